This is an optimization exercise on Yosys and OpenROAD, whose aim is small area, a short achievable clock period and few clock cycles, not a production implementation. RTL that was checked went through simulation tests only; none was proved equivalent to the original. The runs stand in the order in which they began. Some may have run side by side, so a run need not build on the results above it, and the first need not be the original design. Not every run is shown, and edits may drop behaviour that the tests do not exercise. No functional check of the RTL was part of runs 1 to 3, 5, 6 and 8. Power figures rest on the tool's default switching activity, not on a simulated workload.

--- flow/run.sh ---
#!/bin/bash
# synth_recipe.tcl (not shown) runs the flow's synth.tcl, then flattens the netlist and writes it again
# the make line also repeats each setting of config.mk as NAME=value (left out here)
make -C /OpenROAD-flow-scripts/flow DESIGN_CONFIG=/design/flow/config.mk WORK_HOME=/design/flow/orfs CLKGATE_MAP_FILE= SYNTH_SCRIPT=/design/flow/synth_recipe.tcl finish
--- flow/config.mk ---
export PLATFORM = sky130hd
export DESIGN_NAME = osi_cfs
export DESIGN_NICKNAME = osi_cfs
export VERILOG_FILES = /design/flow/design.v
export SDC_FILE = /design/flow/constraint.sdc
export NUM_CORES = 4
export LEC_CHECK = 0
export CAP_MARGIN = 20
export CORE_MARGIN = 2
export CORE_UTILIZATION = 40
export PLACE_DENSITY = 0.6
export SLEW_MARGIN = 20
--- flow/constraint.sdc ---
create_clock -name core_clock -period 5.0 [get_ports {clk}]
set_input_delay 1.0000 -clock core_clock [delete_from_list [all_inputs] [get_ports {clk}]]
set_output_delay 1.0000 -clock core_clock [all_outputs]
set_load 0.01 [all_outputs]
--- flow/design.v ---
module cfs_crc_byte (
    input  wire [31:0] c,
    input  wire [7:0]  b,
    output reg  [31:0] r
);
    integer i;
    always @* begin
        r = c ^ {b, 24'h000000};
        for (i = 0; i < 8; i = i + 1)
            r = r[31] ? ({r[30:0], 1'b0} ^ 32'h04C11DB7) : {r[30:0], 1'b0};
    end
endmodule
module cfs_frame (
    input  wire [7:0]  opc,
    input  wire [31:0] n,
    input  wire [2:0]  s,
    output reg  [7:0]  b
);
    always @* begin
        case (s)
            3'd0:    b = opc;
            3'd1:    b = n[7:0];
            3'd2:    b = n[15:8];
            3'd3:    b = n[23:16];
            default: b = n[31:24];
        endcase
    end
endmodule
module cfs_payload (
    input  wire         clk,
    input  wire [3:0]   phase,    
    input  wire         we,       
    input  wire [9:0]   wcnt,     
    input  wire [7:0]   wdata,
    output wire [255:0] row,      
    output wire [255:0] r0        
);
    reg [4095:0] ring;
    reg [127:0]  stg;
    wire [5:0] h   = wcnt[9:4];
    wire [3:0] ptr = wcnt[3:0];
    wire [4:0] hlo = {phase, 1'b0};
    wire [4:0] hhi = {phase, 1'b1};
    wire cur_lo = (h[4:0] == hlo) && !h[5];
    wire cur_hi = (h[4:0] == hhi) && !h[5];
    wire prv_lo = (h - 6'd1 == {1'b0, hlo}) && (h != 6'd0);
    wire prv_hi = (h - 6'd1 == {1'b0, hhi}) && (h != 6'd0);
    wire [255:0] r15 = ring[4095:3840];
    genvar j;
    generate
        for (j = 0; j < 16; j = j + 1) begin : g_lane
            wire lt = (j < ptr);
            wire en_lo = lt ? cur_lo : prv_lo;
            wire en_hi = lt ? cur_hi : prv_hi;
            assign row[8*j +: 8]       = en_lo ? stg[8*j +: 8] : r15[8*j +: 8];
            assign row[128+8*j +: 8]   = en_hi ? stg[8*j +: 8] : r15[128+8*j +: 8];
            always @(posedge clk)
                if (we && ptr == j)
                    stg[8*j +: 8] <= wdata;
        end
    endgenerate
    always @(posedge clk)
        ring <= {ring[3839:0], row};
    assign r0 = ring[255:0];
endmodule
module osi_cfs (
    input  wire         clk,
    input  wire         rst,
    input  wire         cmd_valid,
    output wire         cmd_ready,
    input  wire [43:0]  cmd_word,
    output reg          rsp_valid,
    output reg  [2:0]   rsp_code,
    output wire [255:0] rsp_data
);
    localparam [7:0] OPC_READ  = 8'h01;
    localparam [7:0] OPC_WRITE = 8'h03 - OPC_READ;
    localparam [3:0] OP_NOP = 4'h0, OP_CRC_INIT = 4'h1, OP_CRC_BYTE = 4'h2, OP_CRC_READ = 4'h3,
                     OP_FRAME_RAW = 4'h4, OP_FRAME_QUIT = 4'h5, OP_FRAME_READ = 4'h6,
                     OP_FRAME_WRITE = 4'h7, OP_RX_START = 4'h8, OP_RX_BYTE = 4'h9,
                     OP_RX_STATUS = 4'hA, OP_PAY_READ = 4'hB, OP_SMP_COUNT = 4'hC,
                     OP_SMP_GET = 4'hD, OP_CFG_SETVPS = 4'hE, OP_CFG_GETVPS = 4'hF;
    localparam [2:0] E_OK = 3'd0, E_LENGTH = 3'd1, E_CHECKSUM = 3'd2, E_CONFIG = 3'd4,
                     E_NOT_ARMED = 3'd5;
    localparam [1:0] SD_IDLE = 2'd0, SD_RECEIVING = 2'd1, SD_DONE = 2'd2;
    localparam [3:0] PHASE_START = 4'd8;
    reg         cmdv_q;
    reg  [43:0] cmd_q;
    reg         ready_q;
    reg  [2:0]  step_q;
    assign cmd_ready = ready_q;
    wire accept = cmd_valid & ready_q & ~rst;
    wire [3:0]  op = cmd_q[43:40];
    wire [7:0]  a  = cmd_q[39:32];
    wire [31:0] w  = cmd_q[31:0];
    reg [31:0] crc_q;
    reg [31:0] rxcrc_q;
    reg [31:0] rxsum_q;
    reg [9:0]  rxcnt_q;
    reg [9:0]  plen_q;      
    reg [1:0]  sdst_q;
    reg        valid_q;
    reg [15:0] vps_q;
    reg [3:0]  phase_q;     
    reg [31:0] f_q;         
    wire is_frame = (op[3:2] == 2'b01);
    wire armed    = (sdst_q == SD_RECEIVING);
    wire vps_ok   = (vps_q == 16'd16);
    wire pay_ok   = (sdst_q == SD_DONE) && valid_q;
    wire [3:0] row_k = (op == OP_SMP_GET) ? w[3:0] : w[8:5];
    wire needs_row = ((op == OP_PAY_READ) || (op == OP_SMP_GET && vps_ok)) && pay_ok;
    wire frame_last = (step_q == 3'd4);
    wire done = cmdv_q & (is_frame ? frame_last : (!needs_row || row_k == phase_q));
    reg [7:0] frame_opc;
    always @* begin
        case (op[1:0])
            2'd1:    frame_opc = 8'h00;
            2'd2:    frame_opc = OPC_READ;
            2'd3:    frame_opc = OPC_WRITE;
            default: frame_opc = a;
        endcase
    end
    wire [31:0] frame_n = (frame_opc == 8'h00) ? 32'h0 : w;
    wire [7:0]  frame_b;
    cfs_frame u_frame (.opc(frame_opc), .n(frame_n), .s(step_q), .b(frame_b));
    wire fmode = cmdv_q & is_frame;
    wire [31:0] step_out, rxstep_out;
    cfs_crc_byte u_crc   (.c(fmode ? f_q : crc_q), .b(fmode ? frame_b : a), .r(step_out));
    cfs_crc_byte u_rxcrc (.c(rxcrc_q), .b(a), .r(rxstep_out));
    wire        rx_lead    = (rxcnt_q == 10'd0);
    wire        rx_payload = !rx_lead && !plen_q[9];
    wire        rx_trailer = plen_q[9];
    wire        rx_last    = (rxcnt_q == 10'd516);
    wire [31:0] rxsum_new  = {rxsum_q[23:0], a};
    wire        verdict    = (~rxcrc_q == rxsum_new);
    wire        do_rxbyte  = done && (op == OP_RX_BYTE) && armed;
    wire [255:0] row, r0;
    cfs_payload u_payload (
        .clk(clk), .phase(phase_q), .we(do_rxbyte && rx_payload), .wcnt(plen_q),
        .wdata(a), .row(row), .r0(r0)
    );
    always @(posedge clk) begin
        if (rst) begin
            crc_q   <= 32'hFFFFFFFF;
            rxcrc_q <= 32'hFFFFFFFF;
            rxsum_q <= 32'h0;
            rxcnt_q <= 10'd0;
            plen_q  <= 10'd0;
            sdst_q  <= SD_IDLE;
            valid_q <= 1'b0;
            vps_q   <= 16'd16;
            phase_q <= 4'd0;
        end else begin
            phase_q <= phase_q + 4'd1;
            if (done) begin
                case (op)
                    OP_CRC_INIT: crc_q <= 32'hFFFFFFFF;
                    OP_CRC_BYTE: crc_q <= step_out;
                    OP_RX_START: begin
                        sdst_q  <= SD_RECEIVING;
                        rxcnt_q <= 10'd0;
                        plen_q  <= 10'd0;
                        rxcrc_q <= 32'hFFFFFFFF;
                        rxsum_q <= 32'h0;
                        valid_q <= 1'b0;
                        phase_q <= PHASE_START;
                    end
                    OP_RX_BYTE: if (armed) begin
                        if (rx_payload) begin
                            rxcrc_q <= rxstep_out;
                            plen_q  <= plen_q + 10'd1;
                        end
                        if (rx_trailer) rxsum_q <= rxsum_new;
                        rxcnt_q <= rxcnt_q + 10'd1;
                        if (rx_last) begin
                            sdst_q  <= SD_DONE;
                            valid_q <= verdict;
                        end
                    end
                    OP_CFG_SETVPS: vps_q <= w[15:0];
                    default: ;
                endcase
            end
        end
    end
    always @(posedge clk)
        f_q <= (fmode && !frame_last && !rst) ? step_out : 32'hFFFFFFFF;
    wire [3:0]  in_op   = cmd_word[43:40];
    wire        in_read = (in_op == OP_PAY_READ) || (in_op == OP_SMP_GET);
    wire [3:0]  in_row  = (in_op == OP_SMP_GET) ? cmd_word[3:0] : cmd_word[8:5];
    wire [3:0]  phase_n = (done && op == OP_RX_START) ? PHASE_START : phase_q + 4'd1;
    wire [2:0]  step_n  = (fmode && !frame_last) ? step_q + 3'd1 : 3'd0;
    wire in_done_next   = !(in_op[3:2] == 2'b01) && !(in_read && in_row != phase_n);
    wire held_done_next = is_frame ? (step_n == 3'd4) : (row_k == phase_n);
    always @(posedge clk) begin
        if (rst) begin
            cmdv_q  <= 1'b0;
            ready_q <= 1'b1;
            step_q  <= 3'd0;
        end else begin
            step_q <= step_n;
            if (accept) begin
                cmd_q   <= cmd_word;
                cmdv_q  <= 1'b1;
                ready_q <= in_done_next;
            end else if (cmdv_q && !done) begin
                ready_q <= held_done_next;
            end else begin
                cmdv_q  <= 1'b0;
                ready_q <= 1'b1;
            end
        end
    end
    reg [2:0]   code;
    reg [104:0] data;
    wire [7:0]  pay_byte = row[8*w[4:0] +: 8];
    always @* begin
        code = E_OK;
        data = 105'b0;
        case (op)
            OP_CRC_READ: data[31:0] = ~crc_q;
            OP_FRAME_RAW, OP_FRAME_QUIT, OP_FRAME_READ, OP_FRAME_WRITE:
                data[71:0] = {~step_out, frame_n, frame_opc};
            OP_RX_BYTE:
                if (!armed) begin
                    code      = E_NOT_ARMED;
                    data[1:0] = sdst_q;
                end else if (rx_last) begin
                    data[0] = 1'b1;
                    data[1] = verdict;
                end
            OP_RX_STATUS: begin
                data[31:0]  = rxsum_q;
                data[63:32] = ~rxcrc_q;
                data[73:64] = rxcnt_q;
                data[89:80] = plen_q;
                data[97:96] = sdst_q;
                data[104]   = valid_q;
            end
            OP_PAY_READ:
                if (sdst_q != SD_DONE) begin
                    code        = E_LENGTH;
                    data[31:0]  = 32'd512;
                    data[41:32] = plen_q;
                end else if (!valid_q) begin
                    code        = E_CHECKSUM;
                    data[31:0]  = rxsum_q;
                    data[63:32] = ~rxcrc_q;
                end else begin
                    data[7:0] = pay_byte;
                end
            OP_SMP_COUNT:
                if (!vps_ok) begin
                    code       = E_CONFIG;
                    data[15:0] = vps_q;
                end else begin
                    data[31:0] = 32'd16;
                end
            OP_SMP_GET:
                if (!vps_ok) begin
                    code       = E_CONFIG;
                    data[15:0] = vps_q;
                end else if (sdst_q != SD_DONE) begin
                    code        = E_LENGTH;
                    data[31:0]  = 32'd512;
                    data[41:32] = plen_q;
                end else if (!valid_q) begin
                    code        = E_CHECKSUM;
                    data[31:0]  = rxsum_q;
                    data[63:32] = ~rxcrc_q;
                end else begin
                    data = row[104:0];
                end
            OP_CFG_GETVPS: data[15:0] = vps_q;
            default: ;
        endcase
    end
    reg [104:0] data_q;
    always @(posedge clk) begin
        rsp_valid <= done && !rst;
        rsp_code  <= code;
        data_q    <= data;
    end
    assign rsp_data = {r0[255:105], data_q};
endmodule
==> out/metrics.cfg, run 1 <==
[outcome]
outcome=no timing/DRC/antenna violations

[placement]
hpwl_microns=208800
dpl_cell_area_sq_mm=0.1160
io_buffers=307
post-place-ws_ns=0.4696
place.gp.congestion=0.9570

[synth]
syn-cell-area_sq_mm=0.1086
yosys.area.top_type=dfxtp_1
seq_area_frac_synth=0.8553
syn-num-nets=6949
postSynthCellCount=6888
yosys.cell_count.top_type=dfxtp_1
synth_edf_count=172
synthFlopType=dfxtp_1
yosys.cell_types.count=95
ys_async_sr_fraction=0
synth.area.top_cells=dfxtp_1 81%, edfxtp_1 4.8%, mux2_2 1.8%, mux2i_1 1.5%, xnor2_1 1.1%
synth_warnings=4
syn_avg_cell_area_sq_um=15.76
synthTopCellsByCount=4,381 x dfxtp_1, 244 x nor2_1, 224 x nand2_1, 173 x mux2_2, 172 x edfxtp_1
synth_seq_cells=4553
synth_top_area_frac=0.8077

[flow_run]
cap_violations=0

[setup_path]
cp_data_required_time_ns=5.81
regToRegSetupSlack_ns=0.34
timing.rr.start=plen_q[4]
rr_endpoint=data_q[6]
startpoint_type=register
worstSetupEndpointType=register
cp-endpoint=data_q[6]
path_cells=inv_1 > ha_1 > or4b_1 > o221ai_1 > a211oi_4 > buf_12 > mux2i_2 > mux2i_1 > buf_4 > mux2i_1 > a22oi_1 > a31oi_1 > a211o_1
crit_start=plen_q[4]
critPathArrivalTime_ns=5.47
critPathSlowestCell=mux2i_2
crit_top_cell=mux2i_1
slowest_delay_ns=0.79
path_class=reg -> reg
worst-path-max-fanout=24
r2r_cells=13

[power]
p_per_area_mw_per_mm2=534.2
p_leak_nw=51.63
finalPower_mw=69.45
ir_drop_mv=0.3424

[clock_network]
postCtsHoldBufs=0
cts_max_level=5
cts_sinks=4553
cts_resized=0
clk_pin_slew_worst_paths_ns=0.07
post_cts_buffers=0
cts_max_path_buffers=4
cts_tree=built
insertion_delay_ns=0.96
cts_root_buf=clkbuf_16
numCtsBuffers=405

[sta]
fin_skew_ns=0.08555
rsz0062_at_grt=no
fin_ws_ns=0.3385
drv_slew=0
finalHoldViolations=0
fmax_ghz=0.2145
slew_headroom=0.2037
finalSetupTns_ns=0
fin_crit_ns=4.661
setup_viol=0
worst_pin_slew_ns=1.185
period_share=0.9323

[route]
viasPerCell=4.507
finalWirelength_microns=287100
routedWlPerCell_microns=25.16
antenna_left=0
drc=0
vias=51430
drt_pre_antenna_iters=6
drtIter0Drc=4601

[grt]
grtUsageMet3=0.03753
antenna_found_initial=48
grt_max_degree=65
grtUsageMet2=0.3135
track_usage=0.2024
grt_pass1_wl_microns=390000
first_global_vias=50330
use_met1=0.2786
overflow=0
busiest_layer=met2

[layout]
drive_above_1_share=0.1459
fin_nets=7543
final_area_sq_mm=0.1300
area_growth_pct=19.74

[floorplan]
die-area_sq_mm=0.2756
fp.dieW_microns=525.0
die_h_microns=525.0
rows=191
core_area_sq_mm=0.2703
initial_core_util=0.4017
ios=308

[worst_hold_path]
hold_path.class=reg -> reg

final cells by class:
type / instances / area [sq um]
sequential: 4553 / 92870
inverter: 112 / 420.4
multi-input combinational: 1906 / 13590
antenna: 30 / 75.07
clock inverter: 160 / 2117
tap: 3570 / 4467
clock buffer: 576 / 11860
fill: 22730 / 140300
timing repair buffer: 504 / 4609
how the worst min path moves through the flow:
stage                                     from              endpoint  cells past startpoint
after CTS                 u_payload.ring[2041]  u_payload.ring[2297]                      0
after global routing      u_payload.ring[2041]  u_payload.ring[2297]                      0
after detailed placement  u_payload.ring[2705]  u_payload.ring[2961]                      0
after floorplan            u_payload.ring[744]  u_payload.ring[1000]                      0
final                     u_payload.ring[2041]  u_payload.ring[2297]                      0
after global placement    u_payload.ring[1192]  u_payload.ring[1448]                      0
critical path: cells and delay by family (launching register included):
kind,cells,cell delay (ns)
adder cells (fa/ha/maj),1,0.15
AND/OR/NAND/NOR,1,0.45
multiplexers,3,1.63
buffers and inverters,3,0.69
flip-flops,1,0.44
AO/OA/AOI/OAI,5,1.14
state kept, by name, summed over array words and instances (netlist names), 2 cells and up:
name	flops
cmd_q	44
crc_q	32
data_q	105
f_q	32
phase_q	4
plen_q	10
rsp_code	3
rxcnt_q	10
rxcrc_q	32
rxsum_q	32
sdst_q	2
step_q	3
u_payload.ring	4096
u_payload.stg	128
vps_q	16
cells by family after synthesis:
group | count (synthesis) | share of synthesized area
compound gates | 567 | 0.03640
xor+xnor | 211 | 0.01780
fa+ha+maj | 14 | 0.001613
buf+inv | 429 | 0.02048
flops | 4553 | 0.8553
mux | 347 | 0.03486
simple gates | 767 | 0.03356
layout by cell type (no fill, tap or decap), types with 19 or more instances in the layout:
master	netlist	routed
a211oi_1	25	24
a21oi_1	116	116
a221oi_1	38	38
a22oi_1	43	43
buf_4	154	192
bufinv_16	0	25
clkbuf_1	125	74
clkbuf_16	0	416
clkbuf_8	0	85
clkdlybuf4s50_1	0	306
clkinv_2	0	61
dfxtp_1	4381	4381
diode_2	0	30
edfxtp_1	172	172
inv_1	110	110
mux2_2	173	173
mux2i_1	158	157
nand2_1	224	223
nand2b_1	47	47
nand3_1	87	87
nor2_1	244	237
nor3_1	33	33
o211ai_1	19	19
o21ai_0	137	136
o221ai_1	28	28
or2_2	27	27
xnor2_1	142	140
xor2_1	61	61
metal layers:
metal,wire [microns],up-vias,part of all wire
met5,43,-,0.00015
met4,11920,6,0.042
met3,17250,481,0.060
met2,127800,1861,0.45
met1,130100,25330,0.45
li1,-,23750,-
report_power, final:
| group | total, mW | internal (mW) | switching, mW |
|---|---|---|---|
| combinational | 1.16 | 0.393 | 0.763 |
| clock | 31.5 | 18.0 | 13.4 |
| sequential | 36.8 | 36.7 | 0.172 |
per-stage QoR:
stage / util / hold WS [ns] / instances
final: 0.4810 / 0.2588 / 11410
after global placement: 0.4289 / 0.3095 / 10640
after CTS: 0.4807 / 0.2523 / 11380
after detailed placement: 0.4290 / 0.3121 / 10650
after global routing: 0.4809 / 0.2605 / 11400
after floorplan: - / 0.3096 / 6888
==> run 2: changes to the inputs <==
--- a/flow/design.v
+++ b/flow/design.v
@@ -30,8 +30,9 @@
     input  wire         clk,
-    input  wire [3:0]   phase,    
-    input  wire         we,       
-    input  wire [9:0]   wcnt,     
+    input  wire [3:0]   phase_n,   
+    input  wire         we,        
+    input  wire [9:0]   wcnt,      
+    input  wire [9:0]   wcnt_n,    
     input  wire [7:0]   wdata,
-    output wire [255:0] row,      
-    output wire [255:0] r0        
+    output wire [255:0] row,       
+    output wire [255:0] r0         
 );
@@ -39,10 +40,10 @@
     reg [127:0]  stg;
-    wire [5:0] h   = wcnt[9:4];
-    wire [3:0] ptr = wcnt[3:0];
-    wire [4:0] hlo = {phase, 1'b0};
-    wire [4:0] hhi = {phase, 1'b1};
-    wire cur_lo = (h[4:0] == hlo) && !h[5];
-    wire cur_hi = (h[4:0] == hhi) && !h[5];
-    wire prv_lo = (h - 6'd1 == {1'b0, hlo}) && (h != 6'd0);
-    wire prv_hi = (h - 6'd1 == {1'b0, hhi}) && (h != 6'd0);
+    reg [31:0]   en_q;
+    wire [5:0] h   = wcnt_n[9:4];
+    wire [5:0] hm1 = h - 6'd1;
+    wire [3:0] ptr = wcnt_n[3:0];
+    wire cur_lo = (h == {1'b0, phase_n, 1'b0});
+    wire cur_hi = (h == {1'b0, phase_n, 1'b1});
+    wire prv_lo = (hm1 == {1'b0, phase_n, 1'b0});
+    wire prv_hi = (hm1 == {1'b0, phase_n, 1'b1});
     wire [255:0] r15 = ring[4095:3840];
@@ -52,9 +53,10 @@
             wire lt = (j < ptr);
-            wire en_lo = lt ? cur_lo : prv_lo;
-            wire en_hi = lt ? cur_hi : prv_hi;
-            assign row[8*j +: 8]       = en_lo ? stg[8*j +: 8] : r15[8*j +: 8];
-            assign row[128+8*j +: 8]   = en_hi ? stg[8*j +: 8] : r15[128+8*j +: 8];
-            always @(posedge clk)
-                if (we && ptr == j)
+            always @(posedge clk) begin
+                en_q[j]      <= lt ? cur_lo : prv_lo;
+                en_q[16 + j] <= lt ? cur_hi : prv_hi;
+                if (we && wcnt[3:0] == j)
                     stg[8*j +: 8] <= wdata;
+            end
+            assign row[8*j +: 8]     = en_q[j]      ? stg[8*j +: 8] : r15[8*j +: 8];
+            assign row[128+8*j +: 8] = en_q[16 + j] ? stg[8*j +: 8] : r15[128+8*j +: 8];
         end
@@ -105,8 +107,8 @@
     reg [31:0] f_q;         
+    reg        vps16_q;     
     wire is_frame = (op[3:2] == 2'b01);
     wire armed    = (sdst_q == SD_RECEIVING);
-    wire vps_ok   = (vps_q == 16'd16);
-    wire pay_ok   = (sdst_q == SD_DONE) && valid_q;
+    wire vps_ok   = vps16_q;
     wire [3:0] row_k = (op == OP_SMP_GET) ? w[3:0] : w[8:5];
-    wire needs_row = ((op == OP_PAY_READ) || (op == OP_SMP_GET && vps_ok)) && pay_ok;
+    wire needs_row = ((op == OP_PAY_READ) || (op == OP_SMP_GET && vps_ok)) && valid_q;
     wire frame_last = (step_q == 3'd4);
@@ -135,6 +137,10 @@
     wire        verdict    = (~rxcrc_q == rxsum_new);
-    wire        do_rxbyte  = done && (op == OP_RX_BYTE) && armed;
+    wire        do_rxstart = cmdv_q && (op == OP_RX_START);
+    wire        do_rxbyte  = cmdv_q && (op == OP_RX_BYTE) && armed;
+    wire        pay_we     = do_rxbyte && rx_payload;
+    wire [9:0]  plen_n  = (rst || do_rxstart) ? 10'd0 : pay_we ? plen_q + 10'd1 : plen_q;
+    wire [3:0]  phase_n = rst ? 4'd0 : do_rxstart ? PHASE_START : phase_q + 4'd1;
     wire [255:0] row, r0;
     cfs_payload u_payload (
-        .clk(clk), .phase(phase_q), .we(do_rxbyte && rx_payload), .wcnt(plen_q),
+        .clk(clk), .phase_n(phase_n), .we(pay_we), .wcnt(plen_q), .wcnt_n(plen_n),
         .wdata(a), .row(row), .r0(r0)
@@ -147,3 +153,2 @@
             rxcnt_q <= 10'd0;
-            plen_q  <= 10'd0;
             sdst_q  <= SD_IDLE;
@@ -151,6 +156,5 @@
             vps_q   <= 16'd16;
-            phase_q <= 4'd0;
+            vps16_q <= 1'b1;
         end else begin
-            phase_q <= phase_q + 4'd1;
-            if (done) begin
+            if (cmdv_q) begin
                 case (op)
@@ -161,3 +165,2 @@
                         rxcnt_q <= 10'd0;
-                        plen_q  <= 10'd0;
                         rxcrc_q <= 32'hFFFFFFFF;
@@ -165,9 +168,5 @@
                         valid_q <= 1'b0;
-                        phase_q <= PHASE_START;
                     end
                     OP_RX_BYTE: if (armed) begin
-                        if (rx_payload) begin
-                            rxcrc_q <= rxstep_out;
-                            plen_q  <= plen_q + 10'd1;
-                        end
+                        if (rx_payload) rxcrc_q <= rxstep_out;
                         if (rx_trailer) rxsum_q <= rxsum_new;
@@ -179,3 +178,6 @@
                     end
-                    OP_CFG_SETVPS: vps_q <= w[15:0];
+                    OP_CFG_SETVPS: begin
+                        vps_q   <= w[15:0];
+                        vps16_q <= (w[15:0] == 16'd16);
+                    end
                     default: ;
@@ -184,2 +186,6 @@
         end
+    end
+    always @(posedge clk) begin
+        plen_q  <= plen_n;
+        phase_q <= phase_n;
     end
@@ -190,3 +196,2 @@
     wire [3:0]  in_row  = (in_op == OP_SMP_GET) ? cmd_word[3:0] : cmd_word[8:5];
-    wire [3:0]  phase_n = (done && op == OP_RX_START) ? PHASE_START : phase_q + 4'd1;
     wire [2:0]  step_n  = (fmode && !frame_last) ? step_q + 3'd1 : 3'd0;
--- a/flow/config.mk
+++ b/flow/config.mk
@@ -7,6 +7,8 @@
 export LEC_CHECK = 0
+export ABC_CLOCK_PERIOD_IN_PS = 2600
 export CAP_MARGIN = 20
 export CORE_MARGIN = 2
-export CORE_UTILIZATION = 40
-export PLACE_DENSITY = 0.6
+export CORE_UTILIZATION = 60
+export PLACE_DENSITY = 0.75
+export SETUP_SLACK_MARGIN = 2.4
 export SLEW_MARGIN = 20
==> run 2 against run 1 <==
  * Sequential power about the same
  * Setup slack improved by 1.2 ns
  * Via count increased by 3.0%
  * Die area decreased by 33%
  * Final cell count decreased by 11%
  * Largest cell class unchanged
==> out/metrics.cfg, run 2 <==
[outcome]
outcome=no timing/DRC/antenna violations

[setup_path]
rr_endpoint=u_payload.en_q[15]
critPathArrivalTime_ns=4.36  ; -1.11 ns
path_cells=inv_2 > ha_4 > or4b_4 > or4_4 > nand4_1 > xor2_1 > nand2b_4 > ha_4 > and2_4 > a21bo_4 > a211oi_4 > o21ai_2 > nand2_2 > nand4b_4 > buf_12 > buf_4 > nor2_2
critPathTopFamily=simple AND/OR/NAND/NOR gates
worstSetupEndpointType=register
cp_num_buf_inv=3  ; unchanged
timing.rr.start=rxcnt_q[1]
cp_data_required_time_ns=5.90  ; +0.09 ns
crit_top_cell=ha_4
regToRegSetupSlack_ns=1.53  ; +1.20 ns
path_class=reg -> reg
worst-path-max-fanout=8  ; -67%
critPathSlowestCell=or4_4
startpoint_type=register
slowest_delay_ns=0.49  ; -0.30 ns
r2r_cells=17  ; +4

[sta]
finalSetupTns_ns=0  ; unchanged
rsz0062_at_grt=yes
setup_viol=0  ; unchanged
fmax_ghz=0.2886  ; +35%
drv_slew=0  ; unchanged
slew_headroom=0.2357  ; +0.03197
fin_crit_ns=3.465  ; -1.196 ns
fin_ws_ns=1.535  ; +1.196 ns
worst_pin_slew_ns=1.146  ; -0.03884 ns
fin_skew_ns=0.1041  ; +0.01851 ns
period_share=0.6931  ; -0.2392
finalHoldViolations=0  ; unchanged

[layout]
fin_nets=7494  ; -0.65%
reg.largest.list=u_payload.ring (4096), u_payload.stg (128), data_q (105)
mostFrequentLayoutCell=dfxtp_1
top_register=u_payload.ring
largest_reg_flops=4096  ; unchanged
multi_input_area_sq_mm=0.01548  ; +14%
finish.utilization=0.7323  ; +0.2512
seqCellArea_sq_mm=0.09395  ; +1.2%
final_area_sq_mm=0.1321  ; +1.6%
n_fill_cell=10050  ; -56%
drive_above_1_share=0.2435  ; +0.09754
area_growth_pct=21.42
layout_common_cells=4,232 x dfxtp_1, 417 x clkbuf_16, 224 x nor2_1

[synth]
synth_warnings=4  ; unchanged
seq_area_frac_synth=0.8599  ; +0.004618
synth_comb_area_leader=multiplexers
yosys.cell_types.count=92  ; -3.2%
synth_edf_count=172  ; unchanged
synthTopCellsByCount=4,414 x dfxtp_1, 253 x nor2_1, 226 x nand2_1, 190 x mux2_2, 172 x edfxtp_1
postSynthCellCount=6755  ; -1.9%
synth_fa_ha_area_frac=0.001495  ; -0.0001178
syn-num-nets=6815  ; -1.9%
synth_seq_cells=4586  ; +0.72%
yosys.cell_count.top_type=dfxtp_1
synth_top_area_frac=0.8124  ; +0.004699
synth-compound-area-share=0.02851  ; -0.007896
syn_avg_cell_area_sq_um=16.10  ; +2.1%
synthFlopType=dfxtp_1
synthSimpleGateAreaFrac=0.03027  ; -0.003290
synthMuxAreaShare=0.04086  ; +0.006003
syn-cell-area_sq_mm=0.1088  ; +0.17%
synth-xor-area-share=0.01820  ; +0.0003953
yosys.area.top_type=dfxtp_1
synth.area.top_cells=dfxtp_1 81%, edfxtp_1 4.7%, mux2_2 2.0%, mux2i_1 1.3%, xnor2_1 1.1%
ys_async_sr_fraction=0  ; unchanged

[route]
drt_pre_antenna_iters=6  ; unchanged
antenna_left=0  ; unchanged
finalWirelength_microns=293800  ; +2.3%
drc=0  ; unchanged
routedWlPerCell_microns=28.98  ; +15%
drtIter0Drc=4979  ; +8.2%
viasPerCell=5.223  ; +16%
vias=52950  ; +3.0%

[grt]
antenna_found_initial=34  ; -29%
overflow=0  ; unchanged
grt_max_degree=56  ; -14%
first_global_vias=54430  ; +8.1%
track_usage=0.3061  ; +0.1037
grt_pass1_wl_microns=398800  ; +2.3%

[clock_network]
insertion_delay_ns=0.99  ; +0.03 ns
cts_tree=built
postCtsHoldBufs=0  ; unchanged
numCtsBuffers=404  ; -0.25%
cts_max_level=5  ; unchanged
cts_sinks=4586  ; +0.72%
clk_pin_slew_worst_paths_ns=0.07  ; about the same
cts_max_path_buffers=4  ; unchanged
cts_root_buf=clkbuf_16

[placement]
dpl_cell_area_sq_mm=0.1141  ; -1.6%
post-place-ws_ns=0.9809  ; +0.5113 ns
place.gp.congestion=0.9494  ; -0.79%
hpwl_microns=172400  ; -17%
io_buffers=307  ; unchanged

[power]
combPwrFrac=0.025  ; +0.008
power_frac_seq=0.526  ; -0.004
p_per_area_mw_per_mm2=533.1  ; -0.19%
clkPwrFrac=0.449  ; -0.004
switching_power_mw=14.72  ; +2.4%
p_sw_frac=0.2090  ; +0.002091
cell_internal_pwr_mw=55.70  ; +1.1%
ir_drop_mv=0.5851  ; +71%
finalPower_mw=70.41  ; +1.4%
p_leak_nw=52.81  ; +2.3%

[worst_hold_path]
hold_path.class=reg -> reg
min_to=u_payload.ring[3414]
hold_start=u_payload.ring[3158]
min_delay_path_depth=0  ; unchanged

[floorplan]
die_h_microns=429.8  ; -18%
initial_core_util=0.6031  ; +0.2013
die-area_sq_mm=0.1847  ; -33%
core_area_sq_mm=0.1804  ; -33%
fp.dieW_microns=429.8  ; -18%
ios=308  ; unchanged
rows=156  ; -18%

[flow_run]
cap_violations=0  ; unchanged

run 2: cell types whose count changed after synthesis, moves of 23 or more:
| cell | before | now |
|---|---|---|
| nand2b_1 | 47 | 23 |
| a22oi_1 | 43 | 7 |
| nand3_1 | 87 | 54 |
| o22ai_1 | 15 | 38 |
| dfxtp_1 | 4381 | 4414 |
| mux4_2 | 3 | 41 |
| a221o_1 | 13 | 47 |
| nor3_1 | 33 | 60 |
| a21oi_1 | 116 | 76 |
| o21ai_0 | 137 | 83 |
run 2: how the worst max path moves through the flow:
stage	start	slack (ns)	to	cells past startpoint
5_1_grt	rxcnt_q[0]	1.43	u_payload.en_q[15]	17
3_5_place_dp	cmd_q[42]	0.98	u_payload.en_q[28]	13
3_3_place_gp	cmd_q[42]	1.01	u_payload.en_q[30]	13
4_1_cts	rxcnt_q[0]	1.46	u_payload.en_q[11]	18
6_report	rxcnt_q[1]	1.53	u_payload.en_q[15]	17
2_1_floorplan	rxcnt_q[0]	1.60	u_payload.en_q[0]	18
run 2: timing repair:
action | 4_1_cts | 5_1_grt
gates resized for setup | 1385 | 193
endpoints found under the setup margin | 662 | 300
setup buffers | 149 | 54
pin swaps | 113 | 57
cloned | 10 | 1
run 2: logic make-up after synthesis:
logic type / count (synthesis)
AOI/OAI and AO/OA: 431
xor gates and xnor gates: 204
adders and majority gates: 13
buffers and inverters: 439
DFF: 4586
muxes: 369
and+or+nand+nor: 713
run 2: layout make-up:
cell class                      count  area share
Multi-Input combinational cell   1736      0.1172
Inverter                          108    0.003524
Timing Repair Buffer              598     0.04329
Clock inverter                    134     0.01185
Sequential cell                  4586      0.7114
Antenna cell                       13   0.0002463
Clock buffer                      592     0.09003
Tap cell                         2370     0.02245
run 2: metal layers:
| layer | vias to the layer above | GRT usage | part of all wire |
|---|---|---|---|
| met5 | - | 0 | 0.00028 |
| met4 | 12 | 0.1649 | 0.067 |
| met3 | 742 | 0.05902 | 0.064 |
| met2 | 2203 | 0.5004 | 0.48 |
| met1 | 26560 | 0.3867 | 0.39 |
| li1 | 23430 | - | - |
run 2: power by group through the flow:
stage	clock (mW)	combinational [mW]	sequential, mW
3_3_place_gp	0	1.19	37.9
5_1_grt	33.2	1.77	37.0
2_1_floorplan	0	0.646	37.8
3_5_place_dp	0	1.20	37.9
6_report	31.6	1.73	37.0
4_1_cts	31.7	1.54	37.0
run 2: stage by stage:
stage	cells	hold slack, ns
after floorplan	6755	0.3096
after global placement	9183	0.3095
after detailed placement	9184	0.3121
after CTS	10070	0.2498
after global routing	10130	0.2336
final	10140	0.2390
==> run 3: changes to the inputs <==
==> flow/design.v (replaced) <==
module cfs_crc_byte (
    input  wire [31:0] c,
    input  wire [7:0]  b,
    output reg  [31:0] r
);
    integer i;
    always @* begin
        r = c ^ {b, 24'h000000};
        for (i = 0; i < 8; i = i + 1)
            r = r[31] ? ({r[30:0], 1'b0} ^ 32'h04C11DB7) : {r[30:0], 1'b0};
    end
endmodule
module cfs_frame_opc (
    input  wire [1:0] op,      
    input  wire [7:0] a,
    output reg  [7:0] opc
);
    always @* begin
        case (op)
            2'd1:    opc = 8'h00;    
            2'd2:    opc = 8'h01;    
            2'd3:    opc = 8'h02;    
            default: opc = a;        
        endcase
    end
endmodule
module cfs_payload (
    input  wire         clk,
    input  wire         clr,       
    input  wire [3:0]   phase_n,   
    input  wire         we,        
    input  wire [9:0]   wcnt,      
    input  wire [7:0]   wdata,
    output wire [255:0] row,       
    output wire [255:0] r0         
);
    reg [4095:0] ring;
    reg [127:0]  stg;
    reg [31:0]   en_q;
    wire [3:0] ptr   = wcnt[3:0];
    wire [5:0] h     = wcnt[9:4];
    wire       wrap  = we && (ptr == 4'd15);
    wire [3:0] ph    = phase_n;
    wire [4:0] ph1   = {1'b0, ph} + 5'd1;
    wire cl_a = (h == {1'b0, ph, 1'b0});
    wire ch_a = (h == {1'b0, ph, 1'b1});
    wire ph_a = (h == {ph1, 1'b0});
    wire [5:0] h1 = h + 6'd1;
    wire cl_b = (h1 == {1'b0, ph, 1'b0});
    wire ch_b = (h1 == {1'b0, ph, 1'b1});
    wire ph_b = (h1 == {ph1, 1'b0});
    wire cur_lo = wrap ? cl_b : cl_a;
    wire cur_hi = wrap ? ch_b : ch_a;
    wire prv_hi = wrap ? ph_b : ph_a;
    reg [15:0] thr;     
    reg [31:0] en_n;
    integer k;
    always @* begin
        for (k = 0; k < 16; k = k + 1) begin
            thr[k]       = we ? (!wrap && k <= ptr) : (k < ptr);
            en_n[k]      = thr[k] ? cur_lo : cur_hi;
            en_n[16 + k] = thr[k] ? cur_hi : prv_hi;
        end
    end
    always @(posedge clk)
        en_q <= clr ? 32'h0 : en_n;
    wire [255:0] r15 = ring[4095:3840];
    genvar j;
    generate
        for (j = 0; j < 16; j = j + 1) begin : g_lane
            always @(posedge clk)
                if (we && wcnt[3:0] == j)
                    stg[8*j +: 8] <= wdata;
            assign row[8*j +: 8]     = en_q[j]      ? stg[8*j +: 8] : r15[8*j +: 8];
            assign row[128+8*j +: 8] = en_q[16 + j] ? stg[8*j +: 8] : r15[128+8*j +: 8];
        end
    endgenerate
    always @(posedge clk)
        ring <= {ring[3839:0], row};
    assign r0 = ring[255:0];
endmodule
module osi_cfs (
    input  wire         clk,
    input  wire         rst,
    input  wire         cmd_valid,
    output wire         cmd_ready,
    input  wire [43:0]  cmd_word,
    output reg          rsp_valid,
    output reg  [2:0]   rsp_code,
    output wire [255:0] rsp_data
);
    localparam [3:0] OP_NOP = 4'h0, OP_CRC_INIT = 4'h1, OP_CRC_BYTE = 4'h2, OP_CRC_READ = 4'h3,
                     OP_FRAME_RAW = 4'h4, OP_FRAME_QUIT = 4'h5, OP_FRAME_READ = 4'h6,
                     OP_FRAME_WRITE = 4'h7, OP_RX_START = 4'h8, OP_RX_BYTE = 4'h9,
                     OP_RX_STATUS = 4'hA, OP_PAY_READ = 4'hB, OP_SMP_COUNT = 4'hC,
                     OP_SMP_GET = 4'hD, OP_CFG_SETVPS = 4'hE, OP_CFG_GETVPS = 4'hF;
    localparam [2:0] E_OK = 3'd0, E_LENGTH = 3'd1, E_CHECKSUM = 3'd2, E_CONFIG = 3'd4,
                     E_NOT_ARMED = 3'd5;
    localparam [1:0] SD_IDLE = 2'd0, SD_RECEIVING = 2'd1, SD_DONE = 2'd2;
    localparam [3:0] PHASE_START = 4'd8;
    localparam [31:0] CRC_OPC_READ  = 32'h4AC9A203;
    localparam [31:0] CRC_OPC_WRITE = 32'h478A84DA;
    localparam [31:0] QUIT_CSUM     = 32'hB8EF4463;
    reg         cmdv_q;
    reg  [15:0] opd_q;      
    reg  [43:0] cmd_q;
    reg  [7:0]  a_q;        
    reg         ready_q;
    reg  [3:0]  wait_q;
    reg  [4:0]  bsel_q;     
    assign cmd_ready = ready_q;
    wire accept = cmd_valid & ready_q & ~rst;
    wire [7:0]  a  = cmd_q[39:32];
    wire [31:0] w  = cmd_q[31:0];
    reg [31:0] crc_q;
    reg [31:0] rxcrc_q;
    reg [31:0] rxsum_q;
    reg [9:0]  rxcnt_q;
    reg [9:0]  plen_q;      
    reg [1:0]  sdst_q;
    reg        valid_q;     
    reg [15:0] vps_q;
    reg        vps16_q;     
    reg        rxpay_q;     
    reg [3:0]  phase_q;     
    wire armed    = (sdst_q == SD_RECEIVING);
    wire sd_done  = (sdst_q == SD_DONE);
    wire read_err = (opd_q[OP_PAY_READ] && !valid_q) ||
                    (opd_q[OP_SMP_GET] && !(valid_q && vps16_q));
    wire done     = cmdv_q && (wait_q == 4'd0 || read_err);
    wire [31:0] crc_step;
    cfs_crc_byte u_crc (.c(crc_q), .b(a_q), .r(crc_step));
    reg  [7:0]   fb_q;
    reg  [104:0] data_q;
    wire [7:0]   frame_opc;
    cfs_frame_opc u_fopc (.op(cmd_q[41:40]), .a(a), .opc(frame_opc));
    wire         frame_nz = opd_q[OP_FRAME_RAW] && a == 8'h00;    
    wire [31:0]  frame_n  = frame_nz ? 32'h0 : w;
    wire         fstep0   = (wait_q == 4'd4) || (wait_q == 4'd3 && cmd_q[41]);
    wire [31:0]  fr_init  = !cmd_q[41] ? 32'hFFFFFFFF :      
                            cmd_q[40]  ? CRC_OPC_WRITE : CRC_OPC_READ;
    wire [31:0]  fr_c     = fstep0 ? fr_init : ~data_q[71:40];
    wire [31:0]  fr_step;
    cfs_crc_byte u_fr (.c(fr_c), .b(fb_q), .r(fr_step));
    wire        rx_lead    = (rxcnt_q == 10'd0);
    wire        rx_last    = (rxcnt_q == 10'd516);
    wire [31:0] rxsum_new  = {rxsum_q[23:0], a_q};
    wire        verdict    = (~rxcrc_q == rxsum_new);
    wire [31:0] rx_step;
    cfs_crc_byte u_rxcrc (.c(rxcrc_q), .b(a_q), .r(rx_step));
    wire        do_rxstart = opd_q[OP_RX_START];
    wire        do_rxbyte  = opd_q[OP_RX_BYTE] && armed;
    wire        pay_we     = opd_q[OP_RX_BYTE] && rxpay_q;
    wire        clr_n   = rst || do_rxstart;
    wire [3:0]  phase_n = rst ? 4'd0 : do_rxstart ? PHASE_START : phase_q + 4'd1;
    wire [255:0] row, r0;
    cfs_payload u_payload (
        .clk(clk), .clr(clr_n), .phase_n(phase_q + 4'd1), .we(pay_we), .wcnt(plen_q),
        .wdata(a_q), .row(row), .r0(r0)
    );
    always @(posedge clk) begin
        phase_q <= phase_n;
        if (rst) begin
            crc_q   <= 32'hFFFFFFFF;
            rxcrc_q <= 32'hFFFFFFFF;
            rxsum_q <= 32'h0;
            rxcnt_q <= 10'd0;
            plen_q  <= 10'd0;
            sdst_q  <= SD_IDLE;
            valid_q <= 1'b0;
            vps_q   <= 16'd16;
            vps16_q <= 1'b1;
            rxpay_q <= 1'b0;
        end else begin
            if (opd_q[OP_CRC_INIT]) crc_q <= 32'hFFFFFFFF;
            if (opd_q[OP_CRC_BYTE]) crc_q <= crc_step;
            if (do_rxstart) begin
                sdst_q  <= SD_RECEIVING;
                rxcnt_q <= 10'd0;
                plen_q  <= 10'd0;
                rxcrc_q <= 32'hFFFFFFFF;
                rxsum_q <= 32'h0;
                valid_q <= 1'b0;
                rxpay_q <= 1'b0;
            end
            if (do_rxbyte) begin
                if (rxpay_q) begin
                    rxcrc_q <= rx_step;
                    plen_q  <= plen_q + 10'd1;
                end
                rxpay_q <= rx_lead || (rxpay_q && plen_q != 10'd511);
                if (plen_q[9]) rxsum_q <= rxsum_new;
                rxcnt_q <= rxcnt_q + 10'd1;
                if (rx_last) begin
                    sdst_q  <= SD_DONE;
                    valid_q <= verdict;
                end
            end
            if (opd_q[OP_CFG_SETVPS]) begin
                vps_q   <= w[15:0];
                vps16_q <= (w[15:0] == 16'd16);
            end
        end
    end
    wire [3:0]  in_op    = cmd_word[43:40];
    wire        in_read  = (in_op == OP_PAY_READ) || (in_op == OP_SMP_GET);
    wire [3:0]  in_row   = (in_op == OP_SMP_GET) ? cmd_word[3:0] : cmd_word[8:5];
    wire [3:0]  in_dist  = in_row + ~phase_q;
    wire [3:0]  in_wait  = (in_op == OP_FRAME_RAW) ? 4'd4 :
                           (in_op == OP_FRAME_READ || in_op == OP_FRAME_WRITE) ? 4'd3 :
                           in_read ? in_dist : 4'd0;
    reg [7:0] fb_next;
    always @* begin
        case (wait_q[2:0])
            3'd4:    fb_next = frame_n[7:0];
            3'd3:    fb_next = frame_n[15:8];
            3'd2:    fb_next = frame_n[23:16];
            default: fb_next = frame_n[31:24];
        endcase
    end
    always @(posedge clk) begin
        a_q <= cmd_word[39:32];
        if (accept) begin
            cmd_q  <= cmd_word;
            bsel_q <= cmd_word[4:0];
        end
        fb_q <= !accept ? fb_next : in_op[1] ? cmd_word[7:0] : cmd_word[39:32];
        if (rst) begin
            cmdv_q  <= 1'b0;
            opd_q   <= 16'h0;
            ready_q <= 1'b1;
            wait_q  <= 4'd0;
        end else if (accept) begin
            cmdv_q  <= 1'b1;
            opd_q   <= 16'h1 << in_op;
            ready_q <= (in_wait == 4'd0);
            wait_q  <= in_wait;
        end else begin
            cmdv_q  <= cmdv_q && !done;
            opd_q   <= done ? 16'h0 : opd_q;
            ready_q <= !cmdv_q || done || wait_q == 4'd1;
            wait_q  <= (wait_q == 4'd0) ? 4'd0 : wait_q - 4'd1;
        end
    end
    reg [2:0]   code;
    reg [104:0] data;
    wire [7:0]  pay_byte = row[8*bsel_q +: 8];
    wire        rd_len   = (opd_q[OP_PAY_READ] || (opd_q[OP_SMP_GET] && vps16_q)) && !sd_done;
    wire        rd_cks   = (opd_q[OP_PAY_READ] || (opd_q[OP_SMP_GET] && vps16_q)) && sd_done && !valid_q;
    wire        rd_cfg   = (opd_q[OP_SMP_COUNT] || opd_q[OP_SMP_GET]) && !vps16_q;
    always @* begin
        code = E_OK;
        if (rd_cfg) code = E_CONFIG;
        if (rd_len) code = E_LENGTH;
        if (rd_cks) code = E_CHECKSUM;
        if (opd_q[OP_RX_BYTE] && !armed) code = E_NOT_ARMED;
        data = 105'b0;
        if (opd_q[OP_CRC_READ]) data[31:0] = ~crc_q;
        if (opd_q[OP_FRAME_QUIT]) data[71:40] = QUIT_CSUM;
        if (opd_q[OP_FRAME_RAW] || opd_q[OP_FRAME_READ] || opd_q[OP_FRAME_WRITE])
            data[71:0] = {~fr_step, frame_n, frame_opc};
        if (opd_q[OP_RX_BYTE]) begin
            if (!armed) data[1:0] = sdst_q;
            else if (rx_last) data[1:0] = {verdict, 1'b1};
        end
        if (opd_q[OP_RX_STATUS]) begin
            data[31:0]  = rxsum_q;
            data[63:32] = ~rxcrc_q;
            data[73:64] = rxcnt_q;
            data[89:80] = plen_q;
            data[97:96] = sdst_q;
            data[104]   = valid_q;
        end
        if (rd_len) begin
            data[31:0]  = 32'd512;
            data[41:32] = plen_q;
        end
        if (rd_cks) begin
            data[31:0]  = rxsum_q;
            data[63:32] = ~rxcrc_q;
        end
        if (opd_q[OP_PAY_READ] && valid_q) data[7:0] = pay_byte;
        if (opd_q[OP_SMP_COUNT] && vps16_q) data[31:0] = 32'd16;
        if (rd_cfg || opd_q[OP_CFG_GETVPS]) data[15:0] = vps_q;
        if (opd_q[OP_SMP_GET] && vps16_q && valid_q) data = row[104:0];
    end
    always @(posedge clk) begin
        rsp_valid <= done && !rst;
        rsp_code  <= code;
        data_q    <= data;
    end
    assign rsp_data = {r0[255:105], data_q[104], r0[103:98], data_q[97:96], r0[95:90],
                       data_q[89:80], r0[79:74], data_q[73:0]};
endmodule
--- a/flow/config.mk
+++ b/flow/config.mk
@@ -7,3 +7,3 @@
 export LEC_CHECK = 0
-export ABC_CLOCK_PERIOD_IN_PS = 2600
+export ABC_CLOCK_PERIOD_IN_PS = 2400
 export CAP_MARGIN = 20
@@ -11,4 +11,6 @@
 export CORE_UTILIZATION = 60
+export CTS_CLUSTER_DIAMETER = 80
+export CTS_CLUSTER_SIZE = 30
 export PLACE_DENSITY = 0.75
-export SETUP_SLACK_MARGIN = 2.4
+export SETUP_SLACK_MARGIN = 2.6
 export SLEW_MARGIN = 20
==> run 3 against run 2 <==
  * Now fails the layout checks on antenna violations
  * Non-clock buffer count increased by 42
  * Clock skew decreased by 0.046 ns
  * Hold slack improved by 0.062 ns
  * Sequential share of layout area increased by 3.8 points
  * Critical path type unchanged
==> out/metrics.cfg, run 3 <==
[synth]
synth_top_area_frac=0.8032  ; -0.009190
postSynthCellCount=6930  ; +2.6%
yosys.area.top_type=dfxtp_1
syn_avg_cell_area_sq_um=15.81  ; -1.8%
synth_fa_ha_area_frac=0.001553  ; +0.00005730
seq_area_frac_synth=0.8498  ; -0.01009
ys_async_sr_fraction=0  ; unchanged
synth_edf_count=170  ; -1.2%
synthSimpleGateAreaFrac=0.03106  ; +0.0007895
synthFlopType=dfxtp_1
synth_seq_cells=4567  ; -0.41%
synth-compound-area-share=0.02996  ; +0.001453
syn-num-nets=6990  ; +2.6%
synth-xor-area-share=0.02333  ; +0.005127
synthTopCellsByCount=4,397 x dfxtp_1, 255 x nand2_1, 238 x nor2_1, 231 x mux2_2, 178 x clkbuf_1
synth_comb_area_leader=multiplexers
yosys.cell_count.top_type=dfxtp_1
synth.area.top_cells=dfxtp_1 80%, edfxtp_1 4.7%, mux2_2 2.4%, xnor2_1 1.4%, mux4_2 1.3%
synth_warnings=4  ; unchanged
synthMuxAreaShare=0.04369  ; +0.002834
yosys.cell_types.count=84  ; -8.7%
syn-cell-area_sq_mm=0.1096  ; +0.75%

[power]
p_per_area_mw_per_mm2=491.7  ; -7.8%
power_frac_seq=0.646  ; +0.120
finalPower_mw=61.64  ; -12%
combPwrFrac=0.059  ; +0.034
clkPwrFrac=0.295  ; -0.154
switching_power_mw=13.68  ; -7.0%
p_leak_nw=49.55  ; -6.2%
cell_internal_pwr_mw=47.96  ; -14%
p_sw_frac=0.2219  ; +0.01295
ir_drop_mv=0.4145  ; -29%

[setup_path]
cp_data_required_time_ns=5.78  ; -0.12 ns
startpoint_type=register
critPathTopFamily=simple AND/OR/NAND/NOR gates
slowest_delay_ns=0.59  ; +0.10 ns
critPathSlowestCell=or4b_4
cp_num_buf_inv=0  ; -3
timing.rr.start=wait_q[3]
worst-path-max-fanout=5  ; -3
rr_endpoint=data_q[50]
critPathArrivalTime_ns=3.60  ; -0.76 ns
worstSetupEndpointType=register
regToRegSetupSlack_ns=2.18  ; +0.65 ns
r2r_cells=8  ; -9
path_cells=or4b_4 > o311a_4 > or3_4 > and4_4 > or4_4 > nand4_1 > or3b_1 > a22o_1
crit_start=wait_q[3]
path_class=reg -> reg

[route]
antenna_left=1  ; +1
drc=0  ; unchanged
viasPerCell=5.100  ; -2.4%
routedWlPerCell_microns=25.61  ; -12%
finalWirelength_microns=252900  ; -14%
vias=50350  ; -4.9%
drtIter0Drc=4659  ; -6.4%
drt_pre_antenna_iters=6  ; unchanged

[clock_network]
numCtsBuffers=183  ; -55%
cts_root_buf=clkbuf_16
postCtsHoldBufs=0  ; unchanged
cts_sinks=4567  ; -0.41%
cts_max_path_buffers=3  ; -1
cts_max_level=4  ; -1
clk_pin_slew_worst_paths_ns=0.11  ; +0.04 ns
insertion_delay_ns=0.89  ; -0.10 ns
cts_tree=built

[sta]
fin_ws_ns=2.181  ; +0.6466 ns
fin_crit_ns=2.819  ; -0.6466 ns
period_share=0.5637  ; -0.1293
setup_viol=0  ; unchanged
drv_slew=0  ; unchanged
finalSetupTns_ns=0  ; unchanged
rsz0062_at_grt=yes
fmax_ghz=0.3548  ; +23%
worst_pin_slew_ns=1.048  ; -0.09890 ns
finalHoldViolations=0  ; unchanged
slew_headroom=0.2942  ; +0.05855
fin_skew_ns=0.05787  ; -0.04619 ns

[placement]
place.gp.congestion=0.9477  ; -0.18%
dpl_cell_area_sq_mm=0.1145  ; +0.36%
hpwl_microns=163400  ; -5.2%
io_buffers=307  ; unchanged
post-place-ws_ns=1.121  ; +0.1404 ns

[outcome]
so_faults=antenna violations
outcome=finished with violations

[layout]
reg.largest.list=u_payload.ring (4096), u_payload.stg (128), data_q (87)
area_growth_pct=14.38
fin_nets=7449  ; -0.60%
layout_common_cells=4,106 x dfxtp_1, 271 x buf_6, 249 x nand2_1
drive_above_1_share=0.2242  ; -0.01931
largest_reg_flops=4096  ; unchanged
final_area_sq_mm=0.1253  ; -5.1%
top_register=u_payload.ring
mostFrequentLayoutCell=dfxtp_1

[floorplan]
rows=156  ; unchanged
core_area_sq_mm=0.1811  ; +0.43%
fp.dieW_microns=431.4  ; +0.37%
initial_core_util=0.6050  ; +0.001932
die_h_microns=431.4  ; +0.37%
ios=308  ; unchanged
die-area_sq_mm=0.1861  ; +0.75%

[grt]
grt_pass1_wl_microns=352300  ; -12%
track_usage=0.2671  ; -0.03899
antenna_found_initial=32  ; -5.9%
overflow=0  ; unchanged
grt_max_degree=66  ; +18%
first_global_vias=49590  ; -8.9%

[worst_hold_path]
min_delay_path_depth=0  ; unchanged
hold_path.class=reg -> reg
hold_start=u_payload.ring[1970]
min_to=u_payload.ring[2226]

[flow_run]
cap_violations=0  ; unchanged

## run 3: changes by cell type in the layout (fill, tap and decap cells not counted), moves of 63 or more
| cell | previous run | this run |
|---|---|---|
| a21oi_1 | 68 | 144 |
| buf_2 | 106 | 43 |
| buf_4 | 161 | 241 |
| buf_6 | 84 | 271 |
| clkbuf_16 | 417 | 186 |
| clkbuf_8 | 84 | 2 |
| clkdlybuf4s15_2 | 98 | 0 |
| clkinv_2 | 65 | 1 |
| dfxtp_1 | 4232 | 4106 |
| dfxtp_4 | 77 | 168 |
## run 3: metal layers
metal | GRT usage | vias up | wire length, microns
li1 | - | 23330 | -
met1 | 0.3765 | 24900 | 111600
met2 | 0.4215 | 1682 | 115900
met3 | 0.03552 | 438 | 13530
met4 | 0.1083 | 0 | 11780
met5 | 0 | - | 0
## run 3: power by group through the flow
stage	Sequential [mW]	Combinational (mW)	Clock [mW]
3_3_place_gp	40.5	2.68	0
6_report	39.8	3.63	18.2
5_1_grt	40.0	3.76	19.7
2_1_floorplan	40.1	1.84	0
4_1_cts	39.8	3.34	18.4
3_5_place_dp	40.6	2.67	0
## run 3: stage by stage
| step | hold WS, ns | utilization | instances |
|---|---|---|---|
| 2_1_floorplan | 0.3096 | - | 6930 |
| 3_3_place_gp | 0.3095 | 0.6319 | 9310 |
| 3_5_place_dp | 0.3121 | 0.6320 | 9310 |
| 4_1_cts | 0.3030 | 0.6846 | 9781 |
| 5_1_grt | 0.2987 | 0.6919 | 9861 |
| 6_report | 0.3005 | 0.6920 | 9873 |
## run 3: final cells by class
type	instances	area (sq um)
fill	11510	55780
timing repair buffer	640	6372
antenna	18	45.04
clock inverter	36	738.2
multi-input combinational	1939	16160
inverter	57	254.0
timing repair inverter	1	5.005
tap	2370	2965
sequential	4567	93910
clock buffer	245	4896
## run 3: worst max-delay path by stage
stage / endpoint / cells past startpoint
4_1_cts: data_q[50] / 8
2_1_floorplan: wait_q[3] / 12
5_1_grt: data_q[50] / 8
6_report: data_q[50] / 8
3_3_place_gp: wait_q[3] / 13
3_5_place_dp: wait_q[3] / 13
## run 3: repair_timing
item,in CTS,in global routing
gates resized for setup,2041,147
cloned,8,3
setup buffers,182,70
hold endpoints to repair,0,0
pin swaps,66,100
setup endpoints to repair,498,296
## run 3: kinds of logic (layout without fill, tap and decap cells)
kind of cell / after synthesis / in the layout
buffers and inverters: 427 / 979
multiplexers: 372 / 372
other: 0 / 18
adder cells (fa/ha/maj): 13 / 13
XOR/XNOR: 270 / 270
AND/OR/NAND/NOR: 757 / 760
AO/OA/AOI/OAI: 524 / 524
flip-flops: 4567 / 4567
==> run 4: changes to the inputs <==
--- a/flow/design.v
+++ b/flow/design.v
@@ -32,2 +32,4 @@
     input  wire [9:0]   wcnt,      
+    input  wire [5:0]   hp1,       
+    input  wire [5:0]   hm1,       
     input  wire [7:0]   wdata,
@@ -42,14 +44,9 @@
     wire       wrap  = we && (ptr == 4'd15);
-    wire [3:0] ph    = phase_n;
-    wire [4:0] ph1   = {1'b0, ph} + 5'd1;
-    wire cl_a = (h == {1'b0, ph, 1'b0});
-    wire ch_a = (h == {1'b0, ph, 1'b1});
-    wire ph_a = (h == {ph1, 1'b0});
-    wire [5:0] h1 = h + 6'd1;
-    wire cl_b = (h1 == {1'b0, ph, 1'b0});
-    wire ch_b = (h1 == {1'b0, ph, 1'b1});
-    wire ph_b = (h1 == {ph1, 1'b0});
-    wire cur_lo = wrap ? cl_b : cl_a;
-    wire cur_hi = wrap ? ch_b : ch_a;
-    wire prv_hi = wrap ? ph_b : ph_a;
+    wire [4:0] ph    = {1'b0, phase_n};
+    wire e_a = (h[5:1] == ph);
+    wire e_b = (hp1[5:1] == ph);
+    wire e_m = (hm1[5:1] == ph);
+    wire cur_lo = wrap ? (e_b && !hp1[0]) : (e_a && !h[0]);
+    wire cur_hi = wrap ? (e_b && hp1[0])  : (e_a && h[0]);
+    wire prv_hi = wrap ? (e_a && h[0])    : (e_m && hm1[0]);
     reg [15:0] thr;     
@@ -125,2 +122,6 @@
     reg [3:0]  phase_q;     
+    reg [3:0]  phase1_q;    
+    reg [5:0]  hp1_q;       
+    reg [5:0]  hm1_q;       
+    reg        fstep0_q;    
     wire armed    = (sdst_q == SD_RECEIVING);
@@ -138,3 +139,3 @@
     wire [31:0]  frame_n  = frame_nz ? 32'h0 : w;
-    wire         fstep0   = (wait_q == 4'd4) || (wait_q == 4'd3 && cmd_q[41]);
+    wire         fstep0   = fstep0_q;
     wire [31:0]  fr_init  = !cmd_q[41] ? 32'hFFFFFFFF :      
@@ -154,10 +155,16 @@
     wire        clr_n   = rst || do_rxstart;
-    wire [3:0]  phase_n = rst ? 4'd0 : do_rxstart ? PHASE_START : phase_q + 4'd1;
+    wire [3:0]  phase_n = rst ? 4'd0 : do_rxstart ? PHASE_START : phase1_q;
     wire [255:0] row, r0;
     cfs_payload u_payload (
-        .clk(clk), .clr(clr_n), .phase_n(phase_q + 4'd1), .we(pay_we), .wcnt(plen_q),
+        .clk(clk), .clr(clr_n), .phase_n(phase1_q), .we(pay_we), .wcnt(plen_q),
+        .hp1(hp1_q), .hm1(hm1_q),
         .wdata(a_q), .row(row), .r0(r0)
     );
+    wire [9:0] plen_n = (rst || do_rxstart) ? 10'd0 :
+                        (do_rxbyte && rxpay_q) ? plen_q + 10'd1 : plen_q;
     always @(posedge clk) begin
-        phase_q <= phase_n;
+        phase_q  <= phase_n;
+        phase1_q <= phase_n + 4'd1;
+        hp1_q    <= plen_n[9:4] + 6'd1;
+        hm1_q    <= plen_n[9:4] - 6'd1;
         if (rst) begin
@@ -207,3 +214,3 @@
     wire [3:0]  in_row   = (in_op == OP_SMP_GET) ? cmd_word[3:0] : cmd_word[8:5];
-    wire [3:0]  in_dist  = in_row + ~phase_q;
+    wire [3:0]  in_dist  = in_row - phase1_q;
     wire [3:0]  in_wait  = (in_op == OP_FRAME_RAW) ? 4'd4 :
@@ -230,2 +237,3 @@
             opd_q   <= 16'h0;
+            fstep0_q <= 1'b0;
             ready_q <= 1'b1;
@@ -235,2 +243,3 @@
             opd_q   <= 16'h1 << in_op;
+            fstep0_q <= (in_op == OP_FRAME_RAW || in_op == OP_FRAME_READ || in_op == OP_FRAME_WRITE);
             ready_q <= (in_wait == 4'd0);
@@ -240,2 +249,3 @@
             opd_q   <= done ? 16'h0 : opd_q;
+            fstep0_q <= 1'b0;
             ready_q <= !cmdv_q || done || wait_q == 4'd1;
==> run 4 against run 3 <==
  * The run now finishes clean
  * Largest cell class unchanged
  * Core utilization is 1.3 points lower
  * Critical path type unchanged
  * Synthesized cell count grew 0.84%
  * Via count decreased by 1.7%
==> out/metrics.cfg, run 4 <==
[outcome]
outcome=no timing/DRC/antenna violations

[synth]
synthFlopType=dfxtp_1
syn-num-nets=7048  ; +0.83%
postSynthCellCount=6988  ; +0.84%
synth_edf_count=170  ; unchanged
synth.area.top_cells=dfxtp_1 80%, edfxtp_1 4.6%, mux2_2 2.5%, xnor2_1 1.5%, mux2i_1 1.2%
synth_top_area_frac=0.7993  ; -0.003886
ys_async_sr_fraction=0  ; unchanged
syn-cell-area_sq_mm=0.1104  ; +0.76%
seq_area_frac_synth=0.8456  ; -0.004238
synth_seq_cells=4579  ; +0.26%
synthTopCellsByCount=4,409 x dfxtp_1, 246 x nor2_1, 243 x mux2_2, 190 x a21oi_1, 183 x xnor2_1
yosys.cell_types.count=82  ; -2.4%
yosys.cell_count.top_type=dfxtp_1
yosys.area.top_type=dfxtp_1
synth_warnings=4  ; unchanged
syn_avg_cell_area_sq_um=15.80  ; about the same

[setup_path]
critPathTopFamily=multiplexers
worstSetupEndpointType=register
cp_num_buf_inv=1  ; +1
critPathSlowestCell=dfxtp_2
cp_data_required_time_ns=5.76  ; -0.02 ns
path_class=reg -> reg
slowest_delay_ns=0.54  ; -0.05 ns
crit_top_cell=mux4_2
worst-path-max-fanout=8  ; +3
critPathArrivalTime_ns=3.38  ; -0.22 ns
path_cells=mux2i_2 > inv_1 > mux4_2 > mux4_2 > o21a_1 > a221o_1
startpoint_type=register

[clock_network]
numCtsBuffers=183  ; unchanged
cts_sinks=4579  ; +0.26%
postCtsHoldBufs=0  ; unchanged
insertion_delay_ns=0.89  ; about the same
cts_max_path_buffers=3  ; unchanged
cts_max_level=4  ; unchanged
clk_pin_slew_worst_paths_ns=0.11  ; about the same
cts_tree=built
cts_root_buf=clkbuf_16

[route]
finalWirelength_microns=244000  ; -3.5%
drtIter0Drc=4701  ; +0.90%
vias=49510  ; -1.7%
antenna_left=0  ; -1
drc=0  ; unchanged
drt_pre_antenna_iters=8  ; +2
viasPerCell=5.000  ; -2.0%
routedWlPerCell_microns=24.64  ; -3.8%

[sta]
period_share=0.5249  ; -0.03882
fmax_ghz=0.3810  ; +7.4%
finalSetupTns_ns=0  ; unchanged
rsz0062_at_grt=yes
setup_viol=0  ; unchanged
drv_slew=0  ; unchanged
fin_crit_ns=2.625  ; -0.1941 ns
worst_pin_slew_ns=1.099  ; +0.05120 ns
slew_headroom=0.2635  ; -0.03074
fin_skew_ns=0.05084  ; -0.007035 ns
finalHoldViolations=0  ; unchanged

[layout]
drive_above_1_share=0.2071  ; -0.01707
layout_common_cells=4,100 x dfxtp_1, 250 x buf_6, 232 x mux2_2
mostFrequentLayoutCell=dfxtp_1
final_area_sq_mm=0.1243  ; -0.86%
fin_nets=7392  ; -0.77%
largest_reg_flops=4096  ; unchanged
reg.largest.list=u_payload.ring (4096), u_payload.stg (128), data_q (87)
instances_no_fill=9902  ; +0.29%
area_growth_pct=12.54
top_register=u_payload.ring

[worst_hold_path]
hold_path.class=reg -> reg

[power]
p_leak_nw=48.82  ; -1.5%
p_per_area_mw_per_mm2=462.8  ; -5.9%
finalPower_mw=57.51  ; -6.7%
ir_drop_mv=0.4486  ; +8.2%

[floorplan]
die_h_microns=433.0  ; +0.38%
fp.dieW_microns=433.0  ; +0.38%
ios=308  ; unchanged
initial_core_util=0.6038  ; -0.001234
die-area_sq_mm=0.1875  ; +0.75%
rows=157  ; +0.64%
core_area_sq_mm=0.1829  ; +0.97%

[placement]
dpl_cell_area_sq_mm=0.1151  ; +0.57%
place.gp.congestion=0.9644  ; +1.8%
io_buffers=307  ; unchanged
dp_cells=9450  ; +1.5%
hpwl_microns=161100  ; -1.4%

[grt]
track_usage=0.2562  ; -0.01093
antenna_found_initial=43  ; +34%
grt_pass1_wl_microns=340100  ; -3.5%
overflow=0  ; unchanged
grt_max_degree=66  ; unchanged
first_global_vias=48660  ; -1.9%

[flow_run]
cap_violations=0  ; unchanged

run 4: changes by cell type after synthesis, sizes merged, moves of 28 or more:
cell	previous run	this run
nand2	255	177
mux2i	79	132
o31ai	37	2
a21oi	161	192
nand3b	5	35
or2	9	38
nand3	80	52
run 4: worst register-to-register path, cell delays in order (launching register included):
cell and delay, ns:
dfxtp_2 0.54, mux2i_2 0.45, inv_1 0.13, mux4_2 0.48
mux4_2 0.45, o21a_1 0.18, a221o_1 0.28
run 4: final cells by class:
cell class / instances / area (sq um)
flip-flops and latches: 4579 / 94150
fillers: 11940 / 58610
multi-input cells: 1961 / 15850
repair buffers: 530 / 5394
clock buffers: 240 / 4878
well taps: 2464 / 3083
clock inverters: 34 / 566.8
inverters: 76 / 305.3
diodes: 17 / 42.54
repair inverters: 1 / 5.005
run 4: power breakdown:
| group | leakage, nW | internal, mW | switching [mW] |
|---|---|---|---|
| clock network | 2.62 | 7.15 | 10.8 |
| registers | 37.3 | 36.8 | 0.231 |
| logic | 8.93 | 1.22 | 1.31 |
| total | 48.8 | 45.2 | 12.3 |
run 4: kinds of logic (layout without fill, tap and decap cells):
family / count (synthesis) / in the layout / synth area share
DFF: 4579 / 4579 / 0.8456
other: 0 / 17 / 0
AOI/OAI and AO/OA: 519 / 519 / 0.02891
and+or+nand+nor: 724 / 726 / 0.03080
adders and majority gates: 13 / 13 / 0.001541
muxes: 421 / 421 / 0.04616
buffers and inverters: 450 / 881 / 0.02184
xor gates and xnor gates: 282 / 282 / 0.02518
run 4: path summary, 6_finish.rpt:
| kind | startpoint | to | slack (ns) | cells past startpoint |
|---|---|---|---|---|
| worst max-delay path | u_payload.en_q[0] | data_q[5] | 2.38 | 6 |
| worst min-delay path | u_payload.ring[63] | u_payload.ring[319] | 0.29 | 0 |
| worst max register to register | u_payload.en_q[0] | data_q[5] | 2.38 | 6 |
| worst min register to register | u_payload.ring[63] | u_payload.ring[319] | 0.29 | 0 |
run 4: what timing repair did:
item | 4_1_cts | 5_1_grt
endpoints found under the hold margin | 0 | 0
resized for setup | 1882 | 126
setup buffers | 117 | 37
cloned | 6 | 1
endpoints found under the setup margin | 477 | 264
pin swaps | 35 | 35
run 4: metrics by stage:
| step | setup slack, ns | utilization | hold slack, ns |
|---|---|---|---|
| after floorplan | 2.173 | - | 0.3096 |
| after global routing | 2.335 | 0.6793 | 0.2910 |
| after detailed placement | 1.298 | 0.6295 | 0.3121 |
| final | 2.375 | 0.6795 | 0.2944 |
| after global placement | 1.207 | 0.6295 | 0.3095 |
| after CTS | 2.389 | 0.6743 | 0.2959 |
run 4: per-layer routing:
layer | routed length, microns | share of wire | global-route usage | vias to the layer above
met4 | 12970 | 0.053 | 0.1184 | 16
met3 | 14130 | 0.058 | 0.04467 | 473
met5 | 98 | 0.00040 | 0 | -
li1 | - | - | - | 23190
met1 | 106900 | 0.44 | 0.3529 | 24210
met2 | 109900 | 0.45 | 0.3981 | 1623
Testbench counts for the RTL of run 4, summed over its fixed seeds: cycles 35,722.
==> run 5: changes to the inputs <==
--- a/flow/design.v
+++ b/flow/design.v
@@ -35,4 +35,4 @@
     input  wire [7:0]   wdata,
-    output wire [255:0] row,       
-    output wire [255:0] r0         
+    output wire [255:0] r0,        
+    output wire [255:0] r1         
 );
@@ -64,2 +64,3 @@
     wire [255:0] r15 = ring[4095:3840];
+    wire [255:0] row;
     genvar j;
@@ -77,2 +78,3 @@
     assign r0 = ring[255:0];
+    assign r1 = ring[511:256];
 endmodule
@@ -96,3 +98,3 @@
     localparam [1:0] SD_IDLE = 2'd0, SD_RECEIVING = 2'd1, SD_DONE = 2'd2;
-    localparam [3:0] PHASE_START = 4'd8;
+    localparam [3:0] PHASE_START = 4'd9;
     localparam [31:0] CRC_OPC_READ  = 32'h4AC9A203;
@@ -156,3 +158,3 @@
     wire [3:0]  phase_n = rst ? 4'd0 : do_rxstart ? PHASE_START : phase1_q;
-    wire [255:0] row, r0;
+    wire [255:0] r0, r1;
     cfs_payload u_payload (
@@ -160,3 +162,3 @@
         .hp1(hp1_q), .hm1(hm1_q),
-        .wdata(a_q), .row(row), .r0(r0)
+        .wdata(a_q), .r0(r0), .r1(r1)
     );
@@ -212,8 +214,7 @@
     wire [3:0]  in_op    = cmd_word[43:40];
-    wire        in_read  = (in_op == OP_PAY_READ) || (in_op == OP_SMP_GET);
     wire [3:0]  in_row   = (in_op == OP_SMP_GET) ? cmd_word[3:0] : cmd_word[8:5];
-    wire [3:0]  in_dist  = in_row - phase1_q;
+    wire [3:0]  in_dist  = in_row - phase_q;
     wire [3:0]  in_wait  = (in_op == OP_FRAME_RAW) ? 4'd4 :
                            (in_op == OP_FRAME_READ || in_op == OP_FRAME_WRITE) ? 4'd3 :
-                           in_read ? in_dist : 4'd0;
+                           (in_op == OP_PAY_READ || in_op == OP_SMP_GET) ? in_dist : 4'd0;
     reg [7:0] fb_next;
@@ -256,3 +257,3 @@
     reg [104:0] data;
-    wire [7:0]  pay_byte = row[8*bsel_q +: 8];
+    wire [7:0]  pay_byte = r0[8*bsel_q +: 8];
     wire        rd_len   = (opd_q[OP_PAY_READ] || (opd_q[OP_SMP_GET] && vps16_q)) && !sd_done;
@@ -294,3 +295,3 @@
         if (rd_cfg || opd_q[OP_CFG_GETVPS]) data[15:0] = vps_q;
-        if (opd_q[OP_SMP_GET] && vps16_q && valid_q) data = row[104:0];
+        if (opd_q[OP_SMP_GET] && vps16_q && valid_q) data = r0[104:0];
     end
@@ -301,4 +302,4 @@
     end
-    assign rsp_data = {r0[255:105], data_q[104], r0[103:98], data_q[97:96], r0[95:90],
-                       data_q[89:80], r0[79:74], data_q[73:0]};
+    assign rsp_data = {r1[255:105], data_q[104], r1[103:98], data_q[97:96], r1[95:90],
+                       data_q[89:80], r1[79:74], data_q[73:0]};
 endmodule
--- a/flow/config.mk
+++ b/flow/config.mk
@@ -12,3 +12,3 @@
 export CTS_CLUSTER_DIAMETER = 80
-export CTS_CLUSTER_SIZE = 30
+export CTS_CLUSTER_SIZE = 24
 export PLACE_DENSITY = 0.75
==> run 5 against run 4 <==
  * Critical path depth unchanged
  * Routed wire length up 1.4%
  * Area after synthesis down 0.28%
  * Power up 1.4%
  * Clock skew up 0.0053 ns
  * Critical path type unchanged
  * Critical endpoint is now data_q[6]
  * Largest power group unchanged
==> out/metrics.cfg, run 5 <==
[outcome]
outcome=no timing/DRC/antenna violations

[layout]
fin_nets=7325  ; -0.91%
reg.largest.list=u_payload.ring (4096), u_payload.stg (128), data_q (87)
area_growth_pct=12.60  ; about the same
layout_common_cells=4,137 x dfxtp_1, 259 x mux2_2, 257 x buf_6
mostFrequentLayoutCell=dfxtp_1
n_fill_cell=11670  ; -2.3%
instances_no_fill=9780  ; -1.2%
largest_reg_flops=4096  ; unchanged
top_register=u_payload.ring
drive_above_1_share=0.1967  ; -0.01037

[power]
p_per_area_mw_per_mm2=470.5  ; +1.7%
p_sw_frac=0.2110  ; -0.003767
finalPower_mw=58.34  ; +1.4%
cell_internal_pwr_mw=46.03  ; +1.9%
clkPwrFrac=0.330  ; +0.018
combPwrFrac=0.035  ; -0.009
power_frac_seq=0.636  ; -0.008
ir_drop_mv=0.3678  ; -18%
p_leak_nw=48.59  ; -0.47%
switching_power_mw=12.31  ; -0.35%

[clock_network]
cts_max_level=4  ; unchanged
insertion_delay_ns=0.92  ; +0.03 ns
cts_sinks=4583  ; +0.087%
numCtsBuffers=216  ; +18%
clk_pin_slew_worst_paths_ns=0.09  ; -0.02 ns
cts_root_buf=clkbuf_16
postCtsHoldBufs=0  ; unchanged
cts_tree=built
cts_max_path_buffers=3  ; unchanged

[placement]
dp_cells=9306  ; -1.5%
io_buffers=307  ; unchanged
hpwl_microns=162800  ; +1.0%
place.gp.congestion=0.9610  ; -0.35%

[floorplan]
initial_core_util=0.6027  ; -0.001036
die-area_sq_mm=0.1870  ; -0.27%
ios=308  ; unchanged
fp.dieW_microns=432.4  ; -0.14%
rows=157  ; unchanged
die_h_microns=432.4  ; -0.14%
core_area_sq_mm=0.1827  ; -0.11%

[route]
viasPerCell=5.072  ; +1.4%
drtIter0Drc=4653  ; -1.0%
finalWirelength_microns=247400  ; +1.4%
routedWlPerCell_microns=25.29  ; +2.7%
antenna_left=0  ; unchanged
vias=49610  ; +0.20%
drt_pre_antenna_iters=7  ; -1
drc=0  ; unchanged

[setup_path]
cp_data_required_time_ns=5.75  ; about the same
startpoint_type=register
worstSetupEndpointType=register
worst-path-max-fanout=10  ; +2
regToRegSetupSlack_ns=1.65  ; -0.73 ns
critPathArrivalTime_ns=4.10  ; +0.72 ns
path_class=reg -> reg

[synth]
syn_avg_cell_area_sq_um=15.90  ; +0.61%
synth-xor-area-share=0.02398  ; -0.001202
synthSimpleGateAreaFrac=0.03158  ; +0.0007792
synth_top_area_frac=0.8023  ; +0.002962
synth_fa_ha_area_frac=0.001545  ; +0.000004308
syn-num-nets=6986  ; -0.88%
synth_edf_count=170  ; unchanged
yosys.cell_count.top_type=dfxtp_1
synthFlopType=dfxtp_1
synthTopCellsByCount=4,413 x dfxtp_1, 260 x mux2_2, 233 x nor2_1, 226 x nand2_1, 202 x xnor2_1
synthMuxAreaShare=0.04786  ; +0.001697
yosys.area.top_type=dfxtp_1
synth-compound-area-share=0.02635  ; -0.002555
synth_comb_area_leader=multiplexers
seq_area_frac_synth=0.8487  ; +0.003091
yosys.cell_types.count=79  ; -3.7%
synth_seq_cells=4583  ; +0.087%
postSynthCellCount=6926  ; -0.89%
syn-cell-area_sq_mm=0.1101  ; -0.28%
ys_async_sr_fraction=0  ; unchanged
synth_warnings=4  ; unchanged
synth.area.top_cells=dfxtp_1 80%, edfxtp_1 4.6%, mux2_2 2.7%, xnor2_1 1.6%, mux4_2 1.5%

[grt]
track_usage=0.2604  ; +0.004180
grt_pass1_wl_microns=344000  ; +1.1%
antenna_found_initial=47  ; +9.3%
grt_max_degree=85  ; +29%
first_global_vias=49010  ; +0.72%
overflow=0  ; unchanged

[sta]
setup_viol=0  ; unchanged
worst_pin_slew_ns=1.271  ; +0.1727 ns
period_share=0.6702  ; +0.1453
fin_skew_ns=0.05618  ; +0.005346 ns
fin_crit_ns=3.351  ; +0.7263 ns
fmax_ghz=0.2984  ; -22%
drv_slew=0  ; unchanged
slew_headroom=0.1512  ; -0.1123
finalSetupTns_ns=0  ; unchanged
finalHoldViolations=0  ; unchanged
rsz0062_at_grt=yes

[flow_run]
cap_violations=0  ; unchanged

[worst_hold_path]
hold_path.class=reg -> reg

==> run 5: cell count changes in the layout (fill, tap and decap cells not counted), sizes merged, moves of 11 or more <==
cell | before | now
nor2 | 247 | 233
clkbuf | 242 | 302
nand2 | 177 | 227
inv | 94 | 54
a21oi | 192 | 157
nor3 | 79 | 66
o21ai | 124 | 162
mux2 | 243 | 261
o31ai | 2 | 13
o22ai | 19 | 4
mux2i | 132 | 66
a311oi | 14 | 1
mux4 | 46 | 74
buf | 483 | 441
==> run 5: per-layer routing <==
layer / global-route usage / share of wire / routed length, microns
met3: 0.04446 / 0.056 / 13740
met2: 0.4062 / 0.45 / 112400
met1: 0.3545 / 0.43 / 107300
met4: 0.1291 / 0.056 / 13820
met5: 0 / 0.00012 / 29
==> run 5: through the flow <==
step | area, sq um | setup WS (ns) | hold WS [ns] | utilization
CTS | 123200 | 1.695 | 0.3001 | 0.6745
detailed placement | 114700 | 1.223 | 0.3121 | 0.6280
global route | 124000 | 1.708 | 0.3099 | 0.6785
global placement | 114700 | 1.201 | 0.3095 | 0.6278
finish | 124000 | 1.649 | 0.3008 | 0.6787
floorplan | 110200 | 2.103 | 0.3096 | -
==> run 5: timing repair <==
action                      CTS  global route
gates cloned                  6             4
setup buffers                86            30
resized for setup          1782           105
setup endpoints to repair   461           313
pin swaps                    27            32
==> run 5: power groups by stage <==
stage	clock (mW)	sequential (mW)	combinational [mW]
2_1_floorplan	0	37.8	1.12
3_3_place_gp	0	38.0	1.62
3_5_place_dp	0	38.0	1.62
4_1_cts	19.5	37.1	1.88
5_1_grt	20.8	37.1	2.13
6_report	19.2	37.1	2.02
==> run 5: critical path, stage by stage, from the launching register on <==
cell      delay (ns)
edfxtp_1        0.42
buf_12          0.19
mux4_2          0.64
mux4_2          0.62
o211ai_1        0.76
o22ai_1         0.18
a221o_1         0.35
==> run 5: logic make-up after synthesis <==
family,count (synthesis)
xor gates and xnor gates,287
and+or+nand+nor,750
muxes,401
DFF,4583
AOI/OAI and AO/OA,480
adders and majority gates,13
buffers and inverters,412
==> run 5: cell type report <==
class / count / area (sq um) / area share
Tap cell: 2385 / 2984 / 0.02407
Antenna cell: 20 / 50.05 / 0.0004036
Timing Repair Buffer: 494 / 5039 / 0.04064
Clock buffer: 298 / 5777 / 0.04659
Clock inverter: 30 / 490.5 / 0.003956
Sequential cell: 4583 / 94040 / 0.7584
Inverter: 36 / 138.9 / 0.001120
Multi-Input combinational cell: 1934 / 15470 / 0.1248
==> run 5: worst paths after layout <==
| kind | start | endpoint | cells past startpoint |
|---|---|---|---|
| hold reg to reg | u_payload.ring[2896] | u_payload.ring[3152] | 0 |
| setup / recovery | cmd_q[0] | data_q[6] | 6 |
| setup reg to reg | cmd_q[0] | data_q[6] | 6 |
| hold / removal | u_payload.ring[2896] | u_payload.ring[3152] | 0 |
==> run 6: changes to the inputs <==
==> flow/flow/run.sh (new file) <==
#!/bin/bash
# Layout: the standard flow (standard.sh) unchanged, except that the
# port buffers ORFS inserts at placement are buf_8 cells instead of the
# default delay-buffer cells. The full make output goes to flow_make.log.
set -euo pipefail
bash standard.sh "BUFFER_PORTS_ARGS=-buffer_cell sky130_fd_sc_hd__buf_8" finish > flow_make.log 2>&1
==> flow/standard.sh (new file) <==
#!/bin/bash
# synth_recipe.tcl (not shown) runs the flow's synth.tcl, then flattens the netlist and writes it again
# the make line also repeats each setting of config.mk as NAME=value (left out here)
make -C /OpenROAD-flow-scripts/flow DESIGN_CONFIG=/design/flow/config.mk WORK_HOME=/design/flow/orfs CLKGATE_MAP_FILE= SYNTH_SCRIPT=/design/flow/synth_recipe.tcl "${@:-finish}"
removed: flow/run.sh
==> run 6 against run 5 <==
  * Die area did not move
  * Setup slack better by 0.39 ns
  * Clock skew rose by 0.0073 ns
  * Register-to-register slack better by 0.39 ns
  * Still clean
  * Global-route usage up 0.91 points
  * Highest routed layer is now met4
  * Area after synthesis unchanged
  * Critical path type unchanged
  * Hold slack worse by 0.086 ns
  * Final area rose by 0.89%
  * Synthesized cell count unchanged
  * First-iteration DRC count increased by 2.9%
  * Critical endpoint is now data_q[2]
  * Non-clock buffer count fell by 19
  * Largest cell class unchanged
  * Combinational power is essentially flat
==> out/metrics.cfg, run 6 <==
[clock_network]
postCtsHoldBufs=0  ; unchanged
cts_tree=built
cts_max_level=4  ; unchanged
cts_max_path_buffers=3  ; unchanged
numCtsBuffers=217  ; +0.46%
cts_sinks=4583  ; unchanged
cts_root_buf=clkbuf_16
clk_pin_slew_worst_paths_ns=0.10  ; about the same
insertion_delay_ns=0.92  ; about the same

[layout]
layout_common_cells=4,135 x dfxtp_1, 307 x buf_8, 260 x mux2_2
n_fill_cell=11620  ; -0.40%
instances_no_fill=9751  ; -0.30%
mostFrequentLayoutCell=dfxtp_1
top_register=u_payload.ring
area_growth_pct=13.61
largest_reg_flops=4096  ; unchanged
reg.largest.list=u_payload.ring (4096), u_payload.stg (128), data_q (87)
fin_nets=7308  ; -0.23%
final_area_sq_mm=0.1251  ; +0.89%
drive_above_1_share=0.2001  ; +0.003390

[sta]
worst_pin_slew_ns=1.185  ; -0.08638 ns
fin_skew_ns=0.06344  ; +0.007254 ns
drv_slew=0  ; unchanged
setup_viol=0  ; unchanged
rsz0062_at_grt=yes
finalSetupTns_ns=0  ; unchanged
finalHoldViolations=0  ; unchanged
fin_crit_ns=2.963  ; -0.3878 ns
fmax_ghz=0.3375  ; +13%
period_share=0.5926  ; -0.07756
slew_headroom=0.2032  ; +0.05199

[synth]
syn-cell-area_sq_mm=0.1101  ; unchanged
ys_async_sr_fraction=0  ; unchanged
synth_top_area_frac=0.8023  ; unchanged
seq_area_frac_synth=0.8487  ; unchanged
yosys.cell_count.top_type=dfxtp_1
syn_avg_cell_area_sq_um=15.90  ; unchanged
synth_warnings=4  ; unchanged
synthTopCellsByCount=4,413 x dfxtp_1, 260 x mux2_2, 233 x nor2_1, 226 x nand2_1, 202 x xnor2_1
syn-num-nets=6986  ; unchanged
synthFlopType=dfxtp_1
yosys.area.top_type=dfxtp_1
synth_seq_cells=4583  ; unchanged
yosys.cell_types.count=79  ; unchanged
postSynthCellCount=6926  ; unchanged
synth_edf_count=170  ; unchanged
synth.area.top_cells=dfxtp_1 80%, edfxtp_1 4.6%, mux2_2 2.7%, xnor2_1 1.6%, mux4_2 1.5%

[setup_path]
critPathArrivalTime_ns=3.73  ; -0.37 ns
worst-path-max-fanout=5  ; -5
regToRegSetupSlack_ns=2.04  ; +0.39 ns
startpoint_type=register
timing.rr.start=cmd_q[0]
crit_start=cmd_q[0]
rr_endpoint=data_q[2]
path_class=reg -> reg
r2r_cells=7  ; +1
worstSetupEndpointType=register
cp_data_required_time_ns=5.76  ; about the same

[floorplan]
rows=157  ; unchanged
core_area_sq_mm=0.1827  ; unchanged
ios=308  ; unchanged
initial_core_util=0.6027  ; unchanged
die_h_microns=432.4  ; unchanged
die-area_sq_mm=0.1870  ; unchanged
fp.dieW_microns=432.4  ; unchanged

[route]
finalWirelength_microns=254200  ; +2.8%
drc=0  ; unchanged
antenna_left=0  ; unchanged
routedWlPerCell_microns=26.07  ; +3.1%
drt_pre_antenna_iters=6  ; -1
drtIter0Drc=4788  ; +2.9%
viasPerCell=5.097  ; +0.48%
vias=49700  ; +0.18%

[placement]
dpl_cell_area_sq_mm=0.1163  ; +1.3%
io_buffers=307  ; unchanged
hpwl_microns=168600  ; +3.6%
dp_cells=9302  ; -0.043%
place.gp.congestion=0.9718  ; +1.1%

[power]
ir_drop_mv=0.3618  ; -1.6%
p_leak_nw=48.94  ; +0.72%
finalPower_mw=58.48  ; +0.25%
p_per_area_mw_per_mm2=467.5  ; -0.64%

[grt]
grtUsageMet2=0.4266  ; +0.02047
antenna_found_initial=34  ; -28%
grt_max_degree=89  ; +4.7%
track_usage=0.2695  ; +0.009113
first_global_vias=49340  ; +0.67%
busiest_layer=met2
overflow=0  ; unchanged
grtUsageMet3=0.04290  ; -0.001553
use_met1=0.3666  ; +0.01215
grt_pass1_wl_microns=354300  ; +3.0%

[worst_hold_path]
hold_start=cmd_word[37]
min_to=a_q[5]
min_delay_path_depth=1  ; +1
hold_path.class=in -> reg

[flow_run]
cap_violations=0  ; unchanged

[outcome]
outcome=no timing/DRC/antenna violations

[run 6: through the flow]
| step | utilization | hold slack, ns | setup slack (ns) |
|---|---|---|---|
| final | 0.6848 | 0.2149 | 2.037 |
| after global routing | 0.6846 | 0.1582 | 2.058 |
| after CTS | 0.6816 | 0.1464 | 2.178 |
| after detailed placement | 0.6363 | 0.3121 | 1.286 |
| after global placement | 0.6362 | 0.3095 | 1.481 |
| after floorplan | - | 0.3096 | 2.103 |
[run 6: critical path, cell delays in order (launching register included)]
cell      delay [ns]
edfxtp_1        0.40
buf_6           0.18
buf_12          0.18
mux4_2          0.61
mux4_2          0.49
o211ai_1        0.43
o22ai_1         0.15
a221o_1         0.34
[run 6: repair_timing]
item                                    4_1_cts  5_1_grt
endpoints found under the setup margin      449      358
pin swaps                                    14       15
setup buffers                                85       20
gates resized for setup                     464       83
cloned                                        6        1
[run 6: cells by family after synthesis]
family          synth area share
compound gates           0.02635
xor+xnor                 0.02398
fa+ha+maj               0.001545
buf+inv                  0.02002
flops                     0.8487
mux                      0.04786
simple gates             0.03158
[run 6: worst max path at each step]
stage / to / slack [ns] / cells past startpoint
finish: data_q[2] / 2.04 / 7
global route: data_q[2] / 2.06 / 7
CTS: data_q[6] / 2.18 / 7
detailed placement: u_payload.en_q[4] / 1.29 / 8
global placement: u_payload.en_q[19] / 1.48 / 8
floorplan: wait_q[1] / 2.10 / 7
[run 6: layout make-up]
type | instances | area [sq um] | area share
Timing Repair inverter | 1 | 7.507 | 0.00006001
Clock inverter | 33 | 616.8 | 0.004931
Inverter | 36 | 142.6 | 0.001140
Tap cell | 2385 | 2984 | 0.02385
Multi-Input combinational cell | 1934 | 15290 | 0.1223
Clock buffer | 288 | 5749 | 0.04596
Sequential cell | 4583 | 94150 | 0.7526
Timing Repair Buffer | 475 | 6116 | 0.04889
Antenna cell | 16 | 40.04 | 0.0003201
[run 6: power breakdown]
part | switching, mW | internal [mW]
clock | 11.2 | 8.28
sequential | 0.231 | 36.8
combinational | 1.07 | 0.929
total | 12.5 | 46.0
[run 6: layer usage]
layer  share of wire  vias up
li1                -    23030
met1            0.43    24550
met2            0.46     1678
met3           0.058      442
met4           0.049        0
met5               0        -
==> run 7: changes to the inputs <==
--- a/flow/design.v
+++ b/flow/design.v
@@ -35,4 +35,4 @@
     input  wire [7:0]   wdata,
-    output wire [255:0] r0,        
-    output wire [255:0] r1         
+    output wire [255:0] row,       
+    output wire [255:0] r0         
 );
@@ -64,3 +64,2 @@
     wire [255:0] r15 = ring[4095:3840];
-    wire [255:0] row;
     genvar j;
@@ -78,3 +77,2 @@
     assign r0 = ring[255:0];
-    assign r1 = ring[511:256];
 endmodule
@@ -98,3 +96,3 @@
     localparam [1:0] SD_IDLE = 2'd0, SD_RECEIVING = 2'd1, SD_DONE = 2'd2;
-    localparam [3:0] PHASE_START = 4'd9;
+    localparam [3:0] PHASE_START = 4'd8;
     localparam [31:0] CRC_OPC_READ  = 32'h4AC9A203;
@@ -158,3 +156,3 @@
     wire [3:0]  phase_n = rst ? 4'd0 : do_rxstart ? PHASE_START : phase1_q;
-    wire [255:0] r0, r1;
+    wire [255:0] row, r0;
     cfs_payload u_payload (
@@ -162,3 +160,3 @@
         .hp1(hp1_q), .hm1(hm1_q),
-        .wdata(a_q), .r0(r0), .r1(r1)
+        .wdata(a_q), .row(row), .r0(r0)
     );
@@ -214,7 +212,8 @@
     wire [3:0]  in_op    = cmd_word[43:40];
+    wire        in_read  = (in_op == OP_PAY_READ) || (in_op == OP_SMP_GET);
     wire [3:0]  in_row   = (in_op == OP_SMP_GET) ? cmd_word[3:0] : cmd_word[8:5];
-    wire [3:0]  in_dist  = in_row - phase_q;
+    wire [3:0]  in_dist  = in_row - phase1_q;
     wire [3:0]  in_wait  = (in_op == OP_FRAME_RAW) ? 4'd4 :
                            (in_op == OP_FRAME_READ || in_op == OP_FRAME_WRITE) ? 4'd3 :
-                           (in_op == OP_PAY_READ || in_op == OP_SMP_GET) ? in_dist : 4'd0;
+                           in_read ? in_dist : 4'd0;
     reg [7:0] fb_next;
@@ -257,3 +256,3 @@
     reg [104:0] data;
-    wire [7:0]  pay_byte = r0[8*bsel_q +: 8];
+    wire [7:0]  pay_byte = row[8*bsel_q +: 8];
     wire        rd_len   = (opd_q[OP_PAY_READ] || (opd_q[OP_SMP_GET] && vps16_q)) && !sd_done;
@@ -295,3 +294,3 @@
         if (rd_cfg || opd_q[OP_CFG_GETVPS]) data[15:0] = vps_q;
-        if (opd_q[OP_SMP_GET] && vps16_q && valid_q) data = r0[104:0];
+        if (opd_q[OP_SMP_GET] && vps16_q && valid_q) data = row[104:0];
     end
@@ -302,4 +301,4 @@
     end
-    assign rsp_data = {r1[255:105], data_q[104], r1[103:98], data_q[97:96], r1[95:90],
-                       data_q[89:80], r1[79:74], data_q[73:0]};
+    assign rsp_data = {r0[255:105], data_q[104], r0[103:98], data_q[97:96], r0[95:90],
+                       data_q[89:80], r0[79:74], data_q[73:0]};
 endmodule
--- a/flow/config.mk
+++ b/flow/config.mk
@@ -10,6 +10,6 @@
 export CORE_MARGIN = 2
-export CORE_UTILIZATION = 60
+export CORE_UTILIZATION = 75
 export CTS_CLUSTER_DIAMETER = 80
 export CTS_CLUSTER_SIZE = 24
-export PLACE_DENSITY = 0.75
+export PLACE_DENSITY = 0.85
 export SETUP_SLACK_MARGIN = 2.6
==> run 7 against run 6 <==
  * The run now fails in global routing
  * Area after synthesis rose by 0.28%
  * Synthesized cell count rose by 0.90%
==> out/metrics.cfg, run 7 <==
[outcome]
flow.stopped_at=global routing
error_line=[ERROR GRT-0232] Routing congestion too high. Check the congestion heatmap in the GUI.
outcome=aborted with a tool error

[sta]
worst-ep-kind=register input
postGrtWorstEndpoint=data_q[3]$_DFF_P_/D

[floorplan]
ios=308  ; unchanged
rows=140  ; -11%
die_h_microns=387.7  ; -10%
initial_core_util=0.7567  ; +0.1540
fp.dieW_microns=387.7  ; -10%

[synth]
synth_top_area_frac=0.7993  ; -0.002962
yosys.area.top_type=dfxtp_1
yosys.cell_count.top_type=dfxtp_1
synthFlopType=dfxtp_1
syn-num-nets=7048  ; +0.89%
synth_edf_count=170  ; unchanged
synth_warnings=4  ; unchanged
seq_area_frac_synth=0.8456  ; -0.003091
ys_async_sr_fraction=0  ; unchanged
syn_avg_cell_area_sq_um=15.80  ; -0.61%
synth_seq_cells=4579  ; -0.087%
yosys.cell_types.count=82  ; +3.8%
postSynthCellCount=6988  ; +0.90%
synth.area.top_cells=dfxtp_1 80%, edfxtp_1 4.6%, mux2_2 2.5%, xnor2_1 1.5%, mux2i_1 1.2%
synthTopCellsByCount=4,409 x dfxtp_1, 246 x nor2_1, 243 x mux2_2, 190 x a21oi_1, 183 x xnor2_1
syn-cell-area_sq_mm=0.1104  ; +0.28%

[grt]
grt_max_degree=92
track_usage=0.6866
overflow=50
antenna_found_initial=127

[clock_network]
cts_max_path_buffers=3  ; unchanged
numCtsBuffers=212  ; -2.3%
cts_sinks=4579  ; -0.087%
cts_root_buf=clkbuf_16
cts_max_level=4  ; unchanged

[placement]
dpl_cell_area_sq_mm=0.1160  ; -0.19%
io_buffers=307  ; unchanged
place.gp.congestion=0.9881  ; +1.7%
hpwl_microns=193600  ; +15%

==> run 7: worst max path at each step <==
stage,endpoint,cells past startpoint
after CTS,data_q[3],9
after floorplan,wait_q[3],12
after detailed placement,data_q[7],7
after global placement,u_payload.en_q[20],7
==> run 7: metrics by stage <==
stage | std cells | hold slack [ns] | setup WS, ns | utilization | total power [mW]
2_1_floorplan | 6988 | 0.3096 | 2.173 | - | 39.05
3_3_place_gp | 8909 | 0.3096 | 1.513 | 0.7951 | 39.88
3_5_place_dp | 8910 | 0.3121 | 1.597 | 0.7952 | 39.91
4_1_cts | 9355 | 0.2130 | 2.447 | 0.8604 | 58.74
==> run 7: power by group through the flow <==
stage,Clock [mW],Combinational [mW],Sequential (mW)
3_3_place_gp,0,1.96,37.9
2_1_floorplan,0,1.26,37.8
3_5_place_dp,0,1.99,37.9
4_1_cts,19.3,2.43,37.0
==> run 7: repair_timing <==
action / in CTS
setup buffers: 145
resized for setup: 757
gates cloned: 8
pin swaps: 48
endpoints found under the setup margin: 520
hold buffers: 0
==> run 7: cells by family after synthesis <==
kind of cell / after synthesis / synth area share
flops: 4579 / 0.8456
fa+ha+maj: 13 / 0.001541
compound gates: 519 / 0.02891
mux: 421 / 0.04616
simple gates: 724 / 0.03080
buf+inv: 450 / 0.02184
xor+xnor: 282 / 0.02518
==> run 7: metal layers <==
metal | GRT overflow | GRT usage
met2 | 27 | 0.8707
met4 | 18 | 0.6441
met5 | 0 | 0.2887
met3 | 5 | 0.5326
met1 | 0 | 0.6803
Testbench counts for the RTL of run 7, summed over its fixed seeds: cycles 35,722.
==> run 8: changes to the inputs <==
--- a/flow/design.v
+++ b/flow/design.v
@@ -126,2 +126,3 @@
     reg        fstep0_q;    
+    reg        pstep_q;     
     wire armed    = (sdst_q == SD_RECEIVING);
@@ -130,3 +131,5 @@
                     (opd_q[OP_SMP_GET] && !(valid_q && vps16_q));
-    wire done     = cmdv_q && (wait_q == 4'd0 || read_err);
+    wire pay_ok   = opd_q[OP_PAY_READ] && valid_q;
+    wire pstep1   = pay_ok && wait_q == 4'd0 && !pstep_q;
+    wire done     = cmdv_q && ((wait_q == 4'd0 && !pstep1) || read_err);
     wire [31:0] crc_step;
@@ -244,4 +247,5 @@
             fstep0_q <= (in_op == OP_FRAME_RAW || in_op == OP_FRAME_READ || in_op == OP_FRAME_WRITE);
-            ready_q <= (in_wait == 4'd0);
+            ready_q <= (in_wait == 4'd0) && (in_op != OP_PAY_READ);
             wait_q  <= in_wait;
+            pstep_q <= 1'b0;
         end else begin
@@ -250,3 +254,4 @@
             fstep0_q <= 1'b0;
-            ready_q <= !cmdv_q || done || wait_q == 4'd1;
+            ready_q <= !cmdv_q || done || pstep1 || (wait_q == 4'd1 && !pay_ok);
+            pstep_q <= pstep1;
             wait_q  <= (wait_q == 4'd0) ? 4'd0 : wait_q - 4'd1;
@@ -256,3 +261,4 @@
     reg [104:0] data;
-    wire [7:0]  pay_byte = row[8*bsel_q +: 8];
+    wire [63:0] pay_grp  = row[64*bsel_q[4:3] +: 64];
+    wire [7:0]  pay_byte = data_q[8*bsel_q[2:0] +: 8];
     wire        rd_len   = (opd_q[OP_PAY_READ] || (opd_q[OP_SMP_GET] && vps16_q)) && !sd_done;
@@ -291,3 +297,3 @@
         end
-        if (opd_q[OP_PAY_READ] && valid_q) data[7:0] = pay_byte;
+        if (pay_ok) data[63:0] = pstep_q ? {56'h0, pay_byte} : pay_grp;
         if (opd_q[OP_SMP_COUNT] && vps16_q) data[31:0] = 32'd16;
--- a/flow/config.mk
+++ b/flow/config.mk
@@ -10,6 +10,6 @@
 export CORE_MARGIN = 2
-export CORE_UTILIZATION = 75
+export CORE_UTILIZATION = 60
 export CTS_CLUSTER_DIAMETER = 80
 export CTS_CLUSTER_SIZE = 24
-export PLACE_DENSITY = 0.85
+export PLACE_DENSITY = 0.75
 export SETUP_SLACK_MARGIN = 2.6
==> run 8 against run 7 <==
  * Now clean on timing, DRC and antenna
  * Area after synthesis grew 0.13%
  * Synthesized cell count grew 0.63%
==> out/metrics.cfg, run 8 <==
[outcome]
outcome=no timing/DRC/antenna violations

[placement]
post-place-ws_ns=1.530  ; -0.06657 ns
io_buffers=307  ; unchanged
hpwl_microns=168300  ; -13%
dpl_cell_area_sq_mm=0.1167  ; +0.56%
place.gp.congestion=1.028  ; +4.0%

[synth]
synth_seq_cells=4580  ; +0.022%
ys_async_sr_fraction=0  ; unchanged
syn-num-nets=7092  ; +0.62%
synth_edf_count=179  ; +5.3%
postSynthCellCount=7032  ; +0.63%
synthTopCellsByCount=4,401 x dfxtp_1, 231 x nor2_1, 224 x nand2_1, 219 x mux2_2, 192 x a21oi_1
synthFlopType=dfxtp_1
syn_avg_cell_area_sq_um=15.72  ; -0.50%
seq_area_frac_synth=0.8455  ; about the same
synth_top_area_frac=0.7969  ; -0.002462
yosys.cell_count.top_type=dfxtp_1
synth_warnings=4  ; unchanged
yosys.area.top_type=dfxtp_1
yosys.cell_types.count=73  ; -11%
synth.area.top_cells=dfxtp_1 80%, edfxtp_1 4.9%, mux2_2 2.2%, mux4_2 1.4%, xnor2_1 1.3%
syn-cell-area_sq_mm=0.1106  ; +0.13%

[layout]
top_register=u_payload.ring
fin_nets=7447
mostFrequentLayoutCell=dfxtp_1
largest_reg_flops=4096
reg.largest.list=u_payload.ring (4096), u_payload.stg (128), data_q (87)
drive_above_1_share=0.2020
area_growth_pct=13.85
layout_common_cells=4,106 x dfxtp_1, 309 x buf_8, 219 x mux2_2
final_area_sq_mm=0.1259

[setup_path]
worst-path-max-fanout=1
path_class=reg -> out
cp_num_buf_inv=1
cp_data_required_time_ns=4.00
cp-endpoint=rsp_data[1]
critPathSlowestCell=edfxtp_1
startpoint_type=register
crit_start=data_q[1]
rr_endpoint=rsp_code[2]
worstSetupEndpointType=output pin
regToRegSetupSlack_ns=2.56
critPathTopFamily=flip-flops
timing.rr.start=opd_q[13]
critPathArrivalTime_ns=1.63
path_cells=buf_8
cp.depth=1
r2r_cells=5
slowest_delay_ns=0.54

[route]
routed.top_layer=met5
routedWlPerCell_microns=25.35
drt_pre_antenna_iters=6
antenna_left=0
route.met3.wl_microns=14430
viasPerCell=5.057
drc=0
wl_met2_microns=116400
vias=50280
finalWirelength_microns=252100
drtIter0Drc=4280
wl_met1_microns=105100

[power]
combPwrFrac=0.041
p_leak_nw=49.45
clkPwrFrac=0.325
p_sw_frac=0.2130
cell_internal_pwr_mw=45.95
p_per_area_mw_per_mm2=463.8
ir_drop_mv=0.4070
switching_power_mw=12.43
power_frac_seq=0.634

[floorplan]
ios=308  ; unchanged
rows=157  ; +12%
core_area_sq_mm=0.1831
fp.dieW_microns=433.3  ; +12%
die_h_microns=433.3  ; +12%
initial_core_util=0.6039  ; -0.1529
die-area_sq_mm=0.1877

[clock_network]
clk_pin_slew_worst_paths_ns=0.09
cts_sinks=4580  ; +0.022%
postCtsHoldBufs=0  ; unchanged
cts_max_path_buffers=3  ; unchanged
numCtsBuffers=214  ; +0.94%
insertion_delay_ns=0.90
cts_tree=built
cts_root_buf=clkbuf_16
cts_max_level=4  ; unchanged

[sta]
period_share=0.5254
fin_ws_ns=2.373
setup_viol=0
finalSetupTns_ns=0
fmax_ghz=0.3807
rsz0062_at_grt=yes
holdWs_ns=0.2245
worst_pin_slew_ns=1.025
fin_skew_ns=0.05765
slew_headroom=0.3140
finalHoldViolations=0
drv_slew=0
fin_crit_ns=2.627

[worst_hold_path]
hold_path.class=in -> reg
hold_start=cmd_word[39]

[grt]
track_usage=0.2673
first_global_vias=50220
grt_pass1_wl_microns=354600
overflow=0
grt_max_degree=89
antenna_found_initial=24

[flow_run]
cap_violations=0

## run 8: final cells by class
cell class              instances  area [sq um]
multi-input cells            1992         15670
well taps                    2464          3083
flip-flops and latches       4580         94250
inverters                      78         304.0
fillers                     11720         57210
clock inverters                29         505.5
diodes                          7         17.52
repair buffers                519          6445
repair inverters                2         15.01
clock buffers                 272          5583
## run 8: worst min-delay path by stage
stage,to,slack [ns],depth (start not counted)
final,a_q[7],0.22,1
after global routing,a_q[7],0.18,1
after CTS,a_q[7],0.14,1
after detailed placement,u_payload.ring[1056],0.31,0
after global placement,u_payload.ring[3253],0.31,0
after floorplan,u_payload.ring[1000],0.31,0
## run 8: power by group through the flow
stage	clock network (mW)	logic [mW]	registers [mW]
finish	19.0	2.39	37.0
global route	20.6	2.48	37.0
CTS	19.3	2.26	37.0
detailed placement	0	1.90	37.9
global placement	0	1.91	37.9
floorplan	0	1.21	37.8
## run 8: through the flow
stage / util / total power, mW / std cells
floorplan: - / 38.98 / 7032
global placement: 0.6373 / 39.85 / 9474
detailed placement: 0.6373 / 39.83 / 9474
CTS: 0.6842 / 58.61 / 9911
global route: 0.6874 / 60.09 / 9936
finish: 0.6875 / 58.38 / 9943
## run 8: per-layer routing
layer / track usage / vias up
met5: 0 / -
met4: 0.1479 / 6
met3: 0.04612 / 530
met2: 0.4240 / 1690
met1: 0.3509 / 24620
li1: - / 23440
## run 8: kinds of logic after synthesis
logic type | synth area share
simple gates | 0.02888
mux | 0.04609
fa+ha+maj | 0.001539
xor+xnor | 0.02438
flops | 0.8455
buf+inv | 0.02164
compound gates | 0.03197
## run 8: repair_timing
action	4_1_cts	5_1_grt
pin swaps	18	21
setup buffers	133	24
gates resized for setup	574	81
setup endpoints to repair	572	391
gates cloned	3	1
endpoints found under the hold margin	0	0
==> run 9: changes to the inputs <==
--- a/flow/design.v
+++ b/flow/design.v
@@ -262,3 +262,4 @@
     wire [63:0] pay_grp  = row[64*bsel_q[4:3] +: 64];
-    wire [7:0]  pay_byte = data_q[8*bsel_q[2:0] +: 8];
+    wire [63:0] pay_held = data_q[71:8];
+    wire [7:0]  pay_byte = pay_held[8*bsel_q[2:0] +: 8];
     wire        rd_len   = (opd_q[OP_PAY_READ] || (opd_q[OP_SMP_GET] && vps16_q)) && !sd_done;
@@ -297,3 +298,3 @@
         end
-        if (pay_ok) data[63:0] = pstep_q ? {56'h0, pay_byte} : pay_grp;
+        if (pay_ok) data[71:0] = pstep_q ? {64'h0, pay_byte} : {pay_grp, 8'h0};
         if (opd_q[OP_SMP_COUNT] && vps16_q) data[31:0] = 32'd16;
==> run 9 against run 8 <==
  * Global-route usage up 2.1 points
  * Clock power increased by 4%
  * Die area is 0.43% higher
  * Sequential power is essentially flat
  * Hold slack improved by 0.016 ns
  * Sequential cell count did not move
  * Final cell count is 0.44% higher
  * Core utilization grew 0.43 points
  * Sequential share of layout area decreased by 0.68 points
  * Critical endpoint is now rsp_data[61]
  * Largest power group unchanged
==> out/metrics.cfg, run 9 <==
[floorplan]
die_h_microns=434.2  ; +0.21%
core_area_sq_mm=0.1835  ; +0.21%
ios=308  ; unchanged
die-area_sq_mm=0.1885  ; +0.43%
rows=157  ; unchanged
fp.dieW_microns=434.2  ; +0.21%
initial_core_util=0.6052  ; +0.001298

[sta]
slew_headroom=0.08287  ; -0.2312
worst_pin_slew_ns=1.361  ; +0.3362 ns
finalHoldViolations=0  ; unchanged
rsz0062_at_grt=yes
fin_crit_ns=2.472  ; -0.1554 ns
fmax_ghz=0.4046  ; +6.3%
drv_slew=0  ; unchanged
fin_ws_ns=2.528  ; +0.1554 ns
period_share=0.4943  ; -0.03109
finalSetupTns_ns=0  ; unchanged
fin_skew_ns=0.07439  ; +0.01675 ns
setup_viol=0  ; unchanged

[setup_path]
path_cells=buf_8
cp_data_required_time_ns=4.00  ; about the same
critPathSlowestCell=dfxtp_4
path_class=reg -> out
critPathTopFamily=flip-flops
worst-path-max-fanout=2  ; +1
startpoint_type=register
worstSetupEndpointType=output pin
slowest_delay_ns=0.45  ; -0.09 ns
critPathArrivalTime_ns=1.47  ; -0.16 ns
cp_num_buf_inv=1  ; unchanged

[layout]
top_register=u_payload.ring
instances_no_fill=9987  ; +0.44%
layout_common_cells=4,093 x dfxtp_1, 309 x buf_8, 228 x nor2_1
finish.utilization=0.6918  ; +0.004277
area_growth_pct=14.31
largest_reg_flops=4096  ; unchanged
reg.largest.list=u_payload.ring (4096), u_payload.stg (128), data_q (87)
fin_nets=7469  ; +0.30%
mostFrequentLayoutCell=dfxtp_1
drive_above_1_share=0.2142  ; +0.01227

[flow_run]
cap_violations=0  ; unchanged

[clock_network]
insertion_delay_ns=0.91  ; about the same
cts_tree=built
clk_pin_slew_worst_paths_ns=0.09  ; about the same
cts_max_level=4  ; unchanged
numCtsBuffers=220  ; +2.8%
postCtsHoldBufs=0  ; unchanged
cts_max_path_buffers=3  ; unchanged
cts_sinks=4580  ; unchanged
cts_root_buf=clkbuf_16

[placement]
io_buffers=307  ; unchanged
dp_cells=9461  ; -0.14%
post-place-ws_ns=1.444  ; -0.08635 ns
place.gp.congestion=0.9775  ; -4.9%
hpwl_microns=180000  ; +7.0%

[synth]
synth_warnings=4  ; unchanged
synth.area.top_cells=dfxtp_1 79%, edfxtp_1 4.6%, mux2_2 2.2%, mux4_2 1.6%, xnor2_1 1.3%
yosys.cell_count.top_type=dfxtp_1
synth_edf_count=171  ; -4.5%
ys_async_sr_fraction=0  ; unchanged
syn_avg_cell_area_sq_um=15.85  ; +0.82%
postSynthCellCount=7005  ; -0.38%
synth_seq_cells=4580  ; unchanged
syn-cell-area_sq_mm=0.1110  ; +0.43%
yosys.cell_types.count=84  ; +15%
synthTopCellsByCount=4,409 x dfxtp_1, 240 x nor2_1, 216 x mux2_2, 207 x nand2_1, 176 x clkbuf_1
yosys.area.top_type=dfxtp_1
synthFlopType=dfxtp_1
syn-num-nets=7065  ; -0.38%
synth_top_area_frac=0.7949  ; -0.001970
seq_area_frac_synth=0.8412  ; -0.004342

[power]
power_frac_seq=0.626  ; -0.008
p_leak_nw=49.98  ; +1.1%
p_sw_frac=0.2173  ; +0.004299
ir_drop_mv=0.4089  ; +0.47%
p_per_area_mw_per_mm2=467.1  ; +0.71%
clkPwrFrac=0.332  ; +0.007
combPwrFrac=0.041  ; about the same
cell_internal_pwr_mw=46.40  ; +0.99%
switching_power_mw=12.88  ; +3.6%

[route]
drt_pre_antenna_iters=5  ; -1
drtIter0Drc=4525  ; +5.7%
vias=51210  ; +1.8%
drc=0  ; unchanged
routedWlPerCell_microns=27.42  ; +8.2%
antenna_left=0  ; unchanged
viasPerCell=5.128  ; +1.4%
finalWirelength_microns=273900  ; +8.6%

[grt]
grt_max_degree=68  ; -24%
overflow=0  ; unchanged
track_usage=0.2885  ; +0.02126
first_global_vias=51800  ; +3.2%
antenna_found_initial=34  ; +42%
grt_pass1_wl_microns=380600  ; +7.3%

[outcome]
outcome=no timing/DRC/antenna violations

[worst_hold_path]
hold_path.class=in -> reg

[run 9: changes by cell type after synthesis, sizes merged, moves of 18 or more]
cell    change
buf        +20
nand3      -42
clkbuf     -18
xnor2      +25
nand3b     +27
a311oi     +40
nor3       +31
o21ai      -48
a21oi      -37
nor3b      +30
xor2       -27
[run 9: worst register-to-register path, delay by kind of cell, from the launching register on]
| family | cells | cell delay [ns] |
|---|---|---|
| AOI/OAI and AO/OA | 3 | 1.34 |
| DFF | 1 | 0.40 |
| and+or+nand+nor | 2 | 0.57 |
[run 9: through the flow]
step	cell area [sq um]	power, mW	hold slack (ns)
global placement	117300	40.15	0.3095
finish	126900	59.29	0.2405
detailed placement	117300	40.11	0.3121
floorplan	111100	39.17	0.3096
CTS	126100	59.38	0.1846
global route	126900	60.90	0.2039
[run 9: layout make-up]
type | instances | area, sq um
timing repair buffer | 560 | 6773
multi-input combinational | 1964 | 16060
antenna | 17 | 42.54
timing repair inverter | 1 | 5.005
inverter | 82 | 347.8
sequential | 4580 | 94180
clock inverter | 35 | 629.4
tap | 2464 | 3083
fill | 11680 | 56550
clock buffer | 284 | 5809
[run 9: worst paths after layout]
kind,slack (ns),cells after the start,from,to
setup reg to reg,2.54,5,opd_q[12],data_q[1]
hold reg to reg,0.28,0,u_payload.ring[829],u_payload.ring[1085]
hold / removal,0.24,1,cmd_word[33],a_q[1]
setup / recovery,2.53,1,data_q[61],rsp_data[61]
[run 9: repair_timing]
action | 4_1_cts | 5_1_grt
pin swaps | 24 | 19
gates cloned | 7 | 3
endpoints found under the setup margin | 470 | 296
setup buffers | 133 | 47
resized for setup | 536 | 86
[run 9: cell families after synthesis]
| kind of cell | synth area share |
|---|---|
| DFF | 0.8412 |
| adders and majority gates | 0.001532 |
| AOI/OAI and AO/OA | 0.03084 |
| buffers and inverters | 0.02184 |
| muxes | 0.04637 |
| xor gates and xnor gates | 0.02683 |
| and+or+nand+nor | 0.03143 |
[run 9: metal layers]
metal	track usage	share of wire	vias up	wire, microns
li1	-	-	23580	-
met1	0.3860	0.43	25520	117000
met2	0.4644	0.47	1631	127900
met3	0.04310	0.052	484	14330
met4	0.1378	0.053	2	14650
met5	0	0.000047	-	13
[run 9: power groups by stage]
stage	combinational (mW)	sequential (mW)	clock, mW
2_1_floorplan	1.31	37.9	0
3_3_place_gp	2.08	38.1	0
3_5_place_dp	2.05	38.1	0
4_1_cts	2.29	37.1	19.9
5_1_grt	2.53	37.1	21.2
6_report	2.44	37.1	19.7
Testbench counts for the RTL of run 9, summed over its fixed seeds: cycles 35,930.
==> run 10: changes to the inputs <==
==> flow/flow/run.sh (replaced) <==
#!/bin/bash
# Layout: the standard flow (standard.sh) unchanged, except that
#  - the port buffers ORFS inserts at placement are buf_8 cells instead of
#    the default delay-buffer cells, and
#  - clock tree synthesis inserts no dummy loads (same clustering settings as
#    config.mk's CTS_CLUSTER_SIZE / CTS_CLUSTER_DIAMETER).
# The full make output goes to flow_make.log.
set -euo pipefail
bash standard.sh "BUFFER_PORTS_ARGS=-buffer_cell sky130_fd_sc_hd__buf_8" \
  "CTS_ARGS=-sink_clustering_enable -repair_clock_nets -sink_clustering_size 24 -sink_clustering_max_diameter 80 -dont_use_dummy_load" \
  finish > flow_make.log 2>&1
==> run 10 against run 9 <==
  * Global-route usage fell by 0.48 points
  * Sequential power barely moved
  * Hold slack worse by 0.018 ns
  * Register-to-register slack about the same
  * Final cell count fell by 1.3%
==> out/metrics.cfg, run 10 <==
[power]
clkPwrFrac=0.316  ; -0.016
p_per_area_mw_per_mm2=460.4  ; -1.4%
finalPower_mw=57.89  ; -2.4%
ir_drop_mv=0.4305  ; +5.3%
combPwrFrac=0.043  ; +0.002
p_leak_nw=49.44  ; -1.1%
p_sw_frac=0.2085  ; -0.008829
cell_internal_pwr_mw=45.82  ; -1.3%
power_frac_seq=0.642  ; +0.016
switching_power_mw=12.07  ; -6.3%

[synth]
synthSimpleGateAreaFrac=0.03143  ; unchanged
seq_area_frac_synth=0.8412  ; unchanged
synth_warnings=4  ; unchanged
synth_comb_area_leader=multiplexers
synthMuxAreaShare=0.04637  ; unchanged
ys_async_sr_fraction=0  ; unchanged
yosys.area.top_type=dfxtp_1
synth-xor-area-share=0.02683  ; unchanged
postSynthCellCount=7005  ; unchanged
yosys.cell_types.count=84  ; unchanged
synth_seq_cells=4580  ; unchanged
yosys.cell_count.top_type=dfxtp_1
synth_fa_ha_area_frac=0.001532  ; unchanged
synthTopCellsByCount=4,409 x dfxtp_1, 240 x nor2_1, 216 x mux2_2, 207 x nand2_1, 176 x clkbuf_1
synth.area.top_cells=dfxtp_1 79%, edfxtp_1 4.6%, mux2_2 2.2%, mux4_2 1.6%, xnor2_1 1.3%
syn-cell-area_sq_mm=0.1110  ; unchanged
synthFlopType=dfxtp_1
syn-num-nets=7065  ; unchanged
synth-compound-area-share=0.03084  ; unchanged
synth_top_area_frac=0.7949  ; unchanged
syn_avg_cell_area_sq_um=15.85  ; unchanged
synth_edf_count=171  ; unchanged

[flow_run]
cap_violations=0  ; unchanged

[layout]
instances_no_fill=9856  ; -1.3%
area_growth_pct=13.24
layout_common_cells=4,118 x dfxtp_1, 309 x buf_8, 227 x nor2_1
final_area_sq_mm=0.1257  ; -0.94%
top_register=u_payload.ring
n_fill_cell=11840  ; +1.4%
reg.largest.list=u_payload.ring (4096), u_payload.stg (128), data_q (87)
fin_nets=7441  ; -0.37%
mostFrequentLayoutCell=dfxtp_1
multi_input_area_sq_mm=0.01608  ; +0.14%
seqCellArea_sq_mm=0.09412  ; about the same
drive_above_1_share=0.2056  ; -0.008645
largest_reg_flops=4096  ; unchanged

[clock_network]
numCtsBuffers=220  ; unchanged
cts_max_level=4  ; unchanged
cts_sinks=4580  ; unchanged
insertion_delay_ns=0.89  ; -0.02 ns
clk_pin_slew_worst_paths_ns=0.09  ; about the same
cts_max_path_buffers=3  ; unchanged
cts_root_buf=clkbuf_16
cts_tree=built

[setup_path]
worstSetupEndpointType=register
path_cells=o21ai_0 > nand2b_4 > nand3_1 > o21ai_0 > a31o_2
cp_data_required_time_ns=5.66  ; +1.66 ns
crit_top_cell=o21ai_0
regToRegSetupSlack_ns=2.54  ; about the same
cp-endpoint=data_q[1]
crit_start=opd_q[12]
critPathSlowestCell=o21ai_0
rr_endpoint=data_q[1]
r2r_cells=5  ; unchanged
timing.rr.start=opd_q[12]
worst-path-max-fanout=16  ; +14
slowest_delay_ns=0.56  ; +0.11 ns
critPathArrivalTime_ns=3.12  ; +1.65 ns
path_class=reg -> reg
startpoint_type=register

[floorplan]
die_h_microns=434.2  ; unchanged
initial_core_util=0.6052  ; unchanged
die-area_sq_mm=0.1885  ; unchanged
rows=157  ; unchanged
fp.dieW_microns=434.2  ; unchanged
core_area_sq_mm=0.1835  ; unchanged
ios=308  ; unchanged

[sta]
setup_viol=0  ; unchanged
drv_slew=0  ; unchanged
finalHoldViolations=0  ; unchanged
worst_pin_slew_ns=1.138  ; -0.2237 ns
holdWs_ns=0.2223  ; -0.01816 ns
slew_headroom=0.2364  ; +0.1536
finalSetupTns_ns=0  ; unchanged
fmax_ghz=0.4073  ; +0.68%
fin_crit_ns=2.455  ; -0.01659 ns
period_share=0.4910  ; -0.003318
fin_skew_ns=0.1251  ; +0.05071 ns
rsz0062_at_grt=yes

[worst_hold_path]
min_delay_path_depth=0  ; -1
hold_path.class=reg -> reg

[grt]
track_usage=0.2837  ; -0.004835
grt_pass1_wl_microns=374500  ; -1.6%
grt_max_degree=68  ; unchanged
first_global_vias=51170  ; -1.2%
antenna_found_initial=32  ; -5.9%
overflow=0  ; unchanged

[route]
antenna_left=0  ; unchanged
drt_pre_antenna_iters=5  ; unchanged
drc=0  ; unchanged
viasPerCell=5.155  ; +0.52%
drtIter0Drc=4441  ; -1.9%
routedWlPerCell_microns=27.26  ; -0.59%
vias=50800  ; -0.80%
finalWirelength_microns=268700  ; -1.9%

[placement]
io_buffers=307  ; unchanged
place.gp.congestion=0.9775  ; unchanged
dp_cells=9461  ; unchanged
dpl_cell_area_sq_mm=0.1173  ; unchanged
hpwl_microns=180000  ; unchanged

[outcome]
outcome=no timing/DRC/antenna violations

-- run 10: cell families after synthesis --
family | after synthesis
AO/OA/AOI/OAI | 530
XOR/XNOR | 285
adder cells (fa/ha/maj) | 13
buffers and inverters | 467
flip-flops | 4580
multiplexers | 387
AND/OR/NAND/NOR | 743
-- run 10: per-layer routing --
layer | global-route usage | up-vias | wire (microns)
li1 | - | 23400 | -
met1 | 0.3797 | 25330 | 115100
met2 | 0.4564 | 1608 | 125500
met3 | 0.04407 | 468 | 14240
met4 | 0.1326 | 4 | 13780
met5 | 0 | - | 32
-- run 10: worst min path at each step --
stage                               from                   end  slack (ns)
global placement    u_payload.ring[2399]  u_payload.ring[2655]        0.31
detailed placement   u_payload.ring[786]  u_payload.ring[1042]        0.31
floorplan            u_payload.ring[744]  u_payload.ring[1000]        0.31
global route         u_payload.ring[829]  u_payload.ring[1085]        0.21
CTS                         cmd_word[26]             cmd_q[26]        0.21
finish               u_payload.ring[829]  u_payload.ring[1085]        0.22
-- run 10: power groups by stage --
stage	logic, mW	registers, mW	clock network, mW
4_1_cts	2.27	37.1	18.6
3_3_place_gp	2.08	38.1	0
2_1_floorplan	1.31	37.9	0
5_1_grt	2.57	37.2	19.8
6_report	2.47	37.1	18.3
3_5_place_dp	2.05	38.1	0
-- run 10: cell type report --
class | instances | area share
diodes | 13 | 0.0002587
clock buffers | 220 | 0.04378
inverters | 82 | 0.002737
multi-input cells | 1963 | 0.1279
flip-flops and latches | 4580 | 0.7485
well taps | 2464 | 0.02452
repair buffers | 533 | 0.05224
repair inverters | 1 | 0.00003980
-- run 10: metrics by stage --
step | setup WS (ns) | utilization
finish | 2.545 | 0.6853
global route | 2.515 | 0.6851
CTS | 2.388 | 0.6813
detailed placement | 1.444 | 0.6393
global placement | 0.9330 | 0.6391
floorplan | 2.124 | -
-- run 10: what timing repair did --
action,CTS,global route
cloned,7,1
setup buffers,113,41
resized for setup,514,75
hold buffers,0,0
pin swaps,20,23
setup endpoints to repair,430,181
-- run 10: worst max-delay path: cells and delay by family, from the launching register on --
family / cells / cell delay (ns)
AOI/OAI and AO/OA: 3 / 1.32
DFF: 1 / 0.40
and+or+nand+nor: 2 / 0.55
==> run 11: changes to the inputs <==
==> flow/flow/run.sh (replaced) <==
#!/bin/bash
# Layout: the standard flow (standard.sh) unchanged, except that
#  - the port buffers ORFS inserts at placement are buf_4 cells instead of
#    the default delay-buffer cells, and
#  - clock tree synthesis inserts no dummy loads (same clustering settings as
#    config.mk's CTS_CLUSTER_SIZE / CTS_CLUSTER_DIAMETER).
# The full make output goes to flow_make.log.
set -euo pipefail
bash standard.sh "BUFFER_PORTS_ARGS=-buffer_cell sky130_fd_sc_hd__buf_4" \
  "CTS_ARGS=-sink_clustering_enable -repair_clock_nets -sink_clustering_size 24 -sink_clustering_max_diameter 80 -dont_use_dummy_load" \
  finish > flow_make.log 2>&1
==> run 11 against run 10 <==
  * Final cell count is 0.13% lower
  * Critical endpoint is now hm1_q[5]
  * Core utilization is 0.94 points lower
  * Global-route usage is 0.99 points lower
  * Highest routed layer unchanged
  * Largest cell class unchanged
==> out/metrics.cfg, run 11 <==
[setup_path]
path_class=reg -> reg
r2r_cells=7  ; +2
critPathArrivalTime_ns=3.26  ; +0.14 ns
critPathSlowestCell=buf_4
cp_num_buf_inv=2  ; +2
slowest_delay_ns=0.67  ; +0.11 ns
timing.rr.start=opd_q[8]
rr_endpoint=hm1_q[5]
critPathTopFamily=simple AND/OR/NAND/NOR gates
worst-path-max-fanout=67  ; +51
path_cells=buf_4 > nor2_1 > o21ai_1 > inv_1 > nor3_1 > nor3b_1 > xnor2_1
worstSetupEndpointType=register
startpoint_type=register
cp_data_required_time_ns=5.79  ; +0.13 ns
regToRegSetupSlack_ns=2.53  ; -0.02 ns

[synth]
syn_avg_cell_area_sq_um=15.85  ; unchanged
synth_edf_count=171  ; unchanged
synth_warnings=4  ; unchanged
synthFlopType=dfxtp_1
syn-num-nets=7065  ; unchanged
ys_async_sr_fraction=0  ; unchanged
yosys.cell_types.count=84  ; unchanged
synth.area.top_cells=dfxtp_1 79%, edfxtp_1 4.6%, mux2_2 2.2%, mux4_2 1.6%, xnor2_1 1.3%
seq_area_frac_synth=0.8412  ; unchanged
yosys.area.top_type=dfxtp_1
synthTopCellsByCount=4,409 x dfxtp_1, 240 x nor2_1, 216 x mux2_2, 207 x nand2_1, 176 x clkbuf_1
synth_top_area_frac=0.7949  ; unchanged
postSynthCellCount=7005  ; unchanged
syn-cell-area_sq_mm=0.1110  ; unchanged
synth_seq_cells=4580  ; unchanged
yosys.cell_count.top_type=dfxtp_1

[power]
switching_power_mw=12.01  ; -0.51%
combPwrFrac=0.041  ; -0.002
ir_drop_mv=0.4071  ; -5.4%
p_leak_nw=48.93  ; -1.0%
p_per_area_mw_per_mm2=465.0  ; +0.99%
finalPower_mw=57.66  ; -0.40%
cell_internal_pwr_mw=45.65  ; -0.37%
p_sw_frac=0.2082  ; -0.0002321
power_frac_seq=0.644  ; +0.002
clkPwrFrac=0.315  ; about the same

[clock_network]
insertion_delay_ns=0.91  ; +0.02 ns
cts_max_level=4  ; unchanged
cts_max_path_buffers=3  ; unchanged
postCtsHoldBufs=0  ; unchanged
cts_tree=built
cts_root_buf=clkbuf_16
cts_sinks=4580  ; unchanged
clk_pin_slew_worst_paths_ns=0.10  ; about the same
numCtsBuffers=217  ; -1.4%

[layout]
finish.utilization=0.6759  ; -0.009439
drive_above_1_share=0.2050  ; -0.0006153
layout_common_cells=4,107 x dfxtp_1, 306 x buf_4, 229 x nor2_1
top_register=u_payload.ring
largest_reg_flops=4096  ; unchanged
area_growth_pct=11.68
fin_nets=7429  ; -0.16%
reg.largest.list=u_payload.ring (4096), u_payload.stg (128), data_q (87)
mostFrequentLayoutCell=dfxtp_1

[worst_hold_path]
min_to=a_q[7]
hold_start=cmd_word[39]
hold_path.class=in -> reg
min_delay_path_depth=1  ; +1

[route]
finalWirelength_microns=259700  ; -3.3%
drtIter0Drc=4191  ; -5.6%
viasPerCell=5.122  ; -0.63%
drc=0  ; unchanged
antenna_left=0  ; unchanged
vias=50420  ; -0.76%
drt_pre_antenna_iters=6  ; +1
routedWlPerCell_microns=26.38  ; -3.2%

[floorplan]
initial_core_util=0.6052  ; unchanged
die_h_microns=434.2  ; unchanged
die-area_sq_mm=0.1885  ; unchanged
fp.dieW_microns=434.2  ; unchanged
core_area_sq_mm=0.1835  ; unchanged
ios=308  ; unchanged
rows=157  ; unchanged

[sta]
finalHoldViolations=0  ; unchanged
drv_slew=0  ; unchanged
rsz0062_at_grt=yes
slew_headroom=0.2871  ; +0.05063
setup_viol=0  ; unchanged
worst_pin_slew_ns=1.068  ; -0.06939 ns
fin_skew_ns=0.1185  ; -0.006558 ns
period_share=0.4943  ; +0.003298
fin_crit_ns=2.472  ; +0.01649 ns
finalSetupTns_ns=0  ; unchanged
fmax_ghz=0.4046  ; -0.67%

[grt]
overflow=0  ; unchanged
first_global_vias=50430  ; -1.5%
grt_max_degree=78  ; +15%
antenna_found_initial=35  ; +9.4%
track_usage=0.2739  ; -0.009851
grt_pass1_wl_microns=363100  ; -3.0%

[flow_run]
cap_violations=0  ; unchanged

[placement]
io_buffers=307  ; unchanged
place.gp.congestion=0.9655  ; -1.2%
hpwl_microns=173700  ; -3.5%

[outcome]
outcome=no timing/DRC/antenna violations

==> run 11: cell counts after synthesis <==
Identical to the previous run, type by type.
==> run 11: worst register-to-register path: cells and delay by family, from the launching register on <==
family,cells,cell delay (ns)
and+or+nand+nor,3,0.89
buffers and inverters,2,0.79
DFF,1,0.41
AOI/OAI and AO/OA,1,0.23
xor gates and xnor gates,1,0.15
==> run 11: power groups by stage <==
stage | sequential, mW | combinational, mW | clock (mW)
CTS | 37.1 | 2.17 | 18.4
finish | 37.1 | 2.36 | 18.2
floorplan | 37.9 | 1.31 | 0
global route | 37.1 | 2.48 | 19.7
global placement | 38.1 | 1.95 | 0
detailed placement | 38.1 | 1.93 | 0
==> run 11: timing repair <==
action,CTS,global route
gates cloned,3,1
pin swaps,19,11
setup buffers,130,31
endpoints found under the setup margin,518,201
resized for setup,688,93
==> run 11: through the flow <==
step	instance area, sq um	hold slack, ns	cells	worst slack [ns]
finish	124000	0.2610	9843	2.528
global route	124000	0.2180	9831	2.486
CTS	123300	0.1915	9799	2.509
detailed placement	114900	0.3121	9449	1.179
global placement	114900	0.3096	9447	0.8775
floorplan	111100	0.3096	7005	2.124
==> run 11: area by class of cell <==
| class | count | area, sq um |
|---|---|---|
| Antenna cell | 12 | 30.03 |
| Clock buffer | 217 | 5430 |
| Fill cell | 11950 | 59470 |
| Inverter | 82 | 339.1 |
| Multi-Input combinational cell | 1960 | 16080 |
| Sequential cell | 4580 | 94100 |
| Tap cell | 2464 | 3083 |
| Timing Repair Buffer | 527 | 4938 |
| Timing Repair inverter | 1 | 7.507 |
==> run 11: how the worst max path moves through the flow <==
stage | startpoint | end | slack (ns) | depth (start not counted)
finish | opd_q[8] | hm1_q[5] | 2.53 | 7
global route | rxcnt_q[1] | data_q[1] | 2.49 | 9
CTS | opd_q[13] | data_q[17] | 2.51 | 7
detailed placement | rst | cmd_q[22] | 1.18 | 5
global placement | plen_q[2] | u_payload.en_q[0] | 0.88 | 6
floorplan | cmd_word[41] | ready_q | 2.12 | 10
==> run 11: layer usage <==
| layer | GRT usage | up-vias | routed length [microns] |
|---|---|---|---|
| li1 | - | 23340 | - |
| met1 | 0.3679 | 25110 | 111800 |
| met2 | 0.4424 | 1493 | 121500 |
| met3 | 0.03509 | 471 | 12170 |
| met4 | 0.1328 | 8 | 14190 |
| met5 | 0 | - | 47 |
==> run 11: kinds of logic after synthesis <==
group	count (synthesis)	synth area share
buf+inv	467	0.02184
simple gates	743	0.03143
compound gates	530	0.03084
fa+ha+maj	13	0.001532
xor+xnor	285	0.02683
flops	4580	0.8412
mux	387	0.04637
==> run 12: changes to the inputs <==
==> flow/flow/run.sh (replaced) <==
#!/bin/bash
# Layout: the standard flow (standard.sh) unchanged, except that
#  - the port buffers ORFS inserts at placement are buf_8 cells instead of
#    the default delay-buffer cells, and
#  - clock tree synthesis inserts no dummy loads (same clustering settings as
#    config.mk's CTS_CLUSTER_SIZE / CTS_CLUSTER_DIAMETER).
# The full make output goes to flow_make.log.
set -euo pipefail
bash standard.sh "BUFFER_PORTS_ARGS=-buffer_cell sky130_fd_sc_hd__buf_8" \
  "CTS_ARGS=-sink_clustering_enable -repair_clock_nets -sink_clustering_size 28 -sink_clustering_max_diameter 80 -dont_use_dummy_load" \
  finish > flow_make.log 2>&1
--- a/flow/config.mk
+++ b/flow/config.mk
@@ -10,6 +10,6 @@
 export CORE_MARGIN = 2
-export CORE_UTILIZATION = 60
+export CORE_UTILIZATION = 65
 export CTS_CLUSTER_DIAMETER = 80
-export CTS_CLUSTER_SIZE = 24
-export PLACE_DENSITY = 0.75
+export CTS_CLUSTER_SIZE = 28
+export PLACE_DENSITY = 0.8
 export SETUP_SLACK_MARGIN = 2.6
==> run 12 against run 11 <==
  * Fmax is 0.28% higher
  * Sequential power hardly changed
  * Clock skew is 0.015 ns higher
  * Final area is 0.35% higher
  * Largest power group unchanged
  * Highest routed layer unchanged
==> out/metrics.cfg, run 12 <==
[placement]
io_buffers=307  ; unchanged
place.gp.congestion=0.9866  ; +2.2%
dpl_cell_area_sq_mm=0.1169  ; +1.7%
dp_cells=9204  ; -2.6%
hpwl_microns=183600  ; +5.7%

[route]
routedWlPerCell_microns=29.54  ; +12%
drt_pre_antenna_iters=5  ; -1
drtIter0Drc=4768  ; +14%
vias=51480  ; +2.1%
viasPerCell=5.391  ; +5.2%
drc=0  ; unchanged
antenna_left=0  ; unchanged
finalWirelength_microns=282100  ; +8.6%

[synth]
synthFlopType=dfxtp_1
synth_edf_count=171  ; unchanged
syn-cell-area_sq_mm=0.1110  ; unchanged
yosys.cell_types.count=84  ; unchanged
synth_seq_cells=4580  ; unchanged
synth.area.top_cells=dfxtp_1 79%, edfxtp_1 4.6%, mux2_2 2.2%, mux4_2 1.6%, xnor2_1 1.3%
synth_warnings=4  ; unchanged
syn-num-nets=7065  ; unchanged
yosys.cell_count.top_type=dfxtp_1
postSynthCellCount=7005  ; unchanged
synth_top_area_frac=0.7949  ; unchanged
seq_area_frac_synth=0.8412  ; unchanged
yosys.area.top_type=dfxtp_1
ys_async_sr_fraction=0  ; unchanged
synthTopCellsByCount=4,409 x dfxtp_1, 240 x nor2_1, 216 x mux2_2, 207 x nand2_1, 176 x clkbuf_1
syn_avg_cell_area_sq_um=15.85  ; unchanged

[power]
ir_drop_mv=0.5008  ; +23%
p_leak_nw=48.88  ; -0.10%
finalPower_mw=56.75  ; -1.6%
p_per_area_mw_per_mm2=456.0  ; -1.9%

[clock_network]
insertion_delay_ns=0.88  ; -0.03 ns
numCtsBuffers=189  ; -13%
cts_tree=built
cts_root_buf=clkbuf_16
cts_sinks=4580  ; unchanged
cts_max_level=4  ; unchanged
clk_pin_slew_worst_paths_ns=0.10  ; about the same
cts_max_path_buffers=3  ; unchanged

[sta]
fin_skew_ns=0.1331  ; +0.01458 ns
period_share=0.4929  ; -0.001358
rsz0062_at_grt=yes
slew_headroom=0.2961  ; +0.009058
fin_crit_ns=2.465  ; -0.006790 ns
drv_slew=0  ; unchanged
finalHoldViolations=0  ; unchanged
worst_pin_slew_ns=1.052  ; -0.01632 ns
setup_viol=0  ; unchanged
finalSetupTns_ns=0  ; unchanged
holdWs_ns=0.2639  ; +0.002939 ns
fmax_ghz=0.4057  ; +0.28%

[floorplan]
initial_core_util=0.6552  ; +0.05000
core_area_sq_mm=0.1695  ; -7.6%
die_h_microns=417.3  ; -3.9%
ios=308  ; unchanged
die-area_sq_mm=0.1741  ; -7.6%
fp.dieW_microns=417.3  ; -3.9%
rows=151  ; -3.8%

[worst_hold_path]
hold_path.class=reg -> reg

[setup_path]
critPathTopFamily=multiplexers
worstSetupEndpointType=register
slowest_delay_ns=0.55  ; -0.12 ns
critPathArrivalTime_ns=3.15  ; -0.11 ns
path_class=reg -> reg
worst-path-max-fanout=17  ; -75%
path_cells=buf_6 > mux4_2 > mux2i_1 > o32ai_1 > a221oi_2 > a21oi_1
cp_data_required_time_ns=5.68  ; -0.11 ns
startpoint_type=register
cp_num_buf_inv=1  ; -1
critPathSlowestCell=edfxtp_1

[outcome]
outcome=no timing/DRC/antenna violations

[layout]
instances_no_fill=9550  ; -3.0%
area_growth_pct=12.06
reg.largest.list=u_payload.ring (4096), u_payload.stg (128), data_q (87)
layout_common_cells=4,103 x dfxtp_1, 312 x buf_8, 224 x nor2_1
drive_above_1_share=0.2018  ; -0.003165
fin_nets=7381  ; -0.65%
mostFrequentLayoutCell=dfxtp_1
largest_reg_flops=4096  ; unchanged
final_area_sq_mm=0.1244  ; +0.35%
n_fill_cell=9510  ; -20%
top_register=u_payload.ring

[grt]
first_global_vias=52650  ; +4.4%
track_usage=0.3209  ; +0.04704
overflow=0  ; unchanged
grt_pass1_wl_microns=390800  ; +7.6%
grt_max_degree=68  ; -13%
antenna_found_initial=31  ; -11%

[flow_run]
cap_violations=0  ; unchanged

## run 12: worst paths after layout
kind	cells after the start	endpoint	start	slack, ns
worst max-delay path	6	data_q[2]	cmd_q[1]	2.54
worst min-delay path	0	u_payload.ring[574]	u_payload.ring[318]	0.26
worst min register to register	0	u_payload.ring[574]	u_payload.ring[318]	0.26
worst max register to register	6	data_q[2]	cmd_q[1]	2.54
## run 12: layout make-up
type	count	area, sq um	area share
antenna	13	32.53	0.0002614
clock buffer	189	4730	0.03801
inverter	82	339.1	0.002725
multi-input combinational	1961	16090	0.1293
sequential	4580	94140	0.7566
tap	2218	2775	0.02230
timing repair buffer	506	6321	0.05080
timing repair inverter	1	5.005	0.00004022
## run 12: cells by family (layout without fill, tap and decap cells)
group / Yosys count / in the layout / synth area share
multiplexers: 387 / 387 / 0.04637
buffers and inverters: 467 / 778 / 0.02184
other: 0 / 13 / 0
AO/OA/AOI/OAI: 530 / 530 / 0.03084
flip-flops: 4580 / 4580 / 0.8412
XOR/XNOR: 285 / 285 / 0.02683
adder cells (fa/ha/maj): 13 / 13 / 0.001532
AND/OR/NAND/NOR: 743 / 746 / 0.03143
## run 12: through the flow
| step | setup WS (ns) | util |
|---|---|---|
| finish | 2.535 | 0.7342 |
| global route | 2.500 | 0.7341 |
| global placement | 1.089 | 0.6897 |
| floorplan | 2.124 | - |
| CTS | 2.422 | 0.7305 |
| detailed placement | 1.361 | 0.6900 |
## run 12: report_power, final
part / internal, mW / leakage, nW / switching (mW)
combinational: 1.11 / 9.27 / 1.23
clock: 6.79 / 2.33 / 10.5
sequential: 36.9 / 37.3 / 0.302
## run 12: metal layers
layer / vias to the layer above / wire length, microns / track usage
met5: - / 59 / 0
met4: 10 / 15580 / 0.1544
met3: 585 / 15430 / 0.05263
met2: 1901 / 137600 / 0.5375
met1: 25700 / 113400 / 0.4082
li1: 23280 / - / -
## run 12: timing repair
item,in CTS,in global routing
endpoints found under the setup margin,413,240
hold buffers,0,0
gates resized for setup,523,97
setup buffers,112,27
gates cloned,4,1
pin swaps,20,19
==> run 13: changes to the inputs <==
--- a/flow/flow/run.sh
+++ b/flow/flow/run.sh
@@ -9,3 +9,3 @@
 bash standard.sh "BUFFER_PORTS_ARGS=-buffer_cell sky130_fd_sc_hd__buf_8" \
-  "CTS_ARGS=-sink_clustering_enable -repair_clock_nets -sink_clustering_size 28 -sink_clustering_max_diameter 80 -dont_use_dummy_load" \
+  "CTS_ARGS=-sink_clustering_enable -repair_clock_nets -sink_clustering_size 24 -sink_clustering_max_diameter 80 -dont_use_dummy_load" \
   finish > flow_make.log 2>&1
==> flow/config.mk (replaced) <==
export PLATFORM = sky130hd
export DESIGN_NAME = osi_cfs
export DESIGN_NICKNAME = osi_cfs
export VERILOG_FILES = /design/flow/design.v
export SDC_FILE = /design/flow/constraint.sdc
export NUM_CORES = 4
export LEC_CHECK = 0
export ABC_CLOCK_PERIOD_IN_PS = 2200
export CAP_MARGIN = 20
export CORE_MARGIN = 2
export CORE_UTILIZATION = 60
export CTS_CLUSTER_DIAMETER = 80
export CTS_CLUSTER_SIZE = 24
export PLACE_DENSITY = 0.75
export SETUP_SLACK_MARGIN = 2.8
export SLEW_MARGIN = 20
==> run 13 against run 12 <==
  * Clock skew decreased by 0.0054 ns
  * Synthesized cell count did not move
  * Largest cell class unchanged
  * Final cell count up 4.3%
  * Sequential power about the same
  * Non-clock buffer count up 137
  * Setup slack worse by 0.0092 ns
==> out/metrics.cfg, run 13 <==
[sta]
fmax_ghz=0.4042  ; -0.37%
worst_pin_slew_ns=1.042  ; -0.009537 ns
fin_skew_ns=0.1277  ; -0.005434 ns
finalSetupTns_ns=0  ; unchanged
rsz0062_at_grt=yes
slew_headroom=0.2977  ; +0.001605
setup_viol=0  ; unchanged
period_share=0.4948  ; +0.001848
fin_crit_ns=2.474  ; +0.009240 ns
finalHoldViolations=0  ; unchanged
drv_slew=0  ; unchanged

[power]
cell_internal_pwr_mw=46.02  ; +2.8%
power_frac_seq=0.637  ; -0.018
p_per_area_mw_per_mm2=455.3  ; -0.15%
combPwrFrac=0.051  ; +0.010
p_sw_frac=0.2098  ; -0.001491
switching_power_mw=12.21  ; +1.9%
p_leak_nw=50.37  ; +3.1%
ir_drop_mv=0.4061  ; -19%
clkPwrFrac=0.312  ; +0.008
finalPower_mw=58.23  ; +2.6%

[route]
drtIter0Drc=4311  ; -9.6%
drt_pre_antenna_iters=6  ; +1
drc=0  ; unchanged
routedWlPerCell_microns=27.06  ; -8.4%
vias=51530  ; +0.087%
antenna_left=0  ; unchanged
viasPerCell=5.172  ; -4.1%
finalWirelength_microns=269600  ; -4.4%

[layout]
fin_nets=7547  ; +2.2%
largest_reg_flops=4096  ; unchanged
n_fill_cell=11620  ; +22%
mostFrequentLayoutCell=dfxtp_1
reg.largest.list=u_payload.ring (4096), u_payload.stg (128), data_q (87)
layout_common_cells=4,087 x dfxtp_1, 313 x buf_8, 278 x buf_4
area_growth_pct=15.17
drive_above_1_share=0.2346  ; +0.03280
top_register=u_payload.ring

[clock_network]
cts_max_level=4  ; unchanged
postCtsHoldBufs=0  ; unchanged
numCtsBuffers=217  ; +15%
clk_pin_slew_worst_paths_ns=0.09  ; about the same
insertion_delay_ns=0.89  ; about the same
cts_root_buf=clkbuf_16
cts_max_path_buffers=3  ; unchanged
cts_tree=built
cts_sinks=4580  ; unchanged

[synth]
syn-num-nets=7065  ; unchanged
yosys.area.top_type=dfxtp_1
ys_async_sr_fraction=0  ; unchanged
synthTopCellsByCount=4,409 x dfxtp_1, 240 x nor2_1, 216 x mux2_2, 207 x nand2_1, 176 x clkbuf_1
syn_avg_cell_area_sq_um=15.85  ; unchanged
synth_warnings=4  ; unchanged
synth_edf_count=171  ; unchanged
seq_area_frac_synth=0.8412  ; unchanged
yosys.cell_count.top_type=dfxtp_1
synth_seq_cells=4580  ; unchanged
postSynthCellCount=7005  ; unchanged
synth.area.top_cells=dfxtp_1 79%, edfxtp_1 4.6%, mux2_2 2.2%, mux4_2 1.6%, xnor2_1 1.3%
synthFlopType=dfxtp_1
yosys.cell_types.count=84  ; unchanged
synth_top_area_frac=0.7949  ; unchanged
syn-cell-area_sq_mm=0.1110  ; unchanged

[setup_path]
cp_data_required_time_ns=4.00  ; -1.68 ns
critPathTopFamily=flip-flops
slowest_delay_ns=0.48  ; -0.07 ns
cp_num_buf_inv=1  ; unchanged
path_class=reg -> out
r2r_cells=7  ; +1
path_cells=buf_8
cp-endpoint=rsp_data[61]
worstSetupEndpointType=output pin
critPathSlowestCell=dfxtp_4
cp.depth=1  ; -5
startpoint_type=register
worst-path-max-fanout=2  ; -15
rr_endpoint=data_q[1]
regToRegSetupSlack_ns=2.64  ; +0.10 ns
critPathArrivalTime_ns=1.47  ; -1.68 ns
timing.rr.start=rxcrc_q[29]
crit_start=data_q[61]

[worst_hold_path]
hold_path.class=reg -> reg
hold_start=u_payload.ring[523]
min_delay_path_depth=0  ; unchanged

[placement]
place.gp.congestion=0.9648  ; -2.2%
hpwl_microns=177000  ; -3.6%
io_buffers=307  ; unchanged

[grt]
grt_pass1_wl_microns=370700  ; -5.1%
overflow=0  ; unchanged
antenna_found_initial=48  ; +55%
track_usage=0.2803  ; -0.04063
first_global_vias=51280  ; -2.6%
grt_max_degree=57  ; -16%

[flow_run]
cap_violations=0  ; unchanged

[floorplan]
rows=157  ; +4.0%
ios=308  ; unchanged
core_area_sq_mm=0.1835  ; +8.3%
initial_core_util=0.6052  ; -0.05000
die-area_sq_mm=0.1885  ; +8.3%
die_h_microns=434.2  ; +4.0%
fp.dieW_microns=434.2  ; +4.0%

[outcome]
outcome=no timing/DRC/antenna violations

==> run 13: cell count changes in the layout (fill, tap and decap cells not counted), moves of 13 or more <==
| cell | previous run | this run |
|---|---|---|
| a311oi_1 | 35 | 17 |
| clkbuf_16 | 190 | 223 |
| dfxtp_2 | 162 | 144 |
| buf_4 | 172 | 278 |
| dfxtp_1 | 4103 | 4087 |
| dfxtp_4 | 144 | 178 |
| a311oi_2 | 4 | 18 |
| o21ai_0 | 111 | 89 |
| o21ai_1 | 19 | 32 |
==> run 13: timing repair <==
| action | 4_1_cts | 5_1_grt |
|---|---|---|
| gates resized for setup | 722 | 147 |
| setup buffers | 192 | 73 |
| pin swaps | 54 | 56 |
| gates cloned | 10 | 7 |
| setup endpoints to repair | 571 | 401 |
==> run 13: cells by family (layout without fill, tap and decap cells) <==
| family | Yosys count | after routing | share of synthesized area |
|---|---|---|---|
| fa+ha+maj | 13 | 13 | 0.001532 |
| flops | 4580 | 4580 | 0.8412 |
| buf+inv | 467 | 943 | 0.02184 |
| mux | 387 | 387 | 0.04637 |
| other cells | 0 | 14 | 0 |
| compound gates | 530 | 530 | 0.03084 |
| simple gates | 743 | 747 | 0.03143 |
| xor+xnor | 285 | 285 | 0.02683 |
==> run 13: power by group through the flow <==
stage,Sequential [mW],Clock (mW),Combinational [mW]
4_1_cts,37.1,18.5,2.61
2_1_floorplan,37.9,0,1.32
3_3_place_gp,38.1,0,2.08
5_1_grt,37.1,19.7,3.05
6_report,37.1,18.2,2.96
3_5_place_dp,38.1,0,2.05
==> run 13: metal layers <==
layer  up-vias  track usage  routed length (microns)
li1      23630            -                        -
met1     25510       0.3720                   112500
met2      1816       0.4496                   125500
met3       558      0.04297                    15250
met4         8       0.1423                    16240
met5         -            0                       63
==> run 13: worst min path at each step <==
stage                           endpoint
finish               u_payload.ring[779]
global route                      a_q[5]
CTS                               a_q[5]
detailed placement  u_payload.ring[1841]
global placement    u_payload.ring[3154]
floorplan           u_payload.ring[1000]
==> run 13: cell type report <==
class,count,area (sq um),share of cell area
timing repair inverter,1,7.507,0.00005871
clock buffer,217,5430,0.04246
sequential,4580,94250,0.7370
inverter,82,344.1,0.002691
tap,2464,3083,0.02411
antenna,14,35.03,0.0002740
timing repair buffer,643,7736,0.06050
multi-input combinational,1962,17000,0.1329
==> run 13: per-stage QoR <==
step	cells	hold WS, ns	setup slack, ns	utilization	cell area (sq um)
6_report	9963	0.2682	2.526	0.6970	127900
3_3_place_gp	9448	0.3095	1.022	0.6387	117200
5_1_grt	9950	0.2386	2.529	0.6968	127800
2_1_floorplan	7005	0.3096	2.124	-	111100
3_5_place_dp	9450	0.3121	1.455	0.6389	117200
4_1_cts	9869	0.2249	2.493	0.6891	126400

==> what the ideal ports hide <==
In the flow no input, the clock included, has a driving cell. The finished layouts below were timed again as built, in two steps.
Step 1 (the two cells are an assumption about what drives the block):
set clk [get_ports {clk}]
set_driving_cell -lib_cell sky130_fd_sc_hd__clkbuf_16 $clk
set_driving_cell -lib_cell sky130_fd_sc_hd__buf_2 [delete_from_list [all_inputs] $clk]
Step 2 times the ports against the registers' clock, not the clock port: input delays grow and output delays shrink by t, the midpoint of the rising clock arrivals with the driver on.
a / b / c = ideal / step 1 / step 2; a / b = the first two.
run | shift t [ns] | slack for setup (ns) | worst setup path after step 2 | latest minus earliest clock arrival (ns) | worst data-port slew with drivers (ns)
run 1 | 1.014 | 0.339 / 0.339 / 0.339 | register to register | 0.098 / 0.097 | 0.05
run 2 | 1.032 | 1.535 / 1.535 / 1.470 | input to register | 0.105 / 0.105 | 0.23
run 3 | 0.953 | 2.181 / 2.181 / 1.649 | input to register | 0.065 / 0.066 | 0.16
run 4 | 0.962 | 2.375 / 2.375 / 1.769 | input to register | 0.056 / 0.055 | 0.13
run 5 | 0.980 | 1.649 / 1.649 / 1.649 | register to register | 0.057 / 0.057 | 0.22
run 6 | 0.972 | 2.037 / 2.037 / 1.747 | input to register | 0.071 / 0.072 | 0.21
run 8 | 0.966 | 2.373 / 2.281 / 1.629 | input to register | 0.069 / 0.069 | 0.15
run 9 | 0.965 | 2.528 / 2.434 / 1.895 | input to register | 0.079 / 0.079 | 0.07
run 10 | 0.916 | 2.545 / 2.497 / 1.905 | input to register | 0.128 / 0.128 | 0.07
run 11 | 0.940 | 2.528 / 2.486 / 1.716 | input to register | 0.121 / 0.120 | 0.12
run 12 | 0.904 | 2.535 / 2.523 / 1.759 | input to register | 0.140 / 0.139 | 0.08
run 13 | 0.917 | 2.526 / 2.436 / 1.812 | input to register | 0.132 / 0.133 | 0.18
The setup slack of run 11, which loses most, moves by -0.042 ns with the drivers and by -0.812 ns with both steps.
